What follows belongs to an exercise in optimizing a design on an open flow for small area, a short achievable clock period and few clock cycles; a production flow would make more cautious choices. Where RTL was checked, it was by simulation tests only, not by an equivalence proof against the original. The runs stand in the order in which they began. Some may have run side by side, so a run need not build on the results above it, and the first need not be the original design. The series may have gaps, and a smaller design here may also do less where the tests do not look. The RTL of runs 3 to 6, 9 to 13, 16, 17 and 22 was laid out without a check of its function. No activity file was given, so power comes from the tool's default toggle rates.

--- design/flow/design.v ---
module nibbler_enc (
    input  wire        clk,
    input  wire        rst,         
    input  wire        start,
    input  wire [13:0] len,         
    output wire [12:0] in_addr,
    input  wire [7:0]  in_data,
    output reg         out_we,
    output reg  [13:0] out_addr,
    output reg  [7:0]  out_data,
    output wire        busy,
    output reg         done,
    output reg  [13:0] written      
);
    localparam [3:0] S_IDLE  = 4'd0,
                     S_LD_A  = 4'd1,    
                     S_LD_B  = 4'd2,
                     S_LS_A  = 4'd3,    
                     S_LS_B  = 4'd4,
                     S_FLD   = 4'd5,    
                     S_CP_A  = 4'd6,    
                     S_CP_B  = 4'd7,
                     S_RX_A  = 4'd8,    
                     S_RX_B  = 4'd9,
                     S_HDR0  = 4'd10,
                     S_HDR1  = 4'd11,
                     S_FIN   = 4'd12;
    reg [3:0]  state;
    reg [13:0] n_r;
    reg [13:0] e_r;        
    reg [13:0] k;          
    reg [13:0] s;          
    reg [13:0] ri;         
    reg [13:0] cend;       
    reg [7:0]  rv;         
    reg        has_run;    
    reg [1:0]  mark;
    reg [7:0]  w0, w1, w2;   
    reg [13:0] ocur;       
    reg        slot_v;
    reg [13:0] slot_pos;
    reg [3:0]  slot_hi;
    reg [15:0] fw;         
    reg [2:0]  fcnt;       
    reg        fld_lit;    
    assign busy    = (state != S_IDLE);
    assign in_addr = k[12:0];
    wire is_mv = (w2 == 8'h00) || (w2 == 8'hFF);
    wire run_here = (k >= s + 14'd3) && (k + 14'd1 <= e_r) && is_mv &&
                    (w1 == w2) && (w0 == w2) && (in_data == w2);
    wire scan_stop = (k + 14'd1 >= e_r);
    function [18:0] field;      
        input [13:0] v;
        reg   [13:0] w;
        begin
            w = v - 14'd8;
            if (v <= 14'd7)
                field = {3'd1, v[3:0], 12'd0};
            else if (v <= 14'd71)
                field = {3'd2, 2'b10, w[5:0], 8'd0};
            else
                field = {3'd4, 3'b110, w[12:0]};
        end
    endfunction
    wire [13:0] lit_len_run = k - 14'd2 - s;    
    wire [13:0] lit_len_end = n_r - s;          
    wire [18:0] fld_run_lit = field(lit_len_run - 14'd1);
    wire [18:0] fld_end_lit = field(lit_len_end - 14'd1);
    wire [18:0] fld_run     = field(k - ri);
    always @(posedge clk) begin
        done     <= 1'b0;
        out_we   <= 1'b0;
        out_addr <= ocur + 14'd2;
        out_data <= in_data;
        case (state)
            S_IDLE: begin
                if (start) begin
                    n_r    <= len;
                    e_r    <= (len >= 14'd3) ? len - 14'd3 : 14'd0;
                    ocur   <= 14'd0;
                    slot_v <= 1'b0;
                    k      <= 14'd0;
                    s      <= 14'd0;
                    mark   <= 2'b10;
                    if (len == 14'd0)
                        state <= S_HDR0;
                    else if (len >= 14'd6)
                        state <= S_LD_A;
                    else
                        state <= S_LS_A;
                end
            end
            S_LD_A: state <= S_LD_B;
            S_LD_B: begin
                w0 <= in_data;
                w1 <= w0;
                w2 <= w1;
                if (k == 14'd2) begin
                    if (((w1 == 8'h00) || (w1 == 8'hFF)) && (w0 == w1) && (in_data == w1)) begin
                        mark  <= {1'b0, w1[0]};
                        rv    <= w1;
                        ri    <= 14'd0;
                        k     <= 14'd3;
                        state <= S_RX_A;
                    end else begin
                        k     <= 14'd0;
                        state <= S_LS_A;
                    end
                end else begin
                    k     <= k + 14'd1;
                    state <= S_LD_A;
                end
            end
            S_LS_A: state <= S_LS_B;
            S_LS_B: begin
                w0 <= in_data;
                w1 <= w0;
                w2 <= w1;
                if (run_here) begin
                    has_run <= 1'b1;
                    rv      <= w2;
                    ri      <= k - 14'd2;
                    cend    <= k - 14'd2;
                    fw      <= fld_run_lit[15:0];
                    fcnt    <= fld_run_lit[18:16];
                    fld_lit <= 1'b1;
                    state   <= S_FLD;
                end else if (scan_stop) begin
                    has_run <= 1'b0;
                    cend    <= n_r;
                    fw      <= fld_end_lit[15:0];
                    fcnt    <= fld_end_lit[18:16];
                    fld_lit <= 1'b1;
                    state   <= S_FLD;
                end else begin
                    k     <= k + 14'd1;
                    state <= S_LS_A;
                end
            end
            S_FLD: begin
                out_we <= 1'b1;
                if (slot_v) begin
                    out_addr <= slot_pos + 14'd2;
                    out_data <= {slot_hi, fw[15:12]};
                    slot_v   <= 1'b0;
                end else begin
                    out_addr <= ocur + 14'd2;
                    out_data <= {fw[15:12], 4'd0};
                    slot_v   <= 1'b1;
                    slot_pos <= ocur;
                    slot_hi  <= fw[15:12];
                    ocur     <= ocur + 14'd1;
                end
                fw   <= {fw[11:0], 4'd0};
                fcnt <= fcnt - 3'd1;
                if (fcnt == 3'd1) begin
                    if (fld_lit) begin
                        k     <= s;
                        state <= S_CP_A;
                    end else begin
                        s     <= k;
                        state <= S_LS_A;
                    end
                end
            end
            S_CP_A: state <= S_CP_B;
            S_CP_B: begin
                out_we   <= 1'b1;
                ocur     <= ocur + 14'd1;
                if (k + 14'd1 == cend) begin
                    if (has_run) begin
                        k     <= ri + 14'd3;
                        state <= S_RX_A;
                    end else begin
                        state <= S_HDR0;
                    end
                end else begin
                    k     <= k + 14'd1;
                    state <= S_CP_A;
                end
            end
            S_RX_A: begin
                if (k >= e_r) begin
                    fw      <= fld_run[15:0];
                    fcnt    <= fld_run[18:16];
                    fld_lit <= 1'b0;
                    state   <= S_FLD;
                end else begin
                    state <= S_RX_B;
                end
            end
            S_RX_B: begin
                if (in_data == rv) begin
                    k     <= k + 14'd1;
                    state <= S_RX_A;
                end else begin
                    fw      <= fld_run[15:0];
                    fcnt    <= fld_run[18:16];
                    fld_lit <= 1'b0;
                    state   <= S_FLD;
                end
            end
            S_HDR0: begin
                out_we   <= 1'b1;
                out_addr <= 14'd0;
                out_data <= {mark, ocur[13:8]};
                state    <= S_HDR1;
            end
            S_HDR1: begin
                out_we   <= 1'b1;
                out_addr <= 14'd1;
                out_data <= ocur[7:0];
                state    <= S_FIN;
            end
            S_FIN: begin
                written <= ocur + 14'd2;
                done    <= 1'b1;
                state   <= S_IDLE;
            end
            default: state <= S_IDLE;
        endcase
        if (rst) begin
            state  <= S_IDLE;
            done   <= 1'b0;
            out_we <= 1'b0;
            k      <= 14'd0;
        end
    end
endmodule
--- design/flow/constraint.sdc ---
create_clock -name core_clock -period 5.0 [get_ports {clk}]
set_input_delay 1.0000 -clock core_clock [delete_from_list [all_inputs] [get_ports {clk}]]
set_output_delay 1.0000 -clock core_clock [all_outputs]
set_load 0.01 [all_outputs]
--- design/flow/run.sh ---
#!/bin/bash
# synth_recipe.tcl (not shown) runs the flow's synth.tcl, then flattens the netlist and writes it again
# the make line also repeats each setting of config.mk as NAME=value (left out here)
make -C /OpenROAD-flow-scripts/flow DESIGN_CONFIG=/design/flow/config.mk WORK_HOME=/design/flow/orfs CLKGATE_MAP_FILE= SYNTH_SCRIPT=/design/flow/synth_recipe.tcl finish
--- design/flow/config.mk ---
export PLATFORM = sky130hd
export DESIGN_NAME = nibbler_enc
export DESIGN_NICKNAME = nibbler_enc
export VERILOG_FILES = /design/flow/design.v
export SDC_FILE = /design/flow/constraint.sdc
export NUM_CORES = 4
export LEC_CHECK = 0
export CAP_MARGIN = 20
export CORE_MARGIN = 2
export CORE_UTILIZATION = 40
export SLEW_MARGIN = 20
==> results.txt, run 1 <==
status timing/DRC/antenna clean; I/O pin count 77; Final Setup Violations 0; Max Clock Skew 0.02905 ns; post-layout min period 4.736 ns; # clock sinks 214; grt ovf 0; Worst EP arrival around 5.2 ns; Adder-Cell Fraction of Synth Area between 8 and 9%; FFs w/ async S/R, synth 0%; Compound-Gate Fraction of Synth Area 16.72%; clk slew on worst S/H paths approximately 0.06 ns; Top FF cell, synth edfxtp_1; Mapped Cells between 1.5k and 2k; Cell Rows slightly above 70; Rel. slew slack 32.69%; # diodes 0; Hold Slack roughly 0.50 ns; ranking of synthesized cells by area edfxtp_1, ha_1, dfxtp_1, xnor2_1, nand2_1; commonest non-fill, non-tap cell in the layout edfxtp_1; EDFF count, synth approximately 170; max_cap viols 0; Worst Slack Setup Final 0.2643 ns; synthesis-stage register bit count between 200 and 250; Worst EP required 5.49 ns; CTS Hold Bufs 0; DRT Pass-1 Iters 5; slew at the pin closest to its max-slew limit approximately 1 ns; Starting Density 40.57%; setup TNS 0 ns; XOR/XNOR Fraction of Synth Area under 10%; die area roughly 40000 sq um; Mapped Nets 1747; via count 12.97k; final WL between 40000 and 50000 um; DR iter-0 viols between 1k and 1.5k; root buf cell clkbuf_16; Area growth syn-to-layout 14.91%; wire length of the first global-routing pass between 70000 and 80000 um; Netlist cell types 85; Startpoint Class flop; DP HPWL 37150 um; Fin. Hold Viols 0; Max Slew Vio Count 0; most frequent cells in the layout edfxtp_1, nand2_1, nor2_1; Final Non-Filler Cells 2216; Longest Clk Path Bufs 3; port bufs 76; core footprint between 30000 and 40000 sq um; GR Util All Layers 24.12%; final worst-path cycle share 94.71%; drt wl/cell approximately 22 um; Seq/Total Area, Yosys 39.40%; Worst Hold Class flop to flop; clock latency (worst-skew pair) 0.56 ns; Final Net Count roughly 1.8k; Yosys top cell by area edfxtp_1; layout cell share with drive strength beyond 1 between 8 and 9%; maximum clock rate between 200 and 250 MHz; multiplexer area fraction after synthesis between 2 and 2.5%; DP Cell Count around 2.2k; Post-Syn Area per Cell approximately 9.4 sq um; initial antenna violation count 1; RSZ-0062 raised after global routing false; DRC viols 0; Design Power approximately 5.2 mW; simple-gate share of the synthesized area 18.53%; Pleak 6.855 nW; critical path peak fanout 15; Max IR drop VDD 0.0002641 V; CTS tree built; CP endpoint kind flop; vias in the first global route approximately 12k; CTS H-tree lvls 1; Final ANT Viol Nets 0; die height 199.2 um; GP Congestion 0.9799; post-synth top area share around a third; cts repair resizes 0; power per cell area ~290 nW/um^2; CTS buffer count 26; DIE WIDTH between 150 and 200 um; Post-CTS Setup Bufs 0; Via density just under 6; critical path class flop to flop; largest net degree at the start of global routing 36; combinational family with the most area after synthesis simple AND/OR/NAND/NOR gates; pre-CTS setup slack roughly 0.36 ns; Synth Warn # 1; synthesized area between 15000 and 20000 sq um
-- stage by stage --
stage	instance area (sq um)	utilization (%)
4_1_cts	17500	46.58
2_1_floorplan	15240	-
5_1_grt	17520	46.62
3_3_place_gp	16580	44.11
3_5_place_dp	16580	44.11
6_report	17520	46.62
-- worst paths after layout --
kind          start          to  slack (ns)  depth (start not counted)
max            k[2]        k[4]        0.26                         15
min          fw[12]  slot_hi[0]        0.50                          0
max reg2reg    k[2]        k[4]        0.26                         15
min reg2reg  fw[12]  slot_hi[0]        0.50                          0
-- cell usage after synthesis, types with 5 or more instances --
cell,n
dfxtp_1,42
mux2i_1,18
a22oi_1,8
o221ai_1,15
buf_2,18
nand2b_1,11
o211ai_1,18
o211a_1,7
o31a_1,5
a211o_1,8
nand3_1,62
a21oi_1,71
nor3b_1,7
a21o_1,35
edfxtp_1,172
nand3b_1,5
or2_2,6
buf_4,16
inv_1,88
a22o_1,13
nor3_1,43
o21ai_0,82
xor2_1,69
a211oi_1,12
and2_1,17
nor2b_1,15
and4_1,6
clkbuf_1,43
nor4_1,16
xnor2_1,87
or3_1,16
o22ai_1,15
and3_1,27
nand2_1,164
o21a_1,11
mux2_2,16
nand4_1,32
ha_1,98
or4_1,8
a221oi_1,6
a31oi_1,14
nor2_1,115
a2bb2oi_1,5
-- layer usage --
metal | vias up | track usage (%) | wire, um
met1 | 6265 | 31.85 | 20570
met4 | 0 | 6.855 | 1282
met3 | 82 | 4.439 | 3742
met2 | 552 | 40.33 | 22150
met5 | - | 0 | 0
li1 | 6069 | - | -
-- worst max-delay path: stages, from the launching register on --
cell and delay, ns:
dfxtp_1 0.61, ha_1 0.28, nand3_1 0.09, nor2_1 0.26, and3_1 0.25, xor2_1 0.22, ha_1 0.28, a21o_1 0.18
a21o_1 0.17, a221oi_1 0.42, o21a_1 0.23, or3b_2 0.55, a21oi_1 0.22, o211a_1 0.58, a2bb2oi_1 0.16, o21ai_0 0.15
-- where the power goes --
part / leakage [nW] / switching (mW) / internal (mW)
Combinational: 4.45 / 0.609 / 0.387
Clock: 0.456 / 0.762 / 1.27
Sequential: 1.95 / 0.0825 / 2.04
-- flip-flops by register name, summed over array words and instances (netlist names), 4 cells and up --
signal,flops
state,4
cend,14
out_addr,14
ri,14
fw,16
ocur,14
s,14
slot_pos,14
written,14
w0,8
w2,8
w1,8
n_r,14
e_r,14
out_data,8
rv,8
slot_hi,4
k,14
-- kinds of logic (layout without fill, tap and decap cells) --
logic type	count (synthesis)	count (layout)
XOR/XNOR	160	160
flip-flops	214	214
AND/OR/NAND/NOR	566	566
buffers and inverters	174	258
adder cells (fa/ha/maj)	101	101
AO/OA/AOI/OAI	371	371
multiplexers	35	35
-- final cells by class --
cell class	instances	area [sq um]
timing repair buffer	121	1099
clock buffer	36	760.7
fill	3608	20060
sequential	214	6006
tap	511	639.4
multi-input combinational	1233	8506
clock inverter	10	165.2
inverter	91	341.6
Testbench counts, summed over its fixed seeds: cycles 1,243,632.
==> run 2: changes to the inputs <==
==> design/flow/design.v (replaced) <==
module nibbler_enc (
    input  wire        clk,
    input  wire        rst,         
    input  wire        start,
    input  wire [13:0] len,         
    output wire [12:0] in_addr,
    input  wire [7:0]  in_data,
    output reg         out_we,
    output reg  [13:0] out_addr,
    output reg  [7:0]  out_data,
    output wire        busy,
    output reg         done,
    output wire [13:0] written      
);
    localparam [1:0] S_IDLE = 2'd0,
                     S_LIT  = 2'd1,    
                     S_RUN  = 2'd2,    
                     S_END  = 2'd3;    
    reg [1:0]  state;
    reg [12:0] ra;         
    reg [1:0]  kc;         
    reg [7:0]  r0, r1, r2;
    reg        e01, e12, e23;    
    reg        mv0;              
    reg [13:0] rem;        
    reg [13:0] c;          
    reg [1:0]  lm;         
    reg        lead;       
    reg [1:0]  mark;
    reg [13:0] wp;         
    reg [13:0] ocur0;      
    reg        slot_v;
    reg [13:0] slot_pos;
    reg [3:0]  slot_hi;
    reg        pv;         
    reg [13:0] paddr;
    reg [7:0]  pdata;
    reg        eph;        
    assign busy    = (state != S_IDLE);
    assign in_addr = ra;
    assign written = wp;
    wire valid = (kc == 2'd0);
    wire rem_ok = ~rem[13];                         
    wire rsa    = rem_ok & e01 & e12 & e23 & mv0;   
    wire chunk_end = (rem == 14'h3FFA);             
    wire pre    = (&c[13:4]) & ~c[3];               
    wire c_m1   = &c;                               
    wire c_63   = (c == 14'd63);                    
    wire [3:0] n0 = (lm == 2'd0) ? {1'b0, c[2:0]} :
                    (lm == 2'd1) ? {2'b10, c[5:4]} : {3'b110, c[12]};
    wire [3:0] n1 = (lm == 2'd1) ? c[3:0] : c[11:8];
    wire [3:0] n2 = c[7:4];
    wire [3:0] n3 = c[3:0];
    wire [1:0] nb = (lm == 2'd2) ? 2'd2 : (lm == 2'd1) ? 2'd1 : {1'b0, ~slot_v};
    wire act     = valid & ((state == S_LIT) | (state == S_RUN));
    wire in_lit  = act & (state == S_LIT);
    wire in_run  = act & (state == S_RUN);
    wire lit_pre_ld = in_lit & pre & ~(c[1] & c[0]);           
    wire lit_first  = in_lit & pre & c[1] & c[0];              
    wire lead_hit   = lit_first & lead & rem_ok & e01 & e12 & mv0;
    wire lit_steady = in_lit & ~pre;
    wire lit_endc   = lit_steady & chunk_end;
    wire lit_endr   = lit_steady & ~chunk_end & rsa;
    wire lit_go     = lit_steady & ~chunk_end & ~rsa;
    wire rs1        = lit_go & c_m1 & (lm == 2'd0) & slot_v;
    wire rs2        = lit_go & c_63 & (lm == 2'd1);
    wire restart    = rs1 | rs2;
    wire litw       = (lit_first & ~lead_hit) | (lit_go & ~restart);
    wire run_go     = in_run & rem_ok & e01;
    wire run_end    = in_run & ~(rem_ok & e01);
    wire fe         = lit_endc | lit_endr | run_end;   
    wire [13:0] fo  = run_end ? wp : ocur0;
    wire [13:0] fo1 = fo + 14'd1;
    reg         w1v, w2v;
    reg  [13:0] w1a, w2a;
    reg  [7:0]  w1d, w2d;
    reg         ns_v;
    reg  [13:0] ns_pos;
    reg  [3:0]  ns_hi;
    always @* begin
        w1v = 1'b0; w2v = 1'b0;
        w1a = fo;   w2a = fo1;
        w1d = {n0, n1}; w2d = {n2, n3};
        ns_v = 1'b0; ns_pos = fo; ns_hi = n0;
        if (slot_v) begin
            w1v = 1'b1;
            w1a = slot_pos;
            w1d = {slot_hi, n0};
            if (lm == 2'd1) begin
                ns_v = 1'b1; ns_pos = fo; ns_hi = n1;
            end else if (lm == 2'd2) begin
                w2v = 1'b1; w2a = fo; w2d = {n1, n2};
                ns_v = 1'b1; ns_pos = fo1; ns_hi = n3;
            end
        end else begin
            if (lm == 2'd0) begin
                ns_v = 1'b1; ns_pos = fo; ns_hi = n0;
            end else begin
                w1v = 1'b1;
                w2v = (lm == 2'd2);
            end
        end
    end
    wire [13:0] bodylen = wp - 14'd2;
    always @(posedge clk) begin
        out_we <= 1'b0;
        done   <= 1'b0;
        r0  <= in_data;
        r1  <= r0;
        r2  <= r1;
        e01 <= (in_data == r0);
        e12 <= e01;
        e23 <= e12;
        mv0 <= (in_data == 8'h00) | (in_data == 8'hFF);
        if (state == S_LIT || state == S_RUN) begin
            ra <= ra + 13'd1;
            if (kc != 2'd0) kc <= kc - 2'd1;
        end
        if (act) begin
            rem <= rem - 14'd1;
            c   <= c + 14'd1;
        end
        if (litw) begin
            out_we   <= 1'b1;
            out_addr <= wp;
            out_data <= r2;
            wp       <= wp + 14'd1;
        end else if (fe) begin
            if (pv) begin
                out_we   <= 1'b1;
                out_addr <= paddr;
                out_data <= pdata;
                pv       <= w1v;
                paddr    <= w1a;
                pdata    <= w1d;
            end else begin
                out_we   <= w1v;
                out_addr <= w1a;
                out_data <= w1d;
                pv       <= w2v;
                paddr    <= w2a;
                pdata    <= w2d;
            end
        end else if (pv) begin
            out_we   <= 1'b1;
            out_addr <= paddr;
            out_data <= pdata;
            pv       <= 1'b0;
        end
        if (fe) begin
            slot_v   <= ns_v;
            slot_pos <= ns_pos;
            slot_hi  <= ns_hi;
        end
        if (lit_pre_ld)
            wp <= ocur0 + {12'd0, nb};
        if (lit_first)
            lead <= 1'b0;
        if (lead_hit) begin
            state <= S_RUN;
            c     <= 14'h3FFB;           
            lm    <= 2'd0;
            mark  <= {1'b0, r0[0]};
            wp    <= ocur0;
        end
        if (lit_go & ~restart & c_m1 & (lm == 2'd0))
            lm <= 2'd1;
        if (restart) begin
            lm  <= rs1 ? 2'd1 : 2'd2;
            c   <= 14'h3FF5;             
            kc  <= 2'd2;
            ra  <= ra - (rs1 ? 13'd12 : 13'd76);
            rem <= rem + (rs1 ? 14'd10 : 14'd74);
        end
        if (lit_endr) begin
            state <= S_RUN;
            c     <= 14'h3FFB;           
            lm    <= 2'd0;
        end
        if (lit_endc) begin
            state <= S_END;
        end
        if (run_go) begin
            if (c_m1) lm <= 2'd1;
            if (c_63) lm <= 2'd2;
        end
        if (run_end) begin
            state <= S_LIT;
            c     <= 14'h3FF6;           
            lm    <= 2'd0;
            ocur0 <= wp + {12'd0, nb};
        end
        if (state == S_END && !pv) begin
            if (slot_v) begin
                out_we   <= 1'b1;
                out_addr <= slot_pos;
                out_data <= {slot_hi, 4'd0};
                slot_v   <= 1'b0;
            end else if (!eph) begin
                out_we   <= 1'b1;
                out_addr <= 14'd0;
                out_data <= {mark, bodylen[13:8]};
                eph      <= 1'b1;
            end else begin
                out_we   <= 1'b1;
                out_addr <= 14'd1;
                out_data <= bodylen[7:0];
                done     <= 1'b1;
                state    <= S_IDLE;
            end
        end
        if (state == S_IDLE && start) begin
            mark   <= 2'b10;
            slot_v <= 1'b0;
            pv     <= 1'b0;
            eph    <= 1'b0;
            ocur0  <= 14'd2;
            wp     <= 14'd2;
            ra     <= 13'd0;
            kc     <= 2'd2;
            c      <= 14'h3FF5;          
            lm     <= 2'd0;
            lead   <= 1'b1;
            rem    <= len - 14'd4;
            state  <= (len == 14'd0) ? S_END : S_LIT;
        end
        if (rst) begin
            state  <= S_IDLE;
            out_we <= 1'b0;
            done   <= 1'b0;
        end
    end
endmodule
==> results.txt, run 2 <==
Clock Power Share 41.7% (was 39.4%); area of the multi-input gates 6173 sq um (was 8506 sq um); GR Util All Layers 22.55% (was 24.12%); # diodes 0 (unchanged); Mapped Nets 1303 (was 1747); Worst EP arrival 4.72 ns (was 5.22 ns); layout cell share with drive strength beyond 1 7.615% (was 8.094%); post-synth top area share 21.02% (was 33.88%); DR iter-0 viols 888 (was 1163); Design Power 3.305 mW (was 5.151 mW); largest net degree at the start of global routing 39 (was 36); EDFF count, synth 76 (was 172); slowest CP cell or4_1 (was dfxtp_1); final worst-path cycle share 90.12% (was 94.71%); switching power 0.9405 mW (was 1.454 mW); clk slew on worst S/H paths 0.08 ns (was 0.06 ns); Worst Slack Setup Final 0.4939 ns (was 0.2643 ns); register area 4224 sq um (was 6006 sq um); Yosys top cell by area edfxtp_1 (unchanged); critical path class flop to flop (unchanged); Post-Syn Area per Cell 8.805 sq um (was 9.404 sq um); Filler cells 2552 (was 3608); slew at the pin closest to its max-slew limit 1.029 ns (was 1.010 ns); Top FF cell, synth dfxtp_1 (was edfxtp_1); most used standard cell by instance count after synthesis nand2_1 (was edfxtp_1); wire length of the first global-routing pass 50670 um (was 73280 um); DIE WIDTH 168.7 um (was 199.2 um); cts repair resizes 0 (unchanged); Starting Density 40.51% (was 40.57%); power per cell area 263.7 nW/um^2 (was 294.1 nW/um^2); Max Slew Vio Count 0 (unchanged); Pleak 4.350 nW (was 6.855 nW); Final Core Density 46.76% (was 46.62%); Max Clock Skew 0.01071 ns (was 0.02905 ns); vias in the first global route 9231 (was 12.43k); synthesized area 10860 sq um (was 15240 sq um); Rel. slew slack 30.88% (was 32.69%); clock latency (worst-skew pair) 0.45 ns (was 0.56 ns); CP startpoint state[0] (was k[2]); commonest non-fill, non-tap cell in the layout nand2_1 (was edfxtp_1); Cell Rows 60 (was 71); CTS tree built (unchanged); synthesis-stage register bit count 173 (was 214); Synth Warn # 1 (unchanged); Mapped Cells 1233 (was 1621); Via density 5.913 (was 5.852); Worst Hold Class flop to flop (unchanged); die height 168.7 um (was 199.2 um); Startpoint Class flop (unchanged); most frequent cells in the layout nand2_1, nor2_1, dfxtp_1 (was edfxtp_1, nand2_1, nor2_1); CTS H-tree lvls 4 (was 1); post-layout min period 4.506 ns (was 4.736 ns); grt ovf 0 (unchanged); GP Congestion 0.9028 (was 0.9799); Worst EP required 5.21 ns (was 5.49 ns); maximum clock rate 221.9 MHz (was 211.2 MHz); status timing/DRC/antenna clean (unchanged); Seq pwr share 47.4% (was 41.3%); initial antenna violation count 0 (was 1); Final Setup Violations 0 (unchanged); Max IR drop VDD 0.0002297 V (was 0.0002641 V); Final ANT Viol Nets 0 (unchanged); worst r2r src state[0] (was k[2]); Critical Path Max Stage Delay 0.55 ns (was 0.61 ns); Post-CTS Setup Bufs 0 (unchanged); I/O pin count 77 (unchanged); Longest Clk Path Bufs 2 (was 3); Hold Slack 0.3309 ns (was 0.4951 ns); DRT Pass-1 Iters 5 (unchanged); CTS Hold Bufs 0 (unchanged); root buf cell clkbuf_16 (unchanged); critical-path cell list inv_1 > ha_1 > and2_1 > nand2_2 > or4_1 > or4_4 > nor2_1 > inv_1 > ha_1 > and3_1 > a21oi_1 > a31oi_1 > o21a_1 > or3_1 > a31o_2 (was ha_1 > nand3_1 > nor2_1 > and3_1 > xor2_1 > ha_1 > a21o_1 > a21o_1 > a221oi_1 > o21a_1 > or3b_2 > a21oi_1 > o211a_1 > a2bb2oi_1 > o21ai_0); Netlist cell types 85 (unchanged); DP HPWL 22450 um (was 37150 um); switch share 28.46% (was 28.22%); FFs w/ async S/R, synth 0% (unchanged); ranking of synthesized cells by area edfxtp_1, dfxtp_1, ha_1, nand2_1, mux2i_1 (was edfxtp_1, ha_1, dfxtp_1, xnor2_1, nand2_1); via count 9626 (was 12.97k); # clock sinks 173 (was 214); die area 28470 sq um (was 39690 sq um); critical path peak fanout 9 (was 15); RSZ-0062 raised after global routing false (unchanged); Final Net Count 1344 (was 1813); DRC viols 0 (unchanged); Hold Startpoint r1[3] (was fw[12]); core footprint 26800 sq um (was 37580 sq um); Area growth syn-to-layout 15.43% (was 14.91%); pre-CTS setup slack 0.5282 ns (was 0.3647 ns); drt wl/cell 19.58 um (was 21.55 um); final WL 31870 um (was 47740 um); port bufs 76 (unchanged); Fin. Hold Viols 0 (unchanged); internal power 2.365 mW (was 3.698 mW); Seq/Total Area, Yosys 38.91% (was 39.40%); most frequent cells after synthesis nand2_1, nor2_1, dfxtp_1 (was edfxtp_1, nand2_1, nor2_1); CTS buffer count 17 (was 26); setup TNS 0 ns (unchanged); CP endpoint kind flop (unchanged); Comb power frac 10.9% (was 19.3%); max_cap viols 0 (unchanged)
[run 2: logic make-up (layout without fill, tap and decap cells)]
kind of cell | after synthesis | count (layout) | share of synthesized area, %
AOI/OAI and AO/OA | 303 | 303 | 18.21
xor gates and xnor gates | 84 | 84 | 6.903
DFF | 173 | 173 | 38.91
buffers and inverters | 121 | 175 | 4.506
and+or+nand+nor | 451 | 451 | 20.79
adders and majority gates | 45 | 45 | 5.394
muxes | 56 | 56 | 5.290
[run 2: final cells by class]
| type | instances | area share [%] |
|---|---|---|
| multi-input combinational | 939 | 49.26 |
| inverter | 46 | 1.378 |
| clock inverter | 15 | 1.528 |
| clock buffer | 17 | 3.395 |
| sequential | 173 | 33.71 |
| tap | 341 | 3.405 |
| timing repair buffer | 97 | 7.328 |
[run 2: worst max-delay path, delay by kind of cell, from the launching register on]
family | cells | cell delay, ns
and+or+nand+nor | 7 | 2.23
AOI/OAI and AO/OA | 4 | 0.85
DFF | 1 | 0.37
buffers and inverters | 2 | 0.16
adders and majority gates | 2 | 0.65
[run 2: power by group through the flow]
| stage | Sequential (mW) | Combinational, mW | Clock (mW) |
|---|---|---|---|
| after CTS | 1.57 | 0.358 | 1.40 |
| after detailed placement | 1.60 | 0.356 | 0 |
| after floorplan | 1.58 | 0.258 | 0 |
| final | 1.57 | 0.359 | 1.38 |
| after global routing | 1.57 | 0.407 | 1.45 |
| after global placement | 1.60 | 0.355 | 0 |
[run 2: metrics by stage]
| stage | std cells | area (sq um) |
|---|---|---|
| global route | 1628 | 12530 |
| global placement | 1596 | 11920 |
| floorplan | 1233 | 10860 |
| finish | 1628 | 12530 |
| detailed placement | 1596 | 11920 |
| CTS | 1628 | 12530 |
[run 2: worst paths after layout]
check / end / slack [ns] / cells past startpoint
hold reg to reg: r2[3] / 0.33 / 0
setup reg to reg: rem[10] / 0.49 / 15
setup / recovery: rem[10] / 0.49 / 15
hold / removal: r2[3] / 0.33 / 0
[run 2: per-layer routing]
metal | GRT usage, % | routed length (um) | up-vias
met5 | 0 | 0 | -
met4 | 9.783 | 1139 | 0
met3 | 3.250 | 1823 | 75
met2 | 37.05 | 14980 | 342
met1 | 29.64 | 13930 | 4583
li1 | - | - | 4626
Testbench counts for the RTL of run 2, summed over its fixed seeds: cycles 456,100.
==> run 3: changes to the inputs <==
--- a/design/flow/design.v
+++ b/design/flow/design.v
@@ -24,6 +24,10 @@
     reg        mv0;              
     reg [13:0] rem;        
     reg [13:0] c;          
+    reg [1:0]  lph;        
+    reg        fm1;        
+    reg        f63;        
+    reg        ce;         
     reg [1:0]  lm;         
     reg        lead;       
     reg [1:0]  mark;
@@ -39,13 +43,13 @@
     assign busy    = (state != S_IDLE);
     assign in_addr = ra;
     assign written = wp;
-    wire valid = (kc == 2'd0);
+    wire valid = ~kc[1];
     wire rem_ok = ~rem[13];                         
     wire rsa    = rem_ok & e01 & e12 & e23 & mv0;   
-    wire chunk_end = (rem == 14'h3FFA);             
-    wire pre    = (&c[13:4]) & ~c[3];               
-    wire c_m1   = &c;                               
-    wire c_63   = (c == 14'd63);                    
+    wire chunk_end = ce;
+    wire pre    = ~(lph[1] & lph[0]);
+    wire c_m1   = fm1;                              
+    wire c_63   = f63;                              
     wire [3:0] n0 = (lm == 2'd0) ? {1'b0, c[2:0]} :
                     (lm == 2'd1) ? {2'b10, c[5:4]} : {3'b110, c[12]};
     wire [3:0] n1 = (lm == 2'd1) ? c[3:0] : c[11:8];
@@ -55,8 +59,8 @@
     wire act     = valid & ((state == S_LIT) | (state == S_RUN));
     wire in_lit  = act & (state == S_LIT);
     wire in_run  = act & (state == S_RUN);
-    wire lit_pre_ld = in_lit & pre & ~(c[1] & c[0]);           
-    wire lit_first  = in_lit & pre & c[1] & c[0];              
+    wire lit_pre_ld = in_lit & ~lph[1];                        
+    wire lit_first  = in_lit & lph[1] & ~lph[0];               
     wire lead_hit   = lit_first & lead & rem_ok & e01 & e12 & mv0;
     wire lit_steady = in_lit & ~pre;
     wire lit_endc   = lit_steady & chunk_end;
@@ -69,7 +73,7 @@
     wire run_go     = in_run & rem_ok & e01;
     wire run_end    = in_run & ~(rem_ok & e01);
     wire fe         = lit_endc | lit_endr | run_end;   
-    wire [13:0] fo  = run_end ? wp : ocur0;
+    wire [13:0] fo  = (state == S_RUN) ? wp : ocur0;
     wire [13:0] fo1 = fo + 14'd1;
     reg         w1v, w2v;
     reg  [13:0] w1a, w2a;
@@ -114,11 +118,15 @@
         mv0 <= (in_data == 8'h00) | (in_data == 8'hFF);
         if (state == S_LIT || state == S_RUN) begin
             ra <= ra + 13'd1;
-            if (kc != 2'd0) kc <= kc - 2'd1;
+            kc <= {kc[0], 1'b0};
         end
         if (act) begin
             rem <= rem - 14'd1;
             c   <= c + 14'd1;
+            fm1 <= (c == 14'h3FFE);
+            f63 <= (c == 14'd62);
+            ce  <= (rem == 14'h3FFB);
+            if (state == S_LIT && lph != 2'd3) lph <= lph + 2'd1;
         end
         if (litw) begin
             out_we   <= 1'b1;
@@ -162,19 +170,27 @@
             lm    <= 2'd0;
             mark  <= {1'b0, r0[0]};
             wp    <= ocur0;
+            fm1   <= 1'b0;
+            f63   <= 1'b0;
         end
         if (lit_go & ~restart & c_m1 & (lm == 2'd0))
             lm <= 2'd1;
         if (restart) begin
             lm  <= rs1 ? 2'd1 : 2'd2;
             c   <= 14'h3FF5;             
-            kc  <= 2'd2;
+            lph <= 2'd0;
+            fm1 <= 1'b0;
+            f63 <= 1'b0;
+            ce  <= 1'b0;
+            kc  <= 2'b11;
             ra  <= ra - (rs1 ? 13'd12 : 13'd76);
             rem <= rem + (rs1 ? 14'd10 : 14'd74);
         end
         if (lit_endr) begin
             state <= S_RUN;
             c     <= 14'h3FFB;           
+            fm1   <= 1'b0;
+            f63   <= 1'b0;
             lm    <= 2'd0;
         end
         if (lit_endc) begin
@@ -187,6 +203,9 @@
         if (run_end) begin
             state <= S_LIT;
             c     <= 14'h3FF6;           
+            lph   <= 2'd1;
+            fm1   <= 1'b0;
+            f63   <= 1'b0;
             lm    <= 2'd0;
             ocur0 <= wp + {12'd0, nb};
         end
@@ -217,8 +236,12 @@
             ocur0  <= 14'd2;
             wp     <= 14'd2;
             ra     <= 13'd0;
-            kc     <= 2'd2;
+            kc     <= 2'b11;
             c      <= 14'h3FF5;          
+            lph    <= 2'd0;
+            fm1    <= 1'b0;
+            f63    <= 1'b0;
+            ce     <= 1'b0;
             lm     <= 2'd0;
             lead   <= 1'b1;
             rem    <= len - 14'd4;
--- a/design/flow/config.mk
+++ b/design/flow/config.mk
@@ -8,4 +8,5 @@
 export CAP_MARGIN = 20
 export CORE_MARGIN = 2
 export CORE_UTILIZATION = 40
+export SETUP_SLACK_MARGIN = 1.5
 export SLEW_MARGIN = 20
==> results.txt, run 3 <==
drt wl/cell 18.31 um (was 19.58 um); FFs w/ async S/R, synth 0% (unchanged); final worst-path cycle share 65.55% (was 90.12%); Worst Hold Class flop to flop (unchanged); Area growth syn-to-layout 15.07% (was 15.43%); Cell Rows 60 (unchanged); wire length of the first global-routing pass 47590 um (was 50670 um); # clock sinks 178 (was 173); critical path class flop to flop (unchanged); via count 9137 (was 9626); RSZ-0062 raised after global routing false (unchanged); post-synth top area share 20.99% (was 21.02%); Worst Slack Setup Final 1.723 ns (was 0.4939 ns); largest net degree at the start of global routing 58 (was 39); die area 28520 sq um (was 28470 sq um); Mapped Cells 1236 (was 1233); grt ovf 0 (unchanged); setup TNS 0 ns (unchanged); Starting Density 40.57% (was 40.51%); die height 168.9 um (was 168.7 um); I/O pin count 77 (unchanged); # diodes 0 (unchanged); final WL 29710 um (was 31870 um); synthesis-stage register bit count 178 (was 173); Max Clock Skew 0.01427 ns (was 0.01071 ns); vias in the first global route 8792 (was 9231); clock latency (worst-skew pair) 0.44 ns (was 0.45 ns); Design Power 3.360 mW (was 3.305 mW); clk slew on worst S/H paths 0.07 ns (was 0.08 ns); Longest Clk Path Bufs 2 (unchanged); most used standard cell by instance count after synthesis nand2_1 (unchanged); Post-Syn Area per Cell 8.797 sq um (was 8.805 sq um); DRC viols 0 (unchanged); CP endpoint kind flop (unchanged); Seq/Total Area, Yosys 39.77% (was 38.91%); Via density 5.630 (was 5.913); EDFF count, synth 76 (unchanged); Pleak 4.634 nW (was 4.350 nW); Mapped Nets 1307 (was 1303); Startpoint Class flop (unchanged); layout cell share with drive strength beyond 1 7.254% (was 7.615%); synthesized area 10870 sq um (was 10860 sq um); Synth Warn # 1 (unchanged); cell area after placement 11830 sq um (was 11920 sq um); Final Setup Violations 0 (unchanged); GR Util All Layers 21.00% (was 22.55%); Worst EP arrival 3.47 ns (was 4.72 ns); DP HPWL 20540 um (was 22450 um); initial antenna violation count 0 (unchanged); critical path peak fanout 57 (was 9); Yosys top cell by area edfxtp_1 (unchanged); power per cell area 268.6 nW/um^2 (was 263.7 nW/um^2); Netlist cell types 70 (was 85); maximum clock rate 305.1 MHz (was 221.9 MHz); Top FF cell, synth dfxtp_1 (unchanged); status timing/DRC/antenna clean (unchanged); post-layout min period 3.277 ns (was 4.506 ns); CTS Hold Bufs 0 (unchanged); max_cap viols 0 (unchanged); Final Net Count 1340 (was 1344); Final ANT Viol Nets 0 (unchanged); port bufs 76 (unchanged); ranking of synthesized cells by area edfxtp_1, dfxtp_1, ha_1, nand2_1, xnor2_1 (was edfxtp_1, dfxtp_1, ha_1, nand2_1, mux2i_1); Worst EP required 5.19 ns (was 5.21 ns); most frequent cells in the layout nand2_1, nor2_1, dfxtp_1 (unchanged); Final Core Density 46.69% (was 46.76%); final instance area 12510 sq um (was 12530 sq um); DRT Pass-1 Iters 5 (unchanged); commonest non-fill, non-tap cell in the layout nand2_1 (unchanged); CTS tree built (unchanged); DIE WIDTH 168.9 um (was 168.7 um); slew at the pin closest to its max-slew limit 1.081 ns (was 1.029 ns); root buf cell clkbuf_16 (unchanged); Rel. slew slack 27.49% (was 30.88%); pre-CTS setup slack 1.190 ns (was 0.5282 ns); Max Slew Vio Count 0 (unchanged); CTS H-tree lvls 4 (unchanged); most frequent cells after synthesis nand2_1, dfxtp_1, nor2_1 (was nand2_1, nor2_1, dfxtp_1); Max IR drop VDD 0.0002461 V (was 0.0002297 V); CTS buffer count 17 (unchanged); DR iter-0 viols 725 (was 888); core footprint 26800 sq um (unchanged); GP Congestion 0.8416 (was 0.9028); Fin. Hold Viols 0 (unchanged)
==> run 3: cell types whose count changed after synthesis, moves of 10 or more <==
cell,before,now
a21oi_1,80,99
nand3_1,25,42
nor3_1,37,21
o21ai_0,69,84
nor4_1,23,9
a211oi_1,15,28
xor2_1,33,46
nand4_1,24,13
o21ai_1,11,0
or4_1,13,3
==> run 3: logic make-up after synthesis <==
logic type / Yosys count / synth area share [%]
and+or+nand+nor: 432 / 19.42
AOI/OAI and AO/OA: 302 / 17.10
DFF: 178 / 39.77
buffers and inverters: 119 / 4.637
xor gates and xnor gates: 104 / 8.378
muxes: 55 / 5.190
adders and majority gates: 46 / 5.501
==> run 3: power breakdown <==
group / internal (mW) / switching, mW / leakage, nW / total (mW)
sequential: 1.56 / 0.0581 / 1.54 / 1.62
combinational: 0.167 / 0.194 / 2.80 / 0.361
clock: 0.706 / 0.678 / 0.295 / 1.38
==> run 3: layout make-up <==
class,instances,area (sq um)
fill,2564,14290
clock inverter,13,155.1
sequential,178,4327
timing repair buffer,93,892.1
inverter,40,157.7
clock buffer,19,454.2
multi-input combinational,939,6100
tap,341,426.7
==> run 3: path summary, 6_finish.rpt <==
kind / startpoint / end / slack [ns] / cells past startpoint
worst min register to register: r1[1] / r2[1] / 0.33 / 0
worst min-delay path: r1[1] / r2[1] / 0.33 / 0
worst max-delay path: slot_v / rem[10] / 1.72 / 11
worst max register to register: slot_v / rem[10] / 1.72 / 11
==> run 3: layer usage <==
metal | global-route usage [%] | part of all wire, % | vias up
met5 | 0 | 0 | -
met4 | 6.934 | 1.9 | 0
met3 | 2.806 | 4.1 | 38
met2 | 36.35 | 49 | 237
met1 | 27.10 | 45 | 4346
li1 | - | - | 4516
==> run 3: timing repair <==
| item | 4_1_cts | 5_1_grt |
|---|---|---|
| pin swaps | 0 | 1 |
| gates resized for setup | 5 | 10 |
| setup buffers | 0 | 3 |
| endpoints found under the setup margin | 9 | 31 |
| hold endpoints to repair | 0 | 0 |
==> run 3: stage by stage <==
step           hold WS [ns]  std cells
4_1_cts              0.3312       1620
3_3_place_gp         0.3104       1588
5_1_grt              0.3335       1623
2_1_floorplan        0.3096       1236
3_5_place_dp         0.3135       1588
6_report             0.3297       1623
==> run 3: worst max-delay path, stage by stage (launching register included) <==
cell and delay (ns):
dfxtp_2 0.34, buf_4 0.56, nand3_1 0.21, a211oi_1 0.46, inv_1 0.10, ha_1 0.35, a21oi_1 0.15, nand2_1 0.13
o21ai_1 0.22, a21o_1 0.16, nor3_1 0.05, a211o_1 0.29
==> run 4: changes to the inputs <==
--- a/design/flow/config.mk
+++ b/design/flow/config.mk
@@ -8,5 +8,5 @@
 export CAP_MARGIN = 20
 export CORE_MARGIN = 2
 export CORE_UTILIZATION = 40
-export SETUP_SLACK_MARGIN = 1.5
+export SETUP_SLACK_MARGIN = 2.5
 export SLEW_MARGIN = 20
==> results.txt, run 4 <==
ranking of synthesized cells by area edfxtp_1, dfxtp_1, ha_1, nand2_1, xnor2_1 (unchanged); Final Net Count 1406 (was 1340); Mapped Cells 1236 (unchanged); most frequent cells in the layout nand2_1, nor2_1, a21oi_1 (was nand2_1, nor2_1, dfxtp_1); CTS buffer count 17 (unchanged); critical-path cell list inv_2 > ha_4 > and4bb_2 > nand2_2 > a21oi_4 > buf_6 > ha_4 > a21o_1 > a31o_2 > a221oi_2 > mux2i_1 > xnor2_1 > nor2_1 (was buf_4 > nand3_1 > a211oi_1 > inv_1 > ha_1 > a21oi_1 > nand2_1 > o21ai_1 > a21o_1 > nor3_1 > a211o_1); Final Setup Violations 0 (unchanged); Via density 5.789 (was 5.630); most used standard cell by instance count after synthesis nand2_1 (unchanged); Max Slew Vio Count 0 (unchanged); Max Clock Skew 0.01766 ns (was 0.01427 ns); Longest Clk Path Bufs 2 (unchanged); GR Util All Layers 22.96% (was 21.00%); Netlist cell types 70 (unchanged); Startpoint Class flop (unchanged); max_cap viols 0 (unchanged); power per cell area 246.7 nW/um^2 (was 268.6 nW/um^2); Worst EP arrival 3.15 ns (was 3.47 ns); Yosys top cell by area edfxtp_1 (unchanged); WL met3 2579 um (was 1206 um); Hold Slack 0.3305 ns (was 0.3297 ns); final worst-path cycle share 56.53% (was 65.55%); slew at the pin closest to its max-slew limit 0.8370 ns (was 1.081 ns); commonest non-fill, non-tap cell in the layout nand2_1 (unchanged); worst r2r src state[1] (was slot_v); M1 wire length 15160 um (was 13280 um); Crit path max-delay family compound AO/OA/AOI/OAI gates (unchanged); largest net degree at the start of global routing 33 (was 58); CP startpoint state[1] (was slot_v); drt wl/cell 19.83 um (was 18.31 um); status timing/DRC/antenna clean (unchanged); DP Cell Count 1583 (was 1588); synthesized area 10870 sq um (unchanged); Seq pwr share 46.8% (was 48.1%); WP buf/inv 2 (unchanged); core footprint 26800 sq um (unchanged); FFs w/ async S/R, synth 0% (unchanged); post-layout min period 2.826 ns (was 3.277 ns); wire length of the first global-routing pass 51160 um (was 47590 um); Final Non-Filler Cells 1689 (was 1623); Cell Rows 60 (unchanged); Fin. Hold Viols 0 (unchanged); die area 28520 sq um (unchanged); most frequent cells after synthesis nand2_1, dfxtp_1, nor2_1 (unchanged); RSZ-0062 raised after global routing true (was false); Worst EP required 5.32 ns (was 5.19 ns); DIE WIDTH 168.9 um (unchanged); Comb power frac 13.2% (was 10.7%); internal power 2.450 mW (was 2.430 mW); root buf cell clkbuf_16 (unchanged); maximum clock rate 353.8 MHz (was 305.1 MHz); Top Metal Used met4 (unchanged); CTS H-tree lvls 4 (unchanged); via count 9777 (was 9137); critical path's most frequent cell ha_4; CP endpoint kind flop (unchanged); layout cell share with drive strength beyond 1 21.07% (was 7.254%); Max IR drop VDD 0.0002067 V (was 0.0002461 V); Mapped Nets 1307 (unchanged); Hold Startpoint r1[5] (was r1[1]); final WL 33500 um (was 29710 um); I/O pin count 77 (unchanged); critical path class flop to flop (unchanged); vias in the first global route 9093 (was 8792); synthesis-stage register bit count 178 (unchanged); port bufs 76 (unchanged); DRT Pass-1 Iters 5 (unchanged); grt ovf 0 (unchanged); DP HPWL 21310 um (was 20540 um); switching power 0.9853 mW (was 0.9303 mW); Pleak 5.090 nW (was 4.634 nW); Top FF cell, synth dfxtp_1 (unchanged); Starting Density 40.57% (unchanged); Post-Syn Area per Cell 8.797 sq um (unchanged); Critical Path Max Stage Delay 0.33 ns (was 0.56 ns); Seq/Total Area, Yosys 39.77% (unchanged); post-synth top area share 20.99% (unchanged); GP Congestion 0.8247 (was 0.8416); Rel. slew slack 44.19% (was 27.49%); clk slew on worst S/H paths 0.08 ns (was 0.07 ns); # diodes 0 (unchanged); Worst Hold Class flop to flop (unchanged); CTS tree built (unchanged); Clock Power Share 40.0% (was 41.2%); Synth Warn # 1 (unchanged); Area growth syn-to-layout 28.08% (was 15.07%); slowest CP cell dfxtp_2 (was buf_4); critical path peak fanout 5 (was 57); initial antenna violation count 0 (unchanged); CTS Hold Bufs 0 (unchanged); EDFF count, synth 76 (unchanged); DR iter-0 viols 850 (was 725); Final ANT Viol Nets 0 (unchanged); # clock sinks 178 (unchanged); switch share 28.68% (was 27.69%); clock latency (worst-skew pair) 0.44 ns (about the same); die height 168.9 um (unchanged); DRC viols 0 (unchanged); setup TNS 0 ns (unchanged); DR WL met2 15200 um (was 14640 um)
-- run 4: cell count changes in the layout (fill, tap and decap cells not counted), moves of 11 or more --
cell and delta:
dfxtp_4 +18, ha_1 -21, buf_4 +47, dfxtp_1 -23, o21ai_0 -11, ha_4 +20
-- run 4: repair_timing --
action / CTS / global route
setup buffers: 36 / 29
setup endpoints to repair: 220 / 171
pin swaps: 22 / 39
cloned: 4 / 5
gates resized for setup: 93 / 85
-- run 4: through the flow --
step / utilization, % / total power, mW / setup slack (ns) / instance area, sq um
after CTS: 49.64 / 3.421 / 2.192 / 13300
after global routing: 51.96 / 3.560 / 2.052 / 13930
after detailed placement: 44.91 / 2.035 / 1.488 / 12040
after global placement: 44.91 / 2.030 / 1.566 / 12040
final: 51.96 / 3.436 / 2.174 / 13930
after floorplan: - / 1.904 / 2.149 / 11130
-- run 4: final timing paths --
check / to / slack (ns) / cells past startpoint
hold reg to reg: r2[5] / 0.33 / 0
setup reg to reg: ra[12] / 2.17 / 13
setup / recovery: ra[12] / 2.17 / 13
hold / removal: r2[5] / 0.33 / 0
-- run 4: power by group through the flow --
stage | logic, mW | clock network (mW) | registers (mW)
CTS | 0.413 | 1.40 | 1.61
global placement | 0.372 | 0 | 1.66
finish | 0.455 | 1.37 | 1.61
detailed placement | 0.377 | 0 | 1.66
global route | 0.503 | 1.44 | 1.61
floorplan | 0.278 | 0 | 1.63
-- run 4: logic make-up after synthesis --
group | share of synthesized area (%)
AND/OR/NAND/NOR | 19.42
AO/OA/AOI/OAI | 17.10
flip-flops | 39.77
buffers and inverters | 4.637
XOR/XNOR | 8.378
multiplexers | 5.190
adder cells (fa/ha/maj) | 5.501
-- run 4: per-layer routing --
metal  vias up  track usage [%]
met4         0            6.072
met1      4695            32.89
met3        40            4.349
met5         -                0
li1       4674                -
met2       368            35.53
-- run 4: worst register-to-register path, cell delays in order, from the launching register on --
cell and delay [ns]:
dfxtp_2 0.33, inv_2 0.07, ha_4 0.15, and4bb_2 0.25, nand2_2 0.09, a21oi_4 0.28, buf_6 0.19, ha_4 0.22
a21o_1 0.17, a31o_2 0.24, a221oi_2 0.27, mux2i_1 0.26, xnor2_1 0.14, nor2_1 0.05
-- run 4: cell type report --
| type | instances | area, sq um |
|---|---|---|
| clock inverters | 15 | 181.4 |
| multi-input cells | 943 | 6830 |
| flip-flops and latches | 178 | 4400 |
| well taps | 341 | 426.7 |
| clock buffers | 17 | 425.4 |
| repair buffers | 153 | 1484 |
| fillers | 2396 | 12870 |
| repair inverters | 2 | 11.26 |
| inverters | 40 | 166.4 |
==> run 5: changes to the inputs <==
--- a/design/flow/config.mk
+++ b/design/flow/config.mk
@@ -7,6 +7,6 @@
 export LEC_CHECK = 0
 export CAP_MARGIN = 20
 export CORE_MARGIN = 2
-export CORE_UTILIZATION = 40
+export CORE_UTILIZATION = 60
 export SETUP_SLACK_MARGIN = 2.5
 export SLEW_MARGIN = 20
==> results.txt, run 5 <==
layout cell share with drive strength beyond 1 24.50% (was 21.07%); Mapped Nets 1307 (unchanged); GP Congestion 0.8788 (was 0.8247); Startpoint Class flop (unchanged); cell area after placement 11920 sq um (was 12040 sq um); Final Setup Violations 0 (unchanged); Longest Clk Path Bufs 2 (unchanged); status timing/DRC/antenna clean (unchanged); Max Clock Skew 0.01228 ns (was 0.01766 ns); initial antenna violation count 0 (unchanged); vias in the first global route 9477 (was 9093); DRC viols 0 (unchanged); DP HPWL 20010 um (was 21310 um); Starting Density 60.94% (was 40.57%); root buf cell clkbuf_16 (unchanged); Via density 6.431 (was 5.789); most used standard cell by instance count after synthesis nand2_1 (unchanged); Worst Hold Class flop to flop (unchanged); clock latency (worst-skew pair) 0.46 ns (was 0.44 ns); Top FF cell, synth dfxtp_1 (unchanged); Pleak 5.401 nW (was 5.090 nW); Rel. slew slack 36.08% (was 44.19%); Yosys top cell by area edfxtp_1 (unchanged); die height 138.6 um (was 168.9 um); register area 4385 sq um (was 4400 sq um); ranking of synthesized cells by area edfxtp_1, dfxtp_1, ha_1, nand2_1, xnor2_1 (unchanged); via count 10.42k (was 9777); power per cell area 245.6 nW/um^2 (was 246.7 nW/um^2); Final Net Count 1450 (was 1406); core footprint 17840 sq um (was 26800 sq um); drt wl/cell 21.29 um (was 19.83 um); grt ovf 0 (unchanged); FFs w/ async S/R, synth 0% (unchanged); synthesized area 10870 sq um (unchanged); largest net degree at the start of global routing 46 (was 33); die area 19210 sq um (was 28520 sq um); Seq/Total Area, Yosys 39.77% (unchanged); final worst-path cycle share 58.04% (was 56.53%); Filler cells 1128 (was 2396); Netlist cell types 70 (unchanged); post-layout min period 2.902 ns (was 2.826 ns); Worst Slack Setup Final 2.098 ns (was 2.174 ns); GR Util All Layers 32.42% (was 22.96%); CTS Hold Bufs 0 (unchanged); DRT Pass-1 Iters 6 (was 5); wire length of the first global-routing pass 50100 um (was 51160 um); DIE WIDTH 138.6 um (was 168.9 um); maximum clock rate 344.6 MHz (was 353.8 MHz); CTS buffer count 17 (unchanged); Fin. Hold Viols 0 (unchanged); setup TNS 0 ns (unchanged); post-synth top area share 20.99% (unchanged); Max IR drop VDD 0.0002619 V (was 0.0002067 V); Max Slew Vio Count 0 (unchanged); Cell Rows 49 (was 60); pre-CTS setup slack 1.504 ns (was 1.488 ns); # diodes 0 (unchanged); port bufs 76 (unchanged); most frequent cells after synthesis nand2_1, dfxtp_1, nor2_1 (unchanged); Mapped Cells 1236 (unchanged); critical path class flop to flop (unchanged); CTS tree built (unchanged); Hold Slack 0.3360 ns (was 0.3305 ns); Synth Warn # 1 (unchanged); synthesis-stage register bit count 178 (unchanged); EDFF count, synth 76 (unchanged); most frequent cells in the layout nand2_1, buf_4, nor2_1 (was nand2_1, nor2_1, a21oi_1); Post-Syn Area per Cell 8.797 sq um (unchanged); area of the multi-input gates 6997 sq um (was 6830 sq um); commonest non-fill, non-tap cell in the layout nand2_1 (unchanged); Worst EP arrival 3.10 ns (was 3.15 ns); Area growth syn-to-layout 32.11% (was 28.08%); DR iter-0 viols 1051 (was 850); clk slew on worst S/H paths 0.08 ns (about the same); I/O pin count 77 (unchanged); max_cap viols 0 (unchanged); CP endpoint kind flop (unchanged); RSZ-0062 raised after global routing true (unchanged); final WL 34510 um (was 33500 um); Final Core Density 80.51% (was 51.96%); final instance area 14360 sq um (was 13930 sq um); Final ANT Viol Nets 0 (unchanged); Worst EP required 5.20 ns (was 5.32 ns); critical path peak fanout 11 (was 5); CTS H-tree lvls 4 (unchanged); slew at the pin closest to its max-slew limit 0.9545 ns (was 0.8370 ns); # clock sinks 178 (unchanged)
## run 5: cell counts after synthesis
Identical to the previous run, type by type.
## run 5: cell families after synthesis
logic type / synth area share (%)
fa+ha+maj: 5.501
flops: 39.77
xor+xnor: 8.378
mux: 5.190
compound gates: 17.10
simple gates: 19.42
buf+inv: 4.637
## run 5: per-stage QoR
stage | std cells | total power [mW]
after floorplan | 1236 | 1.904
after global placement | 1474 | 2.027
after detailed placement | 1474 | 2.035
after global routing | 1621 | 3.627
final | 1621 | 3.528
after CTS | 1549 | 3.433
## run 5: layout make-up
type	instances	area share (%)
Clock buffer	17	2.962
Clock inverter	15	1.385
Inverter	40	1.237
Multi-Input combinational cell	944	48.71
Sequential cell	178	30.53
Tap cell	229	1.995
Timing Repair Buffer	197	13.12
Timing Repair inverter	1	0.06098
## run 5: path summary, 6_finish.rpt
path,startpoint,end,slack [ns],cells after the start
worst max-delay path,kc[1],rem[12],2.10,15
worst min-delay path,r1[0],r2[0],0.34,0
worst max register to register,kc[1],rem[12],2.10,15
worst min register to register,r1[0],r2[0],0.34,0
## run 5: worst max-delay path, stage by stage, from the launching register on
cell      delay [ns]
dfxtp_1         0.55
and4bb_2        0.30
nand2_2         0.10
a21oi_4         0.04
buf_12          0.18
inv_16          0.07
buf_12          0.10
ha_4            0.16
inv_4           0.04
ha_4            0.14
nand2b_4        0.15
a21oi_2         0.16
nor2_1          0.08
o31ai_1         0.30
xnor2_1         0.16
o21ai_0         0.10
## run 5: routing by layer
layer	vias to the layer above	track usage, %	routed length, um	part of all wire, %
met5	-	0	0	0
met3	107	5.801	2727	7.9
met4	0	12.81	1164	3.4
li1	4744	-	-	-
met1	5011	41.65	13480	39
met2	562	54.74	17130	50
## run 5: where the power goes
group          switching, mW  internal (mW)
Clock                  0.715          0.690
Sequential            0.0588           1.55
Combinational          0.264          0.245
Total                   1.04           2.49
## run 5: what timing repair did
item,in CTS,in global routing
setup buffers,38,69
gates cloned,5,3
endpoints found under the setup margin,210,141
pin swaps,40,66
resized for setup,100,101
==> run 6: changes to the inputs <==
--- a/design/flow/config.mk
+++ b/design/flow/config.mk
@@ -7,6 +7,6 @@
 export LEC_CHECK = 0
 export CAP_MARGIN = 20
 export CORE_MARGIN = 2
-export CORE_UTILIZATION = 60
-export SETUP_SLACK_MARGIN = 2.5
+export CORE_UTILIZATION = 40
+export SETUP_SLACK_MARGIN = 3.5
 export SLEW_MARGIN = 20
==> results.txt, run 6 <==
GR Util All Layers 25.54% (was 32.42%); critical-path cell list inv_4 > ha_4 > a32o_2 > nand2_2 > a21oi_4 > buf_12 > inv_16 > ha_4 > inv_2 > fa_2 > nand4_1 > a22oi_2 > buf_4 > a31o_2 > a21oi_2 > xor2_1 > o21ai_1 (was and4bb_2 > nand2_2 > a21oi_4 > buf_12 > inv_16 > buf_12 > ha_4 > inv_4 > ha_4 > nand2b_4 > a21oi_2 > nor2_1 > o31ai_1 > xnor2_1 > o21ai_0); DRT Pass-1 Iters 5 (was 6); drt wl/cell 22.61 um (was 21.29 um); Via density 6.039 (was 6.431); Critical Path Max Stage Delay 0.39 ns (was 0.55 ns); CP startpoint lm[0] (was kc[1]); CTS tree built (unchanged); synthesized area 10870 sq um (unchanged); critical path class flop to flop (unchanged); grt ovf 0 (unchanged); Stages on worst setup path 17 (was 15); final WL 42220 um (was 34510 um); Final ANT Viol Nets 0 (unchanged); GR peak layer met2 (unchanged); root buf cell clkbuf_16 (unchanged); Hold Startpoint r1[7] (was r1[0]); Max Slew Vio Count 0 (unchanged); most frequent cells in the layout buf_4, nand2_1, buf_6 (was nand2_1, buf_4, nor2_1); FF-to-FF setup slack 2.13 ns (was 2.10 ns); die height 168.9 um (was 138.6 um); synthesis-stage register bit count 178 (unchanged); wire length of the first global-routing pass 57390 um (was 50100 um); Yosys top cell by area edfxtp_1 (unchanged); Filler cells 1969 (was 1128); critical path's most frequent cell ha_4; Final Setup Violations 0 (unchanged); worst r2r src lm[0] (was kc[1]); EDFF count, synth 76 (unchanged); via count 11.28k (was 10.42k); vias in the first global route 10.30k (was 9477); final worst-path cycle share 57.34% (was 58.04%); grt met1 use 34.94% (was 41.65%); initial antenna violation count 0 (unchanged); Rel. slew slack 46.69% (was 36.08%); met2 global-route usage 41.89% (was 54.74%); Crit path max-delay family compound AO/OA/AOI/OAI gates (was simple AND/OR/NAND/NOR gates); largest net degree at the start of global routing 33 (was 46); reg2reg path depth 17 (was 15); ranking of synthesized cells by area edfxtp_1, dfxtp_1, ha_1, nand2_1, xnor2_1 (unchanged); CTS buffer count 17 (unchanged); Mapped Cells 1236 (unchanged); Seq/Total Area, Yosys 39.77% (unchanged); Final Net Count 1584 (was 1450); most used standard cell by instance count after synthesis nand2_1 (unchanged); setup TNS 0 ns (unchanged); Worst EP required 5.34 ns (was 5.20 ns); M3 GR Usage 3.507% (was 5.801%); Max IR drop VDD 0.0002263 V (was 0.0002619 V); status timing/DRC/antenna clean (unchanged); Final Non-Filler Cells 1867 (was 1621); Area growth syn-to-layout 56.11% (was 32.11%); RSZ-0062 raised after global routing true (unchanged); slowest CP cell dfxtp_4 (was dfxtp_1); critical path peak fanout 7 (was 11); DP HPWL 20520 um (was 20010 um); I/O pin count 77 (unchanged); Startpoint Class flop (unchanged); layout cell share with drive strength beyond 1 45.74% (was 24.50%); FFs w/ async S/R, synth 0% (unchanged); most frequent cells after synthesis nand2_1, dfxtp_1, nor2_1 (unchanged); Top FF cell, synth dfxtp_1 (unchanged); Starting Density 40.57% (was 60.94%); core footprint 26800 sq um (was 17840 sq um); CTS Hold Bufs 0 (unchanged); WP buf/inv 5 (was 4); port bufs 76 (unchanged); CTS H-tree lvls 4 (unchanged); clk slew on worst S/H paths 0.08 ns (about the same); commonest non-fill, non-tap cell in the layout buf_4 (was nand2_1); Hold Crit Depth 0 (unchanged); # clock sinks 178 (unchanged); post-layout min period 2.867 ns (was 2.902 ns); power per cell area 214.9 nW/um^2 (was 245.6 nW/um^2); Netlist cell types 70 (unchanged); CP endpoint kind flop (unchanged); maximum clock rate 348.8 MHz (was 344.6 MHz); Mapped Nets 1307 (unchanged); Synth Warn # 1 (unchanged); GP Congestion 0.8420 (was 0.8788); DRC viols 0 (unchanged); Max Clock Skew 0.01056 ns (was 0.01228 ns); DR iter-0 viols 1047 (was 1051); die area 28520 sq um (was 19210 sq um); Worst Hold Class flop to flop (unchanged); post-synth top area share 20.99% (unchanged); DP Cell Count 1581 (was 1474); DIE WIDTH 168.9 um (was 138.6 um); # diodes 0 (unchanged); Fin. Hold Viols 0 (unchanged); clock latency (worst-skew pair) 0.45 ns (was 0.46 ns); max_cap viols 0 (unchanged); Pleak 6.608 nW (was 5.401 nW); Post-Syn Area per Cell 8.797 sq um (unchanged); Cell Rows 60 (was 49); slew at the pin closest to its max-slew limit 0.7986 ns (was 0.9545 ns); Longest Clk Path Bufs 2 (unchanged); Worst EP arrival 3.21 ns (was 3.10 ns)
==> run 6: path summary, 6_finish.rpt <==
check            to
max          ra[10]
min           r2[7]
min reg2reg   r2[7]
max reg2reg  ra[10]
==> run 6: final cells by class <==
class,instances,area (sq um),share of cell area (%)
Multi-Input combinational cell,951,8090,47.66
Sequential cell,178,4425,26.07
Timing Repair Buffer,325,3253,19.17
Tap cell,341,426.7,2.514
Clock buffer,17,425.4,2.506
Clock inverter,15,176.4,1.039
Inverter,40,176.4,1.039
==> run 6: repair_timing <==
action,4_1_cts,5_1_grt
pin swaps,98,146
endpoints found under the setup margin,280,277
cloned,11,9
resized for setup,503,217
setup buffers,160,74
==> run 6: per-stage QoR <==
stage	hold WS, ns	worst slack (ns)	area [sq um]	power [mW]	util (%)
finish	0.3289	2.133	16970	3.648	63.33
global route	0.3369	2.007	16970	3.750	63.33
detailed placement	0.3121	1.382	12350	2.041	46.07
global placement	0.3119	1.421	12340	2.036	46.03
CTS	0.3312	2.188	15290	3.527	57.06
floorplan	0.3096	2.155	11590	1.919	-
==> run 6: layer usage <==
layer | vias up | part of all wire (%)
met5 | - | 0
met1 | 5419 | 40
met4 | 0 | 4.5
met2 | 661 | 47
li1 | 5025 | -
met3 | 170 | 8.6
==> run 6: kinds of logic after synthesis <==
family | count (synthesis) | share of synthesized area, %
compound gates | 302 | 17.10
mux | 55 | 5.190
xor+xnor | 104 | 8.378
buf+inv | 119 | 4.637
simple gates | 432 | 19.42
fa+ha+maj | 46 | 5.501
flops | 178 | 39.77
==> run 6: power by group <==
| group | internal, mW | total [mW] | switching [mW] | leakage, nW |
|---|---|---|---|---|
| clock network | 0.683 | 1.41 | 0.724 | 0.297 |
| logic | 0.313 | 0.640 | 0.327 | 4.75 |
| registers | 1.55 | 1.60 | 0.0486 | 1.56 |
| total | 2.55 | 3.65 | 1.10 | 6.61 |
==> run 7: changes to the inputs <==
--- a/design/flow/design.v
+++ b/design/flow/design.v
@@ -12,13 +12,14 @@
     output reg         done,
     output wire [13:0] written      
 );
-    localparam [1:0] S_IDLE = 2'd0,
-                     S_LIT  = 2'd1,    
-                     S_RUN  = 2'd2,    
-                     S_END  = 2'd3;    
-    reg [1:0]  state;
+    reg        s_lit;      
+    reg        s_run;      
+    reg        s_end;      
+    reg        act;        
+    reg [1:0]  kc;         
+    reg        rq;         
+    reg        rqk;        
     reg [12:0] ra;         
-    reg [1:0]  kc;         
     reg [7:0]  r0, r1, r2;
     reg        e01, e12, e23;    
     reg        mv0;              
@@ -40,40 +41,34 @@
     reg [13:0] paddr;
     reg [7:0]  pdata;
     reg        eph;        
-    assign busy    = (state != S_IDLE);
+    assign busy    = s_lit | s_run | s_end;
     assign in_addr = ra;
     assign written = wp;
-    wire valid = ~kc[1];
-    wire rem_ok = ~rem[13];                         
-    wire rsa    = rem_ok & e01 & e12 & e23 & mv0;   
-    wire chunk_end = ce;
-    wire pre    = ~(lph[1] & lph[0]);
-    wire c_m1   = fm1;                              
-    wire c_63   = f63;                              
     wire [3:0] n0 = (lm == 2'd0) ? {1'b0, c[2:0]} :
                     (lm == 2'd1) ? {2'b10, c[5:4]} : {3'b110, c[12]};
     wire [3:0] n1 = (lm == 2'd1) ? c[3:0] : c[11:8];
     wire [3:0] n2 = c[7:4];
     wire [3:0] n3 = c[3:0];
     wire [1:0] nb = (lm == 2'd2) ? 2'd2 : (lm == 2'd1) ? 2'd1 : {1'b0, ~slot_v};
-    wire act     = valid & ((state == S_LIT) | (state == S_RUN));
-    wire in_lit  = act & (state == S_LIT);
-    wire in_run  = act & (state == S_RUN);
-    wire lit_pre_ld = in_lit & ~lph[1];                        
-    wire lit_first  = in_lit & lph[1] & ~lph[0];               
+    wire rem_ok     = ~rem[13];                       
+    wire in_lit     = act & s_lit;
+    wire in_run     = act & s_run;
+    wire rsa        = rem_ok & e01 & e12 & e23 & mv0;  
+    wire lit_pre_ld = in_lit & ~lph[1];               
+    wire lit_first  = in_lit & lph[1] & ~lph[0];      
     wire lead_hit   = lit_first & lead & rem_ok & e01 & e12 & mv0;
-    wire lit_steady = in_lit & ~pre;
-    wire lit_endc   = lit_steady & chunk_end;
-    wire lit_endr   = lit_steady & ~chunk_end & rsa;
-    wire lit_go     = lit_steady & ~chunk_end & ~rsa;
-    wire rs1        = lit_go & c_m1 & (lm == 2'd0) & slot_v;
-    wire rs2        = lit_go & c_63 & (lm == 2'd1);
+    wire lit_steady = in_lit & lph[1] & lph[0];
+    wire lit_endc   = lit_steady & ce;
+    wire lit_endr   = lit_steady & ~ce & rsa;
+    wire lit_go     = lit_steady & ~ce & ~rsa;
+    wire rs1        = lit_go & fm1 & (lm == 2'd0) & slot_v;
+    wire rs2        = lit_go & f63 & lm[0];
     wire restart    = rs1 | rs2;
-    wire litw       = (lit_first & ~lead_hit) | (lit_go & ~restart);
+    wire litw       = (lit_first & ~lead_hit) | lit_go;
     wire run_go     = in_run & rem_ok & e01;
     wire run_end    = in_run & ~(rem_ok & e01);
     wire fe         = lit_endc | lit_endr | run_end;   
-    wire [13:0] fo  = (state == S_RUN) ? wp : ocur0;
+    wire [13:0] fo  = s_run ? wp : ocur0;
     wire [13:0] fo1 = fo + 14'd1;
     reg         w1v, w2v;
     reg  [13:0] w1a, w2a;
@@ -109,6 +104,7 @@
     always @(posedge clk) begin
         out_we <= 1'b0;
         done   <= 1'b0;
+        rq     <= 1'b0;
         r0  <= in_data;
         r1  <= r0;
         r2  <= r1;
@@ -116,17 +112,17 @@
         e12 <= e01;
         e23 <= e12;
         mv0 <= (in_data == 8'h00) | (in_data == 8'hFF);
-        if (state == S_LIT || state == S_RUN) begin
+        act <= (s_lit | s_run) & ~kc[1] & ~restart & ~lit_endc;
+        kc  <= {kc[0], 1'b0};
+        if (s_lit | s_run)
             ra <= ra + 13'd1;
-            kc <= {kc[0], 1'b0};
-        end
         if (act) begin
             rem <= rem - 14'd1;
             c   <= c + 14'd1;
             fm1 <= (c == 14'h3FFE);
             f63 <= (c == 14'd62);
             ce  <= (rem == 14'h3FFB);
-            if (state == S_LIT && lph != 2'd3) lph <= lph + 2'd1;
+            if (s_lit && lph != 2'd3) lph <= lph + 2'd1;
         end
         if (litw) begin
             out_we   <= 1'b1;
@@ -165,43 +161,51 @@
         if (lit_first)
             lead <= 1'b0;
         if (lead_hit) begin
-            state <= S_RUN;
+            s_lit <= 1'b0;
+            s_run <= 1'b1;
             c     <= 14'h3FFB;           
+            fm1   <= 1'b0;
+            f63   <= 1'b0;
             lm    <= 2'd0;
             mark  <= {1'b0, r0[0]};
             wp    <= ocur0;
-            fm1   <= 1'b0;
-            f63   <= 1'b0;
-        end
-        if (lit_go & ~restart & c_m1 & (lm == 2'd0))
+        end
+        if (lit_go & fm1 & (lm == 2'd0))
             lm <= 2'd1;
         if (restart) begin
-            lm  <= rs1 ? 2'd1 : 2'd2;
+            kc  <= 2'b11;
+            rq  <= 1'b1;
+            rqk <= rs1;
+            if (rs2) lm <= 2'd2;
+        end
+        if (rq) begin
+            ra  <= ra - (rqk ? 13'd13 : 13'd77);
+            rem <= rem + (rqk ? 14'd11 : 14'd75);
             c   <= 14'h3FF5;             
             lph <= 2'd0;
             fm1 <= 1'b0;
             f63 <= 1'b0;
             ce  <= 1'b0;
-            kc  <= 2'b11;
-            ra  <= ra - (rs1 ? 13'd12 : 13'd76);
-            rem <= rem + (rs1 ? 14'd10 : 14'd74);
         end
         if (lit_endr) begin
-            state <= S_RUN;
+            s_lit <= 1'b0;
+            s_run <= 1'b1;
             c     <= 14'h3FFB;           
             fm1   <= 1'b0;
             f63   <= 1'b0;
             lm    <= 2'd0;
         end
         if (lit_endc) begin
-            state <= S_END;
+            s_lit <= 1'b0;
+            s_end <= 1'b1;
         end
         if (run_go) begin
-            if (c_m1) lm <= 2'd1;
-            if (c_63) lm <= 2'd2;
+            if (fm1) lm <= 2'd1;
+            if (f63) lm <= 2'd2;
         end
         if (run_end) begin
-            state <= S_LIT;
+            s_run <= 1'b0;
+            s_lit <= 1'b1;
             c     <= 14'h3FF6;           
             lph   <= 2'd1;
             fm1   <= 1'b0;
@@ -209,7 +213,7 @@
             lm    <= 2'd0;
             ocur0 <= wp + {12'd0, nb};
         end
-        if (state == S_END && !pv) begin
+        if (s_end && !pv) begin
             if (slot_v) begin
                 out_we   <= 1'b1;
                 out_addr <= slot_pos;
@@ -225,10 +229,10 @@
                 out_addr <= 14'd1;
                 out_data <= bodylen[7:0];
                 done     <= 1'b1;
-                state    <= S_IDLE;
-            end
-        end
-        if (state == S_IDLE && start) begin
+                s_end    <= 1'b0;
+            end
+        end
+        if (!busy && start) begin
             mark   <= 2'b10;
             slot_v <= 1'b0;
             pv     <= 1'b0;
@@ -236,7 +240,7 @@
             ocur0  <= 14'd2;
             wp     <= 14'd2;
             ra     <= 13'd0;
-            kc     <= 2'b11;
+            kc     <= 2'b10;
             c      <= 14'h3FF5;          
             lph    <= 2'd0;
             fm1    <= 1'b0;
@@ -245,10 +249,15 @@
             lm     <= 2'd0;
             lead   <= 1'b1;
             rem    <= len - 14'd4;
-            state  <= (len == 14'd0) ? S_END : S_LIT;
+            s_lit  <= (len != 14'd0);
+            s_end  <= (len == 14'd0);
         end
         if (rst) begin
-            state  <= S_IDLE;
+            s_lit  <= 1'b0;
+            s_run  <= 1'b0;
+            s_end  <= 1'b0;
+            act    <= 1'b0;
+            rq     <= 1'b0;
             out_we <= 1'b0;
             done   <= 1'b0;
         end
--- a/design/flow/config.mk
+++ b/design/flow/config.mk
@@ -8,5 +8,5 @@
 export CAP_MARGIN = 20
 export CORE_MARGIN = 2
 export CORE_UTILIZATION = 40
-export SETUP_SLACK_MARGIN = 3.5
+export SETUP_SLACK_MARGIN = 3.0
 export SLEW_MARGIN = 20
==> results.txt, run 7 <==
status timing/DRC/antenna clean (unchanged); Final Net Count 1550 (was 1584); layout cell share with drive strength beyond 1 40.15% (was 45.74%); slew at the pin closest to its max-slew limit 0.7552 ns (was 0.7986 ns); # clock sinks 182 (was 178); Top FF cell, synth dfxtp_1 (unchanged); CP endpoint kind flop (unchanged); switch share 28.35% (was 30.14%); Rel. slew slack 49.38% (was 46.69%); port bufs 76 (unchanged); Mapped Nets 1326 (was 1307); Filler cells 2106 (was 1969); setup TNS 0 ns (unchanged); CTS buffer count 17 (unchanged); Pleak 5.994 nW (was 6.608 nW); Clock Power Share 39.7% (was 38.6%); pre-CTS setup slack 1.687 ns (was 1.382 ns); Worst Hold Class flop to flop (unchanged); most used standard cell by instance count after synthesis nand2_1 (unchanged); Final Core Density 59.56% (was 63.33%); synthesized area 11000 sq um (was 10870 sq um); post-layout min period 2.524 ns (was 2.867 ns); switching power 0.9994 mW (was 1.100 mW); vias in the first global route 10.34k (was 10.30k); Worst Slack Setup Final 2.476 ns (was 2.133 ns); root buf cell clkbuf_16 (unchanged); die area 28840 sq um (was 28520 sq um); CTS H-tree lvls 4 (unchanged); I/O pin count 77 (unchanged); Cell Rows 60 (unchanged); wire length of the first global-routing pass 58410 um (was 57390 um); area of the multi-input gates 7605 sq um (was 8090 sq um); final worst-path cycle share 50.47% (was 57.34%); Max IR drop VDD 0.0001692 V (was 0.0002263 V); Starting Density 40.81% (was 40.57%); most frequent cells in the layout buf_4, nand2_1, nor2_1 (was buf_4, nand2_1, buf_6); Comb power frac 14.0% (was 17.5%); DP HPWL 22220 um (was 20520 um); Fin. Hold Viols 0 (unchanged); Area growth syn-to-layout 45.94% (was 56.11%); DR iter-0 viols 1281 (was 1047); die height 169.8 um (was 168.9 um); max_cap viols 0 (unchanged); FFs w/ async S/R, synth 0% (unchanged); Max Clock Skew 0.01705 ns (was 0.01056 ns); critical path class flop to flop (unchanged); Yosys top cell by area edfxtp_1 (unchanged); drt wl/cell 22.23 um (was 22.61 um); DRT Pass-1 Iters 7 (was 5); via count 11.21k (was 11.28k); Critical Path Max Stage Delay 0.69 ns (was 0.39 ns); DRC viols 0 (unchanged); grt ovf 0 (unchanged); Via density 6.094 (was 6.039); clk slew on worst S/H paths 0.09 ns (was 0.08 ns); Worst EP required 5.21 ns (was 5.34 ns); power per cell area 219.6 nW/um^2 (was 214.9 nW/um^2); FF-to-FF setup slack 2.48 ns (was 2.13 ns); ranking of synthesized cells by area edfxtp_1, dfxtp_1, a21oi_1, xnor2_1, nand2_1 (was edfxtp_1, dfxtp_1, ha_1, nand2_1, xnor2_1); maximum clock rate 396.3 MHz (was 348.8 MHz); GR Util All Layers 26.17% (was 25.54%); post-synth top area share 21.02% (was 20.99%); Post-Syn Area per Cell 8.730 sq um (was 8.797 sq um); final WL 40880 um (was 42220 um); synthesis-stage register bit count 182 (was 178); Final ANT Viol Nets 0 (unchanged); Worst EP arrival 2.73 ns (was 3.21 ns); commonest non-fill, non-tap cell in the layout buf_4 (unchanged); Max Slew Vio Count 0 (unchanged); EDFF count, synth 77 (was 76); CTS tree built (unchanged); slowest CP cell dfxtp_1 (was dfxtp_4); Longest Clk Path Bufs 2 (unchanged); most frequent cells after synthesis nand2_1, dfxtp_1, nor2_1 (unchanged); clock latency (worst-skew pair) 0.46 ns (was 0.45 ns); Synth Warn # 1 (unchanged); register area 4517 sq um (was 4425 sq um); Seq pwr share 46.4% (was 43.9%); largest net degree at the start of global routing 63 (was 33); Mapped Cells 1260 (was 1236); internal power 2.526 mW (was 2.549 mW); critical-path cell list nand3b_1 > a221oi_4 > nand3_2 > nor4_4 > xor2_1 > o21ai_1 (was inv_4 > ha_4 > a32o_2 > nand2_2 > a21oi_4 > buf_12 > inv_16 > ha_4 > inv_2 > fa_2 > nand4_1 > a22oi_2 > buf_4 > a31o_2 > a21oi_2 > xor2_1 > o21ai_1); Startpoint Class flop (unchanged); Final Setup Violations 0 (unchanged); Seq/Total Area, Yosys 40.13% (was 39.77%); RSZ-0062 raised after global routing true (unchanged); DIE WIDTH 169.8 um (was 168.9 um); initial antenna violation count 0 (unchanged); Netlist cell types 71 (was 70); GP Congestion 0.8624 (was 0.8420); core footprint 26950 sq um (was 26800 sq um); critical path peak fanout 10 (was 7)
run 7: cell count changes after synthesis, moves of 7 or more:
cell	change
a211oi_1	-16
and3_1	-7
nand4_1	+9
nand3_1	+15
nand2_1	-9
nor3b_1	-7
o21a_1	+11
clkbuf_1	+10
xor2_1	-7
nor3_1	+20
mux2i_1	-7
mux2_2	+8
run 7: repair_timing:
| action | in CTS | in global routing |
|---|---|---|
| cloned | 15 | 2 |
| setup endpoints to repair | 277 | 186 |
| pin swaps | 84 | 127 |
| resized for setup | 467 | 191 |
| setup buffers | 118 | 64 |
| endpoints found under the hold margin | 0 | 0 |
| hold buffers | 0 | 0 |
run 7: area by class of cell:
cell class,instances,area share [%]
inverters,39,1.005
flip-flops and latches,182,28.14
well taps,341,2.658
repair buffers,283,17.12
multi-input cells,960,47.37
repair inverters,1,0.04677
clock inverters,15,0.9899
diodes,1,0.01559
clock buffers,17,2.650
run 7: worst max-delay path: cells and delay by family (launching register included):
family           cells  cell delay [ns]
flip-flops           1             0.69
AND/OR/NAND/NOR      3             0.83
AO/OA/AOI/OAI        2             0.58
XOR/XNOR             1             0.18
run 7: per-layer routing:
layer  up-vias  global-route usage (%)  share of wire (%)
met5         -                       0                  0
met4         0                   12.37                5.3
met3       168                   4.721                9.6
met1      5372                   35.03                 40
li1       5010                       -                  -
met2       656                   41.06                 45
run 7: worst paths after layout:
path | startpoint | to | depth (start not counted)
setup reg to reg | ocur0[3] | paddr[13] | 6
setup / recovery | ocur0[3] | paddr[13] | 6
hold reg to reg | r1[5] | r2[5] | 0
hold / removal | r1[5] | r2[5] | 0
run 7: kinds of logic (layout without fill, tap and decap cells):
| logic type | count (synthesis) | in the layout | synth area share (%) |
|---|---|---|---|
| flip-flops | 182 | 182 | 40.13 |
| XOR/XNOR | 96 | 96 | 7.644 |
| buffers and inverters | 123 | 355 | 4.550 |
| AND/OR/NAND/NOR | 452 | 457 | 20.00 |
| adder cells (fa/ha/maj) | 41 | 41 | 4.869 |
| multiplexers | 56 | 56 | 5.312 |
| other | 0 | 1 | 0 |
| AO/OA/AOI/OAI | 310 | 310 | 17.50 |
run 7: power by group through the flow:
stage          clock (mW)  sequential (mW)  combinational [mW]
6_report             1.40             1.63               0.493
5_1_grt              1.47             1.64               0.534
4_1_cts              1.40             1.63               0.425
2_1_floorplan           0             1.66               0.270
3_3_place_gp            0             1.68               0.368
3_5_place_dp            0             1.68               0.371
run 7: stage by stage:
step | hold slack [ns] | instances | power (mW) | area (sq um)
3_5_place_dp | 0.3121 | 1607 | 2.052 | 12270
4_1_cts | 0.3174 | 1772 | 3.456 | 14720
2_1_floorplan | 0.3096 | 1260 | 1.928 | 11390
3_3_place_gp | 0.3114 | 1607 | 2.050 | 12270
6_report | 0.3159 | 1839 | 3.526 | 16050
5_1_grt | 0.3278 | 1838 | 3.643 | 16050
Testbench counts for the RTL of run 7, summed over its fixed seeds: cycles 457,115.
==> run 8: changes to the inputs <==
--- a/design/flow/config.mk
+++ b/design/flow/config.mk
@@ -8,5 +8,5 @@
 export CAP_MARGIN = 20
 export CORE_MARGIN = 2
 export CORE_UTILIZATION = 40
-export SETUP_SLACK_MARGIN = 3.0
+export SETUP_SLACK_MARGIN = 2.5
 export SLEW_MARGIN = 20
==> results.txt, run 8 <==
clock latency (worst-skew pair) 0.45 ns (was 0.46 ns); synthesis-stage register bit count 182 (unchanged); port bufs 76 (unchanged); die height 169.8 um (unchanged); status timing/DRC/antenna clean (unchanged); Hold Startpoint r1[2] (was r1[5]); EDFF count, synth 77 (unchanged); M1 wire length 14430 um (was 16200 um); CTS buffer count 17 (unchanged); commonest non-fill, non-tap cell in the layout nand2_1 (was buf_4); Fin. Hold Viols 0 (unchanged); Worst EP arrival 2.72 ns (was 2.73 ns); reg2reg path depth 6 (unchanged); Top Metal Used met4 (unchanged); Worst Hold Class flop to flop (unchanged); final WL 32410 um (was 40880 um); FFs w/ async S/R, synth 0% (unchanged); DIE WIDTH 169.8 um (unchanged); Via density 5.767 (was 6.094); Netlist cell types 71 (unchanged); RSZ-0062 raised after global routing true (unchanged); Top FF cell, synth dfxtp_1 (unchanged); CP endpoint kind flop (unchanged); Max Clock Skew 0.02250 ns (was 0.01705 ns); Max IR drop VDD 0.0002115 V (was 0.0001692 V); die area 28840 sq um (unchanged); GP Congestion 0.8407 (was 0.8624); Cell Rows 60 (unchanged); setup TNS 0 ns (unchanged); Longest Clk Path Bufs 2 (unchanged); DRC viols 0 (unchanged); most frequent cells in the layout nand2_1, nor2_1, a21oi_1 (was buf_4, nand2_1, nor2_1); Max Slew Vio Count 0 (unchanged); via count 9752 (was 11.21k); DP HPWL 20980 um (was 22220 um); most frequent cells after synthesis nand2_1, dfxtp_1, nor2_1 (unchanged); Compound-Gate Fraction of Synth Area 17.50% (unchanged); vias in the first global route 9174 (was 10.34k); Final Non-Filler Cells 1691 (was 1839); switching power 0.9423 mW (was 0.9994 mW); core footprint 26950 sq um (unchanged); Yosys top cell by area edfxtp_1 (unchanged); Final Net Count 1403 (was 1550); Worst EP required 5.20 ns (was 5.21 ns); CTS tree built (unchanged); final worst-path cycle share 50.42% (was 50.47%); cell area after placement 11990 sq um (was 12270 sq um); Startpoint Class flop (unchanged); Post-Syn Area per Cell 8.730 sq um (unchanged); clk slew on worst S/H paths 0.08 ns (was 0.09 ns); DP Cell Count 1611 (was 1607); final instance area 13320 sq um (was 16050 sq um); XOR/XNOR Fraction of Synth Area 7.644% (unchanged); I/O pin count 77 (unchanged); simple-gate share of the synthesized area 20.00% (unchanged); Rel. slew slack 47.04% (was 49.38%); CTS H-tree lvls 4 (unchanged); power per cell area 254.9 nW/um^2 (was 219.6 nW/um^2); Starting Density 40.81% (unchanged); GR Util All Layers 22.00% (was 26.17%); max_cap viols 0 (unchanged); Mapped Cells 1260 (unchanged); multiplexer area fraction after synthesis 5.312% (unchanged); most used standard cell by instance count after synthesis nand2_1 (unchanged); Mapped Nets 1326 (unchanged); worst r2r src wp[6] (was ocur0[3]); Area growth syn-to-layout 21.06% (was 45.94%); synthesized area 11000 sq um (unchanged); # clock sinks 182 (unchanged); slew at the pin closest to its max-slew limit 0.7924 ns (was 0.7552 ns); grt ovf 0 (unchanged); combinational family with the most area after synthesis simple AND/OR/NAND/NOR gates (unchanged); Seq pwr share 48.3% (was 46.4%); DR WL met2 15460 um (was 18590 um); wire length of the first global-routing pass 49960 um (was 58410 um); root buf cell clkbuf_16 (unchanged); layout cell share with drive strength beyond 1 14.52% (was 40.15%); Final ANT Viol Nets 0 (unchanged); Synth Warn # 1 (unchanged); post-layout min period 2.521 ns (was 2.524 ns); Hold Crit Depth 0 (unchanged); # diodes 0 (was 1); DR iter-0 viols 917 (was 1281); Final Setup Violations 0 (unchanged); WL met3 1902 um (was 3908 um); critical path peak fanout 6 (was 10); Seq/Total Area, Yosys 40.13% (unchanged); internal power 2.451 mW (was 2.526 mW); Comb power frac 10.6% (was 14.0%); Hold Path Sink r2[2] (was r2[5]); largest net degree at the start of global routing 63 (unchanged); maximum clock rate 396.7 MHz (was 396.3 MHz); critical path class flop to flop (unchanged); drt wl/cell 19.16 um (was 22.23 um); Adder-Cell Fraction of Synth Area 4.869% (unchanged); post-synth top area share 21.02% (unchanged); DRT Pass-1 Iters 5 (was 7); ranking of synthesized cells by area edfxtp_1, dfxtp_1, a21oi_1, xnor2_1, nand2_1 (unchanged); Clock Power Share 41.2% (was 39.7%); r2r endpoint out_data[5] (was paddr[13]); initial antenna violation count 0 (unchanged); switch share 27.77% (was 28.35%); Pleak 4.765 nW (was 5.994 nW); FF-to-FF setup slack 2.48 ns (about the same)
-- run 8: cell counts after synthesis --
No cell type changed its count.
-- run 8: critical path, stage by stage (launching register included) --
cell and delay (ns):
dfxtp_4 0.38, buf_4 0.15, or4_1 0.59, or4_4 0.46
o21ai_0 0.24, nand3b_1 0.17, a31o_2 0.28
-- run 8: worst max path at each step --
stage / from / to / cells past startpoint
after floorplan: rq / ra[12] / 11
after global placement: act / out_addr[9] / 7
after detailed placement: act / out_addr[12] / 7
after CTS: s_run / paddr[12] / 10
after global routing: wp[6] / out_data[5] / 6
final: wp[6] / out_data[5] / 6
-- run 8: cell families (layout without fill, tap and decap cells) --
| family | count (synthesis) | after routing |
|---|---|---|
| adder cells (fa/ha/maj) | 41 | 41 |
| XOR/XNOR | 96 | 96 |
| flip-flops | 182 | 182 |
| AO/OA/AOI/OAI | 310 | 310 |
| buffers and inverters | 123 | 212 |
| multiplexers | 56 | 56 |
| AND/OR/NAND/NOR | 452 | 453 |
-- run 8: power groups by stage --
stage	logic, mW	registers, mW	clock network [mW]
detailed placement	0.346	1.68	0
global placement	0.342	1.68	0
floorplan	0.247	1.66	0
CTS	0.351	1.64	1.41
finish	0.359	1.64	1.40
global route	0.401	1.64	1.47
-- run 8: layout make-up --
cell class                      instances  area [sq um]
Tap cell                              341         426.7
Sequential cell                       182          4491
Timing Repair Buffer                  141          1323
Fill cell                            2511         13640
Inverter                               39         152.6
Clock buffer                           19         454.2
Multi-Input combinational cell        956          6315
Clock inverter                         13         153.9
-- run 8: per-stage QoR --
step / total power [mW] / hold slack [ns] / util (%) / setup slack, ns
finish: 3.394 / 0.3223 / 49.41 / 2.479
global route: 3.513 / 0.3303 / 49.41 / 2.395
CTS: 3.406 / 0.3233 / 48.08 / 2.493
detailed placement: 2.027 / 0.3121 / 44.48 / 1.637
global placement: 2.023 / 0.3100 / 44.48 / 1.721
floorplan: 1.903 / 0.3096 / - / 2.466
-- run 8: routing by layer --
layer  GRT usage [%]  vias to the layer above
li1                -                     4704
met3           2.581                       44
met4           7.321                        0
met2           36.54                      342
met5               0                        -
met1           29.87                     4662
-- run 8: timing repair --
| item | in CTS | in global routing |
|---|---|---|
| setup buffers | 21 | 24 |
| setup endpoints to repair | 165 | 94 |
| pin swaps | 8 | 14 |
| hold buffers | 0 | 0 |
| resized for setup | 72 | 33 |
| cloned | 1 | 2 |
==> run 9: changes to the inputs <==
--- a/design/flow/design.v
+++ b/design/flow/design.v
@@ -19,16 +19,20 @@
     reg [1:0]  kc;         
     reg        rq;         
     reg        rqk;        
-    reg [12:0] ra;         
+    reg [13:0] ra;         
+    reg [13:0] lim;        
+    reg        rok;        
+    reg [2:0]  q;          
     reg [7:0]  r0, r1, r2;
     reg        e01, e12, e23;    
     reg        mv0;              
-    reg [13:0] rem;        
+    reg        rsa;              
+    reg        lead_ok;          
+    reg        run_ok;           
     reg [13:0] c;          
     reg [1:0]  lph;        
     reg        fm1;        
     reg        f63;        
-    reg        ce;         
     reg [1:0]  lm;         
     reg        lead;       
     reg [1:0]  mark;
@@ -42,7 +46,7 @@
     reg [7:0]  pdata;
     reg        eph;        
     assign busy    = s_lit | s_run | s_end;
-    assign in_addr = ra;
+    assign in_addr = ra[12:0];
     assign written = wp;
     wire [3:0] n0 = (lm == 2'd0) ? {1'b0, c[2:0]} :
                     (lm == 2'd1) ? {2'b10, c[5:4]} : {3'b110, c[12]};
@@ -50,13 +54,12 @@
     wire [3:0] n2 = c[7:4];
     wire [3:0] n3 = c[3:0];
     wire [1:0] nb = (lm == 2'd2) ? 2'd2 : (lm == 2'd1) ? 2'd1 : {1'b0, ~slot_v};
-    wire rem_ok     = ~rem[13];                       
+    wire ce         = ~rok & (q == 3'd5);             
     wire in_lit     = act & s_lit;
     wire in_run     = act & s_run;
-    wire rsa        = rem_ok & e01 & e12 & e23 & mv0;  
     wire lit_pre_ld = in_lit & ~lph[1];               
     wire lit_first  = in_lit & lph[1] & ~lph[0];      
-    wire lead_hit   = lit_first & lead & rem_ok & e01 & e12 & mv0;
+    wire lead_hit   = lit_first & lead & lead_ok;
     wire lit_steady = in_lit & lph[1] & lph[0];
     wire lit_endc   = lit_steady & ce;
     wire lit_endr   = lit_steady & ~ce & rsa;
@@ -65,8 +68,8 @@
     wire rs2        = lit_go & f63 & lm[0];
     wire restart    = rs1 | rs2;
     wire litw       = (lit_first & ~lead_hit) | lit_go;
-    wire run_go     = in_run & rem_ok & e01;
-    wire run_end    = in_run & ~(rem_ok & e01);
+    wire run_go     = in_run & run_ok;
+    wire run_end    = in_run & ~run_ok;
     wire fe         = lit_endc | lit_endr | run_end;   
     wire [13:0] fo  = s_run ? wp : ocur0;
     wire [13:0] fo1 = fo + 14'd1;
@@ -101,33 +104,40 @@
         end
     end
     wire [13:0] bodylen = wp - 14'd2;
+    wire in_eq = (in_data == r0);
+    wire in_mv = (in_data == 8'h00) | (in_data == 8'hFF);
+    wire rok_n = (ra < lim);
     always @(posedge clk) begin
-        out_we <= 1'b0;
-        done   <= 1'b0;
-        rq     <= 1'b0;
+        out_we   <= 1'b0;
+        out_addr <= wp;
+        out_data <= r2;
+        done     <= 1'b0;
+        rq       <= 1'b0;
+        paddr    <= pv ? w1a : w2a;
+        pdata    <= pv ? w1d : w2d;
         r0  <= in_data;
         r1  <= r0;
         r2  <= r1;
-        e01 <= (in_data == r0);
+        e01 <= in_eq;
         e12 <= e01;
         e23 <= e12;
-        mv0 <= (in_data == 8'h00) | (in_data == 8'hFF);
+        mv0 <= in_mv;
+        rsa     <= rok_n & in_eq & in_mv & e01 & e12;
+        lead_ok <= rok_n & in_eq & in_mv & e01;
+        run_ok  <= rok_n & in_eq;
         act <= (s_lit | s_run) & ~kc[1] & ~restart & ~lit_endc;
         kc  <= {kc[0], 1'b0};
-        if (s_lit | s_run)
-            ra <= ra + 13'd1;
+        rok <= rok_n;
+        ra  <= ra + 14'd1;
         if (act) begin
-            rem <= rem - 14'd1;
+            q   <= rok ? 3'd0 : q + 3'd1;
             c   <= c + 14'd1;
             fm1 <= (c == 14'h3FFE);
             f63 <= (c == 14'd62);
-            ce  <= (rem == 14'h3FFB);
             if (s_lit && lph != 2'd3) lph <= lph + 2'd1;
         end
         if (litw) begin
             out_we   <= 1'b1;
-            out_addr <= wp;
-            out_data <= r2;
             wp       <= wp + 14'd1;
         end else if (fe) begin
             if (pv) begin
@@ -135,15 +145,11 @@
                 out_addr <= paddr;
                 out_data <= pdata;
                 pv       <= w1v;
-                paddr    <= w1a;
-                pdata    <= w1d;
             end else begin
                 out_we   <= w1v;
                 out_addr <= w1a;
                 out_data <= w1d;
                 pv       <= w2v;
-                paddr    <= w2a;
-                pdata    <= w2d;
             end
         end else if (pv) begin
             out_we   <= 1'b1;
@@ -179,13 +185,11 @@
             if (rs2) lm <= 2'd2;
         end
         if (rq) begin
-            ra  <= ra - (rqk ? 13'd13 : 13'd77);
-            rem <= rem + (rqk ? 14'd11 : 14'd75);
+            ra  <= ra - (rqk ? 14'd13 : 14'd77);
             c   <= 14'h3FF5;             
             lph <= 2'd0;
             fm1 <= 1'b0;
             f63 <= 1'b0;
-            ce  <= 1'b0;
         end
         if (lit_endr) begin
             s_lit <= 1'b0;
@@ -239,16 +243,16 @@
             eph    <= 1'b0;
             ocur0  <= 14'd2;
             wp     <= 14'd2;
-            ra     <= 13'd0;
+            ra     <= 14'd0;
             kc     <= 2'b10;
             c      <= 14'h3FF5;          
             lph    <= 2'd0;
             fm1    <= 1'b0;
             f63    <= 1'b0;
-            ce     <= 1'b0;
             lm     <= 2'd0;
             lead   <= 1'b1;
-            rem    <= len - 14'd4;
+            lim    <= (len[13:1] == 13'd0) ? 14'd0 : len - 14'd2;
+            q      <= (len == 14'd1) ? 3'd2 : (len == 14'd2) ? 3'd1 : 3'd0;
             s_lit  <= (len != 14'd0);
             s_end  <= (len == 14'd0);
         end
==> results.txt, run 9 <==
status timing/DRC/antenna clean (unchanged); Via density 5.923 (was 5.767); r2r endpoint wp[12] (was out_data[5]); CTS buffer count 17 (unchanged); layout cell share with drive strength beyond 1 12.83% (was 14.52%); CTS tree built (unchanged); wire length of the first global-routing pass 50400 um (was 49960 um); CP endpoint kind flop (unchanged); post-layout min period 2.604 ns (was 2.521 ns); worst r2r src lm[0] (was wp[6]); Crit path max-delay family simple AND/OR/NAND/NOR gates (unchanged); CTS H-tree lvls 4 (unchanged); Final Net Count 1389 (was 1403); root buf cell clkbuf_16 (unchanged); Area growth syn-to-layout 18.92% (was 21.06%); RSZ-0062 raised after global routing true (unchanged); die area 28080 sq um (was 28840 sq um); Final Setup Violations 0 (unchanged); core footprint 26130 sq um (was 26950 sq um); Fin. Hold Viols 0 (unchanged); GR Util All Layers 22.65% (was 22.00%); post-synth top area share 28.24% (was 21.02%); Seq/Total Area, Yosys 38.34% (was 40.13%); Worst Hold Class flop to flop (unchanged); Worst EP arrival 2.97 ns (was 2.72 ns); max_cap viols 0 (unchanged); Yosys top cell by area dfxtp_1 (was edfxtp_1); WP buf/inv 3 (was 1); DRT Pass-1 Iters 5 (unchanged); most used standard cell by instance count after synthesis dfxtp_1 (was nand2_1); synthesized area 10700 sq um (was 11000 sq um); most frequent cells in the layout dfxtp_1, nor2_1, nand2_1 (was nand2_1, nor2_1, a21oi_1); Longest Clk Path Bufs 2 (unchanged); Starting Density 40.96% (was 40.81%); commonest non-fill, non-tap cell in the layout dfxtp_1 (was nand2_1); DRC viols 0 (unchanged); critical path capture point wp[12] (was out_data[5]); port bufs 76 (unchanged); grt ovf 0 (unchanged); Mapped Nets 1341 (was 1326); critical path peak fanout 5 (was 6); EDFF count, synth 36 (was 77); drt wl/cell 19.51 um (was 19.16 um); # clock sinks 187 (was 182); Final ANT Viol Nets 0 (unchanged); Max IR drop VDD 0.0002300 V (was 0.0002115 V); DIE WIDTH 167.6 um (was 169.8 um); slowest CP cell or3_4 (was or4_1); DP HPWL 21340 um (was 20980 um); FFs w/ async S/R, synth 0% (unchanged); Top FF cell, synth dfxtp_1 (unchanged); reg2reg path depth 12 (was 6); largest net degree at the start of global routing 50 (was 63); critical-path cell list inv_6 > ha_4 > inv_4 > o21a_1 > ha_2 > inv_2 > fa_2 > nand4b_1 > or3_4 > nor3_4 > a21oi_1 > a31oi_1 (was buf_4 > or4_1 > or4_4 > o21ai_0 > nand3b_1 > a31o_2); CP startpoint lm[0] (was wp[6]); GP Congestion 0.8538 (was 0.8407); vias in the first global route 9223 (was 9174); Max Clock Skew 0.01311 ns (was 0.02250 ns); # diodes 0 (unchanged); most frequent cells after synthesis dfxtp_1, nor2_1, nand2_1 (was nand2_1, dfxtp_1, nor2_1); Critical Path Max Stage Delay 0.45 ns (was 0.59 ns); final WL 32540 um (was 32410 um); maximum clock rate 384.1 MHz (was 396.7 MHz); ranking of synthesized cells by area dfxtp_1, edfxtp_1, a21oi_1, ha_1, nor2_1 (was edfxtp_1, dfxtp_1, a21oi_1, xnor2_1, nand2_1); die height 167.6 um (was 169.8 um); clk slew on worst S/H paths 0.08 ns (about the same); Max Slew Vio Count 0 (unchanged); Startpoint Class flop (unchanged); Worst EP required 5.37 ns (was 5.20 ns); Rel. slew slack 32.55% (was 47.04%); via count 9880 (was 9752); clock latency (worst-skew pair) 0.45 ns (about the same); Post-Syn Area per Cell 8.414 sq um (was 8.730 sq um); synthesis-stage register bit count 187 (was 182); Hold Crit Depth 0 (unchanged); power per cell area 265.9 nW/um^2 (was 254.9 nW/um^2); Mapped Cells 1272 (was 1260); Pleak 4.754 nW (was 4.765 nW); Cell Rows 59 (was 60); critical path class flop to flop (unchanged); slew at the pin closest to its max-slew limit 1.012 ns (was 0.7924 ns); DR iter-0 viols 940 (was 917); Stages on worst setup path 12 (was 6); final worst-path cycle share 52.08% (was 50.42%); I/O pin count 77 (unchanged); setup TNS 0 ns (unchanged); initial antenna violation count 0 (unchanged); FF-to-FF setup slack 2.40 ns (was 2.48 ns); Design Power 3.384 mW (was 3.394 mW); Netlist cell types 67 (was 71); Synth Warn # 1 (unchanged)
==> run 9: power by group <==
group	switching [mW]	total, mW	internal (mW)	leakage (nW)
logic	0.178	0.332	0.154	2.86
registers	0.0545	1.64	1.58	1.59
clock network	0.685	1.41	0.729	0.303
total	0.918	3.38	2.47	4.75
==> run 9: area by class of cell <==
cell class              count  area [sq um]
repair buffers            130          1162
multi-input cells         938          6157
flip-flops and latches    187          4179
fillers                  2557         13410
clock buffers              19         475.5
repair inverters            1         7.507
well taps                 335         419.2
clock inverters            13         146.4
inverters                  45         180.2
==> run 9: stage by stage <==
| step | instances | util, % | cell area [sq um] | hold WS (ns) | setup WS (ns) |
|---|---|---|---|---|---|
| global placement | 1597 | 44.27 | 11570 | 0.3108 | 1.614 |
| finish | 1668 | 48.70 | 12730 | 0.3310 | 2.396 |
| global route | 1668 | 48.70 | 12730 | 0.3372 | 2.358 |
| floorplan | 1272 | - | 10750 | 0.3096 | 2.227 |
| detailed placement | 1597 | 44.27 | 11570 | 0.3135 | 1.611 |
| CTS | 1653 | 47.82 | 12500 | 0.3324 | 2.213 |
==> run 9: kinds of logic (layout without fill, tap and decap cells) <==
| group | after synthesis | in the layout | share of synthesized area, % |
|---|---|---|---|
| AND/OR/NAND/NOR | 464 | 465 | 21.58 |
| AO/OA/AOI/OAI | 311 | 311 | 18.69 |
| flip-flops | 187 | 187 | 38.34 |
| buffers and inverters | 148 | 208 | 5.915 |
| XOR/XNOR | 89 | 89 | 7.283 |
| adder cells (fa/ha/maj) | 44 | 44 | 5.354 |
| multiplexers | 29 | 29 | 2.829 |
==> run 9: layer usage <==
layer	global-route usage [%]	share of wire, %	vias to the layer above
met3	4.113	6.5	56
met4	7.864	2.0	0
met5	0	0	-
met2	37.52	47	372
met1	29.75	44	4753
li1	-	-	4699
==> run 9: what timing repair did <==
item / CTS / global route
gates cloned: 1 / 1
gates resized for setup: 92 / 33
endpoints found under the setup margin: 164 / 80
pin swaps: 15 / 14
setup buffers: 23 / 14
hold buffers: 0 / 0
==> run 9: worst min-delay path by stage <==
| stage | startpoint | endpoint | slack, ns |
|---|---|---|---|
| finish | r1[3] | r2[3] | 0.33 |
| global route | r1[1] | r2[1] | 0.34 |
| CTS | r1[4] | r2[4] | 0.33 |
| detailed placement | r1[4] | r2[4] | 0.31 |
| global placement | r1[3] | r2[3] | 0.31 |
| floorplan | r1[0] | r2[0] | 0.31 |
==> run 10: changes to the inputs <==
--- a/design/flow/config.mk
+++ b/design/flow/config.mk
@@ -8,5 +8,5 @@
 export CAP_MARGIN = 20
 export CORE_MARGIN = 2
 export CORE_UTILIZATION = 40
-export SETUP_SLACK_MARGIN = 2.5
+export SETUP_SLACK_MARGIN = 2.2
 export SLEW_MARGIN = 20
==> results.txt, run 10 <==
status timing/DRC/antenna clean (unchanged); post-layout min period 2.758 ns (was 2.604 ns); I/O pin count 77 (unchanged); CTS tree built (unchanged); most used standard cell by instance count after synthesis dfxtp_1 (unchanged); WL met3 1844 um (was 2111 um); Synth Warn # 1 (unchanged); most frequent cells after synthesis dfxtp_1, nor2_1, nand2_1 (unchanged); Via density 5.838 (was 5.923); Max IR drop VDD 0.0002328 V (was 0.0002300 V); Final ANT Viol Nets 0 (unchanged); Startpoint Class flop (unchanged); GR Util All Layers 21.85% (was 22.65%); CP endpoint kind flop (unchanged); DP HPWL 21150 um (was 21340 um); commonest non-fill, non-tap cell in the layout dfxtp_1 (unchanged); Filler cells 2542 (was 2557); DIE WIDTH 167.6 um (unchanged); pre-CTS setup slack 1.466 ns (was 1.611 ns); post-synth top area share 28.24% (unchanged); critical path peak fanout 9 (was 5); Top FF cell, synth dfxtp_1 (unchanged); clk slew on worst S/H paths 0.07 ns (was 0.08 ns); slew at the pin closest to its max-slew limit 1.126 ns (was 1.012 ns); via count 9551 (was 9880); Worst EP required 5.36 ns (was 5.37 ns); Design Power 3.358 mW (was 3.384 mW); root buf cell clkbuf_16 (unchanged); DR WL met2 13980 um (was 15390 um); Worst Hold Class flop to flop (unchanged); Mapped Cells 1272 (unchanged); DRC viols 0 (unchanged); M1 wire length 14120 um (was 14380 um); CTS H-tree lvls 4 (unchanged); FFs w/ async S/R, synth 0% (unchanged); Final Setup Violations 0 (unchanged); critical path class flop to flop (unchanged); layout cell share with drive strength beyond 1 7.994% (was 12.83%); reg2reg path depth 8 (was 12); port bufs 76 (unchanged); die area 28080 sq um (unchanged); final WL 30520 um (was 32540 um); EDFF count, synth 36 (unchanged); Yosys top cell by area dfxtp_1 (unchanged); FF-to-FF setup slack 2.24 ns (was 2.40 ns); DR iter-0 viols 955 (was 940); Rel. slew slack 24.55% (was 32.55%); Pleak 4.537 nW (was 4.754 nW); Area growth syn-to-layout 15.16% (was 18.92%); CTS Hold Bufs 0 (unchanged); # diodes 0 (unchanged); clock latency (worst-skew pair) 0.46 ns (was 0.45 ns); Final Net Count 1357 (was 1389); drt wl/cell 18.65 um (was 19.51 um); most frequent cells in the layout dfxtp_1, nor2_1, nand2_1 (unchanged); ranking of synthesized cells by area dfxtp_1, edfxtp_1, a21oi_1, ha_1, nor2_1 (unchanged); Top Metal Used met4 (unchanged); r2r endpoint out_data[7] (was wp[12]); Hold Startpoint r1[3] (unchanged); die height 167.6 um (unchanged); GP Congestion 0.8690 (was 0.8538); initial antenna violation count 0 (unchanged); grt ovf 0 (unchanged); DRT Pass-1 Iters 5 (unchanged); Seq/Total Area, Yosys 38.34% (unchanged); Worst EP arrival 3.12 ns (was 2.97 ns); Max Slew Vio Count 0 (unchanged); Mapped Nets 1341 (unchanged); Post-Syn Area per Cell 8.414 sq um (unchanged); Starting Density 40.96% (unchanged); synthesized area 10700 sq um (unchanged); synthesis-stage register bit count 187 (unchanged); # clock sinks 187 (unchanged); wire length of the first global-routing pass 48810 um (was 50400 um); power per cell area 272.5 nW/um^2 (was 265.9 nW/um^2); max_cap viols 0 (unchanged); core footprint 26130 sq um (unchanged); final worst-path cycle share 55.16% (was 52.08%); CTS buffer count 17 (unchanged); largest net degree at the start of global routing 50 (unchanged); setup TNS 0 ns (unchanged); Longest Clk Path Bufs 2 (unchanged); worst r2r src q[1] (was lm[0]); Netlist cell types 67 (unchanged); critical path capture point out_data[7] (was wp[12]); Max Clock Skew 0.02010 ns (was 0.01311 ns); CP startpoint q[1] (was lm[0]); maximum clock rate 362.6 MHz (was 384.1 MHz); vias in the first global route 8893 (was 9223); Fin. Hold Viols 0 (unchanged); Cell Rows 59 (unchanged); Worst Slack Setup Final 2.242 ns (was 2.396 ns); RSZ-0062 raised after global routing true (unchanged)
-- run 10: cell counts after synthesis --
Identical to the previous run, type by type.
-- run 10: repair_timing --
action	in CTS	in global routing
cloned	1	0
pin swaps	4	3
setup buffers	2	4
gates resized for setup	34	11
endpoints found under the setup margin	92	32
-- run 10: through the flow --
step	cell area (sq um)	utilization, %	hold slack [ns]	cells
3_3_place_gp	11550	44.21	0.3114	1597
5_1_grt	12330	47.17	0.3334	1636
6_report	12330	47.17	0.3292	1636
2_1_floorplan	10700	-	0.3096	1272
4_1_cts	12260	46.92	0.3303	1632
3_5_place_dp	11550	44.21	0.3121	1597
-- run 10: kinds of logic after synthesis --
logic type / share of synthesized area (%)
fa+ha+maj: 5.354
buf+inv: 5.915
mux: 2.829
flops: 38.34
xor+xnor: 7.283
simple gates: 21.58
compound gates: 18.69
-- run 10: report_power, final --
group / internal [mW] / leakage (nW) / switching, mW
clock: 0.727 / 0.305 / 0.678
combinational: 0.145 / 2.66 / 0.148
sequential: 1.59 / 1.58 / 0.0750
-- run 10: cell type report --
type / instances / area [sq um] / share of cell area (%)
flip-flops and latches: 187 / 4126 / 33.48
multi-input cells: 937 / 6053 / 49.11
repair buffers: 99 / 930.9 / 7.553
repair inverters: 1 / 7.507 / 0.06091
inverters: 45 / 172.7 / 1.401
clock buffers: 19 / 475.5 / 3.857
well taps: 335 / 419.2 / 3.401
clock inverters: 13 / 140.1 / 1.137
-- run 10: routing by layer --
metal / vias to the layer above / global-route usage [%]
li1: 4649 / -
met1: 4502 / 29.75
met2: 356 / 35.11
met3: 44 / 4.089
met4: 0 / 7.032
met5: - / 0
-- run 10: critical path, stage by stage, from the launching register on --
cell,delay (ns)
edfxtp_1,0.39
inv_1,0.07
ha_1,0.15
nand3b_1,0.16
a21boi_1,0.77
nor2_2,0.26
buf_4,0.26
o41a_1,0.40
a32oi_1,0.23
-- run 10: worst min path at each step --
stage                     endpoint  slack (ns)  cells past startpoint
after global routing         r2[0]        0.33                      0
after global placement       r2[0]        0.31                      0
final                        r2[3]        0.33                      0
after floorplan              r2[0]        0.31                      0
after CTS                    r2[7]        0.33                      0
after detailed placement     r2[0]        0.31                      0
==> run 11: changes to the inputs <==
==> design/flow/flow/run.sh (new file) <==
#!/bin/bash
# The standard layout (standard.sh), except that the input and output
# port buffers are plain buffers (buf_2) instead of the default delay-buffer
# cell, so the resizer can size them like the other buffers. Every port still
# gets its own buffer. make's full output goes to make.log here; ORFS keeps
# each step's own log under orfs/logs.
set -euo pipefail
bash standard.sh "BUFFER_PORTS_ARGS=-buffer_cell sky130_fd_sc_hd__buf_2" finish > make.log 2>&1
==> design/flow/standard.sh (new file) <==
#!/bin/bash
# synth_recipe.tcl (not shown) runs the flow's synth.tcl, then flattens the netlist and writes it again
# the make line also repeats each setting of config.mk as NAME=value (left out here)
make -C /OpenROAD-flow-scripts/flow DESIGN_CONFIG=/design/flow/config.mk WORK_HOME=/design/flow/orfs CLKGATE_MAP_FILE= SYNTH_SCRIPT=/design/flow/synth_recipe.tcl "${@:-finish}"
--- a/design/flow/config.mk
+++ b/design/flow/config.mk
@@ -8,5 +8,5 @@
 export CAP_MARGIN = 20
 export CORE_MARGIN = 2
 export CORE_UTILIZATION = 40
-export SETUP_SLACK_MARGIN = 2.2
+export SETUP_SLACK_MARGIN = 2.5
 export SLEW_MARGIN = 20
removed: design/flow/run.sh
==> results.txt, run 11 <==
status timing/DRC/antenna clean (unchanged); Worst EP arrival 2.93 ns (was 3.12 ns); Final Non-Filler Cells 1648 (was 1636); r2r endpoint wp[12] (was out_data[7]); DP HPWL 21350 um (was 21150 um); root buf cell clkbuf_16 (unchanged); setup TNS 0 ns (unchanged); # clock sinks 187 (unchanged); vias in the first global route 9157 (was 8893); WL met3 2058 um (was 1844 um); Hold Slack 0.3312 ns (was 0.3292 ns); CTS H-tree lvls 4 (unchanged); Synth Warn # 1 (unchanged); ranking of synthesized cells by area dfxtp_1, edfxtp_1, a21oi_1, ha_1, nor2_1 (unchanged); synthesized area 10700 sq um (unchanged); Final Net Count 1369 (was 1357); die height 167.6 um (unchanged); layout cell share with drive strength beyond 1 16.60% (was 7.994%); largest net degree at the start of global routing 50 (unchanged); I/O pin count 77 (unchanged); EDFF count, synth 36 (unchanged); Max IR drop VDD 0.0002381 V (was 0.0002328 V); Top Metal Used met4 (unchanged); final worst-path cycle share 51.39% (was 55.16%); port bufs 76 (unchanged); Worst Hold Class flop to flop (unchanged); final WL 31410 um (was 30520 um); Pleak 4.656 nW (was 4.537 nW); via count 9699 (was 9551); Starting Density 40.96% (unchanged); slew at the pin closest to its max-slew limit 1.030 ns (was 1.126 ns); power per cell area 273.5 nW/um^2 (was 272.5 nW/um^2); drt wl/cell 19.06 um (was 18.65 um); worst r2r src lm[0] (was q[1]); commonest non-fill, non-tap cell in the layout dfxtp_1 (unchanged); post-layout min period 2.570 ns (was 2.758 ns); Hold Path Sink r2[1] (was r2[3]); grt ovf 0 (unchanged); CTS Hold Bufs 0 (unchanged); most used standard cell by instance count after synthesis dfxtp_1 (unchanged); Hold Crit Depth 0 (unchanged); critical path peak fanout 5 (was 9); GP Congestion 0.8660 (was 0.8690); DR WL met2 14270 um (was 13980 um); Top FF cell, synth dfxtp_1 (unchanged); clock latency (worst-skew pair) 0.45 ns (was 0.46 ns); Cell Rows 59 (unchanged); DRC viols 0 (unchanged); Filler cells 2577 (was 2542); most frequent cells in the layout dfxtp_1, nor2_1, nand2_1 (unchanged); RSZ-0062 raised after global routing true (unchanged); critical path class flop to flop (unchanged); Final Setup Violations 0 (unchanged); Worst EP required 5.37 ns (was 5.36 ns); post-synth top area share 28.24% (unchanged); Longest Clk Path Bufs 2 (unchanged); clk slew on worst S/H paths 0.08 ns (was 0.07 ns); Max Clock Skew 0.01678 ns (was 0.02010 ns); CTS tree built (unchanged); Post-Syn Area per Cell 8.414 sq um (unchanged); Area growth syn-to-layout 13.69% (was 15.16%); Via density 5.885 (was 5.838); maximum clock rate 389.2 MHz (was 362.6 MHz); # diodes 0 (unchanged); Fin. Hold Viols 0 (unchanged); DR iter-0 viols 1065 (was 955); DP Cell Count 1599 (was 1597); Yosys top cell by area dfxtp_1 (unchanged); die area 28080 sq um (unchanged); Max Slew Vio Count 0 (unchanged); initial antenna violation count 0 (unchanged); Rel. slew slack 31.34% (was 24.55%); FFs w/ async S/R, synth 0% (unchanged); Seq/Total Area, Yosys 38.34% (unchanged); GR Util All Layers 22.35% (was 21.85%); Netlist cell types 67 (unchanged); FF-to-FF setup slack 2.43 ns (was 2.24 ns); Hold Startpoint r1[1] (was r1[3]); CTS buffer count 17 (unchanged); most frequent cells after synthesis dfxtp_1, nor2_1, nand2_1 (unchanged); core footprint 26130 sq um (unchanged); Mapped Cells 1272 (unchanged); max_cap viols 0 (unchanged); DRT Pass-1 Iters 6 (was 5); synthesis-stage register bit count 187 (unchanged); Startpoint Class flop (unchanged); M1 wire length 14280 um (was 14120 um); CP endpoint kind flop (unchanged); Final ANT Viol Nets 0 (unchanged); wire length of the first global-routing pass 49960 um (was 48810 um); reg2reg path depth 12 (was 8); DIE WIDTH 167.6 um (unchanged); Mapped Nets 1341 (unchanged)
## run 11: area by class of cell
cell class                 instances  area, sq um  share of cell area [%]
multi-input combinational        938         6183                   50.82
sequential                       187         4125                   33.90
timing repair buffer             110        635.6                   5.224
clock buffer                      17        425.4                   3.496
tap                              335        419.2                   3.445
clock inverter                    15        187.7                   1.542
inverter                          45        183.9                   1.512
timing repair inverter             1        7.507                 0.06170
## run 11: cell families after synthesis
group / Yosys count / share of synthesized area (%)
AOI/OAI and AO/OA: 311 / 18.69
buffers and inverters: 148 / 5.915
xor gates and xnor gates: 89 / 7.283
DFF: 187 / 38.34
muxes: 29 / 2.829
adders and majority gates: 44 / 5.354
and+or+nand+nor: 464 / 21.58
## run 11: where the power goes
part	internal, mW	switching (mW)	total (mW)
clock	0.686	0.715	1.40
combinational	0.116	0.158	0.274
sequential	1.58	0.0681	1.65
total	2.39	0.941	3.33
## run 11: worst max-delay path: stages (launching register included)
cell and delay, ns:
dfxtp_4 0.37, inv_6 0.04, ha_4 0.17, inv_4 0.06, o21a_1 0.14, ha_2 0.20, inv_2 0.04, fa_2 0.35
nand4b_1 0.25, or3_4 0.47, nor3_4 0.16, a21oi_1 0.06, a31oi_1 0.18
## run 11: worst max-delay path by stage
stage | start | cells past startpoint | slack [ns] | end
after detailed placement | s_run | 6 | 1.53 | pv
final | lm[0] | 12 | 2.43 | wp[12]
after global placement | s_run | 6 | 1.64 | out_addr[0]
after global routing | lm[0] | 12 | 2.34 | wp[12]
after CTS | lm[1] | 8 | 2.49 | slot_pos[8]
after floorplan | len[5] | 5 | 2.23 | s_lit
## run 11: repair_timing
item / CTS / global route
cloned: 2 / 0
resized for setup: 35 / 37
setup endpoints to repair: 121 / 59
pin swaps: 6 / 9
setup buffers: 10 / 5
## run 11: layer usage
metal  global-route usage [%]  vias up
li1                         -     4678
met3                    3.829       60
met5                        0        -
met2                    35.61      365
met1                    30.46     4596
met4                    8.280        0
## run 11: through the flow
| stage | worst slack (ns) | cell area [sq um] | total power, mW | utilization, % |
|---|---|---|---|---|
| 2_1_floorplan | 2.227 | 10750 | 1.854 | - |
| 3_3_place_gp | 1.638 | 11200 | 1.951 | 42.87 |
| 3_5_place_dp | 1.531 | 11210 | 1.954 | 42.89 |
| 4_1_cts | 2.487 | 12010 | 3.351 | 45.97 |
| 5_1_grt | 2.342 | 12170 | 3.451 | 46.56 |
| 6_report | 2.430 | 12170 | 3.328 | 46.56 |
==> run 12: changes to the inputs <==
--- a/design/flow/design.v
+++ b/design/flow/design.v
@@ -12,6 +12,7 @@
     output reg         done,
     output wire [13:0] written      
 );
+    reg        busy_r;     
     reg        s_lit;      
     reg        s_run;      
     reg        s_end;      
@@ -45,7 +46,7 @@
     reg [13:0] paddr;
     reg [7:0]  pdata;
     reg        eph;        
-    assign busy    = s_lit | s_run | s_end;
+    assign busy    = busy_r;
     assign in_addr = ra[12:0];
     assign written = wp;
     wire [3:0] n0 = (lm == 2'd0) ? {1'b0, c[2:0]} :
@@ -71,8 +72,12 @@
     wire run_go     = in_run & run_ok;
     wire run_end    = in_run & ~run_ok;
     wire fe         = lit_endc | lit_endr | run_end;   
+    wire [13:0] wp1 = wp + 14'd1;
+    wire [13:0] wp2 = {wp[13:1] + 13'd1, wp[0]};
+    wire [13:0] op1 = ocur0 + 14'd1;
+    wire [13:0] op2 = {ocur0[13:1] + 13'd1, ocur0[0]};
     wire [13:0] fo  = s_run ? wp : ocur0;
-    wire [13:0] fo1 = fo + 14'd1;
+    wire [13:0] fo1 = s_run ? wp1 : op1;
     reg         w1v, w2v;
     reg  [13:0] w1a, w2a;
     reg  [7:0]  w1d, w2d;
@@ -138,7 +143,7 @@
         end
         if (litw) begin
             out_we   <= 1'b1;
-            wp       <= wp + 14'd1;
+            wp       <= wp1;
         end else if (fe) begin
             if (pv) begin
                 out_we   <= 1'b1;
@@ -163,7 +168,7 @@
             slot_hi  <= ns_hi;
         end
         if (lit_pre_ld)
-            wp <= ocur0 + {12'd0, nb};
+            wp <= nb[1] ? op2 : nb[0] ? op1 : ocur0;
         if (lit_first)
             lead <= 1'b0;
         if (lead_hit) begin
@@ -215,7 +220,7 @@
             fm1   <= 1'b0;
             f63   <= 1'b0;
             lm    <= 2'd0;
-            ocur0 <= wp + {12'd0, nb};
+            ocur0 <= nb[1] ? wp2 : nb[0] ? wp1 : wp;
         end
         if (s_end && !pv) begin
             if (slot_v) begin
@@ -234,6 +239,7 @@
                 out_data <= bodylen[7:0];
                 done     <= 1'b1;
                 s_end    <= 1'b0;
+                busy_r   <= 1'b0;
             end
         end
         if (!busy && start) begin
@@ -255,11 +261,13 @@
             q      <= (len == 14'd1) ? 3'd2 : (len == 14'd2) ? 3'd1 : 3'd0;
             s_lit  <= (len != 14'd0);
             s_end  <= (len == 14'd0);
+            busy_r <= 1'b1;
         end
         if (rst) begin
             s_lit  <= 1'b0;
             s_run  <= 1'b0;
             s_end  <= 1'b0;
+            busy_r <= 1'b0;
             act    <= 1'b0;
             rq     <= 1'b0;
             out_we <= 1'b0;
==> design/flow/run.sh (new file) <==
#!/bin/bash
# synth_recipe.tcl (not shown) runs the flow's synth.tcl, then flattens the netlist and writes it again
# the make line also repeats each setting of config.mk as NAME=value (left out here)
make -C /OpenROAD-flow-scripts/flow DESIGN_CONFIG=/design/flow/config.mk WORK_HOME=/design/flow/orfs CLKGATE_MAP_FILE= SYNTH_SCRIPT=/design/flow/synth_recipe.tcl finish
removed: design/flow/flow/run.sh
removed: design/flow/standard.sh
==> results.txt, run 12 <==
Crit path max-delay family buffers and inverters (was simple AND/OR/NAND/NOR gates); Final Net Count 1371 (was 1369); GR Util All Layers 22.78% (was 22.35%); most frequent cells after synthesis dfxtp_1, nor2_1, nand2_1 (unchanged); most used standard cell by instance count after synthesis dfxtp_1 (unchanged); most frequent cells in the layout nor2_1, dfxtp_1, nand2_1 (was dfxtp_1, nor2_1, nand2_1); Mapped Cells 1274 (was 1272); switch share 26.50% (was 28.28%); Worst EP required 4.00 ns (was 5.37 ns); port bufs 76 (unchanged); layout cell share with drive strength beyond 1 11.67% (was 16.60%); Hold Crit Depth 0 (unchanged); die height 167.2 um (was 167.6 um); Seq/Total Area, Yosys 38.72% (was 38.34%); FF-to-FF setup slack 2.58 ns (was 2.43 ns); Clock Power Share 43.8% (was 42.1%); GP Congestion 0.8938 (was 0.8660); Worst EP arrival 1.48 ns (was 2.93 ns); Startpoint Class flop (unchanged); Final Non-Filler Cells 1655 (was 1648); Rel. slew slack 41.59% (was 31.34%); Hold Startpoint r1[5] (was r1[1]); CTS tree built (unchanged); CTS buffer count 17 (unchanged); final WL 32540 um (was 31410 um); clock latency (worst-skew pair) 0.46 ns (was 0.45 ns); Final Setup Violations 0 (unchanged); Synth Warn # 1 (unchanged); commonest non-fill, non-tap cell in the layout nor2_1 (was dfxtp_1); internal power 2.378 mW (was 2.387 mW); EDFF count, synth 36 (unchanged); critical path class flop to output pin (was flop to flop); Cell Rows 59 (unchanged); Comb power frac 6.2% (was 8.2%); Max Clock Skew 0.008037 ns (was 0.01678 ns); synthesis-stage register bit count 188 (was 187); Hold Path Sink r2[5] (was r2[1]); DR iter-0 viols 1030 (was 1065); Max IR drop VDD 0.0001750 V (was 0.0002381 V); Final ANT Viol Nets 0 (unchanged); core footprint 26130 sq um (unchanged); worst r2r src lm[1] (was lm[0]); Via density 5.907 (was 5.885); Seq pwr share 49.9% (was 49.7%); maximum clock rate 402.8 MHz (was 389.2 MHz); post-layout min period 2.483 ns (was 2.570 ns); CP endpoint kind output pin (was flop); # diodes 0 (unchanged); die area 27950 sq um (was 28080 sq um); root buf cell clkbuf_16 (unchanged); slew at the pin closest to its max-slew limit 0.8730 ns (was 1.030 ns); RSZ-0062 raised after global routing true (unchanged); slowest CP cell clkdlybuf4s50_1 (was or3_4); cell area after placement 11490 sq um (was 11210 sq um); Pleak 4.562 nW (was 4.656 nW); setup TNS 0 ns (unchanged); FFs w/ async S/R, synth 0% (unchanged); Longest Clk Path Bufs 2 (unchanged); largest net degree at the start of global routing 54 (was 50); ranking of synthesized cells by area dfxtp_1, edfxtp_1, xnor2_1, a21oi_1, nor2_1 (was dfxtp_1, edfxtp_1, a21oi_1, ha_1, nor2_1); via count 9776 (was 9699); Post-Syn Area per Cell 8.360 sq um (was 8.414 sq um); vias in the first global route 8971 (was 9157); CTS Hold Bufs 0 (unchanged); # clock sinks 188 (was 187); Netlist cell types 80 (was 67); Fin. Hold Viols 0 (unchanged); DIE WIDTH 167.2 um (was 167.6 um); DP HPWL 22470 um (was 21350 um); reg2reg path depth 8 (was 12); wire length of the first global-routing pass 50140 um (was 49960 um); switching power 0.8575 mW (was 0.9413 mW); critical path peak fanout 12 (was 5); grt ovf 0 (unchanged); Starting Density 40.75% (was 40.96%); Worst Hold Class flop to flop (unchanged); final worst-path cycle share 49.65% (was 51.39%); Top FF cell, synth dfxtp_1 (unchanged); Area growth syn-to-layout 17.78% (was 13.69%); DP Cell Count 1599 (unchanged); DRT Pass-1 Iters 16 (was 6); post-synth top area share 28.57% (was 28.24%); Max Slew Vio Count 0 (unchanged); critical-path cell list clkdlybuf4s50_1 (was inv_6 > ha_4 > inv_4 > o21a_1 > ha_2 > inv_2 > fa_2 > nand4b_1 > or3_4 > nor3_4 > a21oi_1 > a31oi_1); Critical Path Max Stage Delay 0.57 ns (was 0.47 ns); WP buf/inv 1 (was 3); r2r endpoint ocur0[11] (was wp[12]); drt wl/cell 19.66 um (was 19.06 um); final instance area 12540 sq um (was 12170 sq um); Yosys top cell by area dfxtp_1 (unchanged); synthesized area 10650 sq um (was 10700 sq um); Mapped Nets 1338 (was 1341); I/O pin count 77 (unchanged); Stages on worst setup path 1 (was 12); status timing/DRC/antenna clean (unchanged); CTS H-tree lvls 4 (unchanged); max_cap viols 0 (unchanged); clk slew on worst S/H paths 0.08 ns (about the same); power per cell area 257.9 nW/um^2 (was 273.5 nW/um^2); initial antenna violation count 0 (unchanged); DRC viols 0 (unchanged)
==> run 12: worst max path at each step <==
stage / from / endpoint / slack, ns
4_1_cts: lm[1] / ocur0[11] / 2.44
6_report: wp[2] / written[2] / 2.52
3_3_place_gp: len[1] / lim[4] / 1.90
5_1_grt: lm[1] / ocur0[11] / 2.42
2_1_floorplan: len[6] / lim[9] / 2.52
3_5_place_dp: len[1] / lim[5] / 1.86
==> run 12: through the flow <==
stage | setup slack (ns) | hold WS [ns] | utilization [%] | power, mW
2_1_floorplan | 2.517 | 0.3096 | - | 1.763
3_3_place_gp | 1.902 | 0.3132 | 43.93 | 1.851
3_5_place_dp | 1.861 | 0.3147 | 43.95 | 1.854
4_1_cts | 2.444 | 0.3331 | 46.87 | 3.252
5_1_grt | 2.418 | 0.3412 | 48.00 | 3.340
6_report | 2.517 | 0.3281 | 48.00 | 3.235
==> run 12: cell families (layout without fill, tap and decap cells) <==
logic type	Yosys count	after routing	share of synthesized area [%]
buffers and inverters	152	197	6.332
DFF	188	188	38.72
xor gates and xnor gates	96	96	7.895
adders and majority gates	39	39	4.652
and+or+nand+nor	435	436	19.34
muxes	37	37	3.689
AOI/OAI and AO/OA	327	327	19.37
==> run 12: timing repair <==
item / CTS / global route
gates cloned: 1 / 2
pin swaps: 2 / 5
setup buffers: 4 / 17
resized for setup: 49 / 29
endpoints found under the setup margin: 128 / 90
hold endpoints to repair: 0 / 0
==> run 12: layout make-up <==
cell class / count / area, sq um
multi-input combinational: 935 / 5981
clock inverter: 14 / 158.9
fill: 2547 / 13590
tap: 335 / 419.2
clock buffer: 18 / 450.4
sequential: 188 / 4192
inverter: 49 / 190.2
timing repair buffer: 116 / 1152
==> run 12: layer usage <==
metal  up-vias  GRT usage, %  part of all wire [%]
li1       4606             -                     -
met1      4680         30.33                    44
met2       409         36.55                    46
met3        81         2.742                   6.0
met4         0         11.76                   4.1
met5         -             0                     0
==> run 12: power by group through the flow <==
stage               Combinational [mW]  Sequential [mW]  Clock [mW]
floorplan                        0.122             1.64           0
global placement                 0.193             1.66           0
detailed placement               0.197             1.66           0
CTS                              0.200             1.62        1.44
global route                     0.224             1.62        1.49
finish                           0.202             1.62        1.42
==> run 13: changes to the inputs <==
==> design/flow/design.v: back to that of run 9 <==
==> design/flow/flow/run.sh (new file) <==
#!/bin/bash
# The standard layout (standard.sh), except that the input and output
# port buffers are plain buffers (buf_2) instead of the default delay-buffer
# cell, so the resizer can size them like the other buffers. Every port still
# gets its own buffer. make's full output goes to make.log here; ORFS keeps
# each step's own log under orfs/logs.
set -euo pipefail
bash standard.sh "BUFFER_PORTS_ARGS=-buffer_cell sky130_fd_sc_hd__buf_2" finish > make.log 2>&1
==> design/flow/standard.sh (new file) <==
#!/bin/bash
# synth_recipe.tcl (not shown) runs the flow's synth.tcl, then flattens the netlist and writes it again
# the make line also repeats each setting of config.mk as NAME=value (left out here)
make -C /OpenROAD-flow-scripts/flow DESIGN_CONFIG=/design/flow/config.mk WORK_HOME=/design/flow/orfs CLKGATE_MAP_FILE= SYNTH_SCRIPT=/design/flow/synth_recipe.tcl "${@:-finish}"
--- a/design/flow/config.mk
+++ b/design/flow/config.mk
@@ -8,5 +8,5 @@
 export CAP_MARGIN = 20
 export CORE_MARGIN = 2
 export CORE_UTILIZATION = 40
-export SETUP_SLACK_MARGIN = 2.5
+export SETUP_SLACK_MARGIN = 2.8
 export SLEW_MARGIN = 20
removed: design/flow/run.sh
==> results.txt, run 13 <==
final WL 33420 um (was 32540 um); CTS tree built (unchanged); Worst Hold Class flop to flop (unchanged); wire length of the first global-routing pass 51160 um (was 50140 um); post-synth top area share 28.24% (was 28.57%); Top FF cell, synth dfxtp_1 (unchanged); slowest CP cell or4_4 (was clkdlybuf4s50_1); Max IR drop VDD 0.0001729 V (was 0.0001750 V); DIE WIDTH 167.6 um (was 167.2 um); DP HPWL 21430 um (was 22470 um); port bufs 76 (unchanged); most frequent cells in the layout dfxtp_1, nor2_1, nand2_1 (was nor2_1, dfxtp_1, nand2_1); CP endpoint kind flop (was output pin); reg2reg path depth 12 (was 8); critical path class input port to flop (was flop to output pin); most frequent cells after synthesis dfxtp_1, nor2_1, nand2_1 (unchanged); Hold Crit Depth 0 (unchanged); Longest Clk Path Bufs 2 (unchanged); die height 167.6 um (was 167.2 um); core footprint 26130 sq um (unchanged); synthesized area 10700 sq um (was 10650 sq um); clock latency (worst-skew pair) 0.44 ns (was 0.46 ns); DRC viols 0 (unchanged); RSZ-0062 raised after global routing true (unchanged); Design Power 3.314 mW (was 3.235 mW); final worst-path cycle share 49.36% (was 49.65%); slew at the pin closest to its max-slew limit 0.9660 ns (was 0.8730 ns); Starting Density 40.96% (was 40.75%); Rel. slew slack 35.17% (was 41.59%); EDFF count, synth 36 (unchanged); Fin. Hold Viols 0 (unchanged); clk slew on worst S/H paths 0.08 ns (about the same); r2r endpoint wp[12] (was ocur0[11]); drt wl/cell 19.60 um (was 19.66 um); root buf cell clkbuf_16 (unchanged); FF-to-FF setup slack 2.57 ns (was 2.58 ns); Worst EP required 5.33 ns (was 4.00 ns); FFs w/ async S/R, synth 0% (unchanged); Final ANT Viol Nets 0 (unchanged); Yosys top cell by area dfxtp_1 (unchanged); maximum clock rate 405.2 MHz (was 402.8 MHz); setup TNS 0 ns (unchanged); GP Congestion 0.8691 (was 0.8938); Seq/Total Area, Yosys 38.34% (was 38.72%); Mapped Nets 1341 (was 1338); DRT Pass-1 Iters 5 (was 16); Critical Path Max Stage Delay 0.52 ns (was 0.57 ns); critical path peak fanout 3 (was 12); Mapped Cells 1272 (was 1274); Post-Syn Area per Cell 8.414 sq um (was 8.360 sq um); CTS H-tree lvls 4 (unchanged); Hold Path Sink r2[3] (was r2[5]); Final Net Count 1426 (was 1371); Hold Startpoint r1[3] (was r1[5]); worst r2r src lm[0] (was lm[1]); Pleak 5.018 nW (was 4.562 nW); initial antenna violation count 0 (unchanged); via count 10.06k (was 9776); status timing/DRC/antenna clean (unchanged); Netlist cell types 67 (was 80); Via density 5.901 (was 5.907); pre-CTS setup slack 1.524 ns (was 1.861 ns); Final Core Density 49.72% (was 48.00%); most used standard cell by instance count after synthesis dfxtp_1 (unchanged); DR iter-0 viols 968 (was 1030); # clock sinks 187 (was 188); critical path's most frequent cell or4_4; Startpoint Class input port (was flop); die area 28080 sq um (was 27950 sq um); commonest non-fill, non-tap cell in the layout dfxtp_1 (was nor2_1); layout cell share with drive strength beyond 1 23.28% (was 11.67%); Cell Rows 59 (unchanged); # diodes 0 (unchanged); Max Slew Vio Count 0 (unchanged); GR Util All Layers 23.03% (was 22.78%); Worst EP arrival 2.80 ns (was 1.48 ns); Synth Warn # 1 (unchanged); grt ovf 0 (unchanged); Area growth syn-to-layout 21.41% (was 17.78%); Final Setup Violations 0 (unchanged); CTS buffer count 17 (unchanged); ranking of synthesized cells by area dfxtp_1, edfxtp_1, a21oi_1, ha_1, nor2_1 (was dfxtp_1, edfxtp_1, xnor2_1, a21oi_1, nor2_1); critical-path cell list buf_6 > or4_4 > or4_4 > or4_4 > a32oi_1 > nor2_1 (was clkdlybuf4s50_1); Max Clock Skew 0.01488 ns (was 0.008037 ns); synthesis-stage register bit count 187 (was 188); max_cap viols 0 (unchanged); vias in the first global route 9272 (was 8971); Worst Slack Setup Final 2.532 ns (was 2.517 ns); I/O pin count 77 (unchanged); largest net degree at the start of global routing 50 (was 54); power per cell area 255.1 nW/um^2 (was 257.9 nW/um^2); post-layout min period 2.468 ns (was 2.483 ns)
[run 13: cell count changes in the layout (fill, tap and decap cells not counted), sizes merged, moves of 9 or more]
cell           before  now
o22ai              23    5
o211ai              3   27
nor2              143  120
nand3              37   48
a221o               2   12
a221oi             15    5
and3                9   29
a21o               13    4
xnor2              67   44
clkdlybuf4s50      72    0
nand2             116  104
buf                38  163
xor2               29   45
[run 13: area by class of cell]
| cell class | instances | area, sq um |
|---|---|---|
| clock buffers | 17 | 425.4 |
| clock inverters | 15 | 155.1 |
| fillers | 2496 | 13140 |
| inverters | 45 | 201.4 |
| multi-input cells | 940 | 6450 |
| flip-flops and latches | 187 | 4172 |
| well taps | 335 | 419.2 |
| repair buffers | 163 | 1150 |
| repair inverters | 3 | 21.27 |
[run 13: worst max-delay path by stage]
stage,from,endpoint
after global placement,s_run,out_addr[0]
after detailed placement,s_run,pv
final,len[6],s_lit
after CTS,len[6],s_lit
after floorplan,len[5],s_lit
after global routing,lm[0],wp[10]
[run 13: kinds of logic after synthesis]
| family | after synthesis | synth area share, % |
|---|---|---|
| DFF | 187 | 38.34 |
| and+or+nand+nor | 464 | 21.58 |
| adders and majority gates | 44 | 5.354 |
| AOI/OAI and AO/OA | 311 | 18.69 |
| xor gates and xnor gates | 89 | 7.283 |
| buffers and inverters | 148 | 5.915 |
| muxes | 29 | 2.829 |
[run 13: through the flow]
stage	cells	cell area [sq um]	hold slack, ns
5_1_grt	1705	12990	0.3361
3_5_place_dp	1597	11220	0.3128
2_1_floorplan	1272	10810	0.3096
4_1_cts	1666	12410	0.3316
6_report	1705	12990	0.3289
3_3_place_gp	1597	11220	0.3114
[run 13: worst max-delay path: cells and delay by family]
kind	cells	cell delay (ns)
buffers and inverters	1	0.09
AOI/OAI and AO/OA	1	0.19
and+or+nand+nor	4	1.51
[run 13: timing repair]
| action | 4_1_cts | 5_1_grt |
|---|---|---|
| hold buffers | 0 | 0 |
| endpoints found under the setup margin | 179 | 117 |
| pin swaps | 29 | 29 |
| gates cloned | 3 | 3 |
| resized for setup | 92 | 70 |
| setup buffers | 34 | 36 |
[run 13: layer usage]
| layer | up-vias | global-route usage (%) | share of wire [%] |
|---|---|---|---|
| li1 | 4790 | - | - |
| met1 | 4792 | 30.16 | 43 |
| met2 | 414 | 37.25 | 47 |
| met3 | 66 | 5.247 | 8.0 |
| met4 | 0 | 8.431 | 2.6 |
| met5 | - | 0 | 0 |
[run 13: report_power, final]
part / internal [mW] / switching, mW
Sequential: 1.58 / 0.0621
Clock: 0.668 / 0.690
Combinational: 0.137 / 0.174
==> run 14: changes to the inputs <==
--- a/design/flow/design.v
+++ b/design/flow/design.v
@@ -12,6 +12,7 @@
     output reg         done,
     output wire [13:0] written      
 );
+    reg        busy_r;     
     reg        s_lit;      
     reg        s_run;      
     reg        s_end;      
@@ -21,6 +22,7 @@
     reg        rqk;        
     reg [13:0] ra;         
     reg [13:0] lim;        
+    reg        zl;         
     reg        rok;        
     reg [2:0]  q;          
     reg [7:0]  r0, r1, r2;
@@ -45,7 +47,7 @@
     reg [13:0] paddr;
     reg [7:0]  pdata;
     reg        eph;        
-    assign busy    = s_lit | s_run | s_end;
+    assign busy    = busy_r;
     assign in_addr = ra[12:0];
     assign written = wp;
     wire [3:0] n0 = (lm == 2'd0) ? {1'b0, c[2:0]} :
@@ -57,6 +59,7 @@
     wire ce         = ~rok & (q == 3'd5);             
     wire in_lit     = act & s_lit;
     wire in_run     = act & s_run;
+    wire first_cyc  = lead & kc[1];                   
     wire lit_pre_ld = in_lit & ~lph[1];               
     wire lit_first  = in_lit & lph[1] & ~lph[0];      
     wire lead_hit   = lit_first & lead & lead_ok;
@@ -71,8 +74,12 @@
     wire run_go     = in_run & run_ok;
     wire run_end    = in_run & ~run_ok;
     wire fe         = lit_endc | lit_endr | run_end;   
+    wire [13:0] wp1 = wp + 14'd1;
+    wire [13:0] wp2 = {wp[13:1] + 13'd1, wp[0]};
+    wire [13:0] op1 = ocur0 + 14'd1;
+    wire [13:0] op2 = {ocur0[13:1] + 13'd1, ocur0[0]};
     wire [13:0] fo  = s_run ? wp : ocur0;
-    wire [13:0] fo1 = fo + 14'd1;
+    wire [13:0] fo1 = s_run ? wp1 : op1;
     reg         w1v, w2v;
     reg  [13:0] w1a, w2a;
     reg  [7:0]  w1d, w2d;
@@ -138,7 +145,7 @@
         end
         if (litw) begin
             out_we   <= 1'b1;
-            wp       <= wp + 14'd1;
+            wp       <= wp1;
         end else if (fe) begin
             if (pv) begin
                 out_we   <= 1'b1;
@@ -163,9 +170,17 @@
             slot_hi  <= ns_hi;
         end
         if (lit_pre_ld)
-            wp <= ocur0 + {12'd0, nb};
+            wp <= nb[1] ? op2 : nb[0] ? op1 : ocur0;
         if (lit_first)
             lead <= 1'b0;
+        if (first_cyc) begin
+            lim <= (lim[13:1] == 13'd0) ? 14'd0 : lim - 14'd2;
+            q   <= (lim == 14'd1) ? 3'd2 : (lim == 14'd2) ? 3'd1 : 3'd0;
+            if (zl) begin
+                s_lit <= 1'b0;
+                s_end <= 1'b1;
+            end
+        end
         if (lead_hit) begin
             s_lit <= 1'b0;
             s_run <= 1'b1;
@@ -215,7 +230,7 @@
             fm1   <= 1'b0;
             f63   <= 1'b0;
             lm    <= 2'd0;
-            ocur0 <= wp + {12'd0, nb};
+            ocur0 <= nb[1] ? wp2 : nb[0] ? wp1 : wp;
         end
         if (s_end && !pv) begin
             if (slot_v) begin
@@ -234,6 +249,7 @@
                 out_data <= bodylen[7:0];
                 done     <= 1'b1;
                 s_end    <= 1'b0;
+                busy_r   <= 1'b0;
             end
         end
         if (!busy && start) begin
@@ -251,15 +267,16 @@
             f63    <= 1'b0;
             lm     <= 2'd0;
             lead   <= 1'b1;
-            lim    <= (len[13:1] == 13'd0) ? 14'd0 : len - 14'd2;
-            q      <= (len == 14'd1) ? 3'd2 : (len == 14'd2) ? 3'd1 : 3'd0;
-            s_lit  <= (len != 14'd0);
-            s_end  <= (len == 14'd0);
+            lim    <= len;
+            zl     <= (len == 14'd0);
+            s_lit  <= 1'b1;
+            busy_r <= 1'b1;
         end
         if (rst) begin
             s_lit  <= 1'b0;
             s_run  <= 1'b0;
             s_end  <= 1'b0;
+            busy_r <= 1'b0;
             act    <= 1'b0;
             rq     <= 1'b0;
             out_we <= 1'b0;
--- a/design/flow/config.mk
+++ b/design/flow/config.mk
@@ -8,5 +8,5 @@
 export CAP_MARGIN = 20
 export CORE_MARGIN = 2
 export CORE_UTILIZATION = 40
-export SETUP_SLACK_MARGIN = 2.8
+export SETUP_SLACK_MARGIN = 2.5
 export SLEW_MARGIN = 20
==> results.txt, run 14 <==
DR iter-0 viols 892 (was 968); Max Slew Vio Count 0 (unchanged); Post-Syn Area per Cell 8.326 sq um (was 8.414 sq um); largest net degree at the start of global routing 57 (was 50); Fin. Hold Viols 0 (unchanged); root buf cell clkbuf_16 (unchanged); Worst EP required 4.00 ns (was 5.33 ns); GP Congestion 0.9046 (was 0.8691); Final Net Count 1363 (was 1426); GR Util All Layers 22.96% (was 23.03%); max_cap viols 0 (unchanged); register area 4169 sq um (was 4172 sq um); final worst-path cycle share 49.20% (was 49.36%); Hold Crit Depth 0 (unchanged); ranking of synthesized cells by area dfxtp_1, edfxtp_1, nand2_1, xnor2_1, a21oi_1 (was dfxtp_1, edfxtp_1, a21oi_1, ha_1, nor2_1); DP HPWL 22620 um (was 21430 um); port bufs 76 (unchanged); Final Core Density 44.87% (was 49.72%); maximum clock rate 406.5 MHz (was 405.2 MHz); Area growth syn-to-layout 11.15% (was 21.41%); Starting Density 40.37% (was 40.96%); area of the multi-input gates 6063 sq um (was 6450 sq um); critical path peak fanout 13 (was 3); Stages on worst setup path 1 (was 6); RSZ-0062 raised after global routing true (unchanged); DRC viols 0 (unchanged); EDFF count, synth 37 (was 36); critical path class flop to output pin (was input port to flop); final WL 32600 um (was 33420 um); Yosys top cell by area dfxtp_1 (unchanged); Longest Clk Path Bufs 2 (unchanged); Worst Slack Setup Final 2.540 ns (was 2.532 ns); Max IR drop VDD 0.0002207 V (was 0.0001729 V); commonest non-fill, non-tap cell in the layout nand2_1 (was dfxtp_1); initial antenna violation count 0 (unchanged); layout cell share with drive strength beyond 1 13.41% (was 23.28%); die area 28220 sq um (was 28080 sq um); Mapped Cells 1292 (was 1272); core footprint 26650 sq um (was 26130 sq um); FF-to-FF setup slack 2.59 ns (was 2.57 ns); slew at the pin closest to its max-slew limit 0.6977 ns (was 0.9660 ns); Max Clock Skew 0.01928 ns (was 0.01488 ns); final instance area 11960 sq um (was 12990 sq um); slowest CP cell dfxtp_1 (was or4_4); Startpoint Class flop (was input port); DIE WIDTH 168.0 um (was 167.6 um); wire length of the first global-routing pass 51250 um (was 51160 um); most frequent cells in the layout nand2_1, dfxtp_1, nor2_1 (was dfxtp_1, nor2_1, nand2_1); Worst EP arrival 1.46 ns (was 2.80 ns); die height 168.0 um (was 167.6 um); Cell Rows 60 (was 59); Via density 5.938 (was 5.901); setup TNS 0 ns (unchanged); vias in the first global route 9124 (was 9272); Worst Hold Class flop to flop (unchanged); synthesis-stage register bit count 189 (was 187); CTS tree built (unchanged); Pleak 4.669 nW (was 5.018 nW); # clock sinks 189 (was 187); Critical Path Max Stage Delay 0.77 ns (was 0.52 ns); Seq/Total Area, Yosys 38.61% (was 38.34%); most frequent cells after synthesis dfxtp_1, nand2_1, nor2_1 (was dfxtp_1, nor2_1, nand2_1); post-synth top area share 28.29% (was 28.24%); Final ANT Viol Nets 0 (unchanged); Mapped Nets 1356 (was 1341); WP buf/inv 1 (unchanged); power per cell area 289.4 nW/um^2 (was 255.1 nW/um^2); Crit path max-delay family flip-flops (was simple AND/OR/NAND/NOR gates); grt ovf 0 (unchanged); CTS H-tree lvls 4 (unchanged); Top FF cell, synth dfxtp_1 (unchanged); via count 9815 (was 10.06k); post-layout min period 2.460 ns (was 2.468 ns); cell area after placement 11200 sq um (was 11220 sq um); clk slew on worst S/H paths 0.07 ns (was 0.08 ns); CTS buffer count 17 (unchanged); reg2reg path depth 7 (was 12); FFs w/ async S/R, synth 0% (unchanged); pre-CTS setup slack 1.710 ns (was 1.524 ns); Synth Warn # 1 (unchanged); DRT Pass-1 Iters 7 (was 5); Design Power 3.460 mW (was 3.314 mW); critical-path cell list buf_2 (was buf_6 > or4_4 > or4_4 > or4_4 > a32oi_1 > nor2_1); Netlist cell types 74 (was 67); status timing/DRC/antenna clean (unchanged); clock latency (worst-skew pair) 0.45 ns (was 0.44 ns); CP endpoint kind output pin (was flop); Filler cells 2676 (was 2496); Rel. slew slack 53.49% (was 35.17%); drt wl/cell 19.72 um (was 19.60 um); # diodes 0 (unchanged); I/O pin count 77 (unchanged); synthesized area 10760 sq um (was 10700 sq um); most used standard cell by instance count after synthesis dfxtp_1 (unchanged); Final Setup Violations 0 (unchanged)
-- run 14: power by group --
group	switching [mW]	total [mW]	internal, mW
clock	0.683	1.44	0.756
sequential	0.0782	1.70	1.62
combinational	0.189	0.321	0.132
-- run 14: area by class of cell --
cell class | count | area share, %
Clock buffer | 20 | 3.913
Sequential cell | 189 | 34.86
Multi-Input combinational cell | 956 | 50.71
Tap cell | 341 | 3.568
Inverter | 38 | 1.235
Clock inverter | 12 | 1.214
Timing Repair Buffer | 97 | 4.499
-- run 14: per-stage QoR --
step / cells / hold slack (ns)
5_1_grt: 1653 / 0.3354
3_5_place_dp: 1615 / 0.3121
4_1_cts: 1648 / 0.3296
2_1_floorplan: 1292 / 0.3096
3_3_place_gp: 1615 / 0.3117
6_report: 1653 / 0.3287
-- run 14: what timing repair did --
action	CTS	global route
hold endpoints to repair	0	0
hold buffers	0	0
setup buffers	1	5
gates resized for setup	19	15
setup endpoints to repair	105	51
pin swaps	1	2
-- run 14: worst paths after layout --
check / startpoint / to
min: r1[3] / r2[3]
max: wp[9] / written[9]
min reg2reg: r1[3] / r2[3]
max reg2reg: lm[1] / wp[13]
-- run 14: cell families after synthesis --
group           after synthesis  synth area share, %
xor+xnor                     94                7.653
compound gates              349                20.53
mux                          28                2.722
fa+ha+maj                    39                4.606
buf+inv                     147                5.827
flops                       189                38.61
simple gates                446                20.05
-- run 14: routing by layer --
layer / track usage (%) / share of wire (%)
met3: 3.291 / 5.7
met5: 0 / 0
met4: 7.713 / 2.6
met1: 30.21 / 44
met2: 38.75 / 47
Testbench counts for the RTL of run 14, summed over its fixed seeds: cycles 457,115.
==> run 15: changes to the inputs <==
--- a/design/flow/config.mk
+++ b/design/flow/config.mk
@@ -5,6 +5,7 @@
 export SDC_FILE = /design/flow/constraint.sdc
 export NUM_CORES = 4
 export LEC_CHECK = 0
+export ABC_AREA = 1
 export CAP_MARGIN = 20
 export CORE_MARGIN = 2
 export CORE_UTILIZATION = 40
==> results.txt, run 15 <==
critical path class flop to output pin (unchanged); slowest CP cell dfxtp_1 (unchanged); Crit path max-delay family flip-flops (unchanged); WP buf/inv 1 (unchanged); core footprint 27930 sq um (was 26650 sq um); power per cell area 273.0 nW/um^2 (was 289.4 nW/um^2); root buf cell clkbuf_16 (unchanged); post-synth top area share 26.66% (was 28.29%); EDFF count, synth 37 (unchanged); DIE WIDTH 172.9 um (was 168.0 um); clock latency (worst-skew pair) 0.46 ns (was 0.45 ns); Fin. Hold Viols 0 (unchanged); maximum clock rate 412.8 MHz (was 406.5 MHz); vias in the first global route 10.76k (was 9124); Startpoint Class flop (unchanged); synthesized area 11410 sq um (was 10760 sq um); setup TNS 0 ns (unchanged); slew at the pin closest to its max-slew limit 0.6930 ns (was 0.6977 ns); cell area after placement 11930 sq um (was 11200 sq um); # clock sinks 189 (unchanged); CTS tree built (unchanged); Yosys top cell by area dfxtp_1 (unchanged); CTS Hold Bufs 0 (unchanged); grt ovf 0 (unchanged); Worst EP arrival 1.42 ns (was 1.46 ns); Cell Rows 61 (was 60); clk slew on worst S/H paths 0.09 ns (was 0.07 ns); GP Congestion 0.9658 (was 0.9046); post-layout min period 2.422 ns (was 2.460 ns); largest net degree at the start of global routing 52 (was 57); ranking of synthesized cells by area dfxtp_1, nand2_1, edfxtp_1, o21ai_0, inv_1 (was dfxtp_1, edfxtp_1, nand2_1, xnor2_1, a21oi_1); Final Net Count 1729 (was 1363); drt wl/cell 17.88 um (was 19.72 um); Starting Density 40.86% (was 40.37%); # diodes 0 (unchanged); Mapped Nets 1699 (was 1356); Max Clock Skew 0.01848 ns (was 0.01928 ns); wire length of the first global-routing pass 58450 um (was 51250 um); most used standard cell by instance count after synthesis nand2_1 (was dfxtp_1); FFs w/ async S/R, synth 0% (unchanged); RSZ-0062 raised after global routing false (was true); DRC viols 0 (unchanged); Design Power 3.487 mW (was 3.460 mW); max_cap viols 0 (unchanged); Mapped Cells 1635 (was 1292); critical-path cell list buf_2 (unchanged); Longest Clk Path Bufs 2 (unchanged); Critical Path Max Stage Delay 0.71 ns (was 0.77 ns); Synth Warn # 1 (unchanged); final worst-path cycle share 48.45% (was 49.20%); die area 29900 sq um (was 28220 sq um); Seq/Total Area, Yosys 36.39% (was 38.61%); most frequent cells in the layout nand2_1, inv_1, o21ai_0 (was nand2_1, dfxtp_1, nor2_1); final instance area 12770 sq um (was 11960 sq um); Top FF cell, synth dfxtp_1 (unchanged); DP HPWL 26100 um (was 22620 um); CTS buffer count 17 (unchanged); Pleak 5.531 nW (was 4.669 nW); commonest non-fill, non-tap cell in the layout nand2_1 (unchanged); final WL 36760 um (was 32600 um); initial antenna violation count 0 (unchanged); critical path peak fanout 11 (was 13); CTS H-tree lvls 4 (unchanged); Rel. slew slack 53.69% (was 53.49%); Worst EP required 4.00 ns (about the same); DRT Pass-1 Iters 7 (unchanged); via count 11.42k (was 9815); Max Slew Vio Count 0 (unchanged); CP endpoint kind output pin (unchanged); Area growth syn-to-layout 11.92% (was 11.15%); port bufs 76 (unchanged); Final Setup Violations 0 (unchanged); Filler cells 2898 (was 2676); Post-Syn Area per Cell 6.981 sq um (was 8.326 sq um); Final ANT Viol Nets 0 (unchanged); I/O pin count 77 (unchanged); Via density 5.555 (was 5.938); Netlist cell types 54 (was 74); most frequent cells after synthesis nand2_1, inv_1, o21ai_0 (was dfxtp_1, nand2_1, nor2_1); Max IR drop VDD 0.0002399 V (was 0.0002207 V); DR iter-0 viols 1252 (was 892); die height 172.9 um (was 168.0 um); status timing/DRC/antenna clean (unchanged); synthesis-stage register bit count 189 (unchanged); Worst Hold Class flop to flop (unchanged); layout cell share with drive strength beyond 1 10.91% (was 13.41%); GR Util All Layers 24.51% (was 22.96%)
[run 15: cell types whose count changed after synthesis, moves of 15 or more]
| cell | before | now |
|---|---|---|
| a21oi_1 | 99 | 126 |
| xnor2_1 | 59 | 10 |
| o21ai_0 | 86 | 172 |
| mux2i_1 | 18 | 1 |
| nand3_1 | 35 | 86 |
| nand2_1 | 144 | 393 |
| a22oi_1 | 23 | 8 |
| inv_1 | 35 | 179 |
| clkbuf_1 | 70 | 48 |
| nand2b_1 | 17 | 0 |
[run 15: logic make-up (layout without fill, tap and decap cells)]
group	Yosys count	count (layout)	synth area share, %
and+or+nand+nor	654	654	24.01
AOI/OAI and AO/OA	433	433	22.00
buffers and inverters	278	321	10.03
DFF	189	189	36.39
xor gates and xnor gates	41	41	3.146
adders and majority gates	39	39	4.341
muxes	1	1	0.08769
[run 15: path summary, 6_finish.rpt]
path,from,slack [ns],cells past startpoint,endpoint
hold reg to reg,r1[1],0.33,0,r2[1]
setup / recovery,wp[3],2.58,1,written[3]
hold / removal,r1[1],0.33,0,r2[1]
setup reg to reg,lm[0],2.62,9,pdata[4]
[run 15: area by class of cell]
class	count	area, sq um	share of cell area (%)
clock buffers	17	425.4	3.330
clock inverters	15	203.9	1.596
inverters	191	748.2	5.857
multi-input cells	1168	6175	48.33
flip-flops and latches	189	4159	32.56
well taps	378	473.0	3.702
repair buffers	97	583.1	4.564
repair inverters	1	7.507	0.05877
[run 15: report_power, final]
group	switching (mW)	total, mW	internal [mW]
Sequential	0.0650	1.69	1.62
Combinational	0.218	0.344	0.126
Clock	0.759	1.45	0.695
Total	1.04	3.49	2.44
[run 15: per-layer routing]
layer  vias to the layer above  GRT usage, %  part of all wire [%]
met5                         -             0                     0
met4                         0         11.86                   4.2
met3                        98         2.682                   5.9
met2                       459         41.17                    47
met1                      5315         31.44                    43
li1                       5550             -                     -
[run 15: timing repair]
| item | CTS | global route |
|---|---|---|
| setup buffers | 3 | 7 |
| gates cloned | 1 | 0 |
| pin swaps | 1 | 1 |
| gates resized for setup | 10 | 22 |
| endpoints found under the setup margin | 81 | 85 |
[run 15: through the flow]
step           instances  util, %  hold WS, ns  worst slack (ns)
2_1_floorplan       1635        -       0.3096             2.720
3_3_place_gp        2013    42.70       0.3110             1.812
3_5_place_dp        2013    42.70       0.3143             1.879
4_1_cts             2049    45.23       0.3275             2.508
5_1_grt             2056    45.73       0.3305             2.507
6_report            2056    45.73       0.3318             2.578
==> run 16: changes to the inputs <==
--- a/design/flow/design.v
+++ b/design/flow/design.v
@@ -13,6 +13,7 @@
     output wire [13:0] written      
 );
     reg        busy_r;     
+    reg        go;         
     reg        s_lit;      
     reg        s_run;      
     reg        s_end;      
@@ -27,7 +28,6 @@
     reg [2:0]  q;          
     reg [7:0]  r0, r1, r2;
     reg        e01, e12, e23;    
-    reg        mv0;              
     reg        rsa;              
     reg        lead_ok;          
     reg        run_ok;           
@@ -40,6 +40,8 @@
     reg [1:0]  mark;
     reg [13:0] wp;         
     reg [13:0] ocur0;      
+    reg [1:0]  onb;        
+    reg [1:0]  room;       
     reg        slot_v;
     reg [13:0] slot_pos;
     reg [3:0]  slot_hi;
@@ -56,10 +58,9 @@
     wire [3:0] n2 = c[7:4];
     wire [3:0] n3 = c[3:0];
     wire [1:0] nb = (lm == 2'd2) ? 2'd2 : (lm == 2'd1) ? 2'd1 : {1'b0, ~slot_v};
-    wire ce         = ~rok & (q == 3'd5);             
     wire in_lit     = act & s_lit;
     wire in_run     = act & s_run;
-    wire first_cyc  = lead & kc[1];                   
+    wire ce         = ~rok & (q == 3'd5);             
     wire lit_pre_ld = in_lit & ~lph[1];               
     wire lit_first  = in_lit & lph[1] & ~lph[0];      
     wire lead_hit   = lit_first & lead & lead_ok;
@@ -75,9 +76,7 @@
     wire run_end    = in_run & ~run_ok;
     wire fe         = lit_endc | lit_endr | run_end;   
     wire [13:0] wp1 = wp + 14'd1;
-    wire [13:0] wp2 = {wp[13:1] + 13'd1, wp[0]};
     wire [13:0] op1 = ocur0 + 14'd1;
-    wire [13:0] op2 = {ocur0[13:1] + 13'd1, ocur0[0]};
     wire [13:0] fo  = s_run ? wp : ocur0;
     wire [13:0] fo1 = s_run ? wp1 : op1;
     reg         w1v, w2v;
@@ -120,6 +119,7 @@
         out_data <= r2;
         done     <= 1'b0;
         rq       <= 1'b0;
+        go       <= 1'b0;
         paddr    <= pv ? w1a : w2a;
         pdata    <= pv ? w1d : w2d;
         r0  <= in_data;
@@ -128,7 +128,6 @@
         e01 <= in_eq;
         e12 <= e01;
         e23 <= e12;
-        mv0 <= in_mv;
         rsa     <= rok_n & in_eq & in_mv & e01 & e12;
         lead_ok <= rok_n & in_eq & in_mv & e01;
         run_ok  <= rok_n & in_eq;
@@ -164,23 +163,19 @@
             out_data <= pdata;
             pv       <= 1'b0;
         end
+        room <= run_end ? nb + {1'b0, ~ns_v} : onb + nb;
         if (fe) begin
             slot_v   <= ns_v;
             slot_pos <= ns_pos;
             slot_hi  <= ns_hi;
         end
-        if (lit_pre_ld)
-            wp <= nb[1] ? op2 : nb[0] ? op1 : ocur0;
+        if (lit_pre_ld) begin
+            wp    <= ocur0 + {12'd0, room};
+            ocur0 <= ocur0 + {12'd0, onb};
+            onb   <= 2'd0;
+        end
         if (lit_first)
             lead <= 1'b0;
-        if (first_cyc) begin
-            lim <= (lim[13:1] == 13'd0) ? 14'd0 : lim - 14'd2;
-            q   <= (lim == 14'd1) ? 3'd2 : (lim == 14'd2) ? 3'd1 : 3'd0;
-            if (zl) begin
-                s_lit <= 1'b0;
-                s_end <= 1'b1;
-            end
-        end
         if (lead_hit) begin
             s_lit <= 1'b0;
             s_run <= 1'b1;
@@ -230,7 +225,8 @@
             fm1   <= 1'b0;
             f63   <= 1'b0;
             lm    <= 2'd0;
-            ocur0 <= nb[1] ? wp2 : nb[0] ? wp1 : wp;
+            ocur0 <= wp;
+            onb   <= nb;
         end
         if (s_end && !pv) begin
             if (slot_v) begin
@@ -252,12 +248,21 @@
                 busy_r   <= 1'b0;
             end
         end
-        if (!busy && start) begin
+        if (!busy_r) begin
+            lim <= len;
+            zl  <= (len == 14'd0);
+            if (start) begin
+                busy_r <= 1'b1;
+                go     <= 1'b1;
+            end
+        end
+        if (go) begin
             mark   <= 2'b10;
             slot_v <= 1'b0;
             pv     <= 1'b0;
             eph    <= 1'b0;
             ocur0  <= 14'd2;
+            onb    <= 2'd0;
             wp     <= 14'd2;
             ra     <= 14'd0;
             kc     <= 2'b10;
@@ -267,16 +272,17 @@
             f63    <= 1'b0;
             lm     <= 2'd0;
             lead   <= 1'b1;
-            lim    <= len;
-            zl     <= (len == 14'd0);
-            s_lit  <= 1'b1;
-            busy_r <= 1'b1;
+            lim    <= (lim[13:1] == 13'd0) ? 14'd0 : lim - 14'd2;
+            q      <= (lim == 14'd1) ? 3'd2 : (lim == 14'd2) ? 3'd1 : 3'd0;
+            s_lit  <= ~zl;
+            s_end  <= zl;
         end
         if (rst) begin
+            busy_r <= 1'b0;
+            go     <= 1'b0;
             s_lit  <= 1'b0;
             s_run  <= 1'b0;
             s_end  <= 1'b0;
-            busy_r <= 1'b0;
             act    <= 1'b0;
             rq     <= 1'b0;
             out_we <= 1'b0;
--- a/design/flow/config.mk
+++ b/design/flow/config.mk
@@ -5,7 +5,6 @@
 export SDC_FILE = /design/flow/constraint.sdc
 export NUM_CORES = 4
 export LEC_CHECK = 0
-export ABC_AREA = 1
 export CAP_MARGIN = 20
 export CORE_MARGIN = 2
 export CORE_UTILIZATION = 40
==> results.txt, run 16 <==
power per cell area 287.9 nW/um^2 (was 273.0 nW/um^2); Worst EP arrival 1.44 ns (was 1.42 ns); WP buf/inv 1 (unchanged); CTS Hold Bufs 0 (unchanged); commonest non-fill, non-tap cell in the layout nor2_1 (was nand2_1); Netlist cell types 74 (was 54); Stages on worst setup path 1 (unchanged); die area 29150 sq um (was 29900 sq um); most used standard cell by instance count after synthesis dfxtp_1 (was nand2_1); GP Congestion 0.9019 (was 0.9658); # clock sinks 194 (was 189); synthesis-stage register bit count 194 (was 189); Synth Warn # 1 (unchanged); Compound-Gate Fraction of Synth Area 20.51% (was 22.00%); simple-gate share of the synthesized area 20.14% (was 24.01%); GR Util All Layers 21.69% (was 24.51%); via count 9845 (was 11.42k); largest net degree at the start of global routing 62 (was 52); FFs w/ async S/R, synth 0% (unchanged); Hold Crit Depth 0 (unchanged); M1 wire length 14920 um (was 15650 um); core footprint 27550 sq um (was 27930 sq um); most frequent cells after synthesis dfxtp_1, nor2_1, nand2_1 (was nand2_1, inv_1, o21ai_0); Post-Syn Area per Cell 8.305 sq um (was 6.981 sq um); DP HPWL 22370 um (was 26100 um); Mapped Cells 1339 (was 1635); Via density 5.668 (was 5.555); Crit path max-delay family flip-flops (unchanged); CP endpoint kind output pin (unchanged); ranking of synthesized cells by area dfxtp_1, edfxtp_1, nor2_1, ha_1, a21oi_1 (was dfxtp_1, nand2_1, edfxtp_1, o21ai_0, inv_1); CTS tree built (unchanged); maximum clock rate 410.1 MHz (was 412.8 MHz); post-layout min period 2.438 ns (was 2.422 ns); max_cap viols 0 (unchanged); layout cell share with drive strength beyond 1 13.17% (was 10.91%); Mapped Nets 1409 (was 1699); Longest Clk Path Bufs 2 (unchanged); port bufs 76 (unchanged); Final Setup Violations 0 (unchanged); clock latency (worst-skew pair) 0.45 ns (was 0.46 ns); reg2reg path depth 7 (was 9); vias in the first global route 9183 (was 10.76k); Startpoint Class flop (unchanged); most frequent cells in the layout nor2_1, dfxtp_1, nand2_1 (was nand2_1, inv_1, o21ai_0); initial antenna violation count 0 (unchanged); XOR/XNOR Fraction of Synth Area 7.009% (was 3.146%); Fin. Hold Viols 0 (unchanged); critical path peak fanout 13 (was 11); Max Slew Vio Count 0 (unchanged); Seq/Total Area, Yosys 38.25% (was 36.39%); DRC viols 0 (unchanged); area of the multi-input gates 6240 sq um (was 6175 sq um); EDFF count, synth 37 (unchanged); Critical Path Max Stage Delay 0.75 ns (was 0.71 ns); slowest CP cell dfxtp_1 (unchanged); Filler cells 2744 (was 2898); DIE WIDTH 170.7 um (was 172.9 um); Final ANT Viol Nets 0 (unchanged); critical path class flop to output pin (unchanged); DR WL met2 13540 um (was 17410 um); DRT Pass-1 Iters 6 (was 7); Top FF cell, synth dfxtp_1 (unchanged); Max Clock Skew 0.01608 ns (was 0.01848 ns); # diodes 0 (unchanged); wire length of the first global-routing pass 50020 um (was 58450 um); setup TNS 0 ns (unchanged); Hold Slack 0.3293 ns (was 0.3318 ns); Starting Density 40.36% (was 40.86%); CTS H-tree lvls 4 (unchanged); Adder-Cell Fraction of Synth Area 5.266% (was 4.341%); Worst Hold Class flop to flop (unchanged); RSZ-0062 raised after global routing false (unchanged); Cell Rows 61 (unchanged); drt wl/cell 17.99 um (was 17.88 um); slew at the pin closest to its max-slew limit 0.6664 ns (was 0.6930 ns); root buf cell clkbuf_16 (unchanged); grt ovf 0 (unchanged); combinational family with the most area after synthesis compound AO/OA/AOI/OAI gates (was simple AND/OR/NAND/NOR gates); I/O pin count 77 (unchanged); Top Metal Used met4 (unchanged); final worst-path cycle share 48.77% (was 48.45%); Worst EP required 4.00 ns (about the same); CTS buffer count 17 (unchanged); DR iter-0 viols 905 (was 1252); post-synth top area share 28.26% (was 26.66%); synthesized area 11120 sq um (was 11410 sq um); die height 170.7 um (was 172.9 um); WL met3 2193 um (was 2153 um); final WL 31250 um (was 36760 um); Rel. slew slack 55.51% (was 53.69%); register area 4275 sq um (was 4159 sq um); status timing/DRC/antenna clean (unchanged); Pleak 4.807 nW (was 5.531 nW); Area growth syn-to-layout 10.69% (was 11.92%); Yosys top cell by area dfxtp_1 (unchanged); clk slew on worst S/H paths 0.08 ns (was 0.09 ns); Final Net Count 1416 (was 1729); multiplexer area fraction after synthesis 2.599% (was 0.08769%); critical-path cell list buf_2 (unchanged); Max IR drop VDD 0.0001963 V (was 0.0002399 V)
run 16: repair_timing:
item | in CTS | in global routing
hold endpoints to repair | 0 | 0
resized for setup | 9 | 18
setup buffers | 3 | 2
endpoints found under the setup margin | 62 | 43
pin swaps | 1 | 0
run 16: through the flow:
stage | power (mW) | util, % | worst slack, ns | area [sq um] | std cells
2_1_floorplan | 2.069 | - | 2.734 | 11120 | 1339
3_3_place_gp | 2.183 | 42.00 | 2.204 | 11570 | 1700
3_5_place_dp | 2.190 | 42.02 | 2.154 | 11580 | 1700
4_1_cts | 3.571 | 44.33 | 2.507 | 12210 | 1735
5_1_grt | 3.695 | 44.68 | 2.456 | 12310 | 1737
6_report | 3.544 | 44.68 | 2.562 | 12310 | 1737
run 16: kinds of logic after synthesis:
| kind of cell | count (synthesis) |
|---|---|
| DFF | 194 |
| xor gates and xnor gates | 89 |
| adders and majority gates | 45 |
| muxes | 28 |
| and+or+nand+nor | 469 |
| AOI/OAI and AO/OA | 360 |
| buffers and inverters | 154 |
run 16: power by group:
part | total (mW) | switching (mW) | internal, mW
logic | 0.388 | 0.223 | 0.165
clock network | 1.38 | 0.697 | 0.685
registers | 1.77 | 0.101 | 1.67
total | 3.54 | 1.02 | 2.52
run 16: final cells by class:
type	instances	share of cell area (%)
tap	378	3.842
inverter	46	1.433
clock buffer	18	3.568
clock inverter	14	1.260
multi-input combinational	991	50.69
timing repair buffer	96	4.472
sequential	194	34.73
run 16: final timing paths:
kind	start	to	slack [ns]
min reg2reg	r1[0]	r2[0]	0.33
max	wp[11]	written[11]	2.56
min	r1[0]	r2[0]	0.33
max reg2reg	lm[0]	paddr[9]	2.62
run 16: per-layer routing:
metal / vias to the layer above / track usage (%)
met5: - / 0
met4: 0 / 6.169
met3: 48 / 3.308
met2: 362 / 33.34
met1: 4638 / 31.45
li1: 4797 / -
==> run 17: changes to the inputs <==
--- a/design/flow/config.mk
+++ b/design/flow/config.mk
@@ -8,5 +8,5 @@
 export CAP_MARGIN = 20
 export CORE_MARGIN = 2
 export CORE_UTILIZATION = 40
-export SETUP_SLACK_MARGIN = 2.5
+export SETUP_SLACK_MARGIN = 2.8
 export SLEW_MARGIN = 20
==> results.txt, run 17 <==
reg2reg path depth 7 (unchanged); final instance area 12790 sq um (was 12310 sq um); # diodes 0 (unchanged); power per cell area 278.4 nW/um^2 (was 287.9 nW/um^2); Top FF cell, synth dfxtp_1 (unchanged); die area 29150 sq um (unchanged); Stages on worst setup path 7 (was 1); CP endpoint kind flop (was output pin); most frequent cells in the layout nor2_1, dfxtp_1, nand2_1 (unchanged); post-layout min period 2.189 ns (was 2.438 ns); commonest non-fill, non-tap cell in the layout nor2_1 (unchanged); critical path peak fanout 9 (was 13); post-synth top area share 28.26% (unchanged); critical path class flop to flop (was flop to output pin); setup TNS 0 ns (unchanged); max_cap viols 0 (unchanged); Final Non-Filler Cells 1758 (was 1737); wire length of the first global-routing pass 50170 um (was 50020 um); Crit path max-delay family simple AND/OR/NAND/NOR gates (was flip-flops); # clock sinks 194 (unchanged); Rel. slew slack 50.92% (was 55.51%); Hold Slack 0.3307 ns (was 0.3293 ns); DRC viols 0 (unchanged); critical-path cell list ha_1 > nand3_1 > nor2_2 > and4_1 > xnor2_1 > a22o_1 > a21oi_1 (was buf_2); cell area after placement 11580 sq um (about the same); RSZ-0062 raised after global routing true (was false); Area growth syn-to-layout 15.00% (was 10.69%); GP Congestion 0.8954 (was 0.9019); Pleak 4.969 nW (was 4.807 nW); Netlist cell types 74 (unchanged); Via density 5.702 (was 5.668); ranking of synthesized cells by area dfxtp_1, edfxtp_1, nor2_1, ha_1, a21oi_1 (unchanged); Seq/Total Area, Yosys 38.25% (unchanged); most frequent cells after synthesis dfxtp_1, nor2_1, nand2_1 (unchanged); vias in the first global route 8975 (was 9183); Worst EP arrival 2.38 ns (was 1.44 ns); WP buf/inv 0 (was 1); via count 10.02k (was 9845); most used standard cell by instance count after synthesis dfxtp_1 (unchanged); Startpoint Class flop (unchanged); final worst-path cycle share 43.79% (was 48.77%); initial antenna violation count 0 (unchanged); FFs w/ async S/R, synth 0% (unchanged); Yosys top cell by area dfxtp_1 (unchanged); DR iter-0 viols 944 (was 905); Critical Path Max Stage Delay 0.51 ns (was 0.75 ns); largest net degree at the start of global routing 64 (was 62); die height 170.7 um (unchanged); Worst Hold Class flop to flop (unchanged); root buf cell clkbuf_16 (unchanged); Hold Crit Depth 0 (unchanged); DIE WIDTH 170.7 um (unchanged); EDFF count, synth 37 (unchanged); layout cell share with drive strength beyond 1 18.04% (was 13.17%); Worst EP required 5.19 ns (was 4.00 ns); DP Cell Count 1701 (was 1700); DP HPWL 22300 um (was 22370 um); final WL 32210 um (was 31250 um); Max Clock Skew 0.01146 ns (was 0.01608 ns); Max IR drop VDD 0.0001641 V (was 0.0001963 V); clk slew on worst S/H paths 0.08 ns (about the same); core footprint 27550 sq um (unchanged); Longest Clk Path Bufs 2 (unchanged); Mapped Nets 1409 (unchanged); Synth Warn # 1 (unchanged); maximum clock rate 456.8 MHz (was 410.1 MHz); GR Util All Layers 21.88% (was 21.69%); drt wl/cell 18.32 um (was 17.99 um); Mapped Cells 1339 (unchanged); I/O pin count 77 (unchanged); Cell Rows 61 (unchanged); CTS buffer count 17 (unchanged); Max Slew Vio Count 0 (unchanged); slowest CP cell dfxtp_2 (was dfxtp_1); Starting Density 40.36% (unchanged); Post-Syn Area per Cell 8.305 sq um (unchanged); Fin. Hold Viols 0 (unchanged); synthesis-stage register bit count 194 (unchanged); synthesized area 11120 sq um (unchanged); status timing/DRC/antenna clean (unchanged); clock latency (worst-skew pair) 0.44 ns (was 0.45 ns); DRT Pass-1 Iters 5 (was 6); slew at the pin closest to its max-slew limit 0.7362 ns (was 0.6664 ns); Final ANT Viol Nets 0 (unchanged); CTS H-tree lvls 4 (unchanged); grt ovf 0 (unchanged); Final Net Count 1437 (was 1416); port bufs 76 (unchanged); Final Setup Violations 0 (unchanged); CTS tree built (unchanged)
## run 17: cell counts after synthesis
Identical to the previous run, type by type.
## run 17: timing repair
action,in CTS,in global routing
resized for setup,55,64
endpoints found under the setup margin,142,66
hold buffers,0,0
gates cloned,1,1
pin swaps,2,11
setup buffers,7,16
## run 17: kinds of logic (layout without fill, tap and decap cells)
family	after synthesis	count (layout)	synth area share, %
simple gates	469	470	20.14
flops	194	194	38.25
mux	28	28	2.599
compound gates	360	360	20.51
buf+inv	154	194	6.222
fa+ha+maj	45	45	5.266
xor+xnor	89	89	7.009
## run 17: power by group
group          total [mW]  leakage, nW  internal (mW)  switching, mW
Combinational       0.408         3.03          0.175          0.233
Clock                1.38        0.280          0.681          0.698
Sequential           1.77         1.65           1.67          0.104
Total                3.56         4.97           2.53           1.03
## run 17: layout make-up
type                       instances  area (sq um)
fill                            2664         14760
multi-input combinational        992          6471
sequential                       194          4324
timing repair buffer             116         759.5
tap                              378         473.0
clock buffer                      19         442.9
inverter                          46         176.4
clock inverter                    13         141.4
## run 17: through the flow
step | setup slack [ns] | power (mW) | utilization [%]
CTS | 2.640 | 3.564 | 44.96
detailed placement | 2.097 | 2.189 | 42.05
global placement | 2.186 | 2.184 | 42.03
finish | 2.811 | 3.561 | 46.41
global route | 2.684 | 3.703 | 46.41
floorplan | 2.826 | 2.069 | -
## run 17: final timing paths
path	start	endpoint	slack [ns]
setup / recovery	wp[1]	slot_pos[10]	2.81
hold / removal	r1[2]	r2[2]	0.33
setup reg to reg	wp[1]	slot_pos[10]	2.81
hold reg to reg	r1[2]	r2[2]	0.33
## run 17: per-layer routing
layer / vias up / wire length [um] / global-route usage, %
met5: - / 0 / 0
met1: 4734 / 15210 / 32.24
li1: 4851 / - / -
met4: 0 / 542 / 6.280
met2: 398 / 14190 / 33.32
met3: 41 / 2268 / 2.868
==> run 18: changes to the inputs <==
==> design/flow/design.v: back to that of run 14 <==
==> results.txt, run 18 <==
setup TNS 0 ns (unchanged); Starting Density 40.37% (was 40.36%); pre-CTS setup slack 2.218 ns (was 2.097 ns); post-synth top area share 28.29% (was 28.26%); critical-path cell list ha_1 > and3b_2 > o21ai_2 > a21oi_1 > buf_4 > a221o_1 > a21oi_1 > a31oi_1 (was ha_1 > nand3_1 > nor2_2 > and4_1 > xnor2_1 > a22o_1 > a21oi_1); CTS Hold Bufs 0 (unchanged); Worst EP arrival 2.48 ns (was 2.38 ns); max_cap viols 0 (unchanged); Longest Clk Path Bufs 2 (unchanged); Final Net Count 1384 (was 1437); slew at the pin closest to its max-slew limit 0.6631 ns (was 0.7362 ns); Worst Hold Class flop to flop (unchanged); Netlist cell types 74 (unchanged); Cell Rows 60 (was 61); DP HPWL 22770 um (was 22300 um); Seq/Total Area, Yosys 38.61% (was 38.25%); CTS tree built (unchanged); Worst Slack Setup Final 2.826 ns (was 2.811 ns); DIE WIDTH 168.0 um (was 170.7 um); Max Slew Vio Count 0 (unchanged); via count 9871 (was 10.02k); Max IR drop VDD 0.0002152 V (was 0.0001641 V); Max Clock Skew 0.01596 ns (was 0.01146 ns); final WL 33060 um (was 32210 um); grt ovf 0 (unchanged); EDFF count, synth 37 (unchanged); Final ANT Viol Nets 0 (unchanged); Synth Warn # 1 (unchanged); clk slew on worst S/H paths 0.09 ns (was 0.08 ns); FFs w/ async S/R, synth 0% (unchanged); synthesis-stage register bit count 189 (was 194); Critical Path Max Stage Delay 0.42 ns (was 0.51 ns); critical path peak fanout 16 (was 9); RSZ-0062 raised after global routing true (unchanged); Final Setup Violations 0 (unchanged); Comb power frac 9.6% (was 11.5%); Yosys top cell by area dfxtp_1 (unchanged); Pleak 4.824 nW (was 4.969 nW); Mapped Cells 1292 (was 1339); # diodes 0 (unchanged); port bufs 76 (unchanged); most frequent cells in the layout nand2_1, dfxtp_1, nor2_1 (was nor2_1, dfxtp_1, nand2_1); clock latency (worst-skew pair) 0.45 ns (was 0.44 ns); most frequent cells after synthesis dfxtp_1, nand2_1, nor2_1 (was dfxtp_1, nor2_1, nand2_1); GR Util All Layers 23.16% (was 21.88%); Startpoint Class flop (unchanged); maximum clock rate 460.0 MHz (was 456.8 MHz); WP buf/inv 1 (was 0); synthesized area 10760 sq um (was 11120 sq um); CP endpoint kind flop (unchanged); root buf cell clkbuf_16 (unchanged); largest net degree at the start of global routing 57 (was 64); Post-Syn Area per Cell 8.326 sq um (was 8.305 sq um); status timing/DRC/antenna clean (unchanged); DRT Pass-1 Iters 6 (was 5); Mapped Nets 1356 (was 1409); initial antenna violation count 0 (unchanged); Final Core Density 46.23% (was 46.41%); critical path class flop to flop (unchanged); DP Cell Count 1617 (was 1701); Final Non-Filler Cells 1674 (was 1758); CTS buffer count 17 (unchanged); CTS H-tree lvls 4 (unchanged); Fin. Hold Viols 0 (unchanged); ranking of synthesized cells by area dfxtp_1, edfxtp_1, nand2_1, xnor2_1, a21oi_1 (was dfxtp_1, edfxtp_1, nor2_1, ha_1, a21oi_1); commonest non-fill, non-tap cell in the layout nand2_1 (was nor2_1); core footprint 26650 sq um (was 27550 sq um); die height 168.0 um (was 170.7 um); Clock Power Share 40.8% (was 38.7%); Top FF cell, synth dfxtp_1 (unchanged); Area growth syn-to-layout 14.51% (was 15.00%); most used standard cell by instance count after synthesis dfxtp_1 (unchanged); Via density 5.897 (was 5.702); DRC viols 0 (unchanged); FF-to-FF setup slack 2.83 ns (was 2.81 ns); switching power 0.9689 mW (was 1.035 mW); slowest CP cell edfxtp_1 (was dfxtp_2); # clock sinks 189 (was 194); final worst-path cycle share 43.48% (was 43.79%); drt wl/cell 19.75 um (was 18.32 um); die area 28220 sq um (was 29150 sq um); Crit path max-delay family compound AO/OA/AOI/OAI gates (was simple AND/OR/NAND/NOR gates); DR iter-0 viols 980 (was 944); power per cell area 277.9 nW/um^2 (was 278.4 nW/um^2); layout cell share with drive strength beyond 1 17.33% (was 18.04%); post-layout min period 2.174 ns (was 2.189 ns); Filler cells 2598 (was 2664); vias in the first global route 9184 (was 8975); critical path's most frequent cell a21oi_1; wire length of the first global-routing pass 51830 um (was 50170 um); Rel. slew slack 55.80% (was 50.92%); Seq pwr share 49.6% (was 49.8%); internal power 2.455 mW (was 2.526 mW); switch share 28.30% (was 29.06%); GP Congestion 0.8976 (was 0.8954); I/O pin count 77 (unchanged); Worst EP required 5.30 ns (was 5.19 ns)
## run 18: per-stage QoR
stage / hold WS, ns / instance area (sq um) / power, mW
global route: 0.3449 / 12320 / 3.554
global placement: 0.3122 / 11210 / 2.048
detailed placement: 0.3135 / 11220 / 2.052
CTS: 0.3294 / 12060 / 3.440
finish: 0.3314 / 12320 / 3.424
floorplan: 0.3096 / 10760 / 1.937
## run 18: worst paths after layout
path,from,to,cells past startpoint
worst max-delay path,q[0],out_data[4],8
worst min-delay path,r1[3],r2[3],0
worst max register to register,q[0],out_data[4],8
worst min register to register,r1[3],r2[3],0
## run 18: layer usage
layer | track usage [%] | up-vias | wire length, um | part of all wire, %
li1 | - | 4694 | - | -
met1 | 31.26 | 4689 | 14370 | 43
met2 | 37.89 | 418 | 15650 | 47
met3 | 3.597 | 70 | 2095 | 6.3
met4 | 7.864 | 0 | 949 | 2.9
met5 | 0 | - | 0 | 0
## run 18: cell families after synthesis
| family | Yosys count | synth area share, % |
|---|---|---|
| AND/OR/NAND/NOR | 446 | 20.05 |
| multiplexers | 28 | 2.722 |
| XOR/XNOR | 94 | 7.653 |
| buffers and inverters | 147 | 5.827 |
| flip-flops | 189 | 38.61 |
| AO/OA/AOI/OAI | 349 | 20.53 |
| adder cells (fa/ha/maj) | 39 | 4.606 |
## run 18: what timing repair did
action | 4_1_cts | 5_1_grt
gates resized for setup | 56 | 38
pin swaps | 4 | 6
setup buffers | 10 | 14
gates cloned | 0 | 1
setup endpoints to repair | 146 | 66
## run 18: power by group through the flow
stage                     clock [mW]  sequential, mW  combinational (mW)
after floorplan                    0            1.70               0.237
after global placement             0            1.73               0.315
after detailed placement           0            1.73               0.318
after CTS                       1.42            1.70               0.324
after global routing            1.48            1.71               0.369
final                           1.40            1.70               0.330
## run 18: area by class of cell
type                            count  area, sq um  area share (%)
Tap cell                          341        426.7           3.463
Inverter                           38        153.9           1.249
Clock inverter                     14        150.1           1.219
Sequential cell                   189         4203           34.12
Multi-Input combinational cell    957         6205           50.37
Timing Repair Buffer              117        730.7           5.931
Clock buffer                       18        450.4           3.656
Testbench counts for the RTL of run 18, summed over its fixed seeds: cycles 457,115.
==> run 19: changes to the inputs <==
--- a/design/flow/config.mk
+++ b/design/flow/config.mk
@@ -8,5 +8,5 @@
 export CAP_MARGIN = 20
 export CORE_MARGIN = 2
 export CORE_UTILIZATION = 40
-export SETUP_SLACK_MARGIN = 2.8
+export SETUP_SLACK_MARGIN = 3.1
 export SLEW_MARGIN = 20
==> results.txt, run 19 <==
Synth Warn # 1 (unchanged); Max IR drop VDD 0.0002020 V (was 0.0002152 V); grt ovf 0 (unchanged); Filler cells 2381 (was 2598); Via density 5.911 (was 5.897); Hold Crit Depth 0 (unchanged); Max Clock Skew 0.01776 ns (was 0.01596 ns); CTS buffer count 17 (unchanged); Cell Rows 60 (unchanged); clk slew on worst S/H paths 0.08 ns (was 0.09 ns); FF-to-FF setup slack 2.98 ns (was 2.83 ns); # diodes 0 (unchanged); setup TNS 0 ns (unchanged); post-layout min period 2.080 ns (was 2.174 ns); EDFF count, synth 37 (unchanged); Post-Syn Area per Cell 8.326 sq um (unchanged); Worst EP arrival 1.08 ns (was 2.48 ns); Critical Path Max Stage Delay 0.39 ns (was 0.42 ns); Startpoint Class flop (unchanged); DRT Pass-1 Iters 5 (was 6); commonest non-fill, non-tap cell in the layout nand2_1 (unchanged); Hold Startpoint r1[0] (was r1[3]); core footprint 26650 sq um (unchanged); GR Util All Layers 24.96% (was 23.16%); DR iter-0 viols 983 (was 980); WP buf/inv 2 (was 1); worst r2r src wp[1] (was q[0]); clock latency (worst-skew pair) 0.45 ns (about the same); I/O pin count 77 (unchanged); maximum clock rate 480.8 MHz (was 460.0 MHz); power per cell area 245.8 nW/um^2 (was 277.9 nW/um^2); RSZ-0062 raised after global routing true (unchanged); DRC viols 0 (unchanged); CTS tree built (unchanged); critical path class flop to output pin (was flop to flop); wire length of the first global-routing pass 55190 um (was 51830 um); ranking of synthesized cells by area dfxtp_1, edfxtp_1, nand2_1, xnor2_1, a21oi_1 (unchanged); largest net degree at the start of global routing 48 (was 57); port bufs 76 (unchanged); Top FF cell, synth dfxtp_1 (unchanged); CTS Hold Bufs 0 (unchanged); Design Power 3.521 mW (was 3.424 mW); Worst EP required 4.00 ns (was 5.30 ns); Starting Density 40.37% (unchanged); max_cap viols 0 (unchanged); synthesis-stage register bit count 189 (unchanged); GP Congestion 0.8580 (was 0.8976); status timing/DRC/antenna clean (unchanged); Max Slew Vio Count 0 (unchanged); Pleak 5.522 nW (was 4.824 nW); DIE WIDTH 168.0 um (unchanged); most frequent cells after synthesis dfxtp_1, nand2_1, nor2_1 (unchanged); most used standard cell by instance count after synthesis dfxtp_1 (unchanged); Worst Hold Class flop to flop (unchanged); via count 10.53k (was 9871); die area 28220 sq um (unchanged); layout cell share with drive strength beyond 1 33.75% (was 17.33%); FFs w/ async S/R, synth 0% (unchanged); critical path peak fanout 5 (was 16); root buf cell clkbuf_16 (unchanged); Rel. slew slack 56.10% (was 55.80%); slew at the pin closest to its max-slew limit 0.6585 ns (was 0.6631 ns); final worst-path cycle share 41.59% (was 43.48%); slowest CP cell dfxtp_4 (was edfxtp_1); # clock sinks 189 (unchanged); Area growth syn-to-layout 33.18% (was 14.51%); Final Setup Violations 0 (unchanged); DP HPWL 22530 um (was 22770 um); reg2reg path depth 9 (was 8); CTS H-tree lvls 4 (unchanged); critical-path cell list buf_12 > buf_6 (was ha_1 > and3b_2 > o21ai_2 > a21oi_1 > buf_4 > a221o_1 > a21oi_1 > a31oi_1); Longest Clk Path Bufs 2 (unchanged); Mapped Nets 1356 (unchanged); post-synth top area share 28.29% (unchanged); Final Net Count 1491 (was 1384); synthesized area 10760 sq um (unchanged); Final ANT Viol Nets 0 (unchanged); Fin. Hold Viols 0 (unchanged); Hold Path Sink r2[0] (was r2[3]); r2r endpoint out_data[7] (was out_data[4]); most frequent cells in the layout nand2_1, buf_4, nor2_1 (was nand2_1, dfxtp_1, nor2_1); drt wl/cell 20.57 um (was 19.75 um); die height 168.0 um (unchanged); Hold Slack 0.3269 ns (was 0.3314 ns); Crit path max-delay family flip-flops (was compound AO/OA/AOI/OAI gates); CP endpoint kind output pin (was flop); Seq/Total Area, Yosys 38.61% (unchanged); initial antenna violation count 0 (unchanged); vias in the first global route 9850 (was 9184); Yosys top cell by area dfxtp_1 (unchanged); final WL 36640 um (was 33060 um); Netlist cell types 74 (unchanged); Mapped Cells 1292 (unchanged)
run 19: cell counts after synthesis:
No cell type changed its count.
run 19: repair_timing:
| action | CTS | global route |
|---|---|---|
| hold endpoints to repair | 0 | 0 |
| cloned | 2 | 3 |
| pin swaps | 38 | 65 |
| gates resized for setup | 229 | 151 |
| endpoints found under the setup margin | 207 | 164 |
| setup buffers | 92 | 41 |
run 19: metal layers:
metal / track usage [%] / vias up / part of all wire [%]
met5: 0 / - / 0
met4: 10.70 / 0 / 3.8
met3: 4.208 / 98 / 6.8
met2: 40.84 / 460 / 47
met1: 32.59 / 5064 / 42
li1: - / 4906 / -
run 19: kinds of logic after synthesis:
| logic type | share of synthesized area, % |
|---|---|
| AND/OR/NAND/NOR | 20.05 |
| multiplexers | 2.722 |
| flip-flops | 38.61 |
| XOR/XNOR | 7.653 |
| buffers and inverters | 5.827 |
| adder cells (fa/ha/maj) | 4.606 |
| AO/OA/AOI/OAI | 20.53 |
run 19: layout make-up:
class	instances	area, sq um	share of cell area, %
clock buffer	18	429.2	2.995
clock inverter	14	142.6	0.9955
inverter	38	202.7	1.415
multi-input combinational	959	6828	47.66
sequential	189	4310	30.08
tap	341	426.7	2.978
timing repair buffer	221	1979	13.82
timing repair inverter	1	8.758	0.06113
run 19: how the worst max path moves through the flow:
stage	cells after the start	end	slack [ns]	startpoint
2_1_floorplan	5	lim[0]	3.05	start
3_3_place_gp	6	out_addr[6]	1.77	act
3_5_place_dp	6	out_addr[10]	1.63	act
4_1_cts	7	out_data[6]	2.99	lph[1]
5_1_grt	2	written[1]	2.91	wp[1]
6_report	2	written[1]	2.92	wp[1]
run 19: report_power, final:
group	internal, mW	switching, mW
logic	0.223	0.244
clock network	0.668	0.701
registers	1.62	0.0690
run 19: worst reg2reg max path, cell delays in order, from the launching register on:
cell and delay, ns:
dfxtp_4 0.39, buf_12 0.14, clkinv_8 0.04, ha_4 0.13, or4b_4 0.55, nor2_4 0.16, xnor2_2 0.13, a211oi_2 0.08
a31oi_1 0.21, o21ai_2 0.08
run 19: stage by stage:
| stage | instances | cell area [sq um] | utilization, % | worst slack, ns |
|---|---|---|---|---|
| floorplan | 1292 | 10940 | - | 3.055 |
| global route | 1781 | 14330 | 53.76 | 2.911 |
| finish | 1781 | 14330 | 53.76 | 2.920 |
| detailed placement | 1611 | 11260 | 42.26 | 1.630 |
| global placement | 1611 | 11260 | 42.26 | 1.773 |
| CTS | 1737 | 13390 | 50.25 | 2.989 |
==> run 20: changes to the inputs <==
==> design/flow/flow/run.sh (replaced) <==
#!/bin/bash
# The standard layout (standard.sh), except that the input and output
# port buffers are plain buffers (buf_2) instead of the default delay-buffer
# cell, and the resizer may swap a cell for one of another footprint. Every
# port still gets its own buffer. make's full output goes to make.log here;
# ORFS keeps each step's own log under orfs/logs.
set -euo pipefail
bash standard.sh "BUFFER_PORTS_ARGS=-buffer_cell sky130_fd_sc_hd__buf_2" MATCH_CELL_FOOTPRINT=0 finish > make.log 2>&1
--- a/design/flow/config.mk
+++ b/design/flow/config.mk
@@ -8,5 +8,5 @@
 export CAP_MARGIN = 20
 export CORE_MARGIN = 2
 export CORE_UTILIZATION = 40
-export SETUP_SLACK_MARGIN = 3.1
+export SETUP_SLACK_MARGIN = 2.8
 export SLEW_MARGIN = 20
==> results.txt, run 20 <==
status timing/DRC/antenna clean (unchanged); port bufs 76 (unchanged); most used standard cell by instance count after synthesis dfxtp_1 (unchanged); DP HPWL 22770 um (was 22530 um); DR iter-0 viols 953 (was 983); vias in the first global route 9222 (was 9850); Final ANT Viol Nets 0 (unchanged); die area 28220 sq um (unchanged); final worst-path cycle share 43.67% (was 41.59%); Rel. slew slack 54.13% (was 56.10%); ranking of synthesized cells by area dfxtp_1, edfxtp_1, nand2_1, xnor2_1, a21oi_1 (unchanged); maximum clock rate 457.9 MHz (was 480.8 MHz); Top FF cell, synth dfxtp_1 (unchanged); post-synth top area share 28.29% (unchanged); Max Slew Vio Count 0 (unchanged); CP endpoint kind flop (was output pin); core footprint 26650 sq um (unchanged); Worst Slack Setup Final 2.816 ns (was 2.920 ns); Longest Clk Path Bufs 2 (unchanged); power per cell area 278.1 nW/um^2 (was 245.8 nW/um^2); Seq/Total Area, Yosys 38.61% (unchanged); clock latency (worst-skew pair) 0.45 ns (about the same); Fin. Hold Viols 0 (unchanged); Worst EP required 5.30 ns (was 4.00 ns); initial antenna violation count 0 (unchanged); DRC viols 0 (unchanged); # diodes 0 (unchanged); setup TNS 0 ns (unchanged); Filler cells 2591 (was 2381); max_cap viols 0 (unchanged); r2r endpoint out_data[4] (was out_data[7]); CTS H-tree lvls 4 (unchanged); EDFF count, synth 37 (unchanged); CTS buffer count 17 (unchanged); most frequent cells after synthesis dfxtp_1, nand2_1, nor2_1 (unchanged); FF-to-FF setup slack 2.82 ns (was 2.98 ns); CTS Hold Bufs 0 (unchanged); clk slew on worst S/H paths 0.09 ns (was 0.08 ns); Mapped Nets 1356 (unchanged); Worst EP arrival 2.49 ns (was 1.08 ns); critical path peak fanout 16 (was 5); Max IR drop VDD 0.0002142 V (was 0.0002020 V); Cell Rows 60 (unchanged); area of the multi-input gates 6180 sq um (was 6828 sq um); grt ovf 0 (unchanged); Post-Syn Area per Cell 8.326 sq um (unchanged); slew at the pin closest to its max-slew limit 0.6881 ns (was 0.6585 ns); # clock sinks 189 (unchanged); Final Net Count 1387 (was 1491); largest net degree at the start of global routing 57 (was 48); Yosys top cell by area dfxtp_1 (unchanged); Mapped Cells 1292 (unchanged); I/O pin count 77 (unchanged); drt wl/cell 19.85 um (was 20.57 um); DRT Pass-1 Iters 5 (unchanged); Hold Startpoint r1[0] (unchanged); Max Clock Skew 0.01577 ns (was 0.01776 ns); CTS tree built (unchanged); via count 9872 (was 10.53k); Netlist cell types 74 (unchanged); layout cell share with drive strength beyond 1 17.37% (was 33.75%); critical path class flop to flop (was flop to output pin); Pleak 4.824 nW (was 5.522 nW); Via density 5.887 (was 5.911); final WL 33290 um (was 36640 um); RSZ-0062 raised after global routing true (unchanged); DIE WIDTH 168.0 um (unchanged); post-layout min period 2.184 ns (was 2.080 ns); most frequent cells in the layout nand2_1, dfxtp_1, nor2_1 (was nand2_1, buf_4, nor2_1); Hold Path Sink r2[0] (unchanged); Worst Hold Class flop to flop (unchanged); Hold Crit Depth 0 (unchanged); FFs w/ async S/R, synth 0% (unchanged); pre-CTS setup slack 2.218 ns (was 1.630 ns); commonest non-fill, non-tap cell in the layout nand2_1 (unchanged); reg2reg path depth 8 (was 9); GR Util All Layers 23.32% (was 24.96%); die height 168.0 um (unchanged); register area 4203 sq um (was 4310 sq um); root buf cell clkbuf_16 (unchanged); synthesized area 10760 sq um (unchanged); wire length of the first global-routing pass 52100 um (was 55190 um); Startpoint Class flop (unchanged); GP Congestion 0.8976 (was 0.8580); Area growth syn-to-layout 14.51% (was 33.18%); Final Setup Violations 0 (unchanged); Synth Warn # 1 (unchanged); Starting Density 40.37% (unchanged); synthesis-stage register bit count 189 (unchanged); worst r2r src q[0] (was wp[1])
-- run 20: area by class of cell --
class | instances | area share (%)
clock inverter | 14 | 1.219
clock buffer | 18 | 3.656
timing repair inverter | 1 | 0.04063
timing repair buffer | 120 | 6.084
sequential | 189 | 34.12
multi-input combinational | 956 | 50.16
tap | 341 | 3.463
inverter | 38 | 1.259
-- run 20: report_power, final --
group	switching (mW)	internal, mW
combinational	0.194	0.138
clock	0.699	0.699
sequential	0.0783	1.62
total	0.971	2.46
-- run 20: per-stage QoR --
stage	utilization (%)	hold slack, ns	std cells	power [mW]	area, sq um
detailed placement	42.11	0.3135	1617	2.052	11220
finish	46.23	0.3316	1677	3.427	12320
CTS	45.33	0.3294	1662	3.440	12080
global placement	42.06	0.3122	1616	2.048	11210
floorplan	-	0.3096	1292	1.937	10760
global route	46.23	0.3449	1677	3.553	12320
-- run 20: worst max path at each step --
stage	slack, ns	from	to
floorplan	2.79	start	lim[0]
global placement	2.15	lm[1]	slot_pos[11]
detailed placement	2.22	act	out_addr[1]
CTS	2.81	wp[1]	written[1]
global route	2.72	q[1]	out_addr[0]
finish	2.82	q[0]	out_data[4]
-- run 20: cell families (layout without fill, tap and decap cells) --
group,count (synthesis),after routing,share of synthesized area (%)
flops,189,189,38.61
simple gates,446,446,20.05
xor+xnor,94,94,7.653
compound gates,349,349,20.53
mux,28,28,2.722
buf+inv,147,191,5.827
fa+ha+maj,39,39,4.606
-- run 20: worst max-delay path: stages (launching register included) --
cell	delay (ns)
edfxtp_1	0.42
ha_1	0.23
and3b_2	0.25
o21ai_2	0.26
a21oi_1	0.11
buf_4	0.22
a221o_1	0.32
a21oi_1	0.13
a31oi_1	0.08
-- run 20: what timing repair did --
item,in CTS,in global routing
resized for setup,56,31
setup buffers,12,15
pin swaps,4,5
endpoints found under the setup margin,146,65
cloned,1,0
-- run 20: layer usage --
metal	global-route usage, %	up-vias	routed length (um)
met1	31.33	4681	14460
met2	38.05	417	15860
met5	0	-	0
met3	3.761	71	2077
li1	-	4703	-
met4	8.204	0	891
==> run 21: changes to the inputs <==
==> design/flow/flow/run.sh (replaced) <==
#!/bin/bash
# The standard layout (standard.sh), except that the input and output
# port buffers are plain buffers (buf_2) instead of the default delay-buffer
# cell, so the resizer can size them like the other buffers. Every port still
# gets its own buffer. make's full output goes to make.log here; ORFS keeps
# each step's own log under orfs/logs.
set -euo pipefail
bash standard.sh "BUFFER_PORTS_ARGS=-buffer_cell sky130_fd_sc_hd__buf_2" finish > make.log 2>&1
--- a/design/flow/config.mk
+++ b/design/flow/config.mk
@@ -7,6 +7,6 @@
 export LEC_CHECK = 0
 export CAP_MARGIN = 20
 export CORE_MARGIN = 2
-export CORE_UTILIZATION = 40
+export CORE_UTILIZATION = 55
 export SETUP_SLACK_MARGIN = 2.8
 export SLEW_MARGIN = 20
==> results.txt, run 21 <==
Final Core Density 63.01% (was 46.23%); DP HPWL 21810 um (was 22770 um); RSZ-0062 raised after global routing true (unchanged); grt ovf 0 (unchanged); Yosys top cell by area dfxtp_1 (unchanged); DR iter-0 viols 826 (was 953); CTS H-tree lvls 4 (unchanged); Hold Startpoint r1[5] (was r1[0]); CTS Hold Bufs 0 (unchanged); initial antenna violation count 0 (unchanged); Final Non-Filler Cells 1590 (was 1677); Final ANT Viol Nets 0 (unchanged); Max Slew Vio Count 0 (unchanged); via count 9807 (was 9872); # clock sinks 189 (unchanged); Adder-Cell Fraction of Synth Area 4.606% (unchanged); Final Net Count 1376 (was 1387); maximum clock rate 456.7 MHz (was 457.9 MHz); Post-Syn Area per Cell 8.326 sq um (unchanged); DRT Pass-1 Iters 6 (was 5); core footprint 19330 sq um (was 26650 sq um); Mapped Nets 1356 (unchanged); DR WL met2 15370 um (was 15860 um); die height 143.9 um (was 168.0 um); setup TNS 0 ns (unchanged); status timing/DRC/antenna clean (unchanged); most used standard cell by instance count after synthesis dfxtp_1 (unchanged); Worst Hold Class flop to flop (unchanged); Final Setup Violations 0 (unchanged); final WL 31770 um (was 33290 um); GP Congestion 0.8656 (was 0.8976); critical path peak fanout 12 (was 16); Worst EP arrival 2.50 ns (was 2.49 ns); Rel. slew slack 57.97% (was 54.13%); most frequent cells in the layout nand2_1, dfxtp_1, nor2_1 (unchanged); DP Cell Count 1543 (was 1617); Filler cells 1734 (was 2591); port bufs 76 (unchanged); most frequent cells after synthesis dfxtp_1, nand2_1, nor2_1 (unchanged); clk slew on worst S/H paths 0.08 ns (was 0.09 ns); Hold Slack 0.3290 ns (was 0.3316 ns); synthesis-stage register bit count 189 (unchanged); max_cap viols 0 (unchanged); wire length of the first global-routing pass 50230 um (was 52100 um); layout cell share with drive strength beyond 1 17.21% (was 17.37%); slew at the pin closest to its max-slew limit 0.6257 ns (was 0.6881 ns); FFs w/ async S/R, synth 0% (unchanged); synthesized area 10760 sq um (unchanged); combinational family with the most area after synthesis compound AO/OA/AOI/OAI gates (unchanged); CTS tree built (unchanged); Via density 6.168 (was 5.887); EDFF count, synth 37 (unchanged); # diodes 0 (unchanged); Synth Warn # 1 (unchanged); WL met3 1870 um (was 2077 um); clock latency (worst-skew pair) 0.45 ns (about the same); ranking of synthesized cells by area dfxtp_1, edfxtp_1, nand2_1, xnor2_1, a21oi_1 (unchanged); Max Clock Skew 0.01409 ns (was 0.01577 ns); final instance area 12180 sq um (was 12320 sq um); post-synth top area share 28.29% (unchanged); Fin. Hold Viols 0 (unchanged); commonest non-fill, non-tap cell in the layout nand2_1 (unchanged); cell area after placement 11140 sq um (was 11220 sq um); Max IR drop VDD 0.0002485 V (was 0.0002142 V); Area growth syn-to-layout 13.25% (was 14.51%); power per cell area 281.7 nW/um^2 (was 278.1 nW/um^2); largest net degree at the start of global routing 58 (was 57); Cell Rows 51 (was 60); Seq/Total Area, Yosys 38.61% (unchanged); Top FF cell, synth dfxtp_1 (unchanged); post-layout min period 2.190 ns (was 2.184 ns); Pleak 4.759 nW (was 4.824 nW); Startpoint Class flop (unchanged); root buf cell clkbuf_16 (unchanged); critical path class flop to flop (unchanged); vias in the first global route 9224 (was 9222); Worst EP required 5.31 ns (was 5.30 ns); Top Metal Used met4 (unchanged); M1 wire length 13530 um (was 14460 um); Mapped Cells 1292 (unchanged); DIE WIDTH 143.9 um (was 168.0 um); GR Util All Layers 31.31% (was 23.32%); drt wl/cell 19.98 um (was 19.85 um); DRC viols 0 (unchanged); Longest Clk Path Bufs 2 (unchanged); worst r2r src lph[0] (was q[0]); simple-gate share of the synthesized area 20.05% (unchanged); Starting Density 55.64% (was 40.37%); CP startpoint lph[0] (was q[0]); CTS buffer count 17 (unchanged); multiplexer area fraction after synthesis 2.722% (unchanged); I/O pin count 77 (unchanged); final worst-path cycle share 43.79% (was 43.67%); Compound-Gate Fraction of Synth Area 20.53% (unchanged); die area 20690 sq um (was 28220 sq um); CP endpoint kind flop (unchanged); Netlist cell types 74 (unchanged); XOR/XNOR Fraction of Synth Area 7.653% (unchanged)
==> run 21: cell families (layout without fill, tap and decap cells) <==
| kind of cell | Yosys count | after routing |
|---|---|---|
| AOI/OAI and AO/OA | 349 | 349 |
| xor gates and xnor gates | 94 | 94 |
| adders and majority gates | 39 | 39 |
| buffers and inverters | 147 | 180 |
| DFF | 189 | 189 |
| muxes | 28 | 28 |
| and+or+nand+nor | 446 | 446 |
==> run 21: report_power, final <==
group | total (mW) | leakage [nW] | switching [mW] | internal [mW]
clock | 1.41 | 0.300 | 0.707 | 0.701
combinational | 0.328 | 2.85 | 0.191 | 0.137
sequential | 1.69 | 1.61 | 0.0764 | 1.62
==> run 21: critical path: stages, from the launching register on <==
cell	delay [ns]
dfxtp_1	0.42
and3b_1	0.37
nor2b_4	0.24
buf_6	0.20
nor3_2	0.06
buf_4	0.21
a221o_1	0.35
a21oi_1	0.13
a31oi_1	0.07
==> run 21: area by class of cell <==
| type | instances | area, sq um | share of cell area [%] |
|---|---|---|---|
| Timing Repair Buffer | 110 | 669.4 | 5.495 |
| Multi-Input combinational cell | 956 | 6207 | 50.95 |
| Clock buffer | 18 | 439.2 | 3.605 |
| Tap cell | 265 | 331.6 | 2.722 |
| Sequential cell | 189 | 4199 | 34.47 |
| Inverter | 38 | 153.9 | 1.263 |
| Clock inverter | 14 | 182.7 | 1.499 |
==> run 21: final timing paths <==
check                 to  slack, ns  depth (start not counted)
max          out_data[4]       2.81                          8
min                r2[5]       0.33                          0
max reg2reg  out_data[4]       2.81                          8
min reg2reg        r2[5]       0.33                          0
==> run 21: through the flow <==
stage / power, mW / setup slack (ns)
final: 3.431 / 2.810
after global routing: 3.553 / 2.719
after CTS: 3.449 / 2.804
after detailed placement: 2.046 / 2.360
after global placement: 2.043 / 2.429
after floorplan: 1.937 / 2.795
==> run 21: timing repair <==
item                                    CTS  global route
setup buffers                             7             8
resized for setup                        54            44
endpoints found under the setup margin  135            82
pin swaps                                 5             5
==> run 21: layer usage <==
metal,up-vias,GRT usage [%]
met5,-,0
met4,0,12.59
met3,71,4.932
met2,350,51.85
met1,4696,40.92
li1,4690,-
==> run 22: changes to the inputs <==
--- a/design/flow/design.v
+++ b/design/flow/design.v
@@ -22,7 +22,6 @@
     reg        rqk;        
     reg [13:0] ra;         
     reg [13:0] lim;        
-    reg        zl;         
     reg        rok;        
     reg [2:0]  q;          
     reg [7:0]  r0, r1, r2;
@@ -59,7 +58,6 @@
     wire ce         = ~rok & (q == 3'd5);             
     wire in_lit     = act & s_lit;
     wire in_run     = act & s_run;
-    wire first_cyc  = lead & kc[1];                   
     wire lit_pre_ld = in_lit & ~lph[1];               
     wire lit_first  = in_lit & lph[1] & ~lph[0];      
     wire lead_hit   = lit_first & lead & lead_ok;
@@ -173,14 +171,6 @@
             wp <= nb[1] ? op2 : nb[0] ? op1 : ocur0;
         if (lit_first)
             lead <= 1'b0;
-        if (first_cyc) begin
-            lim <= (lim[13:1] == 13'd0) ? 14'd0 : lim - 14'd2;
-            q   <= (lim == 14'd1) ? 3'd2 : (lim == 14'd2) ? 3'd1 : 3'd0;
-            if (zl) begin
-                s_lit <= 1'b0;
-                s_end <= 1'b1;
-            end
-        end
         if (lead_hit) begin
             s_lit <= 1'b0;
             s_run <= 1'b1;
@@ -267,9 +257,10 @@
             f63    <= 1'b0;
             lm     <= 2'd0;
             lead   <= 1'b1;
-            lim    <= len;
-            zl     <= (len == 14'd0);
-            s_lit  <= 1'b1;
+            lim    <= (len[13:1] == 13'd0) ? 14'd0 : len - 14'd2;
+            q      <= (len == 14'd1) ? 3'd2 : (len == 14'd2) ? 3'd1 : 3'd0;
+            s_lit  <= (len != 14'd0);
+            s_end  <= (len == 14'd0);
             busy_r <= 1'b1;
         end
         if (rst) begin
--- a/design/flow/config.mk
+++ b/design/flow/config.mk
@@ -7,6 +7,6 @@
 export LEC_CHECK = 0
 export CAP_MARGIN = 20
 export CORE_MARGIN = 2
-export CORE_UTILIZATION = 55
+export CORE_UTILIZATION = 40
 export SETUP_SLACK_MARGIN = 2.8
 export SLEW_MARGIN = 20
==> results.txt, run 22 <==
status timing/DRC/antenna clean (unchanged); CTS H-tree lvls 4 (unchanged); GP Congestion 0.9101 (was 0.8656); post-layout min period 2.227 ns (was 2.190 ns); DRT Pass-1 Iters 16 (was 6); Yosys top cell by area dfxtp_1 (unchanged); maximum clock rate 449.0 MHz (was 456.7 MHz); Worst EP required 4.00 ns (was 5.31 ns); reg2reg path depth 6 (was 8); WP buf/inv 1 (was 2); core footprint 26130 sq um (was 19330 sq um); Critical Path Max Stage Delay 0.57 ns (was 0.42 ns); Compound-Gate Fraction of Synth Area 19.37% (was 20.53%); DR iter-0 viols 895 (was 826); synthesized area 10650 sq um (was 10760 sq um); critical path peak fanout 12 (unchanged); final worst-path cycle share 44.54% (was 43.79%); Crit path max-delay family flip-flops (was simple AND/OR/NAND/NOR gates); CP endpoint kind output pin (was flop); r2r endpoint wp[13] (was out_data[4]); die area 27950 sq um (was 20690 sq um); simple-gate share of the synthesized area 19.34% (was 20.05%); layout cell share with drive strength beyond 1 20.90% (was 17.21%); GR Util All Layers 22.75% (was 31.31%); Final ANT Viol Nets 0 (unchanged); Synth Warn # 1 (unchanged); Area growth syn-to-layout 18.14% (was 13.25%); area of the multi-input gates 6267 sq um (was 6207 sq um); Stages on worst setup path 1 (was 8); Netlist cell types 80 (was 74); Seq/Total Area, Yosys 38.72% (was 38.61%); Post-Syn Area per Cell 8.360 sq um (was 8.326 sq um); Via density 5.858 (was 6.168); RSZ-0062 raised after global routing true (unchanged); critical-path cell list buf_2 (was and3b_1 > nor2b_4 > buf_6 > nor3_2 > buf_4 > a221o_1 > a21oi_1 > a31oi_1); vias in the first global route 9213 (was 9224); Mapped Cells 1274 (was 1292); ranking of synthesized cells by area dfxtp_1, edfxtp_1, xnor2_1, a21oi_1, nor2_1 (was dfxtp_1, edfxtp_1, nand2_1, xnor2_1, a21oi_1); die height 167.2 um (was 143.9 um); Adder-Cell Fraction of Synth Area 4.652% (was 4.606%); setup TNS 0 ns (unchanged); combinational family with the most area after synthesis compound AO/OA/AOI/OAI gates (unchanged); final instance area 12580 sq um (was 12180 sq um); via count 9783 (was 9807); DP Cell Count 1596 (was 1543); initial antenna violation count 0 (unchanged); register area 4175 sq um (was 4199 sq um); most frequent cells after synthesis dfxtp_1, nor2_1, nand2_1 (was dfxtp_1, nand2_1, nor2_1); final WL 32450 um (was 31770 um); critical path capture point written[3] (was out_data[4]); grt ovf 0 (unchanged); power per cell area 256.3 nW/um^2 (was 281.7 nW/um^2); CTS tree built (unchanged); XOR/XNOR Fraction of Synth Area 7.895% (was 7.653%); max_cap viols 0 (unchanged); slew at the pin closest to its max-slew limit 0.6661 ns (was 0.6257 ns); Final Net Count 1386 (was 1376); Starting Density 40.75% (was 55.64%); Fin. Hold Viols 0 (unchanged); Worst EP arrival 1.23 ns (was 2.50 ns); Max IR drop VDD 0.0002059 V (was 0.0002485 V); # clock sinks 188 (was 189); cell area after placement 11120 sq um (was 11140 sq um); Max Slew Vio Count 0 (unchanged); CP startpoint wp[3] (was lph[0]); multiplexer area fraction after synthesis 3.689% (was 2.722%); Max Clock Skew 0.01140 ns (was 0.01409 ns); Pleak 4.752 nW (was 4.759 nW); I/O pin count 77 (unchanged); DRC viols 0 (unchanged); Top FF cell, synth dfxtp_1 (unchanged); FFs w/ async S/R, synth 0% (unchanged); clk slew on worst S/H paths 0.08 ns (about the same); drt wl/cell 19.43 um (was 19.98 um); port bufs 76 (unchanged); Worst Hold Class flop to flop (unchanged); post-synth top area share 28.57% (was 28.29%); wire length of the first global-routing pass 50750 um (was 50230 um); most frequent cells in the layout nor2_1, dfxtp_1, nand2_1 (was nand2_1, dfxtp_1, nor2_1); CTS Hold Bufs 0 (unchanged); Final Setup Violations 0 (unchanged); root buf cell clkbuf_16 (unchanged); critical path class flop to output pin (was flop to flop); worst r2r src wp[3] (was lph[0]); Rel. slew slack 55.59% (was 57.97%); Startpoint Class flop (unchanged); CTS buffer count 17 (unchanged); # diodes 0 (unchanged); FF-to-FF setup slack 2.78 ns (was 2.81 ns); DP HPWL 22220 um (was 21810 um); most used standard cell by instance count after synthesis dfxtp_1 (unchanged); commonest non-fill, non-tap cell in the layout nor2_1 (was nand2_1); Filler cells 2534 (was 1734); Longest Clk Path Bufs 2 (unchanged); Final Non-Filler Cells 1670 (was 1590); Hold Crit Depth 0 (unchanged); DIE WIDTH 167.2 um (was 143.9 um); Mapped Nets 1338 (was 1356); EDFF count, synth 36 (was 37); synthesis-stage register bit count 188 (was 189); slowest CP cell dfxtp_2 (was dfxtp_1); clock latency (worst-skew pair) 0.45 ns (about the same); Cell Rows 59 (was 51); largest net degree at the start of global routing 57 (was 58)
[run 22: cells by family (layout without fill, tap and decap cells)]
kind of cell / count (synthesis) / in the layout
AOI/OAI and AO/OA: 327 / 327
xor gates and xnor gates: 96 / 96
adders and majority gates: 39 / 39
buffers and inverters: 152 / 211
DFF: 188 / 188
muxes: 37 / 37
and+or+nand+nor: 435 / 437
[run 22: layer usage]
layer  up-vias  track usage, %  share of wire (%)
met2       424           38.41                 48
met1      4642           29.07                 42
met4         0           8.469                3.0
li1       4648               -                  -
met5         -               0                  0
met3        69           4.183                7.1
[run 22: repair_timing]
| item | in CTS | in global routing |
|---|---|---|
| setup buffers | 15 | 24 |
| gates resized for setup | 79 | 40 |
| gates cloned | 2 | 1 |
| pin swaps | 10 | 9 |
| setup endpoints to repair | 139 | 70 |
[run 22: stage by stage]
| stage | hold slack (ns) | util (%) | worst slack (ns) | power (mW) |
|---|---|---|---|---|
| 2_1_floorplan | 0.3096 | - | 2.587 | 1.765 |
| 3_3_place_gp | 0.3116 | 42.51 | 1.947 | 1.828 |
| 3_5_place_dp | 0.3121 | 42.55 | 1.881 | 1.830 |
| 4_1_cts | 0.3322 | 46.63 | 2.781 | 3.231 |
| 5_1_grt | 0.3367 | 48.15 | 2.694 | 3.320 |
| 6_report | 0.3318 | 48.15 | 2.773 | 3.225 |
[run 22: cell type report]
cell class | instances | area share [%]
timing repair buffer | 130 | 7.140
tap | 335 | 3.331
clock buffer | 17 | 3.381
multi-input combinational | 936 | 49.81
inverter | 49 | 1.641
clock inverter | 15 | 1.512
sequential | 188 | 33.18
[run 22: worst min-delay path by stage]
stage,start,end
floorplan,r1[0],r2[0]
global placement,r1[5],r2[5]
detailed placement,r1[1],r2[1]
CTS,r1[1],r2[1]
global route,r1[3],r2[3]
finish,r1[1],r2[1]
[run 22: report_power, final]
group          leakage [nW]  internal (mW)  switching, mW
registers              1.59           1.58         0.0404
clock network         0.298          0.688          0.736
logic                  2.86         0.0762          0.107
==> run 23: changes to the inputs <==
--- a/design/flow/design.v
+++ b/design/flow/design.v
@@ -22,6 +22,7 @@
     reg        rqk;        
     reg [13:0] ra;         
     reg [13:0] lim;        
+    reg        zl;         
     reg        rok;        
     reg [2:0]  q;          
     reg [7:0]  r0, r1, r2;
@@ -58,6 +59,7 @@
     wire ce         = ~rok & (q == 3'd5);             
     wire in_lit     = act & s_lit;
     wire in_run     = act & s_run;
+    wire first_cyc  = lead & kc[1];                   
     wire lit_pre_ld = in_lit & ~lph[1];               
     wire lit_first  = in_lit & lph[1] & ~lph[0];      
     wire lead_hit   = lit_first & lead & lead_ok;
@@ -171,6 +173,14 @@
             wp <= nb[1] ? op2 : nb[0] ? op1 : ocur0;
         if (lit_first)
             lead <= 1'b0;
+        if (first_cyc) begin
+            lim <= (lim[13:1] == 13'd0) ? 14'd0 : lim - 14'd2;
+            q   <= (lim == 14'd1) ? 3'd2 : (lim == 14'd2) ? 3'd1 : 3'd0;
+            if (zl) begin
+                s_lit <= 1'b0;
+                s_end <= 1'b1;
+            end
+        end
         if (lead_hit) begin
             s_lit <= 1'b0;
             s_run <= 1'b1;
@@ -257,10 +267,9 @@
             f63    <= 1'b0;
             lm     <= 2'd0;
             lead   <= 1'b1;
-            lim    <= (len[13:1] == 13'd0) ? 14'd0 : len - 14'd2;
-            q      <= (len == 14'd1) ? 3'd2 : (len == 14'd2) ? 3'd1 : 3'd0;
-            s_lit  <= (len != 14'd0);
-            s_end  <= (len == 14'd0);
+            lim    <= len;
+            zl     <= (len == 14'd0);
+            s_lit  <= 1'b1;
             busy_r <= 1'b1;
         end
         if (rst) begin
--- a/design/flow/config.mk
+++ b/design/flow/config.mk
@@ -8,5 +8,5 @@
 export CAP_MARGIN = 20
 export CORE_MARGIN = 2
 export CORE_UTILIZATION = 40
-export SETUP_SLACK_MARGIN = 2.8
+export SETUP_SLACK_MARGIN = 3.0
 export SLEW_MARGIN = 20
==> results.txt, run 23 <==
grt ovf 0 (unchanged); CTS H-tree lvls 4 (unchanged); XOR/XNOR Fraction of Synth Area 7.653% (was 7.895%); WP buf/inv 2 (was 1); Seq/Total Area, Yosys 38.61% (was 38.72%); Adder-Cell Fraction of Synth Area 4.606% (was 4.652%); DP Cell Count 1617 (was 1596); # clock sinks 189 (was 188); Via density 5.888 (was 5.858); layout cell share with drive strength beyond 1 27.15% (was 20.90%); GR Util All Layers 24.22% (was 22.75%); critical path peak fanout 6 (was 12); setup TNS 0 ns (unchanged); Top FF cell, synth dfxtp_1 (unchanged); commonest non-fill, non-tap cell in the layout nand2_1 (was nor2_1); Max Slew Vio Count 0 (unchanged); DIE WIDTH 168.0 um (was 167.2 um); DP HPWL 22590 um (was 22220 um); CP endpoint kind output pin (unchanged); grt met1 use 30.82% (was 29.07%); CTS buffer count 17 (unchanged); synthesized area 10760 sq um (was 10650 sq um); GP Congestion 0.8979 (was 0.9101); met2 global-route usage 41.09% (was 38.41%); # diodes 0 (unchanged); most used standard cell by instance count after synthesis dfxtp_1 (unchanged); final worst-path cycle share 41.17% (was 44.54%); I/O pin count 77 (unchanged); slowest CP cell dfxtp_4 (was dfxtp_2); GR peak layer met2 (unchanged); Hold Path Sink r2[0] (was r2[1]); EDFF count, synth 37 (was 36); DRC viols 0 (unchanged); initial antenna violation count 0 (unchanged); multiplexer area fraction after synthesis 2.722% (was 3.689%); ranking of synthesized cells by area dfxtp_1, edfxtp_1, nand2_1, xnor2_1, a21oi_1 (was dfxtp_1, edfxtp_1, xnor2_1, a21oi_1, nor2_1); Post-Syn Area per Cell 8.326 sq um (was 8.360 sq um); Yosys top cell by area dfxtp_1 (unchanged); Final Setup Violations 0 (unchanged); power per cell area 260.8 nW/um^2 (was 256.3 nW/um^2); combinational family with the most area after synthesis compound AO/OA/AOI/OAI gates (unchanged); maximum clock rate 485.8 MHz (was 449.0 MHz); Rel. slew slack 55.38% (was 55.59%); Worst EP arrival 1.06 ns (was 1.23 ns); post-layout min period 2.059 ns (was 2.227 ns); final WL 35170 um (was 32450 um); wire length of the first global-routing pass 53960 um (was 50750 um); Mapped Cells 1292 (was 1274); vias in the first global route 9552 (was 9213); Max IR drop VDD 0.0002211 V (was 0.0002059 V); FF-to-FF setup slack 2.98 ns (was 2.78 ns); critical path class flop to output pin (unchanged); Synth Warn # 1 (unchanged); clock latency (worst-skew pair) 0.44 ns (was 0.45 ns); Mapped Nets 1356 (was 1338); Worst Hold Class flop to flop (unchanged); Compound-Gate Fraction of Synth Area 20.53% (was 19.37%); Worst EP required 4.00 ns (about the same); CP startpoint wp[1] (was wp[3]); max_cap viols 0 (unchanged); Crit path max-delay family flip-flops (unchanged); Hold Startpoint r1[0] (was r1[1]); die height 168.0 um (was 167.2 um); critical-path cell list buf_12 > buf_6 (was buf_2); DR iter-0 viols 1180 (was 895); Netlist cell types 74 (was 80); Hold Crit Depth 0 (unchanged); CTS tree built (unchanged); most frequent cells after synthesis dfxtp_1, nand2_1, nor2_1 (was dfxtp_1, nor2_1, nand2_1); Starting Density 40.37% (was 40.75%); core footprint 26650 sq um (was 26130 sq um); most frequent cells in the layout nand2_1, dfxtp_1, nor2_1 (was nor2_1, dfxtp_1, nand2_1); r2r endpoint out_data[6] (was wp[13]); reg2reg path depth 9 (was 6); DRT Pass-1 Iters 6 (was 16); worst r2r src q[1] (was wp[3]); Area growth syn-to-layout 23.85% (was 18.14%); synthesis-stage register bit count 189 (was 188); RSZ-0062 raised after global routing true (unchanged); Final ANT Viol Nets 0 (unchanged); Critical Path Max Stage Delay 0.38 ns (was 0.57 ns); Final Net Count 1458 (was 1386); M3 GR Usage 4.772% (was 4.183%); Final Non-Filler Cells 1748 (was 1670); post-synth top area share 28.29% (was 28.57%); Fin. Hold Viols 0 (unchanged); Max Clock Skew 0.01294 ns (was 0.01140 ns); clk slew on worst S/H paths 0.07 ns (was 0.08 ns); via count 10.29k (was 9783); Startpoint Class flop (unchanged); slew at the pin closest to its max-slew limit 0.6684 ns (was 0.6661 ns); port bufs 76 (unchanged); Pleak 5.258 nW (was 4.752 nW); FFs w/ async S/R, synth 0% (unchanged); Final Core Density 50.00% (was 48.15%); die area 28220 sq um (was 27950 sq um); root buf cell clkbuf_16 (unchanged); largest net degree at the start of global routing 43 (was 57); Cell Rows 60 (was 59); simple-gate share of the synthesized area 20.05% (was 19.34%); drt wl/cell 20.12 um (was 19.43 um); Longest Clk Path Bufs 2 (unchanged); status timing/DRC/antenna clean (unchanged)
[run 23: cell types whose count changed in the layout (fill, tap and decap cells not counted), moves of 12 or more]
cell      previous run  this run
nor2_1             138        98
buf_4               43        95
buf_6                2        17
dfxtp_4              8        20
nand2_1            113       140
a22oi_1              1        18
o211ai_1             3        22
dfxtp_1            127       109
inv_1               41        29
o21ai_1              2        16
[run 23: worst max path at each step]
stage                  end  slack [ns]  cells past startpoint
2_1_floorplan       lim[0]        2.99                      5
4_1_cts        out_data[6]        2.93                      7
3_5_place_dp   out_addr[1]        2.23                      6
6_report        written[1]        2.94                      2
5_1_grt        out_data[6]        2.89                      9
3_3_place_gp          c[7]        2.01                      6
[run 23: cell type report]
class	instances	area, sq um
timing repair buffer	190	1378
fill	2468	13330
inverter	38	180.2
tap	341	426.7
timing repair inverter	1	8.758
sequential	189	4258
clock inverter	12	125.1
multi-input combinational	957	6480
clock buffer	20	467.9
[run 23: metrics by stage]
stage | power, mW | setup slack (ns) | instance area, sq um | hold slack (ns)
final | 3.475 | 2.941 | 13320 | 0.3289
after global routing | 3.602 | 2.889 | 13320 | 0.3410
after floorplan | 1.939 | 2.987 | 10800 | 0.3096
after detailed placement | 2.052 | 2.232 | 11240 | 0.3121
after global placement | 2.046 | 2.011 | 11240 | 0.3115
after CTS | 3.459 | 2.925 | 12730 | 0.3311
[run 23: power by group]
group	total, mW	switching, mW	internal, mW
Combinational	0.404	0.228	0.175
Clock	1.39	0.681	0.705
Sequential	1.69	0.0687	1.62
Total	3.48	0.978	2.50
[run 23: cells by family (layout without fill, tap and decap cells)]
family,count (synthesis),count (layout)
muxes,28,28
xor gates and xnor gates,94,94
buffers and inverters,147,261
AOI/OAI and AO/OA,349,349
DFF,189,189
and+or+nand+nor,446,447
adders and majority gates,39,39
[run 23: timing repair]
item	CTS	global route
setup buffers	61	35
cloned	2	1
hold buffers	0	0
endpoints found under the setup margin	164	90
resized for setup	127	102
pin swaps	16	39
[run 23: metal layers]
metal,part of all wire [%],wire [um]
met5,0,0
met4,2.7,945
met3,6.7,2359
met2,49,17130
met1,42,14740
Testbench counts for the RTL of run 23, summed over its fixed seeds: cycles 457,115.
==> run 24: changes to the inputs <==
--- a/design/flow/config.mk
+++ b/design/flow/config.mk
@@ -8,5 +8,5 @@
 export CAP_MARGIN = 20
 export CORE_MARGIN = 2
 export CORE_UTILIZATION = 40
-export SETUP_SLACK_MARGIN = 3.0
+export SETUP_SLACK_MARGIN = 2.9
 export SLEW_MARGIN = 20
==> results.txt, run 24 <==
Mapped Nets 1356 (unchanged); critical path peak fanout 12 (was 6); CTS H-tree lvls 4 (unchanged); grt met1 use 30.99% (was 30.82%); area of the multi-input gates 6331 sq um (was 6480 sq um); Worst Hold Class flop to flop (unchanged); most used standard cell by instance count after synthesis dfxtp_1 (unchanged); setup TNS 0 ns (unchanged); status timing/DRC/antenna clean (unchanged); final worst-path cycle share 41.81% (was 41.17%); EDFF count, synth 37 (unchanged); synthesis-stage register bit count 189 (unchanged); Final Setup Violations 0 (unchanged); Netlist cell types 74 (unchanged); largest net degree at the start of global routing 57 (was 43); Worst EP arrival 1.09 ns (was 1.06 ns); Yosys top cell by area dfxtp_1 (unchanged); GP Congestion 0.8775 (was 0.8979); power per cell area 270.6 nW/um^2 (was 260.8 nW/um^2); WP buf/inv 1 (was 2); critical path class flop to output pin (unchanged); maximum clock rate 478.4 MHz (was 485.8 MHz); cell area after placement 11190 sq um (was 11240 sq um); ranking of synthesized cells by area dfxtp_1, edfxtp_1, nand2_1, xnor2_1, a21oi_1 (unchanged); post-synth top area share 28.29% (unchanged); Mapped Cells 1292 (unchanged); DIE WIDTH 168.0 um (unchanged); most frequent cells after synthesis dfxtp_1, nand2_1, nor2_1 (unchanged); Seq/Total Area, Yosys 38.61% (unchanged); Max Slew Vio Count 0 (unchanged); Final Non-Filler Cells 1694 (was 1748); synthesized area 10760 sq um (unchanged); post-layout min period 2.090 ns (was 2.059 ns); RSZ-0062 raised after global routing true (unchanged); Final ANT Viol Nets 0 (unchanged); Filler cells 2605 (was 2468); Area growth syn-to-layout 17.42% (was 23.85%); most frequent cells in the layout nand2_1, dfxtp_1, nor2_1 (unchanged); Pleak 4.912 nW (was 5.258 nW); GR peak layer met2 (unchanged); clock latency (worst-skew pair) 0.45 ns (was 0.44 ns); clk slew on worst S/H paths 0.08 ns (was 0.07 ns); initial antenna violation count 0 (unchanged); # diodes 0 (unchanged); CTS buffer count 17 (unchanged); slowest CP cell dfxtp_4 (unchanged); die height 168.0 um (unchanged); final instance area 12630 sq um (was 13320 sq um); CTS tree built (unchanged); root buf cell clkbuf_16 (unchanged); Max Clock Skew 0.01545 ns (was 0.01294 ns); critical-path cell list buf_2 (was buf_12 > buf_6); Post-Syn Area per Cell 8.326 sq um (unchanged); Hold Slack 0.3306 ns (was 0.3289 ns); DR iter-0 viols 1044 (was 1180); Rel. slew slack 54.59% (was 55.38%); vias in the first global route 9384 (was 9552); core footprint 26650 sq um (unchanged); final WL 34290 um (was 35170 um); M3 GR Usage 3.644% (was 4.772%); Fin. Hold Viols 0 (unchanged); # clock sinks 189 (unchanged); DRC viols 0 (unchanged); layout cell share with drive strength beyond 1 20.77% (was 27.15%); GR Util All Layers 23.74% (was 24.22%); die area 28220 sq um (unchanged); Crit path max-delay family flip-flops (unchanged); Final Net Count 1404 (was 1458); Via density 5.898 (was 5.888); via count 9992 (was 10.29k); Final Core Density 47.40% (was 50.00%); max_cap viols 0 (unchanged); wire length of the first global-routing pass 52840 um (was 53960 um); Synth Warn # 1 (unchanged); Startpoint Class flop (unchanged); FFs w/ async S/R, synth 0% (unchanged); Critical Path Max Stage Delay 0.48 ns (was 0.38 ns); Top FF cell, synth dfxtp_1 (unchanged); DRT Pass-1 Iters 8 (was 6); I/O pin count 77 (unchanged); register area 4227 sq um (was 4258 sq um); CP endpoint kind output pin (unchanged); Max IR drop VDD 0.0002165 V (was 0.0002211 V); slew at the pin closest to its max-slew limit 0.6811 ns (was 0.6684 ns); Longest Clk Path Bufs 2 (unchanged); Cell Rows 60 (unchanged); met2 global-route usage 38.81% (was 41.09%); grt ovf 0 (unchanged); port bufs 76 (unchanged); DP Cell Count 1614 (was 1617); Starting Density 40.37% (unchanged); Worst EP required 4.00 ns (about the same); DP HPWL 22700 um (was 22590 um); commonest non-fill, non-tap cell in the layout nand2_1 (unchanged); drt wl/cell 20.24 um (was 20.12 um)
==> run 24: cell counts after synthesis <==
Identical to the previous run, type by type.
==> run 24: worst paths after layout <==
| check | startpoint | endpoint | slack [ns] | cells past startpoint |
|---|---|---|---|---|
| worst max-delay path | wp[8] | written[8] | 2.91 | 1 |
| worst min-delay path | r1[0] | r2[0] | 0.33 | 0 |
| worst max register to register | lm[0] | slot_hi[0] | 2.92 | 5 |
| worst min register to register | r1[0] | r2[0] | 0.33 | 0 |
==> run 24: through the flow <==
step / power [mW] / setup slack (ns)
after floorplan: 1.937 / 2.921
after global placement: 2.047 / 2.241
after detailed placement: 2.051 / 2.201
after CTS: 3.417 / 2.889
after global routing: 3.537 / 2.823
final: 3.418 / 2.910
==> run 24: cells by family after synthesis <==
| logic type | share of synthesized area [%] |
|---|---|
| and+or+nand+nor | 20.05 |
| AOI/OAI and AO/OA | 20.53 |
| DFF | 38.61 |
| buffers and inverters | 5.827 |
| xor gates and xnor gates | 7.653 |
| adders and majority gates | 4.606 |
| muxes | 2.722 |
==> run 24: layout make-up <==
class / instances / share of cell area (%)
multi-input cells: 957 / 50.12
flip-flops and latches: 189 / 33.46
repair buffers: 137 / 7.181
clock buffers: 20 / 3.625
well taps: 341 / 3.378
inverters: 38 / 1.278
clock inverters: 12 / 0.9608
==> run 24: power breakdown <==
group / switching (mW) / total, mW / internal [mW]
Clock: 0.682 / 1.37 / 0.692
Combinational: 0.207 / 0.355 / 0.148
Sequential: 0.0727 / 1.69 / 1.62
==> run 24: worst reg2reg max path: stages, from the launching register on <==
cell	delay (ns)
dfxtp_2	0.42
inv_1	0.13
ha_4	0.26
o21ai_0	0.54
nand2b_1	0.17
mux2_2	0.31
==> run 24: repair_timing <==
item / 4_1_cts / 5_1_grt
setup endpoints to repair: 158 / 70
gates resized for setup: 94 / 56
pin swaps: 8 / 9
setup buffers: 31 / 16
gates cloned: 0 / 1
endpoints found under the hold margin: 0 / 0
hold buffers: 0 / 0
==> run 24: layer usage <==
layer	vias to the layer above	routed length [um]
li1	4727	-
met1	4763	14580
met2	412	16010
met3	90	2320
met4	0	1387
met5	-	0
==> run 25: changes to the inputs <==
--- a/design/flow/config.mk
+++ b/design/flow/config.mk
@@ -10,3 +10,4 @@
 export CORE_UTILIZATION = 40
 export SETUP_SLACK_MARGIN = 2.9
 export SLEW_MARGIN = 20
+export TNS_END_PERCENT = 30
==> results.txt, run 25 <==
Cell Rows 60 (unchanged); Pleak 4.912 nW (about the same); clock latency (worst-skew pair) 0.45 ns (about the same); Design Power 3.436 mW (was 3.418 mW); most used standard cell by instance count after synthesis dfxtp_1 (unchanged); I/O pin count 77 (unchanged); Seq/Total Area, Yosys 38.61% (unchanged); status timing/DRC/antenna clean (unchanged); RSZ-0062 raised after global routing true (unchanged); GR Util All Layers 23.31% (was 23.74%); final worst-path cycle share 43.72% (was 41.81%); setup TNS 0 ns (unchanged); EDFF count, synth 37 (unchanged); Netlist cell types 74 (unchanged); worst r2r src ocur0[2] (was lm[0]); wire length of the first global-routing pass 51700 um (was 52840 um); critical-path cell list buf_4 > buf_2 (was buf_2); maximum clock rate 457.4 MHz (was 478.4 MHz); Final Net Count 1402 (was 1404); CTS tree built (unchanged); CTS buffer count 17 (unchanged); reg2reg path depth 7 (was 5); synthesis-stage register bit count 189 (unchanged); Post-Syn Area per Cell 8.326 sq um (unchanged); r2r endpoint slot_pos[9] (was slot_hi[0]); clk slew on worst S/H paths 0.08 ns (about the same); DP Cell Count 1615 (was 1614); drt wl/cell 19.95 um (was 20.24 um); synthesized area 10760 sq um (unchanged); Yosys top cell by area dfxtp_1 (unchanged); core footprint 26650 sq um (unchanged); # diodes 0 (unchanged); Longest Clk Path Bufs 2 (unchanged); layout cell share with drive strength beyond 1 19.17% (was 20.77%); GP Congestion 0.8740 (was 0.8775); post-layout min period 2.186 ns (was 2.090 ns); via count 9962 (was 9992); Mapped Nets 1356 (unchanged); slew at the pin closest to its max-slew limit 0.6246 ns (was 0.6811 ns); critical path class flop to output pin (unchanged); most frequent cells in the layout nand2_1, dfxtp_1, nor2_1 (unchanged); Worst Hold Class flop to flop (unchanged); FFs w/ async S/R, synth 0% (unchanged); CTS H-tree lvls 4 (unchanged); critical path capture point written[5] (was written[8]); post-synth top area share 28.29% (unchanged); Critical Path Max Stage Delay 0.31 ns (was 0.48 ns); largest net degree at the start of global routing 57 (unchanged); Final ANT Viol Nets 0 (unchanged); Synth Warn # 1 (unchanged); ranking of synthesized cells by area dfxtp_1, edfxtp_1, nand2_1, xnor2_1, a21oi_1 (unchanged); Via density 5.888 (was 5.898); Max Slew Vio Count 0 (unchanged); Starting Density 40.37% (unchanged); Hold Slack 0.3304 ns (was 0.3306 ns); DIE WIDTH 168.0 um (unchanged); Rel. slew slack 58.30% (was 54.59%); Worst EP required 4.00 ns (about the same); max_cap viols 0 (unchanged); die area 28220 sq um (unchanged); die height 168.0 um (unchanged); Final Setup Violations 0 (unchanged); pre-CTS setup slack 1.874 ns (was 2.201 ns); slowest CP cell dfxtp_1 (was dfxtp_4); CP startpoint wp[5] (was wp[8]); Top FF cell, synth dfxtp_1 (unchanged); most frequent cells after synthesis dfxtp_1, nand2_1, nor2_1 (unchanged); vias in the first global route 9257 (was 9384); DP HPWL 22680 um (was 22700 um); CTS Hold Bufs 0 (unchanged); Fin. Hold Viols 0 (unchanged); root buf cell clkbuf_16 (unchanged); Area growth syn-to-layout 16.54% (was 17.42%); port bufs 76 (unchanged); power per cell area 274.1 nW/um^2 (was 270.6 nW/um^2); Final Non-Filler Cells 1692 (was 1694); critical path peak fanout 15 (was 12); Startpoint Class flop (unchanged); Max IR drop VDD 0.0001905 V (was 0.0002165 V); CP endpoint kind output pin (unchanged); # clock sinks 189 (unchanged); DR iter-0 viols 966 (was 1044); DRC viols 0 (unchanged); commonest non-fill, non-tap cell in the layout nand2_1 (unchanged); FF-to-FF setup slack 2.88 ns (was 2.92 ns); grt ovf 0 (unchanged); Max Clock Skew 0.01658 ns (was 0.01545 ns); DRT Pass-1 Iters 5 (was 8); Worst EP arrival 1.19 ns (was 1.09 ns); Mapped Cells 1292 (unchanged); Worst Slack Setup Final 2.814 ns (was 2.910 ns); final WL 33750 um (was 34290 um); initial antenna violation count 0 (unchanged)
## run 25: repair_timing
action,4_1_cts,5_1_grt
gates resized for setup,70,48
pin swaps,5,13
cloned,0,1
setup buffers,17,27
setup endpoints to repair,168,100
endpoints found under the hold margin,0,0
## run 25: through the flow
step	util (%)	area [sq um]
3_3_place_gp	42.03	11200
5_1_grt	47.04	12540
3_5_place_dp	42.06	11210
6_report	47.04	12540
4_1_cts	45.58	12150
2_1_floorplan	-	10770
## run 25: where the power goes
part / switching, mW / internal [mW]
Sequential: 0.0792 / 1.62
Clock: 0.688 / 0.712
Combinational: 0.195 / 0.144
Total: 0.963 / 2.47
## run 25: per-layer routing
| metal | GRT usage [%] | part of all wire (%) |
|---|---|---|
| met2 | 38.91 | 47 |
| met4 | 8.053 | 2.6 |
| met1 | 30.61 | 43 |
| met3 | 3.879 | 6.6 |
| met5 | 0 | 0 |
## run 25: logic make-up (layout without fill, tap and decap cells)
kind of cell | after synthesis | in the layout | share of synthesized area (%)
AND/OR/NAND/NOR | 446 | 446 | 20.05
AO/OA/AOI/OAI | 349 | 349 | 20.53
flip-flops | 189 | 189 | 38.61
buffers and inverters | 147 | 206 | 5.827
XOR/XNOR | 94 | 94 | 7.653
adder cells (fa/ha/maj) | 39 | 39 | 4.606
multiplexers | 28 | 28 | 2.722
## run 25: worst min-delay path by stage
stage / startpoint / end / slack (ns) / cells past startpoint
after global placement: r1[6] / r2[6] / 0.31 / 0
final: r1[6] / r2[6] / 0.33 / 0
after floorplan: r1[0] / r2[0] / 0.31 / 0
after detailed placement: r1[5] / r2[5] / 0.31 / 0
after global routing: r1[2] / r2[2] / 0.34 / 0
after CTS: r1[5] / r2[5] / 0.33 / 0
## run 25: worst max-delay path: cells and delay by family, from the launching register on
kind | cells | cell delay [ns]
buffers and inverters | 2 | 0.42
flip-flops | 1 | 0.31
## run 25: final cells by class
class | count | area [sq um]
clock buffers | 18 | 429.2
clock inverters | 14 | 156.4
fillers | 2617 | 14110
inverters | 38 | 172.7
multi-input cells | 956 | 6254
flip-flops and latches | 189 | 4207
well taps | 341 | 426.7
repair buffers | 135 | 883.3
repair inverters | 1 | 8.758
==> run 26: changes to the inputs <==
--- a/design/flow/config.mk
+++ b/design/flow/config.mk
@@ -8,6 +8,7 @@
 export CAP_MARGIN = 20
 export CORE_MARGIN = 2
 export CORE_UTILIZATION = 40
+export CTS_CLUSTER_DIAMETER = 60
+export CTS_CLUSTER_SIZE = 40
 export SETUP_SLACK_MARGIN = 2.9
 export SLEW_MARGIN = 20
-export TNS_END_PERCENT = 30
==> results.txt, run 26 <==
Comb power frac 10.4% (was 9.9%); WL met3 2320 um (was 2219 um); GR Util All Layers 23.74% (was 23.31%); DR WL met2 16010 um (about the same); GP Congestion 0.8775 (was 0.8740); CTS tree built (unchanged); switch share 28.13% (was 28.01%); Seq/Total Area, Yosys 38.61% (unchanged); via count 9992 (was 9962); post-synth top area share 28.29% (unchanged); most used standard cell by instance count after synthesis dfxtp_1 (unchanged); DRT Pass-1 Iters 8 (was 5); setup TNS 0 ns (unchanged); final worst-path cycle share 41.81% (was 43.72%); DP HPWL 22700 um (was 22680 um); most frequent cells after synthesis dfxtp_1, nand2_1, nor2_1 (unchanged); power per cell area 270.6 nW/um^2 (was 274.1 nW/um^2); synthesized area 10760 sq um (unchanged); Final Setup Violations 0 (unchanged); Post-Syn Area per Cell 8.326 sq um (unchanged); Mapped Cells 1292 (unchanged); critical path peak fanout 12 (was 15); Starting Density 40.37% (unchanged); CP endpoint kind output pin (unchanged); clock latency (worst-skew pair) 0.45 ns (about the same); ranking of synthesized cells by area dfxtp_1, edfxtp_1, nand2_1, xnor2_1, a21oi_1 (unchanged); die height 168.0 um (unchanged); grt ovf 0 (unchanged); slew at the pin closest to its max-slew limit 0.6811 ns (was 0.6246 ns); Via density 5.898 (was 5.888); root buf cell clkbuf_16 (unchanged); Rel. slew slack 54.59% (was 58.30%); Yosys top cell by area dfxtp_1 (unchanged); critical path class flop to output pin (unchanged); Synth Warn # 1 (unchanged); Seq pwr share 49.4% (about the same); Netlist cell types 74 (unchanged); Hold Crit Depth 0 (unchanged); DIE WIDTH 168.0 um (unchanged); synthesis-stage register bit count 189 (unchanged); Cell Rows 60 (unchanged); CTS buffer count 17 (unchanged); most frequent cells in the layout nand2_1, dfxtp_1, nor2_1 (unchanged); Clock Power Share 40.2% (was 40.7%); M1 wire length 14580 um (was 14640 um); Max IR drop VDD 0.0002165 V (was 0.0001905 V); Worst EP arrival 1.09 ns (was 1.19 ns); Crit path max-delay family flip-flops (was buffers and inverters); Fin. Hold Viols 0 (unchanged); Final Net Count 1404 (was 1402); WP buf/inv 1 (was 2); reg2reg path depth 5 (was 7); die area 28220 sq um (unchanged); Area growth syn-to-layout 17.42% (was 16.54%); switching power 0.9615 mW (was 0.9625 mW); vias in the first global route 9384 (was 9257); DRC viols 0 (unchanged); # clock sinks 189 (unchanged); Final ANT Viol Nets 0 (unchanged); port bufs 76 (unchanged); post-layout min period 2.090 ns (was 2.186 ns); # diodes 0 (unchanged); internal power 2.456 mW (was 2.474 mW); CTS H-tree lvls 4 (unchanged); Critical Path Max Stage Delay 0.48 ns (was 0.31 ns); commonest non-fill, non-tap cell in the layout nand2_1 (unchanged); I/O pin count 77 (unchanged); final WL 34290 um (was 33750 um); Top FF cell, synth dfxtp_1 (unchanged); max_cap viols 0 (unchanged); DR iter-0 viols 1044 (was 966); largest net degree at the start of global routing 57 (unchanged); clk slew on worst S/H paths 0.08 ns (about the same); FFs w/ async S/R, synth 0% (unchanged); EDFF count, synth 37 (unchanged); RSZ-0062 raised after global routing true (unchanged); Startpoint Class flop (unchanged); wire length of the first global-routing pass 52840 um (was 51700 um); initial antenna violation count 0 (unchanged); DP Cell Count 1614 (was 1615); Longest Clk Path Bufs 2 (unchanged); Worst Hold Class flop to flop (unchanged); Max Slew Vio Count 0 (unchanged); drt wl/cell 20.24 um (was 19.95 um); core footprint 26650 sq um (unchanged); Stages on worst setup path 1 (was 2); layout cell share with drive strength beyond 1 20.77% (was 19.17%); critical-path cell list buf_2 (was buf_4 > buf_2); Top Metal Used met4 (unchanged); Mapped Nets 1356 (unchanged); slowest CP cell dfxtp_4 (was dfxtp_1); Pleak 4.912 nW (about the same); maximum clock rate 478.4 MHz (was 457.4 MHz); Final Non-Filler Cells 1694 (was 1692); status timing/DRC/antenna clean (unchanged); Worst EP required 4.00 ns (about the same); Max Clock Skew 0.01545 ns (was 0.01658 ns)
==> run 26: cell type report <==
cell class | instances | area [sq um]
Tap cell | 341 | 426.7
Clock buffer | 20 | 457.9
Clock inverter | 12 | 121.4
Fill cell | 2605 | 14020
Timing Repair Buffer | 137 | 907.1
Inverter | 38 | 161.4
Multi-Input combinational cell | 957 | 6331
Sequential cell | 189 | 4227
==> run 26: worst paths after layout <==
path           endpoint  slack [ns]  start
min reg2reg       r2[0]        0.33  r1[0]
max          written[8]        2.91  wp[8]
min               r2[0]        0.33  r1[0]
max reg2reg  slot_hi[0]        2.92  lm[0]
==> run 26: timing repair <==
item	4_1_cts	5_1_grt
gates resized for setup	94	56
cloned	0	1
endpoints found under the setup margin	158	70
hold buffers	0	0
pin swaps	8	9
setup buffers	31	16
==> run 26: metal layers <==
layer | track usage, % | vias to the layer above
li1 | - | 4727
met1 | 30.99 | 4763
met2 | 38.81 | 412
met3 | 3.644 | 90
met4 | 10.89 | 0
met5 | 0 | -
==> run 26: power by group through the flow <==
| stage | clock network, mW | logic [mW] | registers, mW |
|---|---|---|---|
| 6_report | 1.37 | 0.355 | 1.69 |
| 4_1_cts | 1.39 | 0.340 | 1.69 |
| 5_1_grt | 1.44 | 0.396 | 1.70 |
| 3_3_place_gp | 0 | 0.313 | 1.73 |
| 3_5_place_dp | 0 | 0.316 | 1.74 |
| 2_1_floorplan | 0 | 0.237 | 1.70 |
==> run 26: logic make-up (layout without fill, tap and decap cells) <==
group	after synthesis	in the layout	share of synthesized area, %
AO/OA/AOI/OAI	349	349	20.53
XOR/XNOR	94	94	7.653
adder cells (fa/ha/maj)	39	39	4.606
buffers and inverters	147	207	5.827
flip-flops	189	189	38.61
multiplexers	28	28	2.722
AND/OR/NAND/NOR	446	447	20.05
==> run 26: through the flow <==
stage	power, mW	hold WS, ns	instance area, sq um	setup WS, ns	utilization (%)
floorplan	1.937	0.3096	10770	2.921	-
global placement	2.047	0.3137	11190	2.241	42.00
detailed placement	2.051	0.3121	11190	2.201	42.00
CTS	3.417	0.3304	12300	2.889	46.15
global route	3.537	0.3448	12630	2.823	47.40
finish	3.418	0.3306	12630	2.910	47.40
==> run 27: changes to the inputs <==
--- a/design/flow/config.mk
+++ b/design/flow/config.mk
@@ -7,8 +7,6 @@
 export LEC_CHECK = 0
 export CAP_MARGIN = 20
 export CORE_MARGIN = 2
-export CORE_UTILIZATION = 40
-export CTS_CLUSTER_DIAMETER = 60
-export CTS_CLUSTER_SIZE = 40
+export CORE_UTILIZATION = 50
 export SETUP_SLACK_MARGIN = 2.9
 export SLEW_MARGIN = 20
==> results.txt, run 27 <==
GR Util All Layers 29.59% (was 23.74%); initial antenna violation count 0 (unchanged); Filler cells 1912 (was 2605); post-layout min period 2.063 ns (was 2.090 ns); synthesized area 10760 sq um (unchanged); slowest CP cell dfxtp_4 (unchanged); DIE WIDTH 150.7 um (was 168.0 um); Rel. slew slack 59.11% (was 54.59%); DRC viols 0 (unchanged); EDFF count, synth 37 (unchanged); CTS tree built (unchanged); CTS H-tree lvls 4 (unchanged); DRT Pass-1 Iters 8 (unchanged); Starting Density 51.01% (was 40.37%); Hold Slack 0.3283 ns (was 0.3306 ns); critical-path cell list buf_2 (unchanged); WP buf/inv 1 (unchanged); wire length of the first global-routing pass 51740 um (was 52840 um); most used standard cell by instance count after synthesis dfxtp_1 (unchanged); largest net degree at the start of global routing 57 (unchanged); Cell Rows 53 (was 60); DR iter-0 viols 886 (was 1044); Synth Warn # 1 (unchanged); slew at the pin closest to its max-slew limit 0.6125 ns (was 0.6811 ns); Top FF cell, synth dfxtp_1 (unchanged); core footprint 21090 sq um (was 26650 sq um); CTS buffer count 17 (unchanged); die area 22700 sq um (was 28220 sq um); Startpoint Class flop (unchanged); Final ANT Viol Nets 0 (unchanged); die height 150.7 um (was 168.0 um); CP endpoint kind output pin (unchanged); pre-CTS setup slack 2.107 ns (was 2.201 ns); clock latency (worst-skew pair) 0.45 ns (about the same); vias in the first global route 9169 (was 9384); status timing/DRC/antenna clean (unchanged); cell area after placement 11130 sq um (was 11190 sq um); Worst EP arrival 1.06 ns (was 1.09 ns); Via density 6.104 (was 5.898); Post-Syn Area per Cell 8.326 sq um (unchanged); Netlist cell types 74 (unchanged); critical path peak fanout 12 (unchanged); Max Slew Vio Count 0 (unchanged); max_cap viols 0 (unchanged); most frequent cells after synthesis dfxtp_1, nand2_1, nor2_1 (unchanged); root buf cell clkbuf_16 (unchanged); maximum clock rate 484.6 MHz (was 478.4 MHz); synthesis-stage register bit count 189 (unchanged); commonest non-fill, non-tap cell in the layout nand2_1 (unchanged); drt wl/cell 20.53 um (was 20.24 um); grt ovf 0 (unchanged); Mapped Nets 1356 (unchanged); via count 10.02k (was 9992); Max Clock Skew 0.02746 ns (was 0.01545 ns); Max IR drop VDD 0.0002124 V (was 0.0002165 V); most frequent cells in the layout nand2_1, dfxtp_1, nor2_1 (unchanged); Crit path max-delay family flip-flops (unchanged); WL met3 2038 um (was 2320 um); port bufs 76 (unchanged); Fin. Hold Viols 0 (unchanged); post-synth top area share 28.29% (unchanged); final instance area 12600 sq um (was 12630 sq um); final worst-path cycle share 41.27% (was 41.81%); Pleak 4.992 nW (was 4.912 nW); final WL 33680 um (was 34290 um); Worst Hold Class flop to flop (unchanged); DP HPWL 22410 um (was 22700 um); Worst Slack Setup Final 2.937 ns (was 2.910 ns); Seq/Total Area, Yosys 38.61% (unchanged); critical path class flop to output pin (unchanged); # clock sinks 189 (unchanged); area of the multi-input gates 6269 sq um (was 6331 sq um); RSZ-0062 raised after global routing true (unchanged); I/O pin count 77 (unchanged); layout cell share with drive strength beyond 1 21.16% (was 20.77%); Worst EP required 4.00 ns (about the same); # diodes 0 (unchanged); power per cell area 270.7 nW/um^2 (was 270.6 nW/um^2); Yosys top cell by area dfxtp_1 (unchanged); FFs w/ async S/R, synth 0% (unchanged); CTS Hold Bufs 0 (unchanged); Final Net Count 1417 (was 1404); Mapped Cells 1292 (unchanged); Critical Path Max Stage Delay 0.46 ns (was 0.48 ns); M1 wire length 14450 um (was 14580 um); GP Congestion 0.8811 (was 0.8775); setup TNS 0 ns (unchanged); Top Metal Used met4 (unchanged); DR WL met2 15810 um (was 16010 um); ranking of synthesized cells by area dfxtp_1, edfxtp_1, nand2_1, xnor2_1, a21oi_1 (unchanged); clk slew on worst S/H paths 0.08 ns (about the same); Final Setup Violations 0 (unchanged); Area growth syn-to-layout 17.11% (was 17.42%); Longest Clk Path Bufs 2 (unchanged); register area 4217 sq um (was 4227 sq um)
## run 27: cell count changes in the layout (fill, tap and decap cells not counted), sizes merged
| cell | delta |
|---|---|
| buf | +15 |
| clkbuf | -3 |
| clkinv | +3 |
| inv | -2 |
| and2 | -1 |
| clkinvlp | +1 |
## run 27: stage by stage
stage                     power (mW)  instances  utilization (%)
after floorplan                1.937       1292                -
after global placement         2.043       1551            52.80
after detailed placement       2.047       1551            52.80
after CTS                      3.407       1612            57.93
after global routing           3.534       1641            59.74
final                          3.410       1641            59.74
## run 27: worst paths after layout
path	cells past startpoint	slack [ns]	startpoint	to
worst min-delay path	0	0.33	r1[4]	r2[4]
worst max register to register	8	2.95	q[0]	out_data[6]
worst max-delay path	1	2.94	wp[0]	written[0]
worst min register to register	0	0.33	r1[4]	r2[4]
## run 27: layout make-up
cell class                      count  share of cell area (%)
Clock buffer                       18                   3.486
Tap cell                          275                   2.731
Multi-Input combinational cell    956                   49.76
Clock inverter                     14                   1.212
Inverter                           38                   1.291
Timing Repair Buffer              151                   8.054
Sequential cell                   189                   33.47
## run 27: routing by layer
| layer | track usage [%] | vias up |
|---|---|---|
| met5 | 0 | - |
| met4 | 12.66 | 0 |
| met3 | 4.455 | 95 |
| met2 | 47.93 | 423 |
| met1 | 39.36 | 4740 |
| li1 | - | 4759 |
## run 27: cells by family (layout without fill, tap and decap cells)
group           count (synthesis)  count (layout)  synth area share, %
buf+inv                       147             221                5.827
flops                         189             189                38.61
compound gates                349             349                20.53
mux                            28              28                2.722
fa+ha+maj                      39              39                4.606
xor+xnor                       94              94                7.653
simple gates                  446             446                20.05
## run 27: report_power, final
part | leakage (nW) | total, mW | internal (mW) | switching (mW)
Combinational | 3.09 | 0.346 | 0.148 | 0.198
Sequential | 1.62 | 1.69 | 1.62 | 0.0733
Clock | 0.287 | 1.37 | 0.682 | 0.690
## run 27: timing repair
action / in CTS / in global routing
cloned: 0 / 0
setup endpoints to repair: 158 / 71
setup buffers: 29 / 29
gates resized for setup: 85 / 54
pin swaps: 7 / 15

what the ideal ports hide:
The flow's constraints put no driver on any port. The routed layouts listed below were extracted and timed again, unchanged, in two steps.
Step 1 assumes that a clkbuf_16 drives the clock port and a buf_2 every other input.
Step 2 times the ports against the registers' clock, not the clock port: input delays grow and output delays shrink by t, the midpoint of the rising clock arrivals with the driver on.
Slacks: ideal ports / drivers / drivers and shift; pairs: ideal ports / drivers.
run	shift t [ns]	setup WS [ns]	worst hold slack (ns)	worst setup path at the end	worst register clock-pin slew, ns
run 1	0.595	0.264 / 0.264 / 0.264	0.495 / 0.495 / 0.495	register to register	0.06 / 0.06
run 2	0.490	0.494 / 0.494 / 0.494	0.331 / 0.331 / 0.331	register to register	0.08 / 0.08
run 3	0.484	1.723 / 1.723 / 1.723	0.330 / 0.330 / 0.330	register to register	0.08 / 0.08
run 4	0.482	2.174 / 2.174 / 1.947	0.331 / 0.331 / 0.331	input to register	0.09 / 0.09
run 5	0.494	2.098 / 2.098 / 2.033	0.336 / 0.336 / 0.336	input to register	0.08 / 0.08
run 6	0.502	2.133 / 2.133 / 2.133	0.329 / 0.329 / 0.329	register to register	0.08 / 0.08
run 7	0.497	2.476 / 2.476 / 2.465	0.316 / 0.316 / 0.316	input to register	0.09 / 0.09
run 8	0.489	2.479 / 2.469 / 2.139	0.322 / 0.322 / 0.322	input to register	0.09 / 0.09
run 9	0.488	2.396 / 2.361 / 2.015	0.331 / 0.331 / 0.331	input to register	0.08 / 0.08
run 10	0.494	2.242 / 2.233 / 1.782	0.329 / 0.329 / 0.329	input to register	0.08 / 0.08
run 11	0.488	2.430 / 2.430 / 2.035	0.331 / 0.331 / 0.331	input to register	0.08 / 0.08
run 12	0.498	2.517 / 2.473 / 2.058	0.328 / 0.328 / 0.328	input to register	0.08 / 0.08
run 13	0.486	2.532 / 2.552 / 2.065	0.329 / 0.329 / 0.329	input to register	0.08 / 0.08
run 14	0.494	2.540 / 2.491 / 2.442	0.329 / 0.329 / 0.329	input to register	0.09 / 0.09
run 15	0.504	2.578 / 2.525 / 2.274	0.332 / 0.332 / 0.332	input to register	0.09 / 0.09
run 16	0.487	2.562 / 2.514 / 2.538	0.329 / 0.329 / 0.329	input to register	0.09 / 0.09
run 17	0.485	2.811 / 2.782 / 2.535	0.331 / 0.331 / 0.331	input to register	0.08 / 0.08
run 18	0.489	2.826 / 2.782 / 2.529	0.331 / 0.331 / 0.331	input to register	0.09 / 0.09
run 19	0.499	2.920 / 2.867 / 2.731	0.327 / 0.327 / 0.327	input to register	0.08 / 0.08
run 20	0.490	2.816 / 2.779 / 2.527	0.332 / 0.332 / 0.332	input to register	0.09 / 0.09
run 21	0.485	2.810 / 2.803 / 2.468	0.329 / 0.329 / 0.329	input to register	0.08 / 0.08
run 22	0.492	2.773 / 2.725 / 2.430	0.332 / 0.332 / 0.332	input to register	0.09 / 0.09
run 23	0.487	2.941 / 2.891 / 2.659	0.329 / 0.329 / 0.329	input to register	0.08 / 0.08
run 24	0.491	2.910 / 2.862 / 2.559	0.331 / 0.331 / 0.331	input to register	0.09 / 0.09
run 25	0.494	2.814 / 2.764 / 2.565	0.330 / 0.330 / 0.330	input to register	0.08 / 0.08
run 26	0.491	2.910 / 2.862 / 2.559	0.331 / 0.331 / 0.331	input to register	0.09 / 0.09
run 27	0.486	2.937 / 2.886 / 2.578	0.328 / 0.328 / 0.328	input to register	0.08 / 0.08
After both steps setup and hold are still met in every run listed. For run 13, which loses most, drivers alone change the setup slack by +0.020 ns; drivers and shift together by -0.467 ns.
